This design comes from an exercise in tuning for small area and few clock cycles on the open sky130 flow, not from production work. Function was checked by simulation only, so behaviour that the tests miss may differ from the original. Order is by start time. A run may have started before the one above it ended, and the first run may already hold edits. Not every run is shown, and edits may drop behaviour that the tests do not exercise. No activity file was given, so power comes from the tool's default toggle rates.

### flow/design.v
module crush_parser #(
    parameter [7:0] SENTINEL = 8'h24,
    parameter       CAPACITY = 80
) (
    input  wire        clk,
    input  wire        rst,
    input  wire        in_fire,       
    input  wire [7:0]  in_byte,
    output reg         err_parse,
    output reg         err_checksum,
    output reg         err_overflow,
    output reg         dispatch,
    output wire [7:0]  cmd,
    output wire [31:0] address,
    output wire [6:0]  payload_len,
    output wire [31:0] req_len,       
    input  wire [6:0]  buf_raddr,
    output wire [7:0]  buf_rdata
);
    localparam [3:0] S_WAIT = 4'd0,
                     S_CMD  = 4'd1,
                     S_WID  = 4'd2,
                     S_LH   = 4'd3,
                     S_LL   = 4'd4,
                     S_ADDR = 4'd5,
                     S_PH   = 4'd6,
                     S_PL   = 4'd7,
                     S_CH   = 4'd8,
                     S_CL   = 4'd9;
    reg  [3:0]  state;
    reg  [7:0]  command;
    reg  [1:0]  width;
    reg  [7:0]  remaining;
    reg  [31:0] addr_acc;
    reg  [7:0]  ck_acc;
    reg  [6:0]  cursor;
    reg  [3:0]  hold;
    reg  [2:0]  k;
    reg  [31:0] reqlen;
    reg  [7:0]  payload [0:CAPACITY-1];
    wire       is_digit = (in_byte >= 8'h30) && (in_byte <= 8'h39);
    wire       is_upper = (in_byte >= 8'h41) && (in_byte <= 8'h46);
    wire       is_lower = (in_byte >= 8'h61) && (in_byte <= 8'h66);
    wire       is_hex   = is_digit || is_upper || is_lower;
    wire [3:0] nib      = is_digit ? in_byte[3:0] : (in_byte[3:0] + 4'd9);
    wire       is_req   = (in_byte == 8'h57) || (in_byte == 8'h52) || (in_byte == 8'h4A);
    wire       is_wid   = (in_byte == 8'h31) || (in_byte == 8'h32) || (in_byte == 8'h33);
    wire [7:0] rem_dec  = remaining - 8'd1;
    wire [2:0] last_k   = {width, 1'b1};             
    wire [7:0] ck_low   = ck_acc + {4'd0, nib};
    assign cmd         = command;
    assign address     = addr_acc;
    assign payload_len = cursor;
    assign req_len     = reqlen;
    assign buf_rdata   = payload[buf_raddr];
    always @(*) begin
        err_parse    = 1'b0;
        err_checksum = 1'b0;
        err_overflow = 1'b0;
        dispatch     = 1'b0;
        case (state)
            S_WAIT: ;
            S_CMD:  err_parse = !is_req;
            S_WID:  err_parse = !is_wid;
            S_LH, S_LL, S_PH: err_parse = !is_hex;
            S_ADDR, S_CH: err_parse = !is_hex || (remaining == 8'd0);
            S_PL: begin
                err_parse    = !is_hex;
                err_overflow = is_hex && (cursor == CAPACITY);
            end
            S_CL: begin
                err_parse    = !is_hex || (remaining != 8'd1);
                err_checksum = is_hex && (remaining == 8'd1) && (ck_low != 8'd0);
                dispatch     = is_hex && (remaining == 8'd1) && (ck_low == 8'd0);
            end
            default: err_parse = 1'b1;
        endcase
    end
    wire session_reset = err_parse || err_checksum || err_overflow || dispatch;
    always @(posedge clk) begin
        if (rst) begin
            state     <= S_WAIT;
            command   <= 8'd0;
            width     <= 2'd0;
            remaining <= 8'd0;
            addr_acc  <= 32'd0;
            ck_acc    <= 8'd0;
            cursor    <= 7'd0;
            hold      <= 4'd0;
            k         <= 3'd0;
            reqlen    <= 32'd0;
        end else if (in_fire) begin
            if (session_reset) begin
                state     <= S_WAIT;
                command   <= 8'd0;
                width     <= 2'd0;
                remaining <= 8'd0;
                addr_acc  <= 32'd0;
                ck_acc    <= 8'd0;
                cursor    <= 7'd0;
                hold      <= 4'd0;
                k         <= 3'd0;
                reqlen    <= 32'd0;
            end else begin
                case (state)
                    S_WAIT: if (in_byte == SENTINEL) begin
                        ck_acc    <= 8'd0;
                        remaining <= 8'd0;
                        addr_acc  <= 32'd0;
                        cursor    <= 7'd0;
                        hold      <= 4'd0;
                        k         <= 3'd0;
                        reqlen    <= 32'd0;
                        state     <= S_CMD;
                    end
                    S_CMD: begin
                        command <= in_byte;
                        ck_acc  <= ck_acc + in_byte;
                        state   <= S_WID;
                    end
                    S_WID: begin
                        width  <= in_byte[1:0];
                        ck_acc <= ck_acc + in_byte;
                        state  <= S_LH;
                    end
                    S_LH: begin
                        remaining <= {nib, 4'd0};
                        ck_acc    <= ck_acc + in_byte;
                        state     <= S_LL;
                    end
                    S_LL: begin
                        remaining <= {remaining[7:4], nib};
                        ck_acc    <= ck_acc + in_byte;
                        k         <= 3'd0;
                        state     <= S_ADDR;
                    end
                    S_ADDR: begin
                        remaining <= rem_dec;
                        addr_acc  <= {addr_acc[27:0], nib};
                        ck_acc    <= ck_acc + in_byte;
                        k         <= k + 3'd1;
                        if (k == last_k)
                            state <= (rem_dec >= 8'd4) ? S_PH : S_CH;
                    end
                    S_PH: begin
                        remaining <= rem_dec;
                        hold      <= nib;
                        ck_acc    <= ck_acc + in_byte;
                        state     <= S_PL;
                    end
                    S_PL: begin
                        remaining       <= rem_dec;
                        payload[cursor] <= {hold, nib};
                        cursor          <= cursor + 7'd1;
                        reqlen          <= {reqlen[23:0], hold, nib};
                        ck_acc          <= ck_acc + in_byte;
                        state           <= (rem_dec >= 8'd4) ? S_PH : S_CH;
                    end
                    S_CH: begin
                        remaining <= rem_dec;
                        ck_acc    <= ck_acc + {nib, 4'd0};
                        state     <= S_CL;
                    end
                    default: state <= S_WAIT;
                endcase
            end
        end
    end
endmodule
module crush_encoder #(
    parameter [7:0] SENTINEL   = 8'h24,
    parameter [7:0] TERMINATOR = 8'h0A
) (
    input  wire        clk,
    input  wire        rst,
    input  wire        start,         
    input  wire [7:0]  start_cmd,
    input  wire [31:0] start_addr,
    input  wire [6:0]  start_len,     
    output wire        busy,
    output wire        done,          
    output wire        pl_req,
    output wire [6:0]  pl_idx,
    input  wire        pl_ack,
    input  wire [7:0]  pl_byte,
    output reg         tx_valid,
    output reg  [7:0]  tx_data,
    input  wire        tx_ready
);
    localparam [3:0] E_IDLE = 4'd0,
                     E_SENT = 4'd1,
                     E_CMD  = 4'd2,
                     E_WID  = 4'd3,
                     E_LH   = 4'd4,
                     E_LL   = 4'd5,
                     E_ADDR = 4'd6,
                     E_FET  = 4'd7,
                     E_PH   = 4'd8,
                     E_PL   = 4'd9,
                     E_CH   = 4'd10,
                     E_CL   = 4'd11,
                     E_TERM = 4'd12;
    function [7:0] hex;
        input [3:0] n;
        hex = (n <= 4'd9) ? (8'h30 + {4'd0, n}) : (8'h37 + {4'd0, n});
    endfunction
    reg [3:0]  st;
    reg [7:0]  cmd;
    reg [1:0]  width;
    reg [7:0]  len;
    reg [31:0] ashift;      
    reg [2:0]  dig;         
    reg [6:0]  n;           
    reg [6:0]  idx;         
    reg [7:0]  data;        
    reg [7:0]  ck;          
    wire [1:0] w_new  = (start_addr[31:16] == 16'd0) ? 2'd1 :
                        (start_addr[31:24] == 8'd0)  ? 2'd2 : 2'd3;
    wire [7:0] ckv    = 8'd0 - ck;
    assign busy   = (st != E_IDLE);
    assign pl_req = (st == E_FET);
    assign pl_idx = idx;
    always @(*) begin
        tx_valid = 1'b1;
        case (st)
            E_SENT:  tx_data = SENTINEL;
            E_CMD:   tx_data = cmd;
            E_WID:   tx_data = 8'h30 + {6'd0, width};
            E_LH:    tx_data = hex(len[7:4]);
            E_LL:    tx_data = hex(len[3:0]);
            E_ADDR:  tx_data = hex(ashift[31:28]);
            E_PH:    tx_data = hex(data[7:4]);
            E_PL:    tx_data = hex(data[3:0]);
            E_CH:    tx_data = hex(ckv[7:4]);
            E_CL:    tx_data = hex(ckv[3:0]);
            E_TERM:  tx_data = TERMINATOR;
            default: begin tx_valid = 1'b0; tx_data = 8'h00; end
        endcase
    end
    wire fire = tx_valid && tx_ready;
    assign done = fire && (st == E_TERM);
    always @(posedge clk) begin
        if (rst) begin
            st <= E_IDLE;
        end else begin
            case (st)
                E_IDLE: if (start) begin
                    cmd   <= start_cmd;
                    width <= w_new;
                    len   <= {5'd0, w_new, 1'b0} + 8'd2 + {start_len, 1'b0} + 8'd2;
                    ashift <= (w_new == 2'd1) ? {start_addr[15:0], 16'd0} :
                              (w_new == 2'd2) ? {start_addr[23:0], 8'd0} : start_addr;
                    dig   <= {w_new, 1'b1};
                    n     <= start_len;
                    idx   <= 7'd0;
                    ck    <= 8'd0;
                    st    <= E_SENT;
                end
                E_SENT: if (fire) st <= E_CMD;
                E_CMD:  if (fire) begin ck <= ck + tx_data; st <= E_WID; end
                E_WID:  if (fire) begin ck <= ck + tx_data; st <= E_LH; end
                E_LH:   if (fire) begin ck <= ck + tx_data; st <= E_LL; end
                E_LL:   if (fire) begin ck <= ck + tx_data; st <= E_ADDR; end
                E_ADDR: if (fire) begin
                    ck     <= ck + tx_data;
                    ashift <= {ashift[27:0], 4'd0};
                    dig    <= dig - 3'd1;
                    if (dig == 3'd0)
                        st <= (n == 7'd0) ? E_CH : E_FET;
                end
                E_FET:  if (pl_ack) begin data <= pl_byte; st <= E_PH; end
                E_PH:   if (fire) begin ck <= ck + tx_data; st <= E_PL; end
                E_PL:   if (fire) begin
                    ck  <= ck + tx_data;
                    idx <= idx + 7'd1;
                    st  <= (idx + 7'd1 == n) ? E_CH : E_FET;
                end
                E_CH:   if (fire) st <= E_CL;
                E_CL:   if (fire) st <= E_TERM;
                E_TERM: if (fire) st <= E_IDLE;
                default: st <= E_IDLE;
            endcase
        end
    end
endmodule
module crush_fp (
    input  wire        clk,
    input  wire        rst,
    input  wire        rx_valid,
    input  wire [7:0]  rx_data,
    output wire        rx_ready,
    output wire        tx_valid,
    output wire [7:0]  tx_data,
    input  wire        tx_ready,
    input  wire        ind_valid,
    input  wire [31:0] ind_addr,
    input  wire [2:0]  ind_len,
    input  wire [31:0] ind_data,
    output wire        ind_ready,
    output reg         mem_valid,
    output reg  [1:0]  mem_op,        
    output reg  [31:0] mem_addr,
    output reg  [7:0]  mem_wdata,
    input  wire        mem_ready,
    input  wire [15:0] mem_rdata,
    output reg  [2:0]  status
);
    localparam [7:0] SENTINEL = 8'h24;
    localparam       CHUNK    = 34;
    localparam [1:0] OP_WRITE = 2'd1, OP_READ = 2'd2, OP_INVOKE = 2'd3;
    localparam [3:0] D_IDLE   = 4'd0,
                     D_WRITE  = 4'd1,
                     D_WREPLY = 4'd2,
                     D_RCHUNK = 4'd3,
                     D_RSEND  = 4'd4,
                     D_INVOKE = 4'd5,
                     D_JREPLY = 4'd6,
                     D_IREPLY = 4'd7;
    reg  [3:0]  dstate;
    reg  [31:0] d_addr;       
    reg  [31:0] d_cursor;     
    reg  [31:0] d_remain;     
    reg  [6:0]  d_len;        
    reg  [6:0]  d_idx;        
    reg  [15:0] d_value;      
    reg  [31:0] i_data;       
    reg  [2:0]  i_len;
    wire        p_err_parse, p_err_ck, p_err_ovf, p_dispatch;
    wire [7:0]  p_cmd;
    wire [31:0] p_addr, p_reqlen;
    wire [6:0]  p_len;
    wire [7:0]  buf_rdata;
    assign rx_ready  = (dstate == D_IDLE) && !ind_valid;
    assign ind_ready = (dstate == D_IDLE);
    wire   rx_fire   = rx_valid && rx_ready;
    wire   ind_fire  = ind_valid && ind_ready;
    crush_parser #(.SENTINEL(SENTINEL), .CAPACITY(80)) u_parser (
        .clk(clk), .rst(rst),
        .in_fire(rx_fire), .in_byte(rx_data),
        .err_parse(p_err_parse), .err_checksum(p_err_ck), .err_overflow(p_err_ovf),
        .dispatch(p_dispatch),
        .cmd(p_cmd), .address(p_addr), .payload_len(p_len), .req_len(p_reqlen),
        .buf_raddr(d_idx), .buf_rdata(buf_rdata)
    );
    reg         e_start;
    reg  [7:0]  e_cmd;
    reg  [31:0] e_addr;
    reg  [6:0]  e_len;
    wire        e_busy, e_done, e_pl_req;
    wire [6:0]  e_pl_idx;
    reg         e_pl_ack;
    reg  [7:0]  e_pl_byte;
    crush_encoder #(.SENTINEL(SENTINEL)) u_enc (
        .clk(clk), .rst(rst),
        .start(e_start), .start_cmd(e_cmd), .start_addr(e_addr), .start_len(e_len),
        .busy(e_busy), .done(e_done),
        .pl_req(e_pl_req), .pl_idx(e_pl_idx), .pl_ack(e_pl_ack), .pl_byte(e_pl_byte),
        .tx_valid(tx_valid), .tx_data(tx_data), .tx_ready(tx_ready)
    );
    wire [31:0] chunk = (d_remain > CHUNK) ? CHUNK : d_remain;
    always @(*) begin
        e_start   = 1'b0;
        e_cmd     = 8'h00;
        e_addr    = d_addr;
        e_len     = 7'd0;
        e_pl_ack  = 1'b0;
        e_pl_byte = 8'h00;
        mem_valid = 1'b0;
        mem_op    = 2'd0;
        mem_addr  = 32'd0;
        mem_wdata = 8'h00;
        case (dstate)
            D_WRITE: begin
                mem_valid = 1'b1;
                mem_op    = OP_WRITE;
                mem_addr  = d_cursor;
                mem_wdata = buf_rdata;
            end
            D_WREPLY: begin
                e_start = !e_busy;
                e_cmd   = 8'h77;           
            end
            D_RCHUNK: begin
                e_start = (d_remain != 32'd0);
                e_cmd   = 8'h72;           
                e_addr  = d_cursor;
                e_len   = chunk[6:0];
            end
            D_RSEND: begin
                mem_valid = e_pl_req;
                mem_op    = OP_READ;
                mem_addr  = d_cursor + {25'd0, e_pl_idx};
                e_pl_ack  = mem_ready;
                e_pl_byte = mem_rdata[7:0];
            end
            D_INVOKE: begin
                mem_valid = 1'b1;
                mem_op    = OP_INVOKE;
                mem_addr  = d_addr;
            end
            D_JREPLY: begin
                e_start   = !e_busy;
                e_cmd     = 8'h6A;         
                e_len     = 7'd2;
                e_pl_ack  = 1'b1;
                e_pl_byte = (e_pl_idx == 7'd0) ? d_value[15:8] : d_value[7:0];
            end
            D_IREPLY: begin
                e_start   = !e_busy;
                e_cmd     = 8'h49;         
                e_len     = {4'd0, i_len};
                e_pl_ack  = 1'b1;
                e_pl_byte = i_data[31:24];
            end
            default: ;
        endcase
    end
    always @(posedge clk) begin
        if (rst) begin
            dstate <= D_IDLE;
            status <= 3'b000;
        end else begin
            if (rx_fire)
                status <= status | {p_err_ovf, p_err_ck, p_err_parse};
            case (dstate)
                D_IDLE: begin
                    if (ind_fire) begin
                        d_addr <= ind_addr;
                        i_len  <= ind_len;
                        i_data <= ind_data;
                        dstate <= D_IREPLY;
                    end else if (rx_fire && p_dispatch) begin
                        d_addr   <= p_addr;
                        d_cursor <= p_addr;
                        d_len    <= p_len;
                        d_idx    <= 7'd0;
                        d_remain <= p_reqlen;
                        if (p_cmd == 8'h57)      dstate <= (p_len == 7'd0) ? D_WREPLY : D_WRITE;
                        else if (p_cmd == 8'h52) dstate <= D_RCHUNK;
                        else                     dstate <= D_INVOKE;
                    end
                end
                D_WRITE: if (mem_ready) begin
                    d_cursor <= d_cursor + 32'd1;
                    d_idx    <= d_idx + 7'd1;
                    if (d_idx + 7'd1 == d_len) dstate <= D_WREPLY;
                end
                D_WREPLY: if (e_done) dstate <= D_IDLE;
                D_RCHUNK: begin
                    if (d_remain == 32'd0) begin
                        dstate <= D_IDLE;
                    end else begin
                        d_len  <= chunk[6:0];
                        dstate <= D_RSEND;
                    end
                end
                D_RSEND: if (e_done) begin
                    d_cursor <= d_cursor + {25'd0, d_len};
                    d_remain <= d_remain - {25'd0, d_len};
                    dstate   <= D_RCHUNK;
                end
                D_INVOKE: if (mem_ready) begin
                    d_value <= mem_rdata;
                    dstate  <= D_JREPLY;
                end
                D_JREPLY: if (e_done) dstate <= D_IDLE;
                D_IREPLY: begin
                    if (e_pl_req) i_data <= {i_data[23:0], 8'h00};
                    if (e_done) dstate <= D_IDLE;
                end
                default: dstate <= D_IDLE;
            endcase
        end
    end
endmodule
### flow/run.sh
#!/bin/bash
# synth_recipe.tcl (not shown) runs the flow's synth.tcl, then flattens the netlist and writes it again
# the make line also repeats each setting of config.mk as NAME=value (left out here)
make -C /OpenROAD-flow-scripts/flow DESIGN_CONFIG=/design/flow/config.mk WORK_HOME=/design/flow/orfs CLKGATE_MAP_FILE= SYNTH_SCRIPT=/design/flow/synth_recipe.tcl finish
### flow/config.mk
export PLATFORM = sky130hd
export DESIGN_NAME = crush_fp
export DESIGN_NICKNAME = crush_fp
export VERILOG_FILES = /design/flow/design.v
export SDC_FILE = /design/flow/constraint.sdc
export NUM_CORES = 4
export LEC_CHECK = 0
export CAP_MARGIN = 20
export CORE_MARGIN = 2
export CORE_UTILIZATION = 40
export SLEW_MARGIN = 20
### flow/constraint.sdc
create_clock -name core_clock -period 10.0 [get_ports {clk}]
set_input_delay 2.0000 -clock core_clock [delete_from_list [all_inputs] [get_ports {clk}]]
set_output_delay 2.0000 -clock core_clock [all_outputs]
set_load 0.01 [all_outputs]
==> results of run 1 <==
## kinds of logic (layout without fill, tap and decap cells)
group                      after synthesis  in the layout
AOI/OAI and AO/OA                      587            587
adders and majority gates               87             87
DFF                                   1006           1006
other                                    1              3
muxes                                  281            281
and+or+nand+nor                       1075           1075
buffers and inverters                  288            462
xor gates and xnor gates               130            130
## cells in the final DEF (no fill, tap or decap), types with 16 or more instances in the layout
master / instances
edfxtp_1: 881
nand2_1: 388
nor2_1: 327
a21oi_1: 202
mux4_2: 200
clkdlybuf4s50_1: 151
o21ai_0: 118
dfxtp_1: 115
clkbuf_16: 103
xnor2_1: 84
ha_1: 79
nor3_1: 74
inv_1: 71
nand3_1: 61
mux2i_1: 47
a22o_1: 46
buf_4: 44
xor2_1: 43
nor2b_1: 41
mux2_2: 33
nor4_1: 31
a22oi_1: 27
a21o_1: 22
and2_1: 19
clkinv_2: 19
and3_1: 18
a211oi_1: 18
clkinv_1: 16
or4_1: 16
or3_1: 16
## critical path, delay by kind of cell, from the launching register on
| kind | cells | cell delay [ns] |
|---|---|---|
| and+or+nand+nor | 3 | 2.09 |
| DFF | 1 | 0.92 |
| buffers and inverters | 2 | 0.88 |
| AOI/OAI and AO/OA | 1 | 0.31 |
## cells in the mapped netlist (all sizes together), types with 23 or more instances
cell type and number:
nor2 330, a22oi 27, o21ai 124, mux4 200, ha 79, xor2 43
nand2 390, nor2b 41, a22o 46, inv 75, buf 54, nor3 77
nand3 61, dfxtp 125, edfxtp 881, xnor2 84, a21oi 204, nor4 35
mux2 33, clkbuf 157, a21o 23, mux2i 48
## stage by stage
stage | hold slack (ns) | cells
floorplan | 0.427 | 3457
global placement | 0.442 | 4955
detailed placement | 0.448 | 4956
CTS | 0.457 | 5142
global route | 0.471 | 5143
finish | 0.455 | 5143
## sequential cells by signal (all words and copies together), names as in the netlist, 4 cells and up, named ones only
signal	count
u_parser.remaining	8
u_parser.reqlen	32
u_parser.ck_acc	8
u_enc.st	4
u_parser.addr_acc	32
d_addr	32
d_value	16
u_parser.state	4
u_parser.cursor	7
u_enc.cmd	6
u_enc.len	7
u_parser.command	8
d_len	7
u_enc.idx	7
u_enc.ashift	32
u_enc.data	8
d_remain	32
d_idx	7
u_enc.n	7
u_parser.payload	640
u_parser.hold	4
i_data	32
d_cursor	32
u_enc.ck	8
## power groups by stage
| stage | logic (mW) | registers [mW] | clock network [mW] |
|---|---|---|---|
| 5_1_grt | 2.38 | 5.07 | 4.23 |
| 4_1_cts | 2.18 | 5.05 | 4.07 |
| 3_5_place_dp | 2.17 | 5.14 | 0 |
| 3_3_place_gp | 2.14 | 5.14 | 0 |
| 6_report | 2.18 | 5.06 | 4.01 |
| 2_1_floorplan | 1.48 | 4.99 | 0 |
## per-layer routing
layer  share of wire (%)  routed length [um]  GRT usage, %
met1                  44               52900          28.8
met2                  47               56600          32.3
met3                 6.9                8340          3.22
met4                 2.2                2700          5.03
met5                   0                   0             0
## worst paths after layout
check | end | depth (start not counted) | from
max | mem_wdata[6] | 6 | dstate[0]$_SDFFE_PP0P_
min | u_parser.reqlen[28]$_SDFFE_PP0P_ | 2 | u_parser.reqlen[28]$_SDFFE_PP0P_
max reg2reg | d_cursor[17]$_DFFE_PP_ | 12 | dstate[0]$_SDFFE_PP0P_
min reg2reg | u_parser.reqlen[28]$_SDFFE_PP0P_ | 2 | u_parser.reqlen[28]$_SDFFE_PP0P_
## layout make-up
cell class / count / area [um^2]
fill: 10012 / 61600
sequential: 1006 / 29000
multi-input combinational: 2163 / 16400
clock buffer: 126 / 2750
timing repair buffer: 199 / 1910
tap: 1512 / 1890
clock inverter: 60 / 788
inverter: 77 / 289
==> reports/qor.csv, run 1 <==
metric,value,unit
grt_usage,20.2,%
hold_viol_final,0,
power.internal,8.04,mW
netSwitchingPower,3.21,mW
grt_max_degree,105,
place_ws,2.78,ns
clkPwrFrac,35.6,%
cpMaxStageDelayCell,nor2_1,
insertion_delay,0.69,ns
rows,124,
die_h,344,um
fin_ws,3.13,ns
peakVddDrop,0.000143,V
ios,154,
routedWlPerCell,23.4,um
drt_iter0_markers,2955,
synth_fa_ha_area_share,2.48,%
initial_core_util,40.4,%
combPwrFrac,19.4,%
clock.fmax,146,MHz
ctsLongestPathBuffers,3,
p_leak,18.2,nW
synth-seq-cells,1006,
antenna_found_initial,0,
tightest_slew,1.15,ns
critPathArrivalTime,4.87,ns
async_reset_ff_share,0,%
finClkSkew,0.0456,ns
synth_xor_area_share,2.54,%
cts_buffers,101,
vias,29247,
crit_path_end_kind,primary output,
via_per_inst,5.69,
report.final.slew_viol_count,0,
setup-tns-final,0,ns
place_hpwl,79.0,mm
insertedDiodeCount,0,
fp.dieW,344,um
design.core.area,0.115,mm^2
synth_cell_types,83,
cts_tree,done,
synthMuxAreaShare,11.6,%
ys_seq_area_share,62.4,%
synth_largest_area_cell,edfxtp_1,
p_total,11.2,mW
dieArea,0.119,mm^2
p_sw_share,28.5,%
clockRootBuffer,clkbuf_16,
synth_simple_gate_area_share,10.5,%
grt_remaining_overflow,0,
clk_pin_slew,0.06,ns
postPlaceCellArea,0.0494,mm^2
syn_avg_cell_area,13.4,um^2
yosys_warnings,3,
fin_crit_sh,68.7,%
nNetsFinal,3732,
synthToLayoutAreaGrowth,14.3,%
route.final.wire_length,120,mm
ctsResizeCount,0,
clock-sinks,1006,
cellPowerDensity,212,mW/mm^2
portBuffers,152,
r2r_setup_slack,5.02,ns
crit_type,reg -> out,
rsz0062_at_grt,false,
syn_inst,3455,
drive_gt1_share,13.4,%
hp-class,reg -> reg,
netlist.area_leader.share,57.1,%
synthTopCellsByArea,"edfxtp_1, mux4_2, dfxtp_1",
grt_pass1_vias,28659,
final_util,46.2,%
synth_enable_flop_cells,881,
drc,0,
holdBufCountCts,0,
slowest_delay,0.93,ns
setup_viol,0,
ys.flop_type,edfxtp_1,
synth_comb_area_leader,multiplexers,
final_cell_area,0.0530,mm^2
relSlewSlack,22.8,%
crit_path_start_kind,flop,
worstPathCellList,"nand2b_1, inv_1, nand2_1, nor2_1, a22o_1, clkdlybuf4s50_1",
cp_max_fo,41,
gp_congestion,0.892,
period_needed,6.87,ns
h-tree-depth,3,
worstPathRequired,8.00,ns
cap_viol_max_count,0,
syn-cell-area,0.0464,mm^2
drtPass1Iterations,6,
synth_compound_area_share,8.04,%
post_cts_buffers,0,
postRouteAntennaNets,0,
outcome,timing/DRC/antenna clean,
seq_power_share,45.0,%
grt_pass1_wl,182,mm
Testbench counts, summed over its fixed seeds: cycles 67,665.
==> inputs of run 2 (changes only) <==
==> flow/design.v (replaced) <==
module crush_parser #(
    parameter [7:0] SENTINEL = 8'h24,
    parameter       CAPACITY = 80
) (
    input  wire        clk,
    input  wire        rst,
    input  wire        rx_valid,
    input  wire [7:0]  rx_data,
    output wire        rx_ready,
    input  wire        can_take,      
    input  wire        buf_busy,      
    output wire [2:0]  err,           
    output wire        dispatch,      
    output reg         cmd_r,
    output reg         cmd_j,
    output reg  [31:0] address,
    output reg  [31:0] req_len,       
    output reg  [6:0]  payload_len,
    output wire        wr_en,
    output wire [6:0]  wr_idx,
    output wire [7:0]  wr_data
);
    localparam [3:0] S_WAIT = 4'd0,
                     S_CMD  = 4'd1,
                     S_WID  = 4'd2,
                     S_LH   = 4'd3,
                     S_LL   = 4'd4,
                     S_ADDR = 4'd5,
                     S_PH   = 4'd6,
                     S_PL   = 4'd7,
                     S_CH   = 4'd8,
                     S_CL   = 4'd9;
    reg  [3:0]  state;
    reg  [1:0]  width;
    reg  [7:0]  remaining;
    reg  [7:0]  ck_acc;
    reg  [2:0]  k;
    wire [7:0] b = rx_data;
    wire       is_digit = (b >= 8'h30) && (b <= 8'h39);
    wire       is_upper = (b >= 8'h41) && (b <= 8'h46);
    wire       is_lower = (b >= 8'h61) && (b <= 8'h66);
    wire       is_hex   = is_digit || is_upper || is_lower;
    wire [3:0] nib      = is_digit ? b[3:0] : (b[3:0] + 4'd9);
    wire       is_req   = (b == 8'h57) || (b == 8'h52) || (b == 8'h4A);
    wire       is_wid   = (b == 8'h31) || (b == 8'h32) || (b == 8'h33);
    wire [7:0] rem_dec  = remaining - 8'd1;
    wire       rem_zero = (remaining == 8'd0);
    wire       rem_one  = (remaining == 8'd1);
    wire       more_pl  = (rem_dec[7:2] != 6'd0);       
    wire [7:0] ck_low   = ck_acc + {4'd0, nib};
    wire       is_w     = !cmd_r && !cmd_j;
    assign rx_ready = !((state == S_CL) && !can_take) &&
                      !((state == S_PL) && is_w && buf_busy);
    wire fire = rx_valid && rx_ready;
    reg e_parse, e_ck, e_ovf, disp;
    always @(*) begin
        e_parse = 1'b0;
        e_ck    = 1'b0;
        e_ovf   = 1'b0;
        disp    = 1'b0;
        case (state)
            S_WAIT: ;
            S_CMD:  e_parse = !is_req;
            S_WID:  e_parse = !is_wid;
            S_LH, S_LL, S_PH: e_parse = !is_hex;
            S_ADDR, S_CH: e_parse = !is_hex || rem_zero;
            S_PL: begin
                e_parse = !is_hex;
                e_ovf   = is_hex && (payload_len == CAPACITY);
            end
            S_CL: begin
                e_parse = !is_hex || !rem_one;
                e_ck    = is_hex && rem_one && (ck_low != 8'd0);
                disp    = is_hex && rem_one && (ck_low == 8'd0);
            end
            default: e_parse = 1'b1;
        endcase
    end
    assign err      = fire ? {e_ovf, e_ck, e_parse} : 3'b000;
    assign dispatch = fire && disp;
    assign wr_en   = fire && (state == S_PL) && is_hex && is_w && (payload_len != CAPACITY);
    assign wr_idx  = payload_len;
    assign wr_data = {req_len[3:0], nib};
    always @(posedge clk) begin
        if (rst) begin
            state <= S_WAIT;
        end else if (fire) begin
            if (e_parse || e_ck || e_ovf || disp) begin
                state <= S_WAIT;
            end else begin
                case (state)
                    S_WAIT: if (b == SENTINEL) begin
                        ck_acc      <= 8'd0;
                        address     <= 32'd0;
                        req_len     <= 32'd0;
                        payload_len <= 7'd0;
                        state       <= S_CMD;
                    end
                    S_CMD: begin
                        cmd_r  <= b[4] && !b[0];         
                        cmd_j  <= !b[4];                 
                        ck_acc <= ck_acc + b;
                        state  <= S_WID;
                    end
                    S_WID: begin
                        width  <= b[1:0];
                        ck_acc <= ck_acc + b;
                        state  <= S_LH;
                    end
                    S_LH: begin
                        remaining <= {nib, 4'd0};
                        ck_acc    <= ck_acc + b;
                        state     <= S_LL;
                    end
                    S_LL: begin
                        remaining <= {remaining[7:4], nib};
                        ck_acc    <= ck_acc + b;
                        k         <= {width, 1'b1};
                        state     <= S_ADDR;
                    end
                    S_ADDR: begin
                        remaining <= rem_dec;
                        address   <= {address[27:0], nib};
                        ck_acc    <= ck_acc + b;
                        k         <= k - 3'd1;
                        if (k == 3'd0)
                            state <= more_pl ? S_PH : S_CH;
                    end
                    S_PH: begin
                        remaining <= rem_dec;
                        req_len   <= {req_len[27:0], nib};
                        ck_acc    <= ck_acc + b;
                        state     <= S_PL;
                    end
                    S_PL: begin
                        remaining   <= rem_dec;
                        req_len     <= {req_len[27:0], nib};
                        payload_len <= payload_len + 7'd1;
                        ck_acc      <= ck_acc + b;
                        state       <= more_pl ? S_PH : S_CH;
                    end
                    S_CH: begin
                        remaining <= rem_dec;
                        ck_acc    <= ck_acc + {nib, 4'd0};
                        state     <= S_CL;
                    end
                    default: state <= S_WAIT;
                endcase
            end
        end
    end
endmodule
module crush_encoder #(
    parameter [7:0] SENTINEL   = 8'h24,
    parameter [7:0] TERMINATOR = 8'h0A
) (
    input  wire        clk,
    input  wire        rst,
    output wire        free,          
    input  wire        take_req,      
    input  wire        req_r,
    input  wire        req_j,
    input  wire [31:0] req_addr,
    input  wire [31:0] req_len,
    input  wire [6:0]  req_n,
    input  wire        take_ind,      
    input  wire [31:0] ind_addr,
    input  wire [2:0]  ind_len,
    input  wire [31:0] ind_data,
    output wire [6:0]  buf_idx,
    input  wire [7:0]  buf_rdata,
    output wire        buf_reading,   
    output wire        mem_valid,
    output wire [1:0]  mem_op,
    output wire [31:0] mem_addr,
    output wire [7:0]  mem_wdata,
    input  wire        mem_ready,
    input  wire [15:0] mem_rdata,
    output reg         tx_valid,
    output reg  [7:0]  tx_data,
    input  wire        tx_ready
);
    localparam [3:0] E_IDLE = 4'd0,
                     E_WR   = 4'd1,
                     E_INV  = 4'd2,
                     E_SENT = 4'd3,
                     E_CMD  = 4'd4,
                     E_WID  = 4'd5,
                     E_LH   = 4'd6,
                     E_LL   = 4'd7,
                     E_ADDR = 4'd8,
                     E_PH   = 4'd9,
                     E_PL   = 4'd10,
                     E_CH   = 4'd11,
                     E_CL   = 4'd12,
                     E_TERM = 4'd13;
    localparam [1:0] T_W = 2'd0, T_R = 2'd1, T_J = 2'd2, T_I = 2'd3;
    function [7:0] hex;
        input [3:0] v;
        hex = (v <= 4'd9) ? (8'h30 + {4'd0, v}) : (8'h37 + {4'd0, v});
    endfunction
    reg [3:0]  st;
    reg [1:0]  typ;
    reg [31:0] base;        
    reg [31:0] remain;      
    reg [6:0]  n;           
    reg [6:0]  idx;         
    reg [7:0]  data;        
    reg        have;        
    reg [7:0]  ckn;         
    wire is_r = (typ == T_R);
    wire is_j = (typ == T_J);
    wire is_i = (typ == T_I);
    wire [1:0] w      = (base[31:16] == 16'd0) ? 2'd1 :
                        (base[31:24] == 8'd0)  ? 2'd2 : 2'd3;
    wire       big    = (remain[31:6] != 26'd0) || (remain[5:0] > 6'd34);
    wire [5:0] chunk  = big ? 6'd34 : remain[5:0];
    wire [6:0] nf     = is_r ? {1'b0, chunk} : is_j ? 7'd2 : is_i ? n : 7'd0;
    wire [7:0] llv    = {5'd0, w, 1'b0} + {nf, 1'b0} + 8'd4;
    wire       last   = !(is_r && big);
    wire [3:0] anib   = base[{idx[2:0], 2'b00} +: 4];
    assign mem_addr  = base + {25'd0, idx};
    assign mem_wdata = buf_rdata;
    assign buf_idx   = idx;
    assign buf_reading = (st == E_WR);
    wire rd_ph   = (st == E_PH) && is_r;
    assign mem_valid = (st == E_WR) || (st == E_INV) || (rd_ph && !have);
    assign mem_op    = (st == E_WR) ? 2'd1 : (st == E_INV) ? 2'd3 : 2'd2;
    wire mem_fire    = mem_valid && mem_ready;
    reg [3:0] dn;
    always @(*) begin
        tx_valid = 1'b1;
        case (st)
            E_LH:   dn = llv[7:4];
            E_LL:   dn = llv[3:0];
            E_ADDR: dn = anib;
            E_PH:   dn = is_r ? (have ? data[7:4] : mem_rdata[7:4]) : remain[31:28];
            E_PL:   dn = is_r ? data[3:0] : remain[31:28];
            E_CH:   dn = ckn[7:4];
            default: dn = ckn[3:0];
        endcase
        case (st)
            E_SENT: tx_data = SENTINEL;
            E_CMD:  tx_data = is_r ? 8'h72 : is_j ? 8'h6A : is_i ? 8'h49 : 8'h77;
            E_WID:  tx_data = {6'b001100, w};
            E_TERM: tx_data = TERMINATOR;
            default: tx_data = hex(dn);
        endcase
        if (st == E_IDLE || st == E_WR || st == E_INV) tx_valid = 1'b0;
        if (rd_ph && !have && !mem_ready) tx_valid = 1'b0;
    end
    wire fire = tx_valid && tx_ready;
    assign free = (st == E_IDLE) || ((st == E_TERM) && tx_ready && last);
    always @(posedge clk) begin
        if (rst) begin
            st   <= E_IDLE;
            have <= 1'b0;
        end else begin
            case (st)
                E_WR: if (mem_ready) begin
                    idx <= idx + 7'd1;
                    if (idx + 7'd1 == n) st <= E_SENT;
                end
                E_INV: if (mem_ready) begin
                    remain[31:16] <= mem_rdata;
                    st <= E_SENT;
                end
                E_SENT: if (fire) begin ckn <= 8'd0; st <= E_CMD; end
                E_CMD:  if (fire) begin ckn <= ckn - tx_data; st <= E_WID; end
                E_WID:  if (fire) begin ckn <= ckn - tx_data; st <= E_LH; end
                E_LH:   if (fire) begin ckn <= ckn - tx_data; st <= E_LL; end
                E_LL:   if (fire) begin
                    ckn <= ckn - tx_data;
                    idx <= {4'd0, w, 1'b1};
                    st  <= E_ADDR;
                end
                E_ADDR: if (fire) begin
                    ckn <= ckn - tx_data;
                    idx <= idx - 7'd1;
                    if (idx[2:0] == 3'd0) begin
                        idx <= 7'd0;
                        st  <= (nf == 7'd0) ? E_CH : E_PH;
                    end
                end
                E_PH: begin
                    if (mem_fire) data <= mem_rdata[7:0];
                    if (fire) begin
                        ckn  <= ckn - tx_data;
                        have <= 1'b0;
                        if (!is_r) remain <= {remain[27:0], 4'd0};
                        st   <= E_PL;
                    end else if (mem_fire) begin
                        have <= 1'b1;
                    end
                end
                E_PL: if (fire) begin
                    ckn <= ckn - tx_data;
                    if (!is_r) remain <= {remain[27:0], 4'd0};
                    idx <= idx + 7'd1;
                    st  <= (idx + 7'd1 == nf) ? E_CH : E_PH;
                end
                E_CH: if (fire) st <= E_CL;
                E_CL: if (fire) st <= E_TERM;
                E_TERM: if (fire) begin
                    if (!last) begin
                        base   <= mem_addr;             
                        remain <= remain - 32'd34;
                        st     <= E_SENT;
                    end else begin
                        st <= E_IDLE;
                    end
                end
                default: ;
            endcase
            if (free && take_ind) begin
                typ    <= T_I;
                base   <= ind_addr;
                remain <= ind_data;
                n      <= {4'd0, ind_len};
                idx    <= 7'd0;
                st     <= E_SENT;
            end else if (free && take_req) begin
                typ    <= {req_j, req_r};
                base   <= req_addr;
                remain <= req_len;
                n      <= req_n;
                idx    <= 7'd0;
                if (req_j)                     st <= E_INV;
                else if (req_r)                st <= (req_len == 32'd0) ? E_IDLE : E_SENT;
                else                           st <= (req_n == 7'd0) ? E_SENT : E_WR;
            end
        end
    end
endmodule
module crush_fp (
    input  wire        clk,
    input  wire        rst,
    input  wire        rx_valid,
    input  wire [7:0]  rx_data,
    output wire        rx_ready,
    output wire        tx_valid,
    output wire [7:0]  tx_data,
    input  wire        tx_ready,
    input  wire        ind_valid,
    input  wire [31:0] ind_addr,
    input  wire [2:0]  ind_len,
    input  wire [31:0] ind_data,
    output wire        ind_ready,
    output wire        mem_valid,
    output wire [1:0]  mem_op,        
    output wire [31:0] mem_addr,
    output wire [7:0]  mem_wdata,
    input  wire        mem_ready,
    input  wire [15:0] mem_rdata,
    output reg  [2:0]  status
);
    localparam [7:0] SENTINEL = 8'h24;
    localparam       CAPACITY = 80;
    wire        free, dispatch, p_r, p_j, wr_en, buf_reading;
    wire [2:0]  p_err;
    wire [31:0] p_addr, p_len;
    wire [6:0]  p_n, wr_idx, rd_idx;
    wire [7:0]  wr_data, rd_data;
    assign ind_ready = free;
    crush_parser #(.SENTINEL(SENTINEL), .CAPACITY(CAPACITY)) u_parser (
        .clk(clk), .rst(rst),
        .rx_valid(rx_valid), .rx_data(rx_data), .rx_ready(rx_ready),
        .can_take(free && !ind_valid),
        .buf_busy(buf_reading && (wr_idx >= rd_idx)),
        .err(p_err), .dispatch(dispatch),
        .cmd_r(p_r), .cmd_j(p_j), .address(p_addr), .req_len(p_len), .payload_len(p_n),
        .wr_en(wr_en), .wr_idx(wr_idx), .wr_data(wr_data)
    );
    reg [7:0] payload [0:CAPACITY-1];
    always @(posedge clk)
        if (wr_en) payload[wr_idx] <= wr_data;
    assign rd_data = payload[rd_idx];
    crush_encoder #(.SENTINEL(SENTINEL)) u_enc (
        .clk(clk), .rst(rst),
        .free(free),
        .take_req(dispatch), .req_r(p_r), .req_j(p_j),
        .req_addr(p_addr), .req_len(p_len), .req_n(p_n),
        .take_ind(ind_valid), .ind_addr(ind_addr), .ind_len(ind_len), .ind_data(ind_data),
        .buf_idx(rd_idx), .buf_rdata(rd_data), .buf_reading(buf_reading),
        .mem_valid(mem_valid), .mem_op(mem_op), .mem_addr(mem_addr), .mem_wdata(mem_wdata),
        .mem_ready(mem_ready), .mem_rdata(mem_rdata),
        .tx_valid(tx_valid), .tx_data(tx_data), .tx_ready(tx_ready)
    );
    always @(posedge clk) begin
        if (rst) status <= 3'b000;
        else     status <= status | p_err;
    end
endmodule
==> reports/qor.csv, run 2 <==
metric,value,unit,change
cts_buffers,87,,-14%
report.final.slew_viol_count,0,,unchanged
drt_iter0_markers,2738,,-7.3%
ctsResizeCount,0,,unchanged
cts_tree,done,,
outcome,timing/DRC/antenna clean,,
synth.most_common_cell,edfxtp_1,,
design.core.area,0.0969,mm^2,-16%
startpoint,u_enc.remain[6]$_DFFE_PP_,,
initial_core_util,40.5,%,about the same
ys.flop_type,edfxtp_1,,
cellPowerDensity,232,mW/mm^2,+9.3%
ctsLongestPathBuffers,3,,unchanged
clockRootBuffer,clkbuf_16,,
final_cell_area,0.0452,mm^2,-15%
syn_avg_cell_area,15.2,um^2,+13%
setup_viol,0,,unchanged
fp.dieW,317,um,-8.0%
synthTopCellsByArea,"edfxtp_1, mux4_2, nor2_1",,
syn_inst,2582,,-25%
cp_max_fo,7,,-83%
postRouteAntennaNets,0,,unchanged
min-delay-start,status[1]$_SDFF_PP0_,,
worstPathRequired,8.00,ns,about the same
h-tree-depth,3,,unchanged
via_per_inst,5.84,,+2.8%
place_ws,1.75,ns,-1.03 ns
synth_common_cells,"edfxtp_1, nor2_1, mux4_2",,
whs_endpoint,status[1]$_SDFF_PP0_,,
rows,114,,-8.1%
relSlewSlack,23.0,%,+0.16 points
route.final.wire_length,104,mm,-14%
syn-cell-area,0.0392,mm^2,-15%
final_util,46.7,%,+0.42 points
ys_seq_area_share,64.5,%,+2.1 points
tightest_slew,1.15,ns,+0.00686 ns
clock.fmax,110,MHz,-24%
slowest_delay,0.76,ns,-0.17 ns
r2r-start,u_enc.remain[6]$_DFFE_PP_,,
r2r_setup_slack,2.28,ns,-2.74 ns
reg2reg_depth,26,,+14
synth_enable_flop_cells,830,,-5.8%
place_inst,3903,,-21%
grt_pass1_wl,154,mm,-16%
fin_ws,0.920,ns,-2.21 ns
holdBufCountCts,0,,unchanged
hp-class,reg -> reg,,
async_reset_ff_share,0,%,unchanged
synth_cell_types,93,,+12%
rsz0062_at_grt,false,,
grt_pass1_vias,23575,,-18%
insertion_delay,0.67,ns,-0.02 ns
crit_type,reg -> out,,
top_register,payload,,
drtPass1Iterations,6,,unchanged
hold_viol_final,0,,unchanged
post_cts_buffers,0,,unchanged
fin_crit_sh,90.8,%,+22 points
peakVddDrop,0.000228,V,+59%
largest_reg_flops,640,,unchanged
nNetsFinal,2882,,-23%
clock-sinks,849,,-16%
postPlaceCellArea,0.0421,mm^2,-15%
cap_viol_max_count,0,,unchanged
drc,0,,unchanged
yosys_warnings,3,,unchanged
crit_path_start_kind,flop,,
place_hpwl,70.9,mm,-10%
setup-tns-final,0,ns,unchanged
stdcell_count,4064,,-21%
final_common_cell,edfxtp_1,,
synth_largest_area_cell,edfxtp_1,,
synth-seq-cells,849,,-16%
clk_pin_slew,0.06,ns,about the same
routedWlPerCell,25.6,um,+9.3%
hold_depth,2,,unchanged
synthToLayoutAreaGrowth,15.3,%,
cpMaxStageDelayCell,nor4_1,,
critPathArrivalTime,7.08,ns,+2.21 ns
crit_path_end_kind,primary output,,
portBuffers,152,,unchanged
vias,23748,,-19%
grt_max_degree,105,,unchanged
r2r-end,u_enc.ckn[6]$_SDFFCE_PN0P_,,
worstPathCellList,"nor4_1, nand4_1, nor4_1, a21oi_1, inv_1, ha_1, inv_1, ha_1, inv_1, fa_1, a21boi_1, o32ai_2, inv_2, ha_1, or2_2, a21boi_2, mux2_2, o22ai_1, clkdlybuf4s50_1",,
finClkSkew,0.0353,ns,-0.0104 ns
final_cell_mix,"edfxtp_1, nor2_1, mux4_2, nand2_1, clkdlybuf4s50_1",,
period_needed,9.08,ns,+2.21 ns
grt_remaining_overflow,0,,unchanged
ios,154,,unchanged
die_h,317,um,-8.0%
holdWs,0.486,ns,+0.0304 ns
p_total,10.5,mW,-6.8%
gp_congestion,0.928,,+4.0%
netlist.area_leader.share,63.6,%,+6.5 points
grt_usage,20.7,%,+0.48 points
drive_gt1_share,16.0,%,+2.6 points
antenna_found_initial,3,,+3
p_leak,14.8,nW,-19%
dieArea,0.101,mm^2,-15%
[run 2: cell types whose count changed after synthesis, moves of 22 or more]
cell      previous run  this run
a22o_1              46         4
nand3_1             61        39
o21ai_0            118        81
and3_1              19        65
nor2_1             330       253
nand2_1            390       159
edfxtp_1           881       830
dfxtp_1            125        19
clkbuf_1           156       113
nor3_1              77        34
a21oi_1            204        95
[run 2: logic make-up after synthesis]
kind of cell             synth area share, %
AND/OR/NAND/NOR                         8.69
adder cells (fa/ha/maj)                 2.25
XOR/XNOR                                2.35
flip-flops                              64.5
multiplexers                            13.8
buffers and inverters                   2.12
other                                0.00956
AO/OA/AOI/OAI                           6.23
[run 2: layout make-up]
cell class / instances / area (um^2)
antenna: 2 / 5.00
clock inverter: 55 / 723
inverter: 69 / 259
tap: 1276 / 1600
multi-input combinational: 1517 / 13100
timing repair buffer: 194 / 1900
fill: 8298 / 51700
sequential: 849 / 25300
clock buffer: 102 / 2250
[run 2: critical path, delay by kind of cell, from the launching register on]
| family | cells | cell delay, ns |
|---|---|---|
| fa+ha+maj | 4 | 1.00 |
| simple gates | 4 | 2.29 |
| mux | 1 | 0.38 |
| buf+inv | 5 | 0.93 |
| flops | 1 | 0.49 |
| compound gates | 5 | 1.32 |
[run 2: power breakdown]
group	internal (mW)	total [mW]	switching [mW]
sequential	4.03	4.24	0.216
clock	1.99	3.38	1.39
combinational	1.38	2.85	1.47
[run 2: worst max-delay path by stage]
stage / endpoint / slack [ns] / depth (start not counted)
final: tx_data[1] / 0.92 / 19
after global routing: tx_data[1] / 0.78 / 19
after CTS: tx_data[1] / 1.03 / 19
after detailed placement: u_enc.st[3]$_SDFFE_PP0P_ / 1.75 / 18
after global placement: tx_data[1] / 1.91 / 19
after floorplan: u_enc.base[0]$_DFFE_PP_ / 2.29 / 16
[run 2: layer usage]
| metal | share of wire [%] | global-route usage (%) |
|---|---|---|
| met4 | 3.4 | 7.25 |
| met5 | 0 | 0 |
| met1 | 43 | 28.9 |
| met2 | 47 | 32.9 |
| met3 | 6.8 | 3.41 |
Testbench counts for the RTL of run 2, summed over its fixed seeds: cycles 44,314.
==> inputs of run 3 (changes only) <==
--- a/flow/design.v
+++ b/flow/design.v
@@ -17,8 +17,8 @@
     output reg  [31:0] req_len,       
     output reg  [6:0]  payload_len,
     output wire        wr_en,
-    output wire [6:0]  wr_idx,
-    output wire [7:0]  wr_data
+    output wire [7:0]  wr_data,
+    output wire [6:0]  age_next       
 );
     localparam [3:0] S_WAIT = 4'd0,
                      S_CMD  = 4'd1,
@@ -35,6 +35,11 @@
     reg  [7:0]  remaining;
     reg  [7:0]  ck_acc;
     reg  [2:0]  k;
+    reg  [6:0]  age;        
+    wire [6:0] pl_m40   = payload_len - 7'd40;
+    wire [6:0] pl_x2    = {payload_len[5:0], 1'b0};
+    wire [6:0] due      = (payload_len < 7'd40) ? pl_x2 - 7'd1 : {pl_m40[5:0], 1'b0};
+    wire       slot_ok  = (payload_len == 7'd0) || (age == due) || (payload_len == CAPACITY);
     wire [7:0] b = rx_data;
     wire       is_digit = (b >= 8'h30) && (b <= 8'h39);
     wire       is_upper = (b >= 8'h41) && (b <= 8'h46);
@@ -50,7 +55,7 @@
     wire [7:0] ck_low   = ck_acc + {4'd0, nib};
     wire       is_w     = !cmd_r && !cmd_j;
     assign rx_ready = !((state == S_CL) && !can_take) &&
-                      !((state == S_PL) && is_w && buf_busy);
+                      !((state == S_PL) && is_w && (buf_busy || !slot_ok));
     wire fire = rx_valid && rx_ready;
     reg e_parse, e_ck, e_ovf, disp;
     always @(*) begin
@@ -79,8 +84,10 @@
     assign err      = fire ? {e_ovf, e_ck, e_parse} : 3'b000;
     assign dispatch = fire && disp;
     assign wr_en   = fire && (state == S_PL) && is_hex && is_w && (payload_len != CAPACITY);
-    assign wr_idx  = payload_len;
     assign wr_data = {req_len[3:0], nib};
+    wire   wr_first = wr_en && (payload_len == 7'd0);
+    assign age_next = wr_first ? 7'd0 : (age == 7'd79) ? 7'd0 : age + 7'd1;
+    always @(posedge clk) age <= age_next;
     always @(posedge clk) begin
         if (rst) begin
             state <= S_WAIT;
@@ -167,9 +174,10 @@
     input  wire [31:0] ind_addr,
     input  wire [2:0]  ind_len,
     input  wire [31:0] ind_data,
-    output wire [6:0]  buf_idx,
-    input  wire [7:0]  buf_rdata,
-    output wire        buf_reading,   
+    input  wire [6:0]  ring_age,      
+    output wire [6:0]  ring_row,
+    input  wire [7:0]  ring_rdata,
+    output wire        ring_busy,     
     output wire        mem_valid,
     output wire [1:0]  mem_op,
     output wire [31:0] mem_addr,
@@ -208,6 +216,8 @@
     reg [7:0]  data;        
     reg        have;        
     reg [7:0]  ckn;         
+    reg [6:0]  dage;        
+    reg [6:0]  row;         
     wire is_r = (typ == T_R);
     wire is_j = (typ == T_J);
     wire is_i = (typ == T_I);
@@ -220,9 +230,16 @@
     wire       last   = !(is_r && big);
     wire [3:0] anib   = base[{idx[2:0], 2'b00} +: 4];
     assign mem_addr  = base + {25'd0, idx};
-    assign mem_wdata = buf_rdata;
-    assign buf_idx   = idx;
-    assign buf_reading = (st == E_WR);
+    assign mem_wdata = ring_rdata;
+    assign ring_row  = row;
+    wire [6:0] zs    = (dage == 7'd79) ? 7'd0 : dage + 7'd1;
+    wire [6:0] jz    = zs[0] ? (7'd40 + {1'b0, zs[6:1]}) : {1'b0, zs[6:1]};
+    assign ring_busy = (st == E_WR) && (idx <= jz) && (jz < n);
+    wire       adv   = (st == E_WR) && mem_ready;
+    wire [6:0] rstep = !adv ? 7'd1 : (idx == 7'd39) ? 7'd78 : 7'd79;    
+    wire [7:0] rsum  = {1'b0, row} + {1'b0, rstep};
+    wire [6:0] row_next  = (rsum >= 8'd80) ? rsum[6:0] - 7'd80 : rsum[6:0];
+    wire [6:0] dage_next = (dage == 7'd79) ? 7'd0 : dage + 7'd1;
     wire rd_ph   = (st == E_PH) && is_r;
     assign mem_valid = (st == E_WR) || (st == E_INV) || (rd_ph && !have);
     assign mem_op    = (st == E_WR) ? 2'd1 : (st == E_INV) ? 2'd3 : 2'd2;
@@ -252,6 +269,8 @@
     wire fire = tx_valid && tx_ready;
     assign free = (st == E_IDLE) || ((st == E_TERM) && tx_ready && last);
     always @(posedge clk) begin
+        dage <= dage_next;
+        row  <= row_next;
         if (rst) begin
             st   <= E_IDLE;
             have <= 1'b0;
@@ -325,6 +344,8 @@
                 remain <= req_len;
                 n      <= req_n;
                 idx    <= 7'd0;
+                dage   <= ring_age;
+                row    <= ring_age;
                 if (req_j)                     st <= E_INV;
                 else if (req_r)                st <= (req_len == 32'd0) ? E_IDLE : E_SENT;
                 else                           st <= (req_n == 7'd0) ? E_SENT : E_WR;
@@ -356,32 +377,32 @@
 );
     localparam [7:0] SENTINEL = 8'h24;
     localparam       CAPACITY = 80;
-    wire        free, dispatch, p_r, p_j, wr_en, buf_reading;
+    wire        free, dispatch, p_r, p_j, wr_en, ring_busy;
     wire [2:0]  p_err;
     wire [31:0] p_addr, p_len;
-    wire [6:0]  p_n, wr_idx, rd_idx;
+    wire [6:0]  p_n, age_next, rd_row;
     wire [7:0]  wr_data, rd_data;
     assign ind_ready = free;
     crush_parser #(.SENTINEL(SENTINEL), .CAPACITY(CAPACITY)) u_parser (
         .clk(clk), .rst(rst),
         .rx_valid(rx_valid), .rx_data(rx_data), .rx_ready(rx_ready),
         .can_take(free && !ind_valid),
-        .buf_busy(buf_reading && (wr_idx >= rd_idx)),
+        .buf_busy(ring_busy),
         .err(p_err), .dispatch(dispatch),
         .cmd_r(p_r), .cmd_j(p_j), .address(p_addr), .req_len(p_len), .payload_len(p_n),
-        .wr_en(wr_en), .wr_idx(wr_idx), .wr_data(wr_data)
+        .wr_en(wr_en), .wr_data(wr_data), .age_next(age_next)
     );
-    reg [7:0] payload [0:CAPACITY-1];
+    reg [8*CAPACITY-1:0] ring;
     always @(posedge clk)
-        if (wr_en) payload[wr_idx] <= wr_data;
-    assign rd_data = payload[rd_idx];
+        ring <= {ring[8*CAPACITY-9:0], wr_en ? wr_data : ring[8*CAPACITY-1 -: 8]};
+    assign rd_data = ring[{rd_row, 3'b000} +: 8];
     crush_encoder #(.SENTINEL(SENTINEL)) u_enc (
         .clk(clk), .rst(rst),
         .free(free),
         .take_req(dispatch), .req_r(p_r), .req_j(p_j),
         .req_addr(p_addr), .req_len(p_len), .req_n(p_n),
         .take_ind(ind_valid), .ind_addr(ind_addr), .ind_len(ind_len), .ind_data(ind_data),
-        .buf_idx(rd_idx), .buf_rdata(rd_data), .buf_reading(buf_reading),
+        .ring_age(age_next), .ring_row(rd_row), .ring_rdata(rd_data), .ring_busy(ring_busy),
         .mem_valid(mem_valid), .mem_op(mem_op), .mem_addr(mem_addr), .mem_wdata(mem_wdata),
         .mem_ready(mem_ready), .mem_rdata(mem_rdata),
         .tx_valid(tx_valid), .tx_data(tx_data), .tx_ready(tx_ready)
==> reports/qor.csv, run 3 <==
metric,value,unit,change
rsz0062_at_grt,false,,
grt_max_degree,81,,-23%
seq_area,0.0192,mm^2,-24%
r2r-end,u_enc.ckn[7]$_SDFFCE_PN0P_,,
p_leak,14.5,nW,-2.1%
rows,106,,-7.0%
cpMostUsedCell,ha_1,,
worstPathRequired,8.00,ns,about the same
route.final.wire_length,86.8,mm,-17%
combPwrFrac,19.6,%,-7.6 points
hold_depth,0,,-2
syn-cell-area,0.0339,mm^2,-13%
netlist.area_leader.share,39.7,%,-24 points
async_reset_ff_share,0,%,unchanged
crit_path_start_kind,flop,,
ios,154,,unchanged
peakVddDrop,0.000144,V,-37%
design.core.area,0.0838,mm^2,-13%
stdcell_count,4004,,-1.5%
cts_buffers,87,,unchanged
synth.most_common_cell,dfxtp_1,,
r2r_setup_slack,3.10,ns,+0.82 ns
initial_core_util,40.5,%,about the same
crit_path_end_kind,primary output,,
multi_input_area,0.0139,mm^2,+5.6%
hp-class,reg -> reg,,
holdBufCountCts,0,,unchanged
cellPowerDensity,231,mW/mm^2,-0.46%
final_common_cell,dfxtp_1,,
report.final.slew_viol_count,0,,unchanged
tightest_slew,1.07,ns,-0.0811 ns
cts_tree,done,,
cpMaxStageDelayCell,or4_4,,
hold_viol_final,0,,unchanged
grt_usage,19.8,%,-0.88 points
vias,22227,,-6.4%
finClkSkew,0.0365,ns,+0.00124 ns
clkPwrFrac,36.4,%,+4.1 points
top_register,ring,,
crit_type,reg -> out,,
synth_enable_flop_cells,190,,-77%
clockRootBuffer,clkbuf_16,,
yosys_warnings,3,,unchanged
whs_endpoint,ring[8]$_DFF_P_,,
netSwitchingPower,2.71,mW,-12%
grt_remaining_overflow,0,,unchanged
power.internal,6.45,mW,-13%
dieArea,0.0872,mm^2,-13%
drt_iter0_markers,2094,,-24%
clk_pin_slew,0.06,ns,about the same
synthTopCellsByArea,"dfxtp_1, edfxtp_1, mux4_2",,
place_ws,2.24,ns,+0.491 ns
p_total,9.16,mW,-13%
routedWlPerCell,21.7,um,-15%
place_inst,3844,,-1.5%
ctsResizeCount,0,,unchanged
syn_inst,2665,,+3.2%
synth_common_cells,"dfxtp_1, mux4_2, edfxtp_1",,
outcome,timing/DRC/antenna clean,,
grt_pass1_wl,134,mm,-13%
synthToLayoutAreaGrowth,17.0,%,
nNetsFinal,2985,,+3.6%
fp.dieW,295,um,-6.9%
h-tree-depth,3,,unchanged
die_h,295,um,-6.9%
drc,0,,unchanged
grt_pass1_vias,22264,,-5.6%
relSlewSlack,26.7,%,+3.8 points
portBuffers,152,,unchanged
clock.fmax,124,MHz,+13%
holdWs,0.320,ns,-0.166 ns
post_cts_buffers,0,,unchanged
r2r-start,u_enc.remain[25]$_DFFE_PP_,,
period_needed,8.07,ns,-1.01 ns
syn_avg_cell_area,12.7,um^2,-16%
postRouteAntennaNets,0,,unchanged
drtPass1Iterations,6,,unchanged
via_per_inst,5.55,,-5.0%
setup_viol,0,,unchanged
min-delay-start,ring[0]$_DFF_P_,,
setup-tns-final,0,ns,unchanged
ctsLongestPathBuffers,3,,unchanged
fin_ws,1.93,ns,+1.01 ns
antenna_found_initial,6,,+3
reg2reg_depth,28,,+7.7%
synth_largest_area_cell,dfxtp_1,,
seq_power_share,44.1,%,+3.6 points
drive_gt1_share,15.3,%,-0.70 points
ys_seq_area_share,56.5,%,-8.0 points
synth_cell_types,89,,-4.3%
gp_congestion,0.910,,-2.0%
place_hpwl,60.4,mm,-15%
p_sw_share,29.6,%,+0.20 points
ys.flop_type,dfxtp_1,,
critPathArrivalTime,6.07,ns,-1.01 ns
synth-seq-cells,863,,+1.6%
slowest_delay,0.60,ns,-0.16 ns
cap_viol_max_count,0,,unchanged
final_cell_mix,"dfxtp_1, mux4_2, edfxtp_1, clkdlybuf4s50_1, nor2_1",,
fillCellCount,7303,,-12%
cp_max_fo,5,,-2
insertion_delay,0.65,ns,-0.02 ns
fin_crit_sh,80.7,%,-10 points
worstPathCellList,"or4_4, or3_4, nor3_1, a31oi_1, inv_1, ha_1, inv_1, ha_1, a21oi_1, or2_2, o211ai_1, nor3b_1, o22ai_1, ha_1, nor2_1, nor2b_1, a21oi_4, mux2_4, o22ai_1, clkdlybuf4s50_1",,
clock-sinks,863,,+1.6%
largest_reg_flops,640,,unchanged
run 3: cell count changes after synthesis, sizes merged, moves of 30 or more:
cell	previous run	this run
dfxtp	19	673
edfxtp	830	190
nor2	254	151
and2	9	66
and3	65	12
inv	68	104
nand2	162	129
a22oi	9	39
run 3: worst max-delay path, delay by kind of cell, from the launching register on:
kind            cells  cell delay [ns]
simple gates        7             2.22
compound gates      6             1.01
buf+inv             3             0.76
fa+ha+maj           3             0.67
flops               1             0.46
mux                 1             0.32
run 3: how the worst max path moves through the flow:
stage	from	end	slack, ns	depth (start not counted)
3_5_place_dp	rx_data[5]	u_enc.base[29]$_DFFE_PP_	2.24	13
5_1_grt	u_enc.remain[4]$_DFFE_PP_	tx_data[1]	1.51	17
4_1_cts	u_enc.remain[25]$_DFFE_PP_	tx_data[1]	1.90	20
6_report	u_enc.remain[25]$_DFFE_PP_	tx_data[1]	1.93	20
2_1_floorplan	rx_data[1]	u_parser.address[0]$_SDFFCE_PN0P_	2.29	10
3_3_place_gp	rx_data[1]	u_enc.base[30]$_DFFE_PP_	2.47	16
run 3: stage by stage:
stage | instance area [um^2] | utilization [%]
2_1_floorplan | 33900 | -
3_3_place_gp | 36700 | 43.7
3_5_place_dp | 36700 | 43.8
4_1_cts | 39600 | 47.3
5_1_grt | 39700 | 47.4
6_report | 39700 | 47.4
run 3: kinds of logic (layout without fill, tap and decap cells):
logic type	count (synthesis)	in the layout	synth area share (%)
AND/OR/NAND/NOR	612	612	9.21
other	1	3	0.0111
XOR/XNOR	124	124	3.32
adder cells (fa/ha/maj)	89	89	3.43
AO/OA/AOI/OAI	476	476	9.54
buffers and inverters	247	450	2.77
flip-flops	863	863	56.5
multiplexers	253	253	15.2
run 3: final cells by class:
class                           count  share of cell area, %
Clock buffer                      125                   6.51
Inverter                          105                  0.993
Timing Repair Buffer              188                   4.60
Multi-Input combinational cell   1555                   35.0
Tap cell                         1134                   3.57
Clock inverter                     32                  0.993
Sequential cell                   863                   48.4
Antenna cell                        2                 0.0126
run 3: power by group through the flow:
| stage | clock network [mW] | registers (mW) | logic, mW |
|---|---|---|---|
| 5_1_grt | 3.54 | 4.06 | 1.93 |
| 3_5_place_dp | 0 | 4.12 | 1.77 |
| 6_report | 3.33 | 4.04 | 1.79 |
| 2_1_floorplan | 0 | 3.84 | 1.32 |
| 4_1_cts | 3.41 | 4.04 | 1.78 |
| 3_3_place_gp | 0 | 4.11 | 1.77 |
run 3: per-layer routing:
layer / up-vias / share of wire, % / global-route usage (%)
met5: - / 0.027 / 0
met4: 4 / 2.8 / 6.20
met3: 158 / 6.3 / 3.41
met2: 773 / 47 / 31.6
met1: 11096 / 44 / 27.5
li1: 10196 / - / -
Testbench counts for the RTL of run 3, summed over its fixed seeds: cycles 44,711.
==> inputs of run 4 (changes only) <==
--- a/flow/design.v
+++ b/flow/design.v
@@ -8,14 +8,14 @@
     input  wire [7:0]  rx_data,
     output wire        rx_ready,
     input  wire        can_take,      
-    input  wire        buf_busy,      
+    input  wire        ring_busy,     
     output wire [2:0]  err,           
     output wire        dispatch,      
     output reg         cmd_r,
     output reg         cmd_j,
     output reg  [31:0] address,
-    output reg  [31:0] req_len,       
     output reg  [6:0]  payload_len,
+    output wire        len_nz,        
     output wire        wr_en,
     output wire [7:0]  wr_data,
     output wire [6:0]  age_next       
@@ -31,15 +31,12 @@
                      S_CH   = 4'd8,
                      S_CL   = 4'd9;
     reg  [3:0]  state;
-    reg  [1:0]  width;
     reg  [7:0]  remaining;
     reg  [7:0]  ck_acc;
-    reg  [2:0]  k;
+    reg  [2:0]  k;          
+    reg  [3:0]  hold;       
+    reg  [3:0]  nz;         
     reg  [6:0]  age;        
-    wire [6:0] pl_m40   = payload_len - 7'd40;
-    wire [6:0] pl_x2    = {payload_len[5:0], 1'b0};
-    wire [6:0] due      = (payload_len < 7'd40) ? pl_x2 - 7'd1 : {pl_m40[5:0], 1'b0};
-    wire       slot_ok  = (payload_len == 7'd0) || (age == due) || (payload_len == CAPACITY);
     wire [7:0] b = rx_data;
     wire       is_digit = (b >= 8'h30) && (b <= 8'h39);
     wire       is_upper = (b >= 8'h41) && (b <= 8'h46);
@@ -53,9 +50,14 @@
     wire       rem_one  = (remaining == 8'd1);
     wire       more_pl  = (rem_dec[7:2] != 6'd0);       
     wire [7:0] ck_low   = ck_acc + {4'd0, nib};
-    wire       is_w     = !cmd_r && !cmd_j;
+    wire       keep     = !cmd_j;                       
+    wire       full     = (payload_len == CAPACITY);
+    wire [6:0] pl_m40   = payload_len - 7'd40;
+    wire [6:0] due      = (payload_len < 7'd40) ? {payload_len[5:0], 1'b0} - 7'd1
+                                                : {pl_m40[5:0], 1'b0};
+    wire       slot_ok  = (payload_len == 7'd0) || (age == due) || full;
     assign rx_ready = !((state == S_CL) && !can_take) &&
-                      !((state == S_PL) && is_w && (buf_busy || !slot_ok));
+                      !((state == S_PL) && keep && (ring_busy || !slot_ok));
     wire fire = rx_valid && rx_ready;
     reg e_parse, e_ck, e_ovf, disp;
     always @(*) begin
@@ -71,7 +73,7 @@
             S_ADDR, S_CH: e_parse = !is_hex || rem_zero;
             S_PL: begin
                 e_parse = !is_hex;
-                e_ovf   = is_hex && (payload_len == CAPACITY);
+                e_ovf   = is_hex && full;
             end
             S_CL: begin
                 e_parse = !is_hex || !rem_one;
@@ -83,10 +85,11 @@
     end
     assign err      = fire ? {e_ovf, e_ck, e_parse} : 3'b000;
     assign dispatch = fire && disp;
-    assign wr_en   = fire && (state == S_PL) && is_hex && is_w && (payload_len != CAPACITY);
-    assign wr_data = {req_len[3:0], nib};
-    wire   wr_first = wr_en && (payload_len == 7'd0);
-    assign age_next = wr_first ? 7'd0 : (age == 7'd79) ? 7'd0 : age + 7'd1;
+    assign len_nz   = (nz != 4'd0);
+    assign wr_en    = fire && (state == S_PL) && is_hex && keep && !full;
+    assign wr_data  = {hold, nib};
+    assign age_next = (wr_en && (payload_len == 7'd0)) ? 7'd0 :
+                      (age == 7'd79) ? 7'd0 : age + 7'd1;
     always @(posedge clk) age <= age_next;
     always @(posedge clk) begin
         if (rst) begin
@@ -99,7 +102,7 @@
                     S_WAIT: if (b == SENTINEL) begin
                         ck_acc      <= 8'd0;
                         address     <= 32'd0;
-                        req_len     <= 32'd0;
+                        nz          <= 4'd0;
                         payload_len <= 7'd0;
                         state       <= S_CMD;
                     end
@@ -110,7 +113,7 @@
                         state  <= S_WID;
                     end
                     S_WID: begin
-                        width  <= b[1:0];
+                        k      <= {b[1:0], 1'b1};        
                         ck_acc <= ck_acc + b;
                         state  <= S_LH;
                     end
@@ -122,7 +125,6 @@
                     S_LL: begin
                         remaining <= {remaining[7:4], nib};
                         ck_acc    <= ck_acc + b;
-                        k         <= {width, 1'b1};
                         state     <= S_ADDR;
                     end
                     S_ADDR: begin
@@ -135,13 +137,13 @@
                     end
                     S_PH: begin
                         remaining <= rem_dec;
-                        req_len   <= {req_len[27:0], nib};
+                        hold      <= nib;
                         ck_acc    <= ck_acc + b;
                         state     <= S_PL;
                     end
                     S_PL: begin
                         remaining   <= rem_dec;
-                        req_len     <= {req_len[27:0], nib};
+                        nz          <= {nz[2:0], (wr_data != 8'd0)};
                         payload_len <= payload_len + 7'd1;
                         ck_acc      <= ck_acc + b;
                         state       <= more_pl ? S_PH : S_CH;
@@ -168,8 +170,8 @@
     input  wire        req_r,
     input  wire        req_j,
     input  wire [31:0] req_addr,
-    input  wire [31:0] req_len,
-    input  wire [6:0]  req_n,
+    input  wire [6:0]  req_n,         
+    input  wire        req_nz,        
     input  wire        take_ind,      
     input  wire [31:0] ind_addr,
     input  wire [2:0]  ind_len,
@@ -211,13 +213,11 @@
     reg [1:0]  typ;
     reg [31:0] base;        
     reg [31:0] remain;      
-    reg [6:0]  n;           
     reg [6:0]  idx;         
     reg [7:0]  data;        
     reg        have;        
     reg [7:0]  ckn;         
     reg [6:0]  dage;        
-    reg [6:0]  row;         
     wire is_r = (typ == T_R);
     wire is_j = (typ == T_J);
     wire is_i = (typ == T_I);
@@ -225,34 +225,33 @@
                         (base[31:24] == 8'd0)  ? 2'd2 : 2'd3;
     wire       big    = (remain[31:6] != 26'd0) || (remain[5:0] > 6'd34);
     wire [5:0] chunk  = big ? 6'd34 : remain[5:0];
-    wire [6:0] nf     = is_r ? {1'b0, chunk} : is_j ? 7'd2 : is_i ? n : 7'd0;
+    wire [6:0] nf     = is_r ? {1'b0, chunk} : is_j ? 7'd2 : is_i ? {4'd0, data[2:0]} : 7'd0;
     wire [7:0] llv    = {5'd0, w, 1'b0} + {nf, 1'b0} + 8'd4;
     wire       last   = !(is_r && big);
     wire [3:0] anib   = base[{idx[2:0], 2'b00} +: 4];
-    assign mem_addr  = base + {25'd0, idx};
-    assign mem_wdata = ring_rdata;
-    assign ring_row  = row;
+    reg  [6:0] row;
+    wire       adv    = ((st == E_WR) && mem_ready) || loading;
+    wire [6:0] rstep  = !adv ? 7'd1 : (idx == 7'd39) ? 7'd78 : 7'd79;    
+    wire [7:0] rsum   = {1'b0, row} + {1'b0, rstep};
+    assign ring_row   = row;
     wire [6:0] zs    = (dage == 7'd79) ? 7'd0 : dage + 7'd1;
     wire [6:0] jz    = zs[0] ? (7'd40 + {1'b0, zs[6:1]}) : {1'b0, zs[6:1]};
-    assign ring_busy = (st == E_WR) && (idx <= jz) && (jz < n);
-    wire       adv   = (st == E_WR) && mem_ready;
-    wire [6:0] rstep = !adv ? 7'd1 : (idx == 7'd39) ? 7'd78 : 7'd79;    
-    wire [7:0] rsum  = {1'b0, row} + {1'b0, rstep};
-    wire [6:0] row_next  = (rsum >= 8'd80) ? rsum[6:0] - 7'd80 : rsum[6:0];
-    wire [6:0] dage_next = (dage == 7'd79) ? 7'd0 : dage + 7'd1;
+    assign ring_busy = (st == E_WR) && (idx <= jz) && (jz < data[6:0]);
+    reg  loading;
+    assign mem_addr  = base + {25'd0, idx};
+    assign mem_wdata = ring_rdata;
     wire rd_ph   = (st == E_PH) && is_r;
     assign mem_valid = (st == E_WR) || (st == E_INV) || (rd_ph && !have);
     assign mem_op    = (st == E_WR) ? 2'd1 : (st == E_INV) ? 2'd3 : 2'd2;
     wire mem_fire    = mem_valid && mem_ready;
     reg [3:0] dn;
     always @(*) begin
-        tx_valid = 1'b1;
         case (st)
             E_LH:   dn = llv[7:4];
             E_LL:   dn = llv[3:0];
             E_ADDR: dn = anib;
             E_PH:   dn = is_r ? (have ? data[7:4] : mem_rdata[7:4]) : remain[31:28];
-            E_PL:   dn = is_r ? data[3:0] : remain[31:28];
+            E_PL:   dn = is_r ? data[3:0] : remain[27:24];
             E_CH:   dn = ckn[7:4];
             default: dn = ckn[3:0];
         endcase
@@ -263,22 +262,28 @@
             E_TERM: tx_data = TERMINATOR;
             default: tx_data = hex(dn);
         endcase
-        if (st == E_IDLE || st == E_WR || st == E_INV) tx_valid = 1'b0;
-        if (rd_ph && !have && !mem_ready) tx_valid = 1'b0;
+        tx_valid = !((st == E_IDLE) || (st == E_WR) || (st == E_INV) ||
+                     (rd_ph && !have && !mem_ready) || ((st == E_LH) && loading));
     end
     wire fire = tx_valid && tx_ready;
     assign free = (st == E_IDLE) || ((st == E_TERM) && tx_ready && last);
     always @(posedge clk) begin
-        dage <= dage_next;
-        row  <= row_next;
+        dage <= (dage == 7'd79) ? 7'd0 : dage + 7'd1;
+        row  <= (rsum >= 8'd80) ? rsum[6:0] - 7'd80 : rsum[6:0];
         if (rst) begin
-            st   <= E_IDLE;
-            have <= 1'b0;
+            st      <= E_IDLE;
+            have    <= 1'b0;
+            loading <= 1'b0;
         end else begin
+            if (loading) begin
+                remain <= {remain[23:0], ring_rdata};
+                idx    <= idx + 7'd1;
+                if (idx + 7'd1 == data[6:0]) loading <= 1'b0;
+            end
             case (st)
                 E_WR: if (mem_ready) begin
                     idx <= idx + 7'd1;
-                    if (idx + 7'd1 == n) st <= E_SENT;
+                    if (idx + 7'd1 == data[6:0]) st <= E_SENT;
                 end
                 E_INV: if (mem_ready) begin
                     remain[31:16] <= mem_rdata;
@@ -306,7 +311,6 @@
                     if (fire) begin
                         ckn  <= ckn - tx_data;
                         have <= 1'b0;
-                        if (!is_r) remain <= {remain[27:0], 4'd0};
                         st   <= E_PL;
                     end else if (mem_fire) begin
                         have <= 1'b1;
@@ -314,7 +318,7 @@
                 end
                 E_PL: if (fire) begin
                     ckn <= ckn - tx_data;
-                    if (!is_r) remain <= {remain[27:0], 4'd0};
+                    if (!is_r) remain <= {remain[23:0], ring_rdata};
                     idx <= idx + 7'd1;
                     st  <= (idx + 7'd1 == nf) ? E_CH : E_PH;
                 end
@@ -335,20 +339,20 @@
                 typ    <= T_I;
                 base   <= ind_addr;
                 remain <= ind_data;
-                n      <= {4'd0, ind_len};
-                idx    <= 7'd0;
+                data   <= {5'd0, ind_len};
                 st     <= E_SENT;
             end else if (free && take_req) begin
                 typ    <= {req_j, req_r};
                 base   <= req_addr;
-                remain <= req_len;
-                n      <= req_n;
+                data   <= {1'b0, req_n};
                 idx    <= 7'd0;
+                if (req_r) remain <= 32'd0;
                 dage   <= ring_age;
                 row    <= ring_age;
-                if (req_j)                     st <= E_INV;
-                else if (req_r)                st <= (req_len == 32'd0) ? E_IDLE : E_SENT;
-                else                           st <= (req_n == 7'd0) ? E_SENT : E_WR;
+                loading <= req_r && req_nz;
+                if (req_j)      st <= E_INV;
+                else if (req_r) st <= req_nz ? E_SENT : E_IDLE;
+                else            st <= (req_n == 7'd0) ? E_SENT : E_WR;
             end
         end
     end
@@ -379,7 +383,8 @@
     localparam       CAPACITY = 80;
     wire        free, dispatch, p_r, p_j, wr_en, ring_busy;
     wire [2:0]  p_err;
-    wire [31:0] p_addr, p_len;
+    wire [31:0] p_addr;
+    wire        p_nz;
     wire [6:0]  p_n, age_next, rd_row;
     wire [7:0]  wr_data, rd_data;
     assign ind_ready = free;
@@ -387,20 +392,28 @@
         .clk(clk), .rst(rst),
         .rx_valid(rx_valid), .rx_data(rx_data), .rx_ready(rx_ready),
         .can_take(free && !ind_valid),
-        .buf_busy(ring_busy),
+        .ring_busy(ring_busy),
         .err(p_err), .dispatch(dispatch),
-        .cmd_r(p_r), .cmd_j(p_j), .address(p_addr), .req_len(p_len), .payload_len(p_n),
+        .cmd_r(p_r), .cmd_j(p_j), .address(p_addr), .payload_len(p_n), .len_nz(p_nz),
         .wr_en(wr_en), .wr_data(wr_data), .age_next(age_next)
     );
     reg [8*CAPACITY-1:0] ring;
     always @(posedge clk)
         ring <= {ring[8*CAPACITY-9:0], wr_en ? wr_data : ring[8*CAPACITY-1 -: 8]};
-    assign rd_data = ring[{rd_row, 3'b000} +: 8];
+    wire [127:0] rd_hot = 128'd1 << rd_row;
+    reg  [7:0]   rd_sel;
+    integer r;
+    always @(*) begin
+        rd_sel = 8'd0;
+        for (r = 0; r < CAPACITY; r = r + 1)
+            rd_sel = rd_sel | (ring[8*r +: 8] & {8{rd_hot[r]}});
+    end
+    assign rd_data = rd_sel;
     crush_encoder #(.SENTINEL(SENTINEL)) u_enc (
         .clk(clk), .rst(rst),
         .free(free),
         .take_req(dispatch), .req_r(p_r), .req_j(p_j),
-        .req_addr(p_addr), .req_len(p_len), .req_n(p_n),
+        .req_addr(p_addr), .req_n(p_n), .req_nz(p_nz),
         .take_ind(ind_valid), .ind_addr(ind_addr), .ind_len(ind_len), .ind_data(ind_data),
         .ring_age(age_next), .ring_row(rd_row), .ring_rdata(rd_data), .ring_busy(ring_busy),
         .mem_valid(mem_valid), .mem_op(mem_op), .mem_addr(mem_addr), .mem_wdata(mem_wdata),
==> reports/qor.csv, run 4 <==
metric,value,unit,change
min-delay-start,ring[578]$_DFF_P_,,
peakVddDrop,0.000174,V,+21%
synth_largest_area_cell,dfxtp_1,,
final_util,47.2,%,-0.11 points
setup-tns-final,0,ns,unchanged
initial_core_util,40.3,%,-0.14 points
ctsResizeCount,0,,unchanged
ctsLongestPathBuffers,3,,unchanged
via_per_inst,6.13,,+10%
antenna_found_initial,10,,+4
clockRootBuffer,clkbuf_16,,
drc,0,,unchanged
largest_reg_flops,640,,unchanged
netlist.area_leader.share,39.3,%,-0.42 points
worstPathRequired,8.00,ns,about the same
h-tree-depth,3,,unchanged
critPathArrivalTime,6.41,ns,+0.34 ns
crit_path_end_kind,primary output,,
yosys_warnings,3,,unchanged
drtPass1Iterations,6,,unchanged
top_register,ring,,
p_leak,14.9,nW,+3.0%
rows,107,,+0.94%
ys.flop_type,dfxtp_1,,
grt_remaining_overflow,0,,unchanged
fin_crit_sh,84.1,%,+3.4 points
whs_endpoint,ring[586]$_DFF_P_,,
finClkSkew,0.0517,ns,+0.0152 ns
syn_inst,3335,,+25%
synth.most_common_cell,dfxtp_1,,
cp_max_fo,10,,+5
r2r-end,u_enc.ckn[7]$_SDFFCE_PN0P_,,
postRouteAntennaNets,0,,unchanged
synth_common_cells,"dfxtp_1, nand2_1, clkbuf_1, nor2_1, edfxtp_1",,
vias,28431,,+28%
grt_usage,26.9,%,+7.1 points
syn-cell-area,0.0343,mm^2,+1.2%
crit_type,reg -> out,,
grt_pass1_wl,180,mm,+35%
fin_ws,1.59,ns,-0.339 ns
synthTopCellsByArea,"dfxtp_1, edfxtp_1, ha_1",,
synthToLayoutAreaGrowth,17.1,%,
dieArea,0.0882,mm^2,+1.2%
hold_viol_final,0,,unchanged
syn_avg_cell_area,10.3,um^2,-19%
route.final.wire_length,122,mm,+41%
final_cell_mix,"dfxtp_1, nand2_1, nor2_1, edfxtp_1, nand3_1",,
final_common_cell,dfxtp_1,,
cts_buffers,86,,-1.1%
relSlewSlack,21.7,%,-5.0 points
r2r-start,u_enc.remain[17]$_DFFE_PN_,,
tightest_slew,1.17,ns,+0.101 ns
portBuffers,152,,unchanged
drive_gt1_share,9.65,%,-5.7 points
setup_viol,0,,unchanged
die_h,297,um,+0.60%
grt_max_degree,74,,-8.6%
crit_path_start_kind,flop,,
rsz0062_at_grt,false,,
ys_seq_area_share,53.0,%,-3.5 points
synth_cell_types,95,,+6.7%
gp_congestion,0.943,,+3.7%
drt_iter0_markers,3503,,+67%
design.core.area,0.0851,mm^2,+1.6%
fp.dieW,297,um,+0.60%
place_ws,2.15,ns,-0.0911 ns
holdBufCountCts,0,,unchanged
outcome,timing/DRC/antenna clean,,
reg2reg_depth,28,,unchanged
synth_enable_flop_cells,157,,-17%
place_hpwl,83.5,mm,+38%
clock-sinks,831,,-3.7%
clk_pin_slew,0.07,ns,about the same
grt_pass1_vias,26941,,+21%
ios,154,,unchanged
r2r_setup_slack,3.09,ns,about the same
nNetsFinal,3606,,+21%
clock.fmax,119,MHz,-4.0%
period_needed,8.41,ns,+0.339 ns
report.final.slew_viol_count,0,,unchanged
routedWlPerCell,26.4,um,+22%
cellPowerDensity,243,mW/mm^2,+5.1%
hp-class,reg -> reg,,
cts_tree,done,,
post_cts_buffers,0,,unchanged
insertion_delay,0.67,ns,+0.02 ns
synth-seq-cells,831,,-3.7%
cap_viol_max_count,0,,unchanged
async_reset_ff_share,0,%,unchanged
hold_depth,0,,unchanged
## run 4: changes by cell type in the layout (fill, tap and decap cells not counted), moves of 33 or more
cell / delta
buf_4: +43
nand2_1: +110
mux4_2: -200
edfxtp_1: -33
a31oi_1: +33
a22o_1: +55
a22oi_1: +55
nand3_1: +115
nand4_1: +35
o21ai_0: +37
and2_1: -41
and3_1: +51
a21oi_1: +42
## run 4: cells by family (layout without fill, tap and decap cells)
| group | count (synthesis) | count (layout) | share of synthesized area [%] |
|---|---|---|---|
| and+or+nand+nor | 1021 | 1021 | 15.7 |
| AOI/OAI and AO/OA | 852 | 852 | 17.7 |
| DFF | 831 | 831 | 53.0 |
| buffers and inverters | 317 | 474 | 3.62 |
| xor gates and xnor gates | 117 | 117 | 2.98 |
| muxes | 107 | 107 | 3.56 |
| adders and majority gates | 89 | 89 | 3.38 |
| other | 1 | 4 | 0.0109 |
## run 4: worst max path at each step
stage / startpoint / cells after the start / to
after global placement: rx_data[1] / 16 / u_enc.base[15]$_DFFE_PP_
after floorplan: rx_data[0] / 10 / u_parser.address[0]$_SDFFCE_PN0P_
after detailed placement: rx_data[1] / 17 / u_enc.base[15]$_DFFE_PP_
after CTS: u_enc.remain[17]$_DFFE_PN_ / 20 / tx_data[6]
after global routing: u_enc.remain[17]$_DFFE_PN_ / 20 / tx_data[6]
final: u_enc.remain[17]$_DFFE_PN_ / 20 / tx_data[6]
## run 4: layout make-up
type,count,area (um^2)
Sequential cell,831,18200
Multi-Input combinational cell,2187,15100
Tap cell,1144,1430
Clock inverter,35,429
Timing Repair Buffer,230,2130
Fill cell,7979,44900
Clock buffer,123,2550
Inverter,86,323
Antenna cell,3,7.51
## run 4: worst max-delay path, stage by stage, from the launching register on
cell and delay [ns]:
edfxtp_1 0.53, or4_1 0.60, or4b_1 0.71, nor2_1 0.19
a22o_1 0.22, ha_1 0.25, inv_1 0.06, ha_1 0.15
inv_1 0.06, fa_1 0.46, nor3_1 0.21, mux2i_1 0.11
a21oi_1 0.36, inv_1 0.11, ha_1 0.24, nor2_1 0.15
o21ai_1 0.21, o21bai_1 0.22, a221o_1 0.34, inv_1 0.06
clkdlybuf4s50_1 0.53
## run 4: power breakdown
group | internal (mW) | leakage (nW) | switching, mW
Clock | 1.93 | 1.45 | 1.41
Combinational | 0.826 | 6.56 | 1.83
Sequential | 3.52 | 6.92 | 0.231
## run 4: metrics by stage
| step | hold WS [ns] | instance area (um^2) | cells | total power [mW] |
|---|---|---|---|---|
| 2_1_floorplan | 0.323 | 34300 | 3335 | 5.13 |
| 3_3_place_gp | 0.326 | 37200 | 4477 | 6.37 |
| 3_5_place_dp | 0.327 | 37200 | 4478 | 6.38 |
| 4_1_cts | 0.334 | 40200 | 4636 | 9.68 |
| 5_1_grt | 0.335 | 40200 | 4637 | 10.0 |
| 6_report | 0.322 | 40200 | 4639 | 9.76 |
## run 4: layer usage
metal  vias up  routed length, um  GRT usage (%)
met1     13942              53300           38.6
met2      1540              52000           39.4
met4        12               4840           10.4
met3       283              12200           5.73
li1      12654                  -              -
met5         -                 80              0
Testbench counts for the RTL of run 4, summed over its fixed seeds: cycles 44,711.
==> inputs of run 5 (changes only) <==
--- a/flow/design.v
+++ b/flow/design.v
@@ -8,14 +8,14 @@
     input  wire [7:0]  rx_data,
     output wire        rx_ready,
     input  wire        can_take,      
-    input  wire        ring_busy,     
+    input  wire        buf_busy,      
     output wire [2:0]  err,           
     output wire        dispatch,      
     output reg         cmd_r,
     output reg         cmd_j,
     output reg  [31:0] address,
+    output reg  [31:0] req_len,       
     output reg  [6:0]  payload_len,
-    output wire        len_nz,        
     output wire        wr_en,
     output wire [7:0]  wr_data,
     output wire [6:0]  age_next       
@@ -31,12 +31,15 @@
                      S_CH   = 4'd8,
                      S_CL   = 4'd9;
     reg  [3:0]  state;
+    reg  [1:0]  width;
     reg  [7:0]  remaining;
     reg  [7:0]  ck_acc;
-    reg  [2:0]  k;          
-    reg  [3:0]  hold;       
-    reg  [3:0]  nz;         
+    reg  [2:0]  k;
     reg  [6:0]  age;        
+    wire [6:0] pl_m40   = payload_len - 7'd40;
+    wire [6:0] pl_x2    = {payload_len[5:0], 1'b0};
+    wire [6:0] due      = (payload_len < 7'd40) ? pl_x2 - 7'd1 : {pl_m40[5:0], 1'b0};
+    wire       slot_ok  = (payload_len == 7'd0) || (age == due) || (payload_len == CAPACITY);
     wire [7:0] b = rx_data;
     wire       is_digit = (b >= 8'h30) && (b <= 8'h39);
     wire       is_upper = (b >= 8'h41) && (b <= 8'h46);
@@ -50,14 +53,9 @@
     wire       rem_one  = (remaining == 8'd1);
     wire       more_pl  = (rem_dec[7:2] != 6'd0);       
     wire [7:0] ck_low   = ck_acc + {4'd0, nib};
-    wire       keep     = !cmd_j;                       
-    wire       full     = (payload_len == CAPACITY);
-    wire [6:0] pl_m40   = payload_len - 7'd40;
-    wire [6:0] due      = (payload_len < 7'd40) ? {payload_len[5:0], 1'b0} - 7'd1
-                                                : {pl_m40[5:0], 1'b0};
-    wire       slot_ok  = (payload_len == 7'd0) || (age == due) || full;
+    wire       is_w     = !cmd_r && !cmd_j;
     assign rx_ready = !((state == S_CL) && !can_take) &&
-                      !((state == S_PL) && keep && (ring_busy || !slot_ok));
+                      !((state == S_PL) && is_w && (buf_busy || !slot_ok));
     wire fire = rx_valid && rx_ready;
     reg e_parse, e_ck, e_ovf, disp;
     always @(*) begin
@@ -73,7 +71,7 @@
             S_ADDR, S_CH: e_parse = !is_hex || rem_zero;
             S_PL: begin
                 e_parse = !is_hex;
-                e_ovf   = is_hex && full;
+                e_ovf   = is_hex && (payload_len == CAPACITY);
             end
             S_CL: begin
                 e_parse = !is_hex || !rem_one;
@@ -85,11 +83,10 @@
     end
     assign err      = fire ? {e_ovf, e_ck, e_parse} : 3'b000;
     assign dispatch = fire && disp;
-    assign len_nz   = (nz != 4'd0);
-    assign wr_en    = fire && (state == S_PL) && is_hex && keep && !full;
-    assign wr_data  = {hold, nib};
-    assign age_next = (wr_en && (payload_len == 7'd0)) ? 7'd0 :
-                      (age == 7'd79) ? 7'd0 : age + 7'd1;
+    assign wr_en   = fire && (state == S_PL) && is_hex && is_w && (payload_len != CAPACITY);
+    assign wr_data = {req_len[3:0], nib};
+    wire   wr_first = wr_en && (payload_len == 7'd0);
+    assign age_next = wr_first ? 7'd0 : (age == 7'd79) ? 7'd0 : age + 7'd1;
     always @(posedge clk) age <= age_next;
     always @(posedge clk) begin
         if (rst) begin
@@ -102,7 +99,7 @@
                     S_WAIT: if (b == SENTINEL) begin
                         ck_acc      <= 8'd0;
                         address     <= 32'd0;
-                        nz          <= 4'd0;
+                        req_len     <= 32'd0;
                         payload_len <= 7'd0;
                         state       <= S_CMD;
                     end
@@ -113,7 +110,7 @@
                         state  <= S_WID;
                     end
                     S_WID: begin
-                        k      <= {b[1:0], 1'b1};        
+                        width  <= b[1:0];
                         ck_acc <= ck_acc + b;
                         state  <= S_LH;
                     end
@@ -125,6 +122,7 @@
                     S_LL: begin
                         remaining <= {remaining[7:4], nib};
                         ck_acc    <= ck_acc + b;
+                        k         <= {width, 1'b1};
                         state     <= S_ADDR;
                     end
                     S_ADDR: begin
@@ -137,13 +135,13 @@
                     end
                     S_PH: begin
                         remaining <= rem_dec;
-                        hold      <= nib;
+                        req_len   <= {req_len[27:0], nib};
                         ck_acc    <= ck_acc + b;
                         state     <= S_PL;
                     end
                     S_PL: begin
                         remaining   <= rem_dec;
-                        nz          <= {nz[2:0], (wr_data != 8'd0)};
+                        req_len     <= {req_len[27:0], nib};
                         payload_len <= payload_len + 7'd1;
                         ck_acc      <= ck_acc + b;
                         state       <= more_pl ? S_PH : S_CH;
@@ -170,8 +168,8 @@
     input  wire        req_r,
     input  wire        req_j,
     input  wire [31:0] req_addr,
-    input  wire [6:0]  req_n,         
-    input  wire        req_nz,        
+    input  wire [31:0] req_len,
+    input  wire [6:0]  req_n,
     input  wire        take_ind,      
     input  wire [31:0] ind_addr,
     input  wire [2:0]  ind_len,
@@ -213,11 +211,13 @@
     reg [1:0]  typ;
     reg [31:0] base;        
     reg [31:0] remain;      
+    reg [6:0]  n;           
     reg [6:0]  idx;         
     reg [7:0]  data;        
     reg        have;        
     reg [7:0]  ckn;         
     reg [6:0]  dage;        
+    reg [6:0]  row;         
     wire is_r = (typ == T_R);
     wire is_j = (typ == T_J);
     wire is_i = (typ == T_I);
@@ -225,33 +225,34 @@
                         (base[31:24] == 8'd0)  ? 2'd2 : 2'd3;
     wire       big    = (remain[31:6] != 26'd0) || (remain[5:0] > 6'd34);
     wire [5:0] chunk  = big ? 6'd34 : remain[5:0];
-    wire [6:0] nf     = is_r ? {1'b0, chunk} : is_j ? 7'd2 : is_i ? {4'd0, data[2:0]} : 7'd0;
+    wire [6:0] nf     = is_r ? {1'b0, chunk} : is_j ? 7'd2 : is_i ? n : 7'd0;
     wire [7:0] llv    = {5'd0, w, 1'b0} + {nf, 1'b0} + 8'd4;
     wire       last   = !(is_r && big);
     wire [3:0] anib   = base[{idx[2:0], 2'b00} +: 4];
-    reg  [6:0] row;
-    wire       adv    = ((st == E_WR) && mem_ready) || loading;
-    wire [6:0] rstep  = !adv ? 7'd1 : (idx == 7'd39) ? 7'd78 : 7'd79;    
-    wire [7:0] rsum   = {1'b0, row} + {1'b0, rstep};
-    assign ring_row   = row;
-    wire [6:0] zs    = (dage == 7'd79) ? 7'd0 : dage + 7'd1;
-    wire [6:0] jz    = zs[0] ? (7'd40 + {1'b0, zs[6:1]}) : {1'b0, zs[6:1]};
-    assign ring_busy = (st == E_WR) && (idx <= jz) && (jz < data[6:0]);
-    reg  loading;
     assign mem_addr  = base + {25'd0, idx};
     assign mem_wdata = ring_rdata;
+    assign ring_row  = row;
+    wire [6:0] zs    = (dage == 7'd79) ? 7'd0 : dage + 7'd1;
+    wire [6:0] jz    = zs[0] ? (7'd40 + {1'b0, zs[6:1]}) : {1'b0, zs[6:1]};
+    assign ring_busy = (st == E_WR) && (idx <= jz) && (jz < n);
+    wire       adv   = (st == E_WR) && mem_ready;
+    wire [6:0] rstep = !adv ? 7'd1 : (idx == 7'd39) ? 7'd78 : 7'd79;    
+    wire [7:0] rsum  = {1'b0, row} + {1'b0, rstep};
+    wire [6:0] row_next  = (rsum >= 8'd80) ? rsum[6:0] - 7'd80 : rsum[6:0];
+    wire [6:0] dage_next = (dage == 7'd79) ? 7'd0 : dage + 7'd1;
     wire rd_ph   = (st == E_PH) && is_r;
     assign mem_valid = (st == E_WR) || (st == E_INV) || (rd_ph && !have);
     assign mem_op    = (st == E_WR) ? 2'd1 : (st == E_INV) ? 2'd3 : 2'd2;
     wire mem_fire    = mem_valid && mem_ready;
     reg [3:0] dn;
     always @(*) begin
+        tx_valid = 1'b1;
         case (st)
             E_LH:   dn = llv[7:4];
             E_LL:   dn = llv[3:0];
             E_ADDR: dn = anib;
             E_PH:   dn = is_r ? (have ? data[7:4] : mem_rdata[7:4]) : remain[31:28];
-            E_PL:   dn = is_r ? data[3:0] : remain[27:24];
+            E_PL:   dn = is_r ? data[3:0] : remain[31:28];
             E_CH:   dn = ckn[7:4];
             default: dn = ckn[3:0];
         endcase
@@ -262,28 +263,22 @@
             E_TERM: tx_data = TERMINATOR;
             default: tx_data = hex(dn);
         endcase
-        tx_valid = !((st == E_IDLE) || (st == E_WR) || (st == E_INV) ||
-                     (rd_ph && !have && !mem_ready) || ((st == E_LH) && loading));
+        if (st == E_IDLE || st == E_WR || st == E_INV) tx_valid = 1'b0;
+        if (rd_ph && !have && !mem_ready) tx_valid = 1'b0;
     end
     wire fire = tx_valid && tx_ready;
     assign free = (st == E_IDLE) || ((st == E_TERM) && tx_ready && last);
     always @(posedge clk) begin
-        dage <= (dage == 7'd79) ? 7'd0 : dage + 7'd1;
-        row  <= (rsum >= 8'd80) ? rsum[6:0] - 7'd80 : rsum[6:0];
+        dage <= dage_next;
+        row  <= row_next;
         if (rst) begin
-            st      <= E_IDLE;
-            have    <= 1'b0;
-            loading <= 1'b0;
+            st   <= E_IDLE;
+            have <= 1'b0;
         end else begin
-            if (loading) begin
-                remain <= {remain[23:0], ring_rdata};
-                idx    <= idx + 7'd1;
-                if (idx + 7'd1 == data[6:0]) loading <= 1'b0;
-            end
             case (st)
                 E_WR: if (mem_ready) begin
                     idx <= idx + 7'd1;
-                    if (idx + 7'd1 == data[6:0]) st <= E_SENT;
+                    if (idx + 7'd1 == n) st <= E_SENT;
                 end
                 E_INV: if (mem_ready) begin
                     remain[31:16] <= mem_rdata;
@@ -311,6 +306,7 @@
                     if (fire) begin
                         ckn  <= ckn - tx_data;
                         have <= 1'b0;
+                        if (!is_r) remain <= {remain[27:0], 4'd0};
                         st   <= E_PL;
                     end else if (mem_fire) begin
                         have <= 1'b1;
@@ -318,7 +314,7 @@
                 end
                 E_PL: if (fire) begin
                     ckn <= ckn - tx_data;
-                    if (!is_r) remain <= {remain[23:0], ring_rdata};
+                    if (!is_r) remain <= {remain[27:0], 4'd0};
                     idx <= idx + 7'd1;
                     st  <= (idx + 7'd1 == nf) ? E_CH : E_PH;
                 end
@@ -339,20 +335,20 @@
                 typ    <= T_I;
                 base   <= ind_addr;
                 remain <= ind_data;
-                data   <= {5'd0, ind_len};
+                n      <= {4'd0, ind_len};
+                idx    <= 7'd0;
                 st     <= E_SENT;
             end else if (free && take_req) begin
                 typ    <= {req_j, req_r};
                 base   <= req_addr;
-                data   <= {1'b0, req_n};
+                remain <= req_len;
+                n      <= req_n;
                 idx    <= 7'd0;
-                if (req_r) remain <= 32'd0;
                 dage   <= ring_age;
                 row    <= ring_age;
-                loading <= req_r && req_nz;
-                if (req_j)      st <= E_INV;
-                else if (req_r) st <= req_nz ? E_SENT : E_IDLE;
-                else            st <= (req_n == 7'd0) ? E_SENT : E_WR;
+                if (req_j)                     st <= E_INV;
+                else if (req_r)                st <= (req_len == 32'd0) ? E_IDLE : E_SENT;
+                else                           st <= (req_n == 7'd0) ? E_SENT : E_WR;
             end
         end
     end
@@ -383,8 +379,7 @@
     localparam       CAPACITY = 80;
     wire        free, dispatch, p_r, p_j, wr_en, ring_busy;
     wire [2:0]  p_err;
-    wire [31:0] p_addr;
-    wire        p_nz;
+    wire [31:0] p_addr, p_len;
     wire [6:0]  p_n, age_next, rd_row;
     wire [7:0]  wr_data, rd_data;
     assign ind_ready = free;
@@ -392,9 +387,9 @@
         .clk(clk), .rst(rst),
         .rx_valid(rx_valid), .rx_data(rx_data), .rx_ready(rx_ready),
         .can_take(free && !ind_valid),
-        .ring_busy(ring_busy),
+        .buf_busy(ring_busy),
         .err(p_err), .dispatch(dispatch),
-        .cmd_r(p_r), .cmd_j(p_j), .address(p_addr), .payload_len(p_n), .len_nz(p_nz),
+        .cmd_r(p_r), .cmd_j(p_j), .address(p_addr), .req_len(p_len), .payload_len(p_n),
         .wr_en(wr_en), .wr_data(wr_data), .age_next(age_next)
     );
     reg [8*CAPACITY-1:0] ring;
@@ -413,7 +408,7 @@
         .clk(clk), .rst(rst),
         .free(free),
         .take_req(dispatch), .req_r(p_r), .req_j(p_j),
-        .req_addr(p_addr), .req_n(p_n), .req_nz(p_nz),
+        .req_addr(p_addr), .req_len(p_len), .req_n(p_n),
         .take_ind(ind_valid), .ind_addr(ind_addr), .ind_len(ind_len), .ind_data(ind_data),
         .ring_age(age_next), .ring_row(rd_row), .ring_rdata(rd_data), .ring_busy(ring_busy),
         .mem_valid(mem_valid), .mem_op(mem_op), .mem_addr(mem_addr), .mem_wdata(mem_wdata),
==> reports/qor.csv, run 5 <==
metric,value,unit,change
outcome,timing/DRC/antenna clean,,
gp_congestion,0.963,,+2.1%
cts_buffers,86,,unchanged
cellPowerDensity,228,mW/mm^2,-5.9%
synth_largest_area_cell,dfxtp_1,,
holdBufCountCts,0,,unchanged
final_common_cell,dfxtp_1,,
setup_viol,0,,unchanged
final_cell_area,0.0394,mm^2,-1.9%
synthToLayoutAreaGrowth,18.8,%,
largest_reg_flops,640,,unchanged
synth_xor_area_share,3.34,%,+0.35 points
post_cts_buffers,0,,unchanged
ys_seq_area_share,57.7,%,+4.7 points
synth_enable_flop_cells,190,,+21%
holdWs,0.317,ns,-0.00552 ns
crit_path_end_kind,primary output,,
slowest_delay,0.66,ns,-0.05 ns
postPlaceCellArea,0.0363,mm^2,-2.4%
route.final.wire_length,115,mm,-5.9%
drc,0,,unchanged
r2r_setup_slack,3.06,ns,-0.03 ns
synthTopCellsByArea,"dfxtp_1, edfxtp_1, a22oi_1",,
h-tree-depth,3,,unchanged
ys.flop_type,dfxtp_1,,
cts_tree,done,,
fp.dieW,292,um,-1.7%
ctsResizeCount,0,,unchanged
relSlewSlack,14.4,%,-7.3 points
vias,26435,,-7.0%
synthMuxAreaShare,1.58,%,-2.0 points
initial_core_util,40.4,%,+0.10 points
startpoint,u_enc.remain[22]$_DFFE_PP_,,
setup-tns-final,0,ns,unchanged
syn_avg_cell_area,10.9,um^2,+5.9%
fillCellCount,7436,,-6.8%
worstPathRequired,8.00,ns,about the same
rsz0062_at_grt,false,,
grt_pass1_wl,169,mm,-6.3%
via_per_inst,6.03,,-1.6%
r2r-end,u_enc.ckn[7]$_SDFFCE_PN0P_,,
r2r-start,u_enc.remain[22]$_DFFE_PP_,,
ctsLongestPathBuffers,3,,unchanged
clock-sinks,863,,+3.9%
synth_comb_area_leader,compound AO/OA/AOI/OAI gates,,
critPathArrivalTime,6.19,ns,-0.22 ns
drt_iter0_markers,3256,,-7.1%
cap_viol_max_count,0,,unchanged
die_h,292,um,-1.7%
stdcell_count,4382,,-5.5%
reg2reg_depth,27,,-3.6%
tightest_slew,1.28,ns,+0.106 ns
synth_cell_types,97,,+2.1%
antenna_found_initial,1,,-9
crit_type,reg -> out,,
cp_max_fo,6,,-4
yosys_warnings,3,,unchanged
clk_pin_slew,0.07,ns,about the same
clock.fmax,122,MHz,+2.6%
postRouteAntennaNets,0,,unchanged
synth-seq-cells,863,,+3.9%
hold_viol_final,0,,unchanged
drive_gt1_share,10.1,%,+0.47 points
final_cell_mix,"dfxtp_1, nor2_1, a22oi_1, nand2_1, edfxtp_1",,
worst-path-buf-inv,4,,-1
fin_crit_sh,81.9,%,-2.2 points
place_inst,4224,,-5.7%
syn_inst,3045,,-8.7%
dieArea,0.0853,mm^2,-3.3%
grt_remaining_overflow,0,,unchanged
netlist.area_leader.share,40.6,%,+1.3 points
grt_usage,26.4,%,-0.47 points
peakVddDrop,0.000146,V,-16%
timing.critical_path.to,tx_data[1],,
report.final.slew_viol_count,0,,unchanged
grt_max_degree,72,,-2.7%
nNetsFinal,3427,,-5.0%
crit_cells,19,,-5.0%
cpMaxStageDelayCell,or4_1,,
crit_path_start_kind,flop,,
ios,154,,unchanged
finClkSkew,0.0598,ns,+0.00806 ns
place_hpwl,84.5,mm,+1.2%
synth.most_common_cell,dfxtp_1,,
insertion_delay,0.67,ns,about the same
drtPass1Iterations,6,,unchanged
period_needed,8.19,ns,-0.215 ns
clockRootBuffer,clkbuf_16,,
routedWlPerCell,26.3,um,-0.35%
rows,105,,-1.9%
synth_compound_area_share,17.0,%,-0.72 points
worstPathCellList,"or4_1, nor4_4, and3_2, a32oi_1, inv_1, ha_1, ha_1, inv_1, fa_1, xnor2_1, a21oi_1, inv_1, ha_1, or2_2, o311ai_0, o31ai_4, mux2i_1, a22o_1, clkdlybuf4s50_1",,
hp-class,reg -> reg,,
design.core.area,0.0821,mm^2,-3.6%
grt_pass1_vias,25757,,-4.4%
portBuffers,152,,unchanged
p_leak,15.0,nW,+0.77%
top_register,ring,,
synth_fa_ha_area_share,3.47,%,+0.093 points
syn-cell-area,0.0332,mm^2,-3.3%
synth_simple_gate_area_share,14.3,%,-1.4 points
cp_top_family,simple AND/OR/NAND/NOR gates,,
synth_common_cells,"dfxtp_1, nor2_1, a22oi_1",,
async_reset_ff_share,0,%,unchanged
==> run 5: cell types whose count changed after synthesis, moves of 16 or more <==
| cell | previous run | this run |
|---|---|---|
| a31oi_1 | 48 | 16 |
| o21ai_0 | 118 | 90 |
| mux2_2 | 36 | 12 |
| nor2_1 | 169 | 258 |
| nand2_1 | 239 | 202 |
| edfxtp_1 | 157 | 190 |
| a22oi_1 | 94 | 204 |
| buf_1 | 36 | 8 |
| nand3_1 | 153 | 88 |
| mux2i_1 | 58 | 21 |
| a221o_1 | 14 | 41 |
| or2_2 | 8 | 24 |
| clkbuf_1 | 169 | 112 |
| a21oi_1 | 140 | 98 |
==> run 5: layout make-up <==
class	instances	area [um^2]	share of cell area, %
antenna	1	2.50	0.00634
clock buffer	122	2530	6.41
clock inverter	35	557	1.41
inverter	89	334	0.847
multi-input combinational	1963	13300	33.8
sequential	863	19200	48.6
tap	1070	1340	3.39
timing repair buffer	239	2170	5.51
==> run 5: cell families after synthesis <==
group / Yosys count
AO/OA/AOI/OAI: 760
XOR/XNOR: 125
adder cells (fa/ha/maj): 88
buffers and inverters: 219
flip-flops: 863
multiplexers: 41
other: 1
AND/OR/NAND/NOR: 948
==> run 5: metal layers <==
metal / vias up / global-route usage [%] / wire length (um)
met2: 1489 / 40.6 / 50700
li1: 11775 / - / -
met3: 279 / 5.27 / 10700
met1: 12892 / 36.5 / 49300
met4: 0 / 10.5 / 4590
met5: - / 0 / 0
==> run 5: power by group <==
part	switching, mW	internal (mW)
Clock	1.45	2.00
Sequential	0.160	3.69
Combinational	1.09	0.628
==> run 5: worst min path at each step <==
stage / start / to / slack [ns] / cells after the start
after floorplan: ring[64]$_DFF_P_ / ring[72]$_DFF_P_ / 0.32 / 0
after global placement: ring[231]$_DFF_P_ / ring[239]$_DFF_P_ / 0.33 / 0
after detailed placement: ring[493]$_DFF_P_ / ring[501]$_DFF_P_ / 0.33 / 0
after CTS: ring[501]$_DFF_P_ / ring[509]$_DFF_P_ / 0.32 / 0
after global routing: ring[42]$_DFF_P_ / ring[50]$_DFF_P_ / 0.33 / 0
final: ring[368]$_DFF_P_ / ring[376]$_DFF_P_ / 0.32 / 0
==> run 5: metrics by stage <==
stage | total power, mW | setup WS, ns | utilization [%]
after detailed placement | 5.58 | 1.86 | 44.2
final | 9.01 | 1.81 | 48.0
after global routing | 9.29 | 1.47 | 48.0
after global placement | 5.57 | 2.11 | 44.2
after floorplan | 4.89 | 2.51 | -
after CTS | 8.99 | 1.83 | 48.0
Testbench counts for the RTL of run 5, summed over its fixed seeds: cycles 44,711.
==> inputs of run 6 (changes only) <==
--- a/flow/design.v
+++ b/flow/design.v
@@ -395,15 +395,7 @@
     reg [8*CAPACITY-1:0] ring;
     always @(posedge clk)
         ring <= {ring[8*CAPACITY-9:0], wr_en ? wr_data : ring[8*CAPACITY-1 -: 8]};
-    wire [127:0] rd_hot = 128'd1 << rd_row;
-    reg  [7:0]   rd_sel;
-    integer r;
-    always @(*) begin
-        rd_sel = 8'd0;
-        for (r = 0; r < CAPACITY; r = r + 1)
-            rd_sel = rd_sel | (ring[8*r +: 8] & {8{rd_hot[r]}});
-    end
-    assign rd_data = rd_sel;
+    assign rd_data = ring[{rd_row, 3'b000} +: 8];
     crush_encoder #(.SENTINEL(SENTINEL)) u_enc (
         .clk(clk), .rst(rst),
         .free(free),
--- a/flow/config.mk
+++ b/flow/config.mk
@@ -8,4 +8,7 @@
 export CAP_MARGIN = 20
 export CORE_MARGIN = 2
 export CORE_UTILIZATION = 40
+export CTS_BUF_LIST = sky130_fd_sc_hd__clkbuf_16
+export CTS_CLUSTER_DIAMETER = 100
+export CTS_CLUSTER_SIZE = 22
 export SLEW_MARGIN = 20
==> reports/qor.csv, run 6 <==
metric,value,unit,change
fp.dieW,295,um,+1.1%
initial_core_util,40.5,%,about the same
h-tree-depth,2,,-1
report.final.slew_viol_count,0,,unchanged
tightest_slew,1.07,ns,-0.212 ns
antenna_found_initial,6,,+5
drt_iter0_markers,2005,,-38%
drtPass1Iterations,8,,+2
route.final.wire_length,85.7,mm,-26%
grt_usage,19.5,%,-6.9 points
clk_pin_slew,0.09,ns,+0.02 ns
seq_area,0.0192,mm^2,about the same
clockRootBuffer,clkbuf_16,,
peakVddDrop,0.000132,V,-9.3%
cts_tree,done,,
via_per_inst,5.59,,-7.3%
rsz0062_at_grt,false,,
synth.most_common_cell,dfxtp_1,,
vias,21902,,-17%
relSlewSlack,27.0,%,+13 points
stdcell_count,3915,,-11%
grt_pass1_vias,21800,,-15%
grt_remaining_overflow,0,,unchanged
drive_gt1_share,12.9,%,+2.8 points
place_hpwl,60.4,mm,-28%
seq_power_share,51.1,%,+8.4 points
clock.fmax,124,MHz,+1.5%
finClkSkew,0.0411,ns,-0.0187 ns
portBuffers,152,,unchanged
outcome,timing/DRC/antenna clean,,
synth_cell_types,89,,-8.2%
syn_avg_cell_area,12.7,um^2,+17%
clock-sinks,863,,unchanged
p_leak,13.7,nW,-8.8%
rows,106,,+0.95%
nNetsFinal,2946,,-14%
cp_max_fo,5,,-1
cts_buffers,48,,-44%
ctsResizeCount,0,,unchanged
final_common_cell,dfxtp_1,,
routedWlPerCell,21.9,um,-17%
postRouteAntennaNets,0,,unchanged
drc,0,,unchanged
largest_reg_flops,640,,unchanged
grt_max_degree,81,,+13%
critPathArrivalTime,6.07,ns,-0.12 ns
syn_inst,2665,,-12%
setup-tns-final,0,ns,unchanged
gp_congestion,0.910,,-5.5%
fillCellCount,7476,,+0.54%
multi_input_area,0.0139,mm^2,+4.1%
crit_path_end_kind,primary output,,
yosys_warnings,3,,unchanged
syn-cell-area,0.0339,mm^2,+2.2%
cap_viol_max_count,0,,unchanged
setup_viol,0,,unchanged
p_sw_share,31.3,%,+1.4 points
die_h,295,um,+1.1%
combPwrFrac,22.8,%,+3.8 points
top_register,ring,,
post_cts_buffers,0,,unchanged
final_util,45.5,%,-2.6 points
synth_largest_area_cell,dfxtp_1,,
netSwitchingPower,2.47,mW,-8.3%
cellPowerDensity,207,mW/mm^2,-9.4%
synth_common_cells,"dfxtp_1, mux4_2, edfxtp_1",,
hold_viol_final,0,,unchanged
crit_type,reg -> out,,
clkPwrFrac,26.1,%,-12 points
hp-class,reg -> reg,,
design.core.area,0.0838,mm^2,+2.1%
worstPathRequired,8.00,ns,about the same
synth-seq-cells,863,,unchanged
final_cell_mix,"dfxtp_1, mux4_2, edfxtp_1, clkdlybuf4s50_1, nor2_1",,
async_reset_ff_share,0,%,unchanged
ys.flop_type,dfxtp_1,,
crit_path_start_kind,flop,,
synthToLayoutAreaGrowth,12.3,%,
power.internal,5.41,mW,-14%
netlist.area_leader.share,39.7,%,-0.87 points
place_inst,3844,,-9.0%
grt_pass1_wl,132,mm,-22%
dieArea,0.0872,mm^2,+2.2%
ctsLongestPathBuffers,3,,unchanged
holdBufCountCts,0,,unchanged
period_needed,8.07,ns,-0.118 ns
ios,154,,unchanged
insertion_delay,0.64,ns,-0.03 ns
synth_enable_flop_cells,190,,unchanged
ys_seq_area_share,56.5,%,-1.2 points
fin_crit_sh,80.7,%,-1.2 points
synthTopCellsByArea,"dfxtp_1, edfxtp_1, mux4_2",,
-- run 6: power by group through the flow --
stage	sequential, mW	clock [mW]	combinational (mW)
floorplan	3.84	0	1.32
CTS	4.03	2.13	1.78
detailed placement	4.12	0	1.77
finish	4.03	2.06	1.79
global route	4.06	2.24	1.93
global placement	4.11	0	1.77
-- run 6: final timing paths --
check                                   from                    endpoint  slack (ns)  depth (start not counted)
setup / recovery  u_enc.remain[25]$_DFFE_PP_                  tx_data[1]        1.93                         20
setup reg to reg  u_enc.remain[25]$_DFFE_PP_  u_enc.ckn[7]$_SDFFCE_PN0P_        3.08                         28
hold / removal             ring[565]$_DFF_P_           ring[573]$_DFF_P_        0.34                          0
hold reg to reg            ring[565]$_DFF_P_           ring[573]$_DFF_P_        0.34                          0
-- run 6: layer usage --
metal,vias to the layer above,global-route usage [%],routed length [um]
met5,-,0,39
met2,698,31.6,40500
met4,6,5.24,2170
li1,10067,-,-
met3,117,2.83,5070
met1,11014,27.2,37900
-- run 6: cells by family (layout without fill, tap and decap cells) --
kind of cell    Yosys count  after routing  share of synthesized area, %
buf+inv                 247            361                          2.77
flops                   863            863                          56.5
simple gates            612            612                          9.21
compound gates          476            476                          9.54
fa+ha+maj                89             89                          3.43
other cells               1              3                        0.0111
mux                     253            253                          15.2
xor+xnor                124            124                          3.32
-- run 6: cell type report --
cell class,instances,share of cell area (%)
timing repair buffer,188,4.79
sequential,863,50.4
clock buffer,49,3.22
antenna,2,0.0131
tap,1134,3.72
multi-input combinational,1555,36.4
clock inverter,19,0.433
inverter,105,1.03
-- run 6: critical path, cell delays in order, from the launching register on --
cell             delay [ns]
edfxtp_1               0.47
or4_4                  0.59
or3_4                  0.39
nor3_1                 0.40
a31oi_1                0.25
inv_1                  0.12
ha_1                   0.14
inv_1                  0.06
ha_1                   0.27
a21oi_1                0.07
or2_2                  0.29
o211ai_1               0.15
nor3b_1                0.27
o22ai_1                0.19
ha_1                   0.26
nor2_1                 0.19
nor2b_1                0.11
a21oi_4                0.20
mux2_4                 0.32
o22ai_1                0.12
clkdlybuf4s50_1        0.58
-- run 6: stage by stage --
step	hold WS (ns)	worst slack [ns]	power, mW	cell area (um^2)
global route	0.345	1.50	8.23	38100
global placement	0.330	2.47	5.88	36700
finish	0.336	1.93	7.88	38100
CTS	0.330	1.88	7.95	38100
floorplan	0.326	2.29	5.16	33900
detailed placement	0.331	2.24	5.89	36700
Testbench counts for the RTL of run 6, summed over its fixed seeds: cycles 44,711.
==> inputs of run 7 (changes only) <==
==> flow/flow/run.sh (new file) <==
#!/bin/bash
# The standard layout (standard.sh), with smaller port buffers and a clock
# tree built from smaller buffers without dummy loads.
set -euo pipefail
export BUFFER_PORTS_ARGS="-buffer_cell sky130_fd_sc_hd__buf_1"
export CTS_ARGS="-sink_clustering_enable -repair_clock_nets -dont_use_dummy_load -buf_list sky130_fd_sc_hd__clkbuf_16 -sink_clustering_size 24 -sink_clustering_max_diameter 80"
bash standard.sh > standard.log 2>&1
==> flow/standard.sh (new file) <==
#!/bin/bash
# synth_recipe.tcl (not shown) runs the flow's synth.tcl, then flattens the netlist and writes it again
# the make line also repeats each setting of config.mk as NAME=value (left out here)
make -C /OpenROAD-flow-scripts/flow DESIGN_CONFIG=/design/flow/config.mk WORK_HOME=/design/flow/orfs CLKGATE_MAP_FILE= SYNTH_SCRIPT=/design/flow/synth_recipe.tcl "${@:-finish}"
--- a/flow/config.mk
+++ b/flow/config.mk
@@ -8,7 +8,4 @@
 export CAP_MARGIN = 20
 export CORE_MARGIN = 2
 export CORE_UTILIZATION = 40
-export CTS_BUF_LIST = sky130_fd_sc_hd__clkbuf_16
-export CTS_CLUSTER_DIAMETER = 100
-export CTS_CLUSTER_SIZE = 22
 export SLEW_MARGIN = 20
removed: flow/run.sh
==> reports/qor.csv, run 7 <==
metric,value,unit,change
cpMostUsedCell,ha_1,,
clockRootBuffer,clkbuf_16,,
route.final.wire_length,84.5,mm,-1.5%
slowest_delay,0.59,ns,about the same
drc,0,,unchanged
peakVddDrop,0.000143,V,+8.1%
cap_viol_max_count,0,,unchanged
synth_largest_area_cell,dfxtp_1,,
ys.flop_type,dfxtp_1,,
ctsLongestPathBuffers,3,,unchanged
place_inst,3843,,-0.026%
die_h,295,um,unchanged
holdBufCountCts,0,,unchanged
cp_max_fo,5,,unchanged
vias,21960,,+0.26%
routedWlPerCell,21.7,um,-0.96%
fillCellCount,7636,,+2.1%
synth_enable_flop_cells,190,,unchanged
postRouteAntennaNets,0,,unchanged
synth_common_cells,"dfxtp_1, mux4_2, edfxtp_1",,
cts_tree,done,,
worstPathCellList,"or4_4, or3_4, nor3_1, a31oi_1, inv_1, ha_1, inv_1, ha_1, a21oi_1, or2_2, o211ai_1, nor3b_1, o22ai_1, ha_1, nor2_1, nor2b_1, a21oi_4, mux2_4, o22ai_1, buf_1",,
hold_viol_final,0,,unchanged
fp.dieW,295,um,unchanged
report.final.slew_viol_count,0,,unchanged
top_register,ring,,
postPlaceCellArea,0.0357,mm^2,-2.6%
clock-sinks,863,,unchanged
p_leak,13.2,nW,-4.1%
rows,106,,unchanged
synth-seq-cells,863,,unchanged
drtPass1Iterations,6,,-2
drive_gt1_share,12.4,%,-0.51 points
synth_compound_area_share,9.54,%,unchanged
insertion_delay,0.64,ns,about the same
place_hpwl,60.1,mm,-0.64%
portBuffers,152,,unchanged
synthToLayoutAreaGrowth,8.78,%,
largest_reg_flops,640,,unchanged
crit_type,reg -> out,,
synth_fa_ha_area_share,3.43,%,unchanged
syn_inst,2665,,unchanged
clock.fmax,130,MHz,+4.5%
crit_path_start_kind,flop,,
grt_pass1_vias,22071,,+1.2%
syn_avg_cell_area,12.7,um^2,unchanged
crit_path_end_kind,primary output,,
syn-cell-area,0.0339,mm^2,unchanged
grt_remaining_overflow,0,,unchanged
holdWs,0.291,ns,-0.0454 ns
synth_comb_area_leader,multiplexers,,
period_needed,7.72,ns,-0.351 ns
clk_pin_slew,0.09,ns,about the same
yosys_warnings,3,,unchanged
fin_ws,2.28,ns,+0.351 ns
setup_viol,0,,unchanged
fin_crit_sh,77.2,%,-3.5 points
cp_top_family,simple AND/OR/NAND/NOR gates,,
cpMaxStageDelayCell,or4_4,,
crit_cells,20,,unchanged
netlist.area_leader.share,39.7,%,unchanged
r2r-start,u_enc.remain[25]$_DFFE_PP_,,
synth_xor_area_share,3.32,%,unchanged
drt_iter0_markers,1932,,-3.6%
worstPathRequired,8.00,ns,about the same
via_per_inst,5.64,,+0.78%
final_cell_area,0.0369,mm^2,-3.1%
r2r-end,u_enc.ckn[7]$_SDFFCE_PN0P_,,
ys_seq_area_share,56.5,%,unchanged
finClkSkew,0.0873,ns,+0.0463 ns
critPathArrivalTime,5.72,ns,-0.35 ns
final_util,44.0,%,-1.4 points
timing.critical_path.to,tx_data[1],,
worst-path-buf-inv,3,,unchanged
place_ws,2.61,ns,+0.365 ns
cellPowerDensity,205,mW/mm^2,-0.93%
hp-class,reg -> reg,,
ios,154,,unchanged
final_cell_mix,"dfxtp_1, mux4_2, edfxtp_1, buf_1, nor2_1",,
reg2reg_depth,28,,unchanged
h-tree-depth,2,,unchanged
hold_depth,0,,unchanged
tightest_slew,1.05,ns,-0.0154 ns
p_total,7.57,mW,-4.0%
nNetsFinal,2943,,-0.10%
cts_buffers,46,,-4.2%
async_reset_ff_share,0,%,unchanged
gp_congestion,0.972,,+6.9%
synthTopCellsByArea,"dfxtp_1, edfxtp_1, mux4_2",,
outcome,timing/DRC/antenna clean,,
setup-tns-final,0,ns,unchanged
relSlewSlack,29.9,%,+2.9 points
final_common_cell,dfxtp_1,,
post_cts_buffers,0,,unchanged
initial_core_util,40.5,%,unchanged
synth_cell_types,89,,unchanged
synthMuxAreaShare,15.2,%,unchanged
synth.most_common_cell,dfxtp_1,,
design.core.area,0.0838,mm^2,unchanged
dieArea,0.0872,mm^2,unchanged
grt_pass1_wl,131,mm,-0.41%
stdcell_count,3895,,-0.51%
ctsResizeCount,0,,unchanged
grt_usage,19.3,%,-0.19 points
rsz0062_at_grt,false,,
grt_max_degree,98,,+21%
synth_simple_gate_area_share,9.21,%,unchanged
antenna_found_initial,6,,unchanged
startpoint,u_enc.remain[25]$_DFFE_PP_,,
r2r_setup_slack,3.00,ns,-0.08 ns
## run 7: cell counts after synthesis
No cell type changed its count.
## run 7: cell families after synthesis
family	Yosys count
adders and majority gates	89
xor gates and xnor gates	124
muxes	253
AOI/OAI and AO/OA	476
buffers and inverters	247
DFF	863
other	1
and+or+nand+nor	612
## run 7: worst min-delay path by stage
stage                            from                end  slack, ns
CTS                 ring[253]$_DFF_P_  ring[261]$_DFF_P_       0.29
global placement    ring[467]$_DFF_P_  ring[475]$_DFF_P_       0.33
floorplan           ring[112]$_DFF_P_  ring[120]$_DFF_P_       0.33
finish              ring[253]$_DFF_P_  ring[261]$_DFF_P_       0.29
global route        ring[373]$_DFF_P_  ring[381]$_DFF_P_       0.31
detailed placement  ring[501]$_DFF_P_  ring[509]$_DFF_P_       0.33
## run 7: final cells by class
cell class	count	area (um^2)	area share [%]
clock buffer	46	1150	3.12
antenna	5	12.5	0.0339
inverter	105	394	1.07
timing repair buffer	187	866	2.35
tap	1134	1420	3.84
multi-input combinational	1555	13900	37.6
sequential	863	19200	52.0
## run 7: where the power goes
| part | internal, mW | switching (mW) | total (mW) |
|---|---|---|---|
| registers | 3.70 | 0.322 | 4.02 |
| logic | 0.686 | 0.985 | 1.67 |
| clock network | 0.819 | 1.05 | 1.87 |
## run 7: layer usage
metal,part of all wire [%],vias up,global-route usage [%]
li1,-,10060,-
met1,43,11007,26.4
met2,47,743,31.7
met3,6.2,148,2.56
met4,3.0,2,6.14
met5,0.015,-,0
==> inputs of run 8 (changes only) <==
==> flow/flow/run.sh (replaced) <==
#!/bin/bash
# The standard layout (standard.sh), with smaller port buffers and a clock
# tree built from smaller buffers without dummy loads.
set -euo pipefail
export BUFFER_PORTS_ARGS="-buffer_cell sky130_fd_sc_hd__buf_1"
export CTS_ARGS="-sink_clustering_enable -repair_clock_nets -dont_use_dummy_load -buf_list sky130_fd_sc_hd__clkbuf_8 -sink_clustering_size 14 -sink_clustering_max_diameter 60"
bash standard.sh > standard.log 2>&1
==> reports/qor.csv, run 8 <==
metric,value,unit,change
cts_tree,done,,
final_util,44.0,%,about the same
syn_inst,2665,,unchanged
postRouteAntennaNets,0,,unchanged
synth_largest_area_cell,dfxtp_1,,
grt_remaining_overflow,0,,unchanged
rows,106,,unchanged
cp_max_fo,5,,unchanged
initial_core_util,40.5,%,unchanged
outcome,timing/DRC/antenna clean,,
drt_iter0_markers,1959,,+1.4%
synth_common_cells,"dfxtp_1, mux4_2, edfxtp_1",,
post_cts_buffers,0,,unchanged
yosys_warnings,3,,unchanged
holdWs,0.300,ns,+0.00901 ns
busiest_layer,met2,,
fin_crit_sh,78.2,%,+0.93 points
critPathArrivalTime,5.82,ns,+0.10 ns
crit_type,reg -> out,,
netSwitchingPower,2.39,mW,+1.4%
finClkSkew,0.0920,ns,+0.00470 ns
relSlewSlack,29.6,%,-0.30 points
synthToLayoutAreaGrowth,8.71,%,about the same
clockRootBuffer,clkbuf_8,,
met2_usage,31.9,%,+0.21 points
hold_viol_final,0,,unchanged
use_met3,2.89,%,+0.33 points
grt_max_degree,98,,unchanged
synth-seq-cells,863,,unchanged
p_sw_share,31.9,%,+0.68 points
p_leak,13.2,nW,+0.17%
dieArea,0.0872,mm^2,unchanged
slowest_delay,0.57,ns,-0.02 ns
rsz0062_at_grt,false,,
h-tree-depth,3,,+1
drive_gt1_share,13.5,%,+1.1 points
gp_congestion,0.972,,unchanged
clock.fmax,128,MHz,-1.2%
crit_path_start_kind,flop,,
synth.most_common_cell,dfxtp_1,,
ys_seq_area_share,56.5,%,unchanged
design.core.area,0.0838,mm^2,unchanged
ctsLongestPathBuffers,3,,unchanged
power.internal,5.12,mW,-1.7%
die_h,295,um,unchanged
cpMostUsedCell,ha_1,,
syn_avg_cell_area,12.7,um^2,unchanged
stdcell_count,3931,,+0.92%
tightest_slew,1.06,ns,+0.00448 ns
cpMaxStageDelayCell,or4_4,,
setup-tns-final,0,ns,unchanged
final_common_cell,dfxtp_1,,
combPwrFrac,22.2,%,about the same
via_per_inst,5.62,,-0.28%
largest_reg_flops,640,,unchanged
fp.dieW,295,um,unchanged
synth_cell_types,89,,unchanged
cts_buffers,82,,+78%
period_needed,7.82,ns,+0.0935 ns
netlist.area_leader.share,39.7,%,unchanged
crit_path_end_kind,primary output,,
grt_pass1_wl,133,mm,+1.1%
synthTopCellsByArea,"dfxtp_1, edfxtp_1, mux4_2",,
cap_viol_max_count,0,,unchanged
syn-cell-area,0.0339,mm^2,unchanged
drtPass1Iterations,5,,-1
peakVddDrop,0.000125,V,-13%
route.final.wire_length,85.3,mm,+0.97%
report.final.slew_viol_count,0,,unchanged
clkPwrFrac,24.2,%,-0.5 points
antenna_found_initial,6,,unchanged
portBuffers,152,,unchanged
cellPowerDensity,204,mW/mm^2,-0.67%
top_register,ring,,
seq_power_share,53.6,%,+0.4 points
ys.flop_type,dfxtp_1,,
setup_viol,0,,unchanged
use_met1,26.7,%,+0.22 points
ios,154,,unchanged
hp-class,reg -> reg,,
routedWlPerCell,21.7,um,about the same
grt_pass1_vias,22406,,+1.5%
clock-sinks,863,,unchanged
ctsResizeCount,0,,unchanged
drc,0,,unchanged
worstPathCellList,"or4_4, or3_4, nor3_1, a31oi_1, inv_1, ha_1, inv_1, ha_1, a21oi_1, or2_2, o211ai_1, nor3b_1, o22ai_1, ha_1, nor2_1, nor2b_1, a21oi_4, mux2_4, o22ai_1, buf_1",,
async_reset_ff_share,0,%,unchanged
place_hpwl,60.1,mm,unchanged
final_cell_mix,"dfxtp_1, mux4_2, edfxtp_1, buf_1, nor2_1",,
synth_enable_flop_cells,190,,unchanged
worstPathRequired,8.00,ns,about the same
place_inst,3843,,unchanged
insertion_delay,0.70,ns,+0.06 ns
vias,22100,,+0.64%
grt_usage,19.6,%,+0.31 points
nNetsFinal,2979,,+1.2%
holdBufCountCts,0,,unchanged
clk_pin_slew,0.08,ns,about the same
==> run 8: layout make-up <==
cell class                 count  area [um^2]
fill                        7666        46900
sequential                   863        19200
multi-input combinational   1555        13900
tap                         1134         1420
clock buffer                  82         1130
timing repair buffer         187          866
inverter                     105          394
antenna                        5         12.5
==> run 8: power groups by stage <==
| stage | Clock [mW] | Sequential, mW | Combinational [mW] |
|---|---|---|---|
| floorplan | 0 | 3.84 | 1.32 |
| CTS | 1.89 | 4.03 | 1.66 |
| global placement | 0 | 4.11 | 1.64 |
| global route | 2.02 | 4.05 | 1.80 |
| finish | 1.82 | 4.02 | 1.67 |
| detailed placement | 0 | 4.11 | 1.66 |
==> run 8: layer usage <==
layer	wire, um	vias to the layer above
met1	36900	11070
met3	5500	164
met2	40200	755
li1	-	10109
met5	13	-
met4	2680	2
==> run 8: critical path, delay by kind of cell (launching register included) <==
| family | cells | cell delay, ns |
|---|---|---|
| simple gates | 7 | 2.27 |
| compound gates | 6 | 1.02 |
| fa+ha+maj | 3 | 0.68 |
| flops | 1 | 0.46 |
| buf+inv | 3 | 0.40 |
| mux | 1 | 0.32 |
==> run 8: path summary, 6_finish.rpt <==
kind                                                 start                    endpoint  cells past startpoint  slack (ns)
worst max-delay path            u_enc.remain[24]$_DFFE_PP_                  tx_data[1]                     20        2.18
worst min-delay path                       ring[0]$_DFF_P_             ring[8]$_DFF_P_                      0        0.30
worst max register to register  u_enc.remain[24]$_DFFE_PP_  u_enc.ckn[7]$_SDFFCE_PN0P_                     28        2.98
worst min register to register             ring[0]$_DFF_P_             ring[8]$_DFF_P_                      0        0.30
==> run 8: kinds of logic after synthesis <==
group	synth area share, %
flops	56.5
buf+inv	2.77
simple gates	9.21
mux	15.2
compound gates	9.54
xor+xnor	3.32
other cells	0.0111
fa+ha+maj	3.43
==> run 8: through the flow <==
step / power (mW) / worst slack, ns / area, um^2
6_report: 7.51 / 2.18 / 36900
5_1_grt: 7.87 / 1.82 / 36900
4_1_cts: 7.58 / 2.17 / 36800
3_5_place_dp: 5.77 / 2.61 / 35700
3_3_place_gp: 5.75 / 2.80 / 35700
2_1_floorplan: 5.16 / 2.29 / 33900
==> inputs of run 9 (changes only) <==
--- a/flow/design.v
+++ b/flow/design.v
@@ -8,14 +8,15 @@
     input  wire [7:0]  rx_data,
     output wire        rx_ready,
     input  wire        can_take,      
-    input  wire        buf_busy,      
+    input  wire        ring_busy,     
+    input  wire        b0_ok,         
     output wire [2:0]  err,           
     output wire        dispatch,      
     output reg         cmd_r,
     output reg         cmd_j,
     output reg  [31:0] address,
-    output reg  [31:0] req_len,       
     output reg  [6:0]  payload_len,
+    output wire        len_nz,        
     output wire        wr_en,
     output wire [7:0]  wr_data,
     output wire [6:0]  age_next       
@@ -31,15 +32,12 @@
                      S_CH   = 4'd8,
                      S_CL   = 4'd9;
     reg  [3:0]  state;
-    reg  [1:0]  width;
     reg  [7:0]  remaining;
     reg  [7:0]  ck_acc;
-    reg  [2:0]  k;
+    reg  [2:0]  k;          
+    reg  [3:0]  hold;       
+    reg  [3:0]  nz;         
     reg  [6:0]  age;        
-    wire [6:0] pl_m40   = payload_len - 7'd40;
-    wire [6:0] pl_x2    = {payload_len[5:0], 1'b0};
-    wire [6:0] due      = (payload_len < 7'd40) ? pl_x2 - 7'd1 : {pl_m40[5:0], 1'b0};
-    wire       slot_ok  = (payload_len == 7'd0) || (age == due) || (payload_len == CAPACITY);
     wire [7:0] b = rx_data;
     wire       is_digit = (b >= 8'h30) && (b <= 8'h39);
     wire       is_upper = (b >= 8'h41) && (b <= 8'h46);
@@ -53,9 +51,14 @@
     wire       rem_one  = (remaining == 8'd1);
     wire       more_pl  = (rem_dec[7:2] != 6'd0);       
     wire [7:0] ck_low   = ck_acc + {4'd0, nib};
-    wire       is_w     = !cmd_r && !cmd_j;
+    wire       keep     = !cmd_j;                       
+    wire       full     = (payload_len == CAPACITY);
+    wire [6:0] pl_m40   = payload_len - 7'd40;
+    wire [6:0] due      = (payload_len < 7'd40) ? {payload_len[5:0], 1'b0} - 7'd1
+                                                : {pl_m40[5:0], 1'b0};
+    wire       slot_ok  = ((payload_len == 7'd0) && b0_ok) || (age == due) || full;
     assign rx_ready = !((state == S_CL) && !can_take) &&
-                      !((state == S_PL) && is_w && (buf_busy || !slot_ok));
+                      !((state == S_PL) && keep && (ring_busy || !slot_ok));
     wire fire = rx_valid && rx_ready;
     reg e_parse, e_ck, e_ovf, disp;
     always @(*) begin
@@ -71,7 +74,7 @@
             S_ADDR, S_CH: e_parse = !is_hex || rem_zero;
             S_PL: begin
                 e_parse = !is_hex;
-                e_ovf   = is_hex && (payload_len == CAPACITY);
+                e_ovf   = is_hex && full;
             end
             S_CL: begin
                 e_parse = !is_hex || !rem_one;
@@ -83,10 +86,11 @@
     end
     assign err      = fire ? {e_ovf, e_ck, e_parse} : 3'b000;
     assign dispatch = fire && disp;
-    assign wr_en   = fire && (state == S_PL) && is_hex && is_w && (payload_len != CAPACITY);
-    assign wr_data = {req_len[3:0], nib};
-    wire   wr_first = wr_en && (payload_len == 7'd0);
-    assign age_next = wr_first ? 7'd0 : (age == 7'd79) ? 7'd0 : age + 7'd1;
+    assign len_nz   = (nz != 4'd0);
+    assign wr_en    = fire && (state == S_PL) && is_hex && keep && !full;
+    assign wr_data  = {hold, nib};
+    assign age_next = (wr_en && (payload_len == 7'd0)) ? 7'd0 :
+                      (age == 7'd79) ? 7'd0 : age + 7'd1;
     always @(posedge clk) age <= age_next;
     always @(posedge clk) begin
         if (rst) begin
@@ -99,7 +103,7 @@
                     S_WAIT: if (b == SENTINEL) begin
                         ck_acc      <= 8'd0;
                         address     <= 32'd0;
-                        req_len     <= 32'd0;
+                        nz          <= 4'd0;
                         payload_len <= 7'd0;
                         state       <= S_CMD;
                     end
@@ -110,7 +114,7 @@
                         state  <= S_WID;
                     end
                     S_WID: begin
-                        width  <= b[1:0];
+                        k      <= {b[1:0], 1'b1};        
                         ck_acc <= ck_acc + b;
                         state  <= S_LH;
                     end
@@ -122,7 +126,6 @@
                     S_LL: begin
                         remaining <= {remaining[7:4], nib};
                         ck_acc    <= ck_acc + b;
-                        k         <= {width, 1'b1};
                         state     <= S_ADDR;
                     end
                     S_ADDR: begin
@@ -135,13 +138,13 @@
                     end
                     S_PH: begin
                         remaining <= rem_dec;
-                        req_len   <= {req_len[27:0], nib};
+                        hold      <= nib;
                         ck_acc    <= ck_acc + b;
                         state     <= S_PL;
                     end
                     S_PL: begin
                         remaining   <= rem_dec;
-                        req_len     <= {req_len[27:0], nib};
+                        nz          <= {nz[2:0], (wr_data != 8'd0)};
                         payload_len <= payload_len + 7'd1;
                         ck_acc      <= ck_acc + b;
                         state       <= more_pl ? S_PH : S_CH;
@@ -168,8 +171,8 @@
     input  wire        req_r,
     input  wire        req_j,
     input  wire [31:0] req_addr,
-    input  wire [31:0] req_len,
-    input  wire [6:0]  req_n,
+    input  wire [6:0]  req_n,         
+    input  wire        req_nz,        
     input  wire        take_ind,      
     input  wire [31:0] ind_addr,
     input  wire [2:0]  ind_len,
@@ -178,6 +181,7 @@
     output wire [6:0]  ring_row,
     input  wire [7:0]  ring_rdata,
     output wire        ring_busy,     
+    output wire        ring_even,     
     output wire        mem_valid,
     output wire [1:0]  mem_op,
     output wire [31:0] mem_addr,
@@ -211,13 +215,11 @@
     reg [1:0]  typ;
     reg [31:0] base;        
     reg [31:0] remain;      
-    reg [6:0]  n;           
     reg [6:0]  idx;         
     reg [7:0]  data;        
     reg        have;        
     reg [7:0]  ckn;         
     reg [6:0]  dage;        
-    reg [6:0]  row;         
     wire is_r = (typ == T_R);
     wire is_j = (typ == T_J);
     wire is_i = (typ == T_I);
@@ -225,34 +227,34 @@
                         (base[31:24] == 8'd0)  ? 2'd2 : 2'd3;
     wire       big    = (remain[31:6] != 26'd0) || (remain[5:0] > 6'd34);
     wire [5:0] chunk  = big ? 6'd34 : remain[5:0];
-    wire [6:0] nf     = is_r ? {1'b0, chunk} : is_j ? 7'd2 : is_i ? n : 7'd0;
+    wire [6:0] nf     = is_r ? {1'b0, chunk} : is_j ? 7'd2 : is_i ? {4'd0, data[2:0]} : 7'd0;
     wire [7:0] llv    = {5'd0, w, 1'b0} + {nf, 1'b0} + 8'd4;
     wire       last   = !(is_r && big);
     wire [3:0] anib   = base[{idx[2:0], 2'b00} +: 4];
-    assign mem_addr  = base + {25'd0, idx};
-    assign mem_wdata = ring_rdata;
-    assign ring_row  = row;
+    reg  [6:0] row;
+    wire       adv    = ((st == E_WR) && mem_ready) || loading;
+    wire [6:0] rstep  = !adv ? 7'd1 : (idx == 7'd39) ? 7'd78 : 7'd79;    
+    wire [7:0] rsum   = {1'b0, row} + {1'b0, rstep};
+    assign ring_row   = row;
     wire [6:0] zs    = (dage == 7'd79) ? 7'd0 : dage + 7'd1;
     wire [6:0] jz    = zs[0] ? (7'd40 + {1'b0, zs[6:1]}) : {1'b0, zs[6:1]};
-    assign ring_busy = (st == E_WR) && (idx <= jz) && (jz < n);
-    wire       adv   = (st == E_WR) && mem_ready;
-    wire [6:0] rstep = !adv ? 7'd1 : (idx == 7'd39) ? 7'd78 : 7'd79;    
-    wire [7:0] rsum  = {1'b0, row} + {1'b0, rstep};
-    wire [6:0] row_next  = (rsum >= 8'd80) ? rsum[6:0] - 7'd80 : rsum[6:0];
-    wire [6:0] dage_next = (dage == 7'd79) ? 7'd0 : dage + 7'd1;
+    assign ring_busy = ((st == E_WR) || loading) && (idx <= jz) && (jz < data[6:0]);
+    assign ring_even = ((st == E_WR) || loading) && !zs[0];
+    reg  loading;
+    assign mem_addr  = base + {25'd0, idx};
+    assign mem_wdata = ring_rdata;
     wire rd_ph   = (st == E_PH) && is_r;
     assign mem_valid = (st == E_WR) || (st == E_INV) || (rd_ph && !have);
     assign mem_op    = (st == E_WR) ? 2'd1 : (st == E_INV) ? 2'd3 : 2'd2;
     wire mem_fire    = mem_valid && mem_ready;
     reg [3:0] dn;
     always @(*) begin
-        tx_valid = 1'b1;
         case (st)
             E_LH:   dn = llv[7:4];
             E_LL:   dn = llv[3:0];
             E_ADDR: dn = anib;
             E_PH:   dn = is_r ? (have ? data[7:4] : mem_rdata[7:4]) : remain[31:28];
-            E_PL:   dn = is_r ? data[3:0] : remain[31:28];
+            E_PL:   dn = is_r ? data[3:0] : remain[27:24];
             E_CH:   dn = ckn[7:4];
             default: dn = ckn[3:0];
         endcase
@@ -263,22 +265,28 @@
             E_TERM: tx_data = TERMINATOR;
             default: tx_data = hex(dn);
         endcase
-        if (st == E_IDLE || st == E_WR || st == E_INV) tx_valid = 1'b0;
-        if (rd_ph && !have && !mem_ready) tx_valid = 1'b0;
+        tx_valid = !((st == E_IDLE) || (st == E_WR) || (st == E_INV) ||
+                     (rd_ph && !have && !mem_ready) || ((st == E_LH) && loading));
     end
     wire fire = tx_valid && tx_ready;
     assign free = (st == E_IDLE) || ((st == E_TERM) && tx_ready && last);
     always @(posedge clk) begin
-        dage <= dage_next;
-        row  <= row_next;
+        dage <= (dage == 7'd79) ? 7'd0 : dage + 7'd1;
+        row  <= (rsum >= 8'd80) ? rsum[6:0] - 7'd80 : rsum[6:0];
         if (rst) begin
-            st   <= E_IDLE;
-            have <= 1'b0;
+            st      <= E_IDLE;
+            have    <= 1'b0;
+            loading <= 1'b0;
         end else begin
+            if (loading) begin
+                remain <= {remain[23:0], ring_rdata};
+                idx    <= idx + 7'd1;
+                if (idx + 7'd1 == data[6:0]) loading <= 1'b0;
+            end
             case (st)
                 E_WR: if (mem_ready) begin
                     idx <= idx + 7'd1;
-                    if (idx + 7'd1 == n) st <= E_SENT;
+                    if (idx + 7'd1 == data[6:0]) st <= E_SENT;
                 end
                 E_INV: if (mem_ready) begin
                     remain[31:16] <= mem_rdata;
@@ -306,7 +314,6 @@
                     if (fire) begin
                         ckn  <= ckn - tx_data;
                         have <= 1'b0;
-                        if (!is_r) remain <= {remain[27:0], 4'd0};
                         st   <= E_PL;
                     end else if (mem_fire) begin
                         have <= 1'b1;
@@ -314,7 +321,7 @@
                 end
                 E_PL: if (fire) begin
                     ckn <= ckn - tx_data;
-                    if (!is_r) remain <= {remain[27:0], 4'd0};
+                    if (!is_r) remain <= {remain[23:0], ring_rdata};
                     idx <= idx + 7'd1;
                     st  <= (idx + 7'd1 == nf) ? E_CH : E_PH;
                 end
@@ -335,20 +342,20 @@
                 typ    <= T_I;
                 base   <= ind_addr;
                 remain <= ind_data;
-                n      <= {4'd0, ind_len};
-                idx    <= 7'd0;
+                data   <= {5'd0, ind_len};
                 st     <= E_SENT;
             end else if (free && take_req) begin
                 typ    <= {req_j, req_r};
                 base   <= req_addr;
-                remain <= req_len;
-                n      <= req_n;
+                data   <= {1'b0, req_n};
                 idx    <= 7'd0;
+                if (req_r) remain <= 32'd0;
                 dage   <= ring_age;
                 row    <= ring_age;
-                if (req_j)                     st <= E_INV;
-                else if (req_r)                st <= (req_len == 32'd0) ? E_IDLE : E_SENT;
-                else                           st <= (req_n == 7'd0) ? E_SENT : E_WR;
+                loading <= req_r && req_nz;
+                if (req_j)      st <= E_INV;
+                else if (req_r) st <= req_nz ? E_SENT : E_IDLE;
+                else            st <= (req_n == 7'd0) ? E_SENT : E_WR;
             end
         end
     end
@@ -379,30 +386,72 @@
     localparam       CAPACITY = 80;
     wire        free, dispatch, p_r, p_j, wr_en, ring_busy;
     wire [2:0]  p_err;
-    wire [31:0] p_addr, p_len;
+    wire [31:0] p_addr;
+    wire        p_nz;
     wire [6:0]  p_n, age_next, rd_row;
     wire [7:0]  wr_data, rd_data;
     assign ind_ready = free;
+    reg         q_valid, q_r, q_j, q_nz;
+    reg  [31:0] q_addr;
+    reg  [6:0]  q_n, q_age;
+    wire [6:0]  q_age_next = (q_age == 7'd79) ? 7'd0 : q_age + 7'd1;
+    wire        d_open  = free && !ind_valid;
+    wire        q_drain = d_open && q_valid;
+    wire        q_load  = dispatch;
+    wire        d_ring_busy;
+    wire [6:0]  q_zs = q_age_next;
+    wire [6:0]  q_jz = q_zs[0] ? (7'd40 + {1'b0, q_zs[6:1]}) : {1'b0, q_zs[6:1]};
+    assign ring_busy = d_ring_busy || (q_valid && !q_j && (q_jz < q_n));
+    wire        d_ring_even;
+    wire        b0_ok = (q_valid && !q_j && (q_n != 7'd0)) ? q_zs[0] : !d_ring_even;
+    always @(posedge clk) begin
+        q_age <= q_age_next;
+        if (rst) begin
+            q_valid <= 1'b0;
+        end else begin
+            if (q_drain) q_valid <= 1'b0;
+            if (q_load) begin
+                q_valid <= 1'b1;
+                q_r     <= p_r;
+                q_j     <= p_j;
+                q_nz    <= p_nz;
+                q_addr  <= p_addr;
+                q_n     <= p_n;
+                q_age   <= age_next;
+            end
+        end
+    end
     crush_parser #(.SENTINEL(SENTINEL), .CAPACITY(CAPACITY)) u_parser (
         .clk(clk), .rst(rst),
         .rx_valid(rx_valid), .rx_data(rx_data), .rx_ready(rx_ready),
-        .can_take(free && !ind_valid),
-        .buf_busy(ring_busy),
+        .can_take(!q_valid || d_open),
+        .ring_busy(ring_busy), .b0_ok(b0_ok),
         .err(p_err), .dispatch(dispatch),
-        .cmd_r(p_r), .cmd_j(p_j), .address(p_addr), .req_len(p_len), .payload_len(p_n),
+        .cmd_r(p_r), .cmd_j(p_j), .address(p_addr), .payload_len(p_n), .len_nz(p_nz),
         .wr_en(wr_en), .wr_data(wr_data), .age_next(age_next)
     );
     reg [8*CAPACITY-1:0] ring;
     always @(posedge clk)
         ring <= {ring[8*CAPACITY-9:0], wr_en ? wr_data : ring[8*CAPACITY-1 -: 8]};
-    assign rd_data = ring[{rd_row, 3'b000} +: 8];
+    wire [127:0] rd_hot = 128'd1 << rd_row;
+    reg  [7:0]   rd_sel;
+    integer r;
+    always @(*) begin
+        rd_sel = 8'd0;
+        for (r = 0; r < CAPACITY; r = r + 1)
+            rd_sel = rd_sel | (ring[8*r +: 8] & {8{rd_hot[r]}});
+    end
+    assign rd_data = rd_sel;
     crush_encoder #(.SENTINEL(SENTINEL)) u_enc (
         .clk(clk), .rst(rst),
         .free(free),
-        .take_req(dispatch), .req_r(p_r), .req_j(p_j),
-        .req_addr(p_addr), .req_len(p_len), .req_n(p_n),
+        .take_req(q_valid),
+        .req_r(q_r), .req_j(q_j),
+        .req_addr(q_addr), .req_n(q_n),
+        .req_nz(q_nz),
         .take_ind(ind_valid), .ind_addr(ind_addr), .ind_len(ind_len), .ind_data(ind_data),
-        .ring_age(age_next), .ring_row(rd_row), .ring_rdata(rd_data), .ring_busy(ring_busy),
+        .ring_age(q_age_next), .ring_row(rd_row), .ring_rdata(rd_data),
+        .ring_busy(d_ring_busy), .ring_even(d_ring_even),
         .mem_valid(mem_valid), .mem_op(mem_op), .mem_addr(mem_addr), .mem_wdata(mem_wdata),
         .mem_ready(mem_ready), .mem_rdata(mem_rdata),
         .tx_valid(tx_valid), .tx_data(tx_data), .tx_ready(tx_ready)
==> flow/flow/run.sh (replaced) <==
#!/bin/bash
# The standard layout (standard.sh), with smaller port buffers and a clock
# tree built from smaller buffers without dummy loads.
set -euo pipefail
export BUFFER_PORTS_ARGS="-buffer_cell sky130_fd_sc_hd__buf_1"
export CTS_ARGS="-sink_clustering_enable -repair_clock_nets -dont_use_dummy_load -buf_list sky130_fd_sc_hd__clkbuf_16 -sink_clustering_size 24 -sink_clustering_max_diameter 80"
bash standard.sh > standard.log 2>&1
==> reports/qor.csv, run 9 <==
metric,value,unit,change
outcome,timing/DRC/antenna clean,,
slowest_delay,0.68,ns,+0.11 ns
peakVddDrop,0.000181,V,+45%
grt_max_degree,48,,-51%
insertion_delay,0.67,ns,-0.03 ns
clockRootBuffer,clkbuf_16,,
gp_congestion,0.951,,-2.2%
synthTopCellsByArea,"dfxtp_1, edfxtp_1, ha_1",,
initial_core_util,40.3,%,-0.17 points
crit_path_start_kind,flop,,
syn_avg_cell_area,10.4,um^2,-18%
holdBufCountCts,0,,unchanged
report.final.slew_viol_count,0,,unchanged
relSlewSlack,22.7,%,-6.8 points
vias,28333,,+28%
ios,154,,unchanged
cp_top_family,simple AND/OR/NAND/NOR gates,,
finClkSkew,0.108,ns,+0.0162 ns
worstPathRequired,8.00,ns,about the same
hold_viol_final,0,,unchanged
p_leak,14.3,nW,+8.2%
worst-path-buf-inv,4,,+1
grt_pass1_vias,27213,,+21%
via_per_inst,6.01,,+6.9%
final_cell_area,0.0394,mm^2,+6.9%
synth_largest_area_cell,dfxtp_1,,
rsz0062_at_grt,false,,
dieArea,0.0930,mm^2,+6.7%
drc,0,,unchanged
setup_viol,0,,unchanged
syn_inst,3480,,+31%
setup-tns-final,0,ns,unchanged
h-tree-depth,2,,-1
cap_viol_max_count,0,,unchanged
worstPathCellList,"or4_1, or4_1, nor4_4, a21o_1, ha_1, inv_1, ha_1, inv_1, fa_1, a211o_1, a31oi_1, inv_1, ha_1, nor2_1, o31a_1, mux2i_1, nor2_1, or2_1, buf_1",,
nNetsFinal,3726,,+25%
fillCellCount,8539,,+11%
fin_crit_sh,82.7,%,+4.5 points
hp-class,reg -> reg,,
cp_max_fo,10,,+5
final_cell_mix,"dfxtp_1, nand2_1, edfxtp_1, a21oi_1, nor2_1",,
postPlaceCellArea,0.0382,mm^2,+7.1%
ys.flop_type,dfxtp_1,,
netlist.area_leader.share,37.7,%,-2.0 points
crit_path_end_kind,primary output,,
drive_gt1_share,7.45,%,-6.1 points
fp.dieW,305,um,+3.3%
critPathArrivalTime,6.27,ns,+0.45 ns
yosys_warnings,3,,unchanged
p_total,8.39,mW,+12%
synth-seq-cells,881,,+2.1%
synth.most_common_cell,dfxtp_1,,
synth_common_cells,"dfxtp_1, clkbuf_1, edfxtp_1, nand2_1, a21oi_1",,
syn-cell-area,0.0362,mm^2,+6.8%
place_hpwl,81.3,mm,+35%
drtPass1Iterations,8,,+3
grt_usage,24.0,%,+4.4 points
ctsResizeCount,0,,unchanged
top_register,ring,,
ctsLongestPathBuffers,3,,unchanged
grt_remaining_overflow,0,,unchanged
cts_tree,done,,
grt_pass1_wl,173,mm,+30%
async_reset_ff_share,0,%,unchanged
synth_cell_types,98,,+10%
clk_pin_slew,0.09,ns,about the same
final_common_cell,dfxtp_1,,
antenna_found_initial,3,,-3
post_cts_buffers,0,,unchanged
rows,110,,+3.8%
clock-sinks,881,,+2.1%
tightest_slew,1.16,ns,+0.100 ns
synthToLayoutAreaGrowth,8.87,%,
ys_seq_area_share,54.2,%,-2.3 points
portBuffers,152,,unchanged
postRouteAntennaNets,0,,unchanged
routedWlPerCell,24.5,um,+13%
largest_reg_flops,640,,unchanged
route.final.wire_length,115,mm,+35%
design.core.area,0.0899,mm^2,+7.2%
clock.fmax,121,MHz,-5.5%
die_h,305,um,+3.3%
cts_buffers,48,,-41%
period_needed,8.27,ns,+0.454 ns
crit_type,reg -> out,,
synth_enable_flop_cells,199,,+4.7%
cpMaxStageDelayCell,or4_1,,
cellPowerDensity,213,mW/mm^2,+4.5%
drt_iter0_markers,3260,,+66%
## run 9: changes by cell type after synthesis, moves of 70 or more
| cell | previous run | this run |
|---|---|---|
| a22oi_1 | 39 | 145 |
| clkbuf_1 | 107 | 199 |
| a21oi_1 | 99 | 186 |
| nand3_1 | 38 | 136 |
| mux4_2 | 208 | 11 |
| nand2_1 | 129 | 199 |
| o21ai_0 | 81 | 158 |
## run 9: worst reg2reg max path, delay by kind of cell, from the launching register on
family          cells  cell delay [ns]
simple gates        8             2.48
compound gates     10             2.33
fa+ha+maj           5             1.32
flops               1             0.52
buf+inv             3             0.22
mux                 1             0.23
## run 9: cell type report
class / count / area [um^2] / share of cell area (%)
sequential: 881 / 19600 / 49.8
multi-input combinational: 2248 / 15400 / 39.1
tap: 1176 / 1470 / 3.73
timing repair buffer: 239 / 1250 / 3.18
clock buffer: 48 / 1200 / 3.05
inverter: 116 / 435 / 1.10
antenna: 5 / 12.5 / 0.0317
## run 9: kinds of logic after synthesis
group | after synthesis | share of synthesized area [%]
XOR/XNOR | 121 | 2.95
AO/OA/AOI/OAI | 933 | 17.8
adder cells (fa/ha/maj) | 95 | 3.43
flip-flops | 881 | 54.2
multiplexers | 124 | 3.98
other | 1 | 0.0103
AND/OR/NAND/NOR | 974 | 14.0
buffers and inverters | 351 | 3.70
## run 9: path summary, 6_finish.rpt
check | startpoint | end | slack (ns) | cells past startpoint
min | ring[16]$_DFF_P_ | ring[24]$_DFF_P_ | 0.26 | 0
max reg2reg | u_enc.remain[25]$_DFFE_PN_ | u_enc.ckn[7]$_SDFFCE_PN0P_ | 2.68 | 27
max | u_enc.remain[25]$_DFFE_PN_ | tx_data[1] | 1.73 | 19
min reg2reg | ring[16]$_DFF_P_ | ring[24]$_DFF_P_ | 0.26 | 0
## run 9: power by group
part	internal, mW	switching [mW]	leakage, nW
logic	0.727	1.74	6.34
clock network	0.854	1.12	0.592
registers	3.77	0.185	7.35
## run 9: per-layer routing
metal | GRT usage (%) | vias to the layer above | wire (um)
met5 | 0 | - | 0
met1 | 34.6 | 13941 | 52300
met2 | 37.5 | 1224 | 51400
met4 | 6.76 | 0 | 2940
met3 | 3.39 | 169 | 8600
li1 | - | 12999 | -
## run 9: metrics by stage
stage	util [%]	setup WS [ns]	cells	hold WS [ns]
floorplan	-	1.27	3480	0.323
global placement	42.5	2.54	4658	0.326
CTS	43.9	1.79	4708	0.256
global route	43.9	1.45	4711	0.269
finish	43.9	1.73	4713	0.257
detailed placement	42.5	2.46	4660	0.331
Testbench counts for the RTL of run 9, summed over its fixed seeds: cycles 42,119.
==> inputs of run 10 (changes only) <==
==> flow/design.v: back to that of run 5 <==
==> flow/flow/run.sh (replaced) <==
#!/bin/bash
# The standard layout (standard.sh) with two changes: each port gets the
# smallest buffer (buf_1), and the clock tree uses clkbuf_8 clusters of up to
# 14 sinks without dummy loads. The make output goes to standard.log; ORFS
# keeps each step's log under orfs/logs/.
set -euo pipefail
export BUFFER_PORTS_ARGS="-buffer_cell sky130_fd_sc_hd__buf_1"
export CTS_ARGS="-sink_clustering_enable -repair_clock_nets -dont_use_dummy_load -buf_list sky130_fd_sc_hd__clkbuf_8 -sink_clustering_size 14 -sink_clustering_max_diameter 60"
bash standard.sh > standard.log 2>&1
==> reports/qor.csv, run 10 <==
metric,value,unit,change
outcome,timing/DRC/antenna clean,,
final_cell_mix,"dfxtp_1, nor2_1, a22oi_1, nand2_1, edfxtp_1",,
syn_inst,3045,,-13%
grt_pass1_vias,25105,,-7.7%
h-tree-depth,3,,+1
ctsResizeCount,0,,unchanged
place_ws,2.09,ns,-0.370 ns
cap_viol_max_count,0,,unchanged
setup-tns-final,0,ns,unchanged
rows,105,,-4.5%
async_reset_ff_share,0,%,unchanged
ys_seq_area_share,57.7,%,+3.6 points
synth_common_cells,"dfxtp_1, nor2_1, a22oi_1",,
ios,154,,unchanged
ctsLongestPathBuffers,3,,unchanged
synth-seq-cells,863,,-2.0%
period_needed,7.86,ns,-0.414 ns
p_sw_share,32.5,%,-3.7 points
final_common_cell,dfxtp_1,,
top_register,ring,,
synth_enable_flop_cells,190,,-4.5%
crit_type,reg -> out,,
design.core.area,0.0821,mm^2,-8.6%
cp_top_family,simple AND/OR/NAND/NOR gates,,
syn_avg_cell_area,10.9,um^2,+4.8%
critPathArrivalTime,5.86,ns,-0.41 ns
drc,0,,unchanged
grt_remaining_overflow,0,,unchanged
largest_reg_flops,640,,unchanged
fin_crit_sh,78.6,%,-4.1 points
cts_tree,done,,
grt_pass1_wl,166,mm,-3.9%
rsz0062_at_grt,false,,
p_total,7.28,mW,-13%
drt_iter0_markers,3072,,-5.8%
via_per_inst,6.09,,+1.3%
seq_power_share,52.8,%,+5.7 points
fillCellCount,7749,,-9.3%
relSlewSlack,11.8,%,-11 points
dieArea,0.0853,mm^2,-8.2%
hold_viol_final,0,,unchanged
portBuffers,152,,unchanged
crit_path_end_kind,primary output,,
drive_gt1_share,8.15,%,+0.70 points
finClkSkew,0.101,ns,-0.00771 ns
clock.fmax,127,MHz,+5.3%
grt_max_degree,48,,unchanged
worstPathRequired,8.00,ns,about the same
route.final.wire_length,114,mm,-0.93%
slowest_delay,0.67,ns,about the same
antenna_found_initial,1,,-2
postRouteAntennaNets,0,,unchanged
peakVddDrop,0.000113,V,-37%
fp.dieW,292,um,-4.2%
initial_core_util,40.4,%,+0.13 points
hp-class,reg -> reg,,
p_leak,13.7,nW,-4.1%
r2r-start,u_enc.remain[22]$_DFFE_PP_,,
r2r-end,u_enc.ckn[7]$_SDFFCE_PN0P_,,
synth_largest_area_cell,dfxtp_1,,
cellPowerDensity,200,mW/mm^2,-6.1%
clock-sinks,863,,-2.0%
cts_buffers,78,,+63%
drtPass1Iterations,6,,-2
syn-cell-area,0.0332,mm^2,-8.3%
ys.flop_type,dfxtp_1,,
netSwitchingPower,2.37,mW,-22%
clkPwrFrac,24.8,%,+1.3 points
whs_endpoint,ring[21]$_DFF_P_,,
post_cts_buffers,0,,unchanged
gp_congestion,0.965,,+1.5%
synth.most_common_cell,dfxtp_1,,
r2r_setup_slack,3.09,ns,+0.41 ns
crit_path_start_kind,flop,,
netlist.area_leader.share,40.6,%,+2.9 points
vias,26182,,-7.6%
nNetsFinal,3415,,-8.3%
fin_ws,2.14,ns,+0.414 ns
synthTopCellsByArea,"dfxtp_1, edfxtp_1, a22oi_1",,
synthToLayoutAreaGrowth,9.77,%,
insertion_delay,0.77,ns,+0.10 ns
power.internal,4.91,mW,-8.2%
cp_max_fo,6,,-4
combPwrFrac,22.3,%,-7.1 points
clk_pin_slew,0.09,ns,about the same
worstPathCellList,"or4_1, nor4_4, and3_2, a32oi_1, inv_1, ha_1, ha_1, inv_1, fa_1, xnor2_1, a21oi_1, inv_1, ha_1, or2_2, o311ai_0, o31ai_4, mux2i_1, a22o_1, buf_1",,
yosys_warnings,3,,unchanged
clockRootBuffer,clkbuf_8,,
multi_input_area,0.0133,mm^2,-14%
routedWlPerCell,26.6,um,+8.6%
grt_usage,26.0,%,+2.0 points
holdBufCountCts,0,,unchanged
setup_viol,0,,unchanged
reg2reg_depth,27,,unchanged
seq_area,0.0192,mm^2,-2.3%
cpMaxStageDelayCell,or4_1,,
place_hpwl,83.8,mm,+3.1%
die_h,292,um,-4.2%
hold_depth,0,,unchanged
tightest_slew,1.32,ns,+0.162 ns
synth_cell_types,97,,-1.0%
min-delay-start,ring[13]$_DFF_P_,,
worst-path-buf-inv,4,,unchanged
report.final.slew_viol_count,0,,unchanged
==> run 10: changes by cell type after synthesis, sizes merged, moves of 39 or more <==
cell,change
a21oi,-88
nor2,+76
nand3,-47
mux2i,-41
clkbuf,-88
a22oi,+59
mux2,-39
o21ai,-68
==> run 10: how the worst max path moves through the flow <==
stage                               startpoint                                end  slack, ns  cells after the start
finish              u_enc.remain[22]$_DFFE_PP_                         tx_data[1]       2.14                     19
global route        u_enc.remain[22]$_DFFE_PP_                         tx_data[1]       1.85                     19
CTS                 u_enc.remain[22]$_DFFE_PP_                         tx_data[0]       2.13                     19
detailed placement                  rx_data[1]         u_enc.remain[24]$_DFFE_PP_       2.09                     18
global placement                    rx_data[1]         u_enc.remain[24]$_DFFE_PP_       2.26                     18
floorplan                           rx_data[0]  u_parser.address[0]$_SDFFCE_PN0P_       2.51                     10
==> run 10: power groups by stage <==
stage / logic [mW] / registers [mW] / clock network [mW]
6_report: 1.63 / 3.85 / 1.81
5_1_grt: 1.73 / 3.86 / 1.96
4_1_cts: 1.57 / 3.84 / 1.83
3_5_place_dp: 1.56 / 3.92 / 0
3_3_place_gp: 1.56 / 3.92 / 0
2_1_floorplan: 1.06 / 3.83 / 0
==> run 10: logic make-up after synthesis <==
family	share of synthesized area [%]
flops	57.7
fa+ha+maj	3.47
compound gates	17.0
other cells	0.0113
simple gates	14.3
buf+inv	2.56
mux	1.58
xor+xnor	3.34
==> run 10: routing by layer <==
metal | GRT usage, % | part of all wire (%)
met1 | 36.0 | 42
met2 | 40.3 | 44
met3 | 5.03 | 9.7
met4 | 10.0 | 3.9
met5 | 0 | 0
==> run 10: metrics by stage <==
step,std cells,hold slack (ns),utilization (%),cell area (um^2)
2_1_floorplan,3045,0.323,-,33200
3_3_place_gp,4216,0.326,43.0,35300
3_5_place_dp,4218,0.332,43.0,35300
4_1_cts,4296,0.260,44.3,36400
5_1_grt,4299,0.270,44.4,36500
6_report,4299,0.280,44.4,36500
==> run 10: final cells by class <==
class / instances / share of cell area (%)
repair buffers: 235 / 3.32
diodes: 1 / 0.00686
flip-flops and latches: 863 / 52.6
well taps: 1070 / 3.67
clock buffers: 78 / 2.94
inverters: 89 / 0.916
multi-input cells: 1963 / 36.5
Testbench counts for the RTL of run 10, summed over its fixed seeds: cycles 44,711.
==> inputs of run 11 (changes only) <==
--- a/flow/design.v
+++ b/flow/design.v
@@ -17,8 +17,8 @@
     output reg  [31:0] req_len,       
     output reg  [6:0]  payload_len,
     output wire        wr_en,
-    output wire [7:0]  wr_data,
-    output wire [6:0]  age_next       
+    output wire [6:0]  wr_idx,
+    output wire [7:0]  wr_data
 );
     localparam [3:0] S_WAIT = 4'd0,
                      S_CMD  = 4'd1,
@@ -31,15 +31,9 @@
                      S_CH   = 4'd8,
                      S_CL   = 4'd9;
     reg  [3:0]  state;
-    reg  [1:0]  width;
     reg  [7:0]  remaining;
     reg  [7:0]  ck_acc;
     reg  [2:0]  k;
-    reg  [6:0]  age;        
-    wire [6:0] pl_m40   = payload_len - 7'd40;
-    wire [6:0] pl_x2    = {payload_len[5:0], 1'b0};
-    wire [6:0] due      = (payload_len < 7'd40) ? pl_x2 - 7'd1 : {pl_m40[5:0], 1'b0};
-    wire       slot_ok  = (payload_len == 7'd0) || (age == due) || (payload_len == CAPACITY);
     wire [7:0] b = rx_data;
     wire       is_digit = (b >= 8'h30) && (b <= 8'h39);
     wire       is_upper = (b >= 8'h41) && (b <= 8'h46);
@@ -55,7 +49,7 @@
     wire [7:0] ck_low   = ck_acc + {4'd0, nib};
     wire       is_w     = !cmd_r && !cmd_j;
     assign rx_ready = !((state == S_CL) && !can_take) &&
-                      !((state == S_PL) && is_w && (buf_busy || !slot_ok));
+                      !((state == S_PL) && is_w && buf_busy);
     wire fire = rx_valid && rx_ready;
     reg e_parse, e_ck, e_ovf, disp;
     always @(*) begin
@@ -84,10 +78,8 @@
     assign err      = fire ? {e_ovf, e_ck, e_parse} : 3'b000;
     assign dispatch = fire && disp;
     assign wr_en   = fire && (state == S_PL) && is_hex && is_w && (payload_len != CAPACITY);
+    assign wr_idx  = payload_len;
     assign wr_data = {req_len[3:0], nib};
-    wire   wr_first = wr_en && (payload_len == 7'd0);
-    assign age_next = wr_first ? 7'd0 : (age == 7'd79) ? 7'd0 : age + 7'd1;
-    always @(posedge clk) age <= age_next;
     always @(posedge clk) begin
         if (rst) begin
             state <= S_WAIT;
@@ -110,7 +102,7 @@
                         state  <= S_WID;
                     end
                     S_WID: begin
-                        width  <= b[1:0];
+                        k      <= {b[1:0], 1'b1};        
                         ck_acc <= ck_acc + b;
                         state  <= S_LH;
                     end
@@ -122,7 +114,6 @@
                     S_LL: begin
                         remaining <= {remaining[7:4], nib};
                         ck_acc    <= ck_acc + b;
-                        k         <= {width, 1'b1};
                         state     <= S_ADDR;
                     end
                     S_ADDR: begin
@@ -174,10 +165,9 @@
     input  wire [31:0] ind_addr,
     input  wire [2:0]  ind_len,
     input  wire [31:0] ind_data,
-    input  wire [6:0]  ring_age,      
-    output wire [6:0]  ring_row,
-    input  wire [7:0]  ring_rdata,
-    output wire        ring_busy,     
+    output wire [6:0]  buf_idx,
+    input  wire [7:0]  buf_rdata,
+    output wire        buf_reading,   
     output wire        mem_valid,
     output wire [1:0]  mem_op,
     output wire [31:0] mem_addr,
@@ -216,8 +206,6 @@
     reg [7:0]  data;        
     reg        have;        
     reg [7:0]  ckn;         
-    reg [6:0]  dage;        
-    reg [6:0]  row;         
     wire is_r = (typ == T_R);
     wire is_j = (typ == T_J);
     wire is_i = (typ == T_I);
@@ -230,16 +218,9 @@
     wire       last   = !(is_r && big);
     wire [3:0] anib   = base[{idx[2:0], 2'b00} +: 4];
     assign mem_addr  = base + {25'd0, idx};
-    assign mem_wdata = ring_rdata;
-    assign ring_row  = row;
-    wire [6:0] zs    = (dage == 7'd79) ? 7'd0 : dage + 7'd1;
-    wire [6:0] jz    = zs[0] ? (7'd40 + {1'b0, zs[6:1]}) : {1'b0, zs[6:1]};
-    assign ring_busy = (st == E_WR) && (idx <= jz) && (jz < n);
-    wire       adv   = (st == E_WR) && mem_ready;
-    wire [6:0] rstep = !adv ? 7'd1 : (idx == 7'd39) ? 7'd78 : 7'd79;    
-    wire [7:0] rsum  = {1'b0, row} + {1'b0, rstep};
-    wire [6:0] row_next  = (rsum >= 8'd80) ? rsum[6:0] - 7'd80 : rsum[6:0];
-    wire [6:0] dage_next = (dage == 7'd79) ? 7'd0 : dage + 7'd1;
+    assign mem_wdata = buf_rdata;
+    assign buf_idx   = idx;
+    assign buf_reading = (st == E_WR);
     wire rd_ph   = (st == E_PH) && is_r;
     assign mem_valid = (st == E_WR) || (st == E_INV) || (rd_ph && !have);
     assign mem_op    = (st == E_WR) ? 2'd1 : (st == E_INV) ? 2'd3 : 2'd2;
@@ -269,8 +250,6 @@
     wire fire = tx_valid && tx_ready;
     assign free = (st == E_IDLE) || ((st == E_TERM) && tx_ready && last);
     always @(posedge clk) begin
-        dage <= dage_next;
-        row  <= row_next;
         if (rst) begin
             st   <= E_IDLE;
             have <= 1'b0;
@@ -344,8 +323,6 @@
                 remain <= req_len;
                 n      <= req_n;
                 idx    <= 7'd0;
-                dage   <= ring_age;
-                row    <= ring_age;
                 if (req_j)                     st <= E_INV;
                 else if (req_r)                st <= (req_len == 32'd0) ? E_IDLE : E_SENT;
                 else                           st <= (req_n == 7'd0) ? E_SENT : E_WR;
@@ -377,31 +354,31 @@
 );
     localparam [7:0] SENTINEL = 8'h24;
     localparam       CAPACITY = 80;
-    wire        free, dispatch, p_r, p_j, wr_en, ring_busy;
+    wire        free, dispatch, p_r, p_j, wr_en, buf_reading;
     wire [2:0]  p_err;
     wire [31:0] p_addr, p_len;
-    wire [6:0]  p_n, age_next, rd_row;
+    wire [6:0]  p_n, wr_idx, rd_idx;
     wire [7:0]  wr_data, rd_data;
     assign ind_ready = free;
     crush_parser #(.SENTINEL(SENTINEL), .CAPACITY(CAPACITY)) u_parser (
         .clk(clk), .rst(rst),
         .rx_valid(rx_valid), .rx_data(rx_data), .rx_ready(rx_ready),
         .can_take(free && !ind_valid),
-        .buf_busy(ring_busy),
+        .buf_busy(buf_reading && (wr_idx >= rd_idx)),
         .err(p_err), .dispatch(dispatch),
         .cmd_r(p_r), .cmd_j(p_j), .address(p_addr), .req_len(p_len), .payload_len(p_n),
-        .wr_en(wr_en), .wr_data(wr_data), .age_next(age_next)
+        .wr_en(wr_en), .wr_idx(wr_idx), .wr_data(wr_data)
     );
-    reg [8*CAPACITY-1:0] ring;
+    reg [7:0] payload [0:CAPACITY-1];
     always @(posedge clk)
-        ring <= {ring[8*CAPACITY-9:0], wr_en ? wr_data : ring[8*CAPACITY-1 -: 8]};
-    wire [127:0] rd_hot = 128'd1 << rd_row;
+        if (wr_en) payload[wr_idx] <= wr_data;
+    wire [127:0] rd_hot = 128'd1 << rd_idx;
     reg  [7:0]   rd_sel;
     integer r;
     always @(*) begin
         rd_sel = 8'd0;
         for (r = 0; r < CAPACITY; r = r + 1)
-            rd_sel = rd_sel | (ring[8*r +: 8] & {8{rd_hot[r]}});
+            rd_sel = rd_sel | (payload[r] & {8{rd_hot[r]}});
     end
     assign rd_data = rd_sel;
     crush_encoder #(.SENTINEL(SENTINEL)) u_enc (
@@ -410,7 +387,7 @@
         .take_req(dispatch), .req_r(p_r), .req_j(p_j),
         .req_addr(p_addr), .req_len(p_len), .req_n(p_n),
         .take_ind(ind_valid), .ind_addr(ind_addr), .ind_len(ind_len), .ind_data(ind_data),
-        .ring_age(age_next), .ring_row(rd_row), .ring_rdata(rd_data), .ring_busy(ring_busy),
+        .buf_idx(rd_idx), .buf_rdata(rd_data), .buf_reading(buf_reading),
         .mem_valid(mem_valid), .mem_op(mem_op), .mem_addr(mem_addr), .mem_wdata(mem_wdata),
         .mem_ready(mem_ready), .mem_rdata(mem_rdata),
         .tx_valid(tx_valid), .tx_data(tx_data), .tx_ready(tx_ready)
==> reports/qor.csv, run 11 <==
metric,value,unit,change
drt_iter0_markers,4897,,+59%
finClkSkew,0.122,ns,+0.0212 ns
syn-cell-area,0.0377,mm^2,+14%
p_leak,13.4,nW,-2.4%
portBuffers,152,,unchanged
dieArea,0.0967,mm^2,+13%
antenna_found_initial,12,,+11
period_needed,8.28,ns,+0.422 ns
hold_viol_final,0,,unchanged
grt_pass1_vias,26393,,+5.1%
place_hpwl,96.7,mm,+15%
synth_enable_flop_cells,828,,+340%
via_per_inst,6.43,,+5.6%
slowest_delay,0.75,ns,+0.08 ns
peakVddDrop,0.000105,V,-7.1%
crit_path_start_kind,flop,,
ctsResizeCount,0,,unchanged
h-tree-depth,3,,unchanged
clockRootBuffer,clkbuf_8,,
nNetsFinal,3244,,-5.0%
ys_seq_area_share,66.6,%,+8.8 points
final_common_cell,edfxtp_1,,
ios,154,,unchanged
hp-class,reg -> reg,,
ctsLongestPathBuffers,3,,unchanged
worstPathCellList,"nor4_1, nand4_2, o31ai_2, and2_1, ha_1, ha_1, inv_1, fa_1, a221oi_2, xor2_1, a221oi_1, o22a_1, o21ba_2, o21ai_1, a221oi_1, buf_1",,
async_reset_ff_share,0,%,unchanged
reg2reg_depth,24,,-11%
grt_max_degree,84,,+75%
top_register,payload,,
whs_endpoint,status[0]$_SDFF_PP0_,,
r2r-start,u_enc.remain[28]$_DFFE_PP_,,
vias,27867,,+6.4%
synth_cell_types,92,,-5.2%
synthToLayoutAreaGrowth,10.4,%,
routedWlPerCell,32.4,um,+22%
grt_usage,28.3,%,+2.2 points
holdBufCountCts,0,,unchanged
die_h,311,um,+6.5%
report.final.slew_viol_count,0,,unchanged
clock-sinks,840,,-2.7%
outcome,timing/DRC/antenna clean,,
final_cell_mix,"edfxtp_1, nor2_1, nand2_1, buf_1, buf_4",,
yosys_warnings,3,,unchanged
drive_gt1_share,9.27,%,+1.1 points
clock.fmax,121,MHz,-5.1%
cp_max_fo,9,,+3
critPathArrivalTime,6.28,ns,+0.42 ns
initial_core_util,40.4,%,-0.045 points
crit_type,reg -> out,,
clk_pin_slew,0.10,ns,about the same
postRouteAntennaNets,0,,unchanged
design.core.area,0.0933,mm^2,+14%
setup_viol,0,,unchanged
p_total,7.27,mW,-0.17%
syn_avg_cell_area,13.3,um^2,+22%
grt_pass1_wl,196,mm,+18%
cts_tree,done,,
cpMaxStageDelayCell,o31ai_2,,
grt_remaining_overflow,0,,unchanged
cts_buffers,80,,+2.6%
largest_reg_flops,640,,unchanged
ys.flop_type,edfxtp_1,,
synth-seq-cells,840,,-2.7%
crit_path_end_kind,primary output,,
synthTopCellsByArea,"edfxtp_1, nor2_1, a221oi_1",,
drc,0,,unchanged
cap_viol_max_count,0,,unchanged
tightest_slew,1.23,ns,-0.0905 ns
r2r_setup_slack,2.64,ns,-0.45 ns
netlist.area_leader.share,65.9,%,+25 points
min-delay-start,status[0]$_SDFF_PP0_,,
fin_crit_sh,82.8,%,+4.2 points
gp_congestion,0.996,,+3.2%
insertion_delay,0.78,ns,about the same
synth_largest_area_cell,edfxtp_1,,
cellPowerDensity,175,mW/mm^2,-13%
route.final.wire_length,140,mm,+23%
relSlewSlack,18.2,%,+6.4 points
syn_inst,2830,,-7.1%
synth_common_cells,"edfxtp_1, nor2_1, nand2_1",,
setup-tns-final,0,ns,unchanged
post_cts_buffers,0,,unchanged
r2r-end,u_enc.ckn[7]$_SDFFCE_PN0P_,,
worstPathRequired,8.00,ns,about the same
rows,112,,+6.7%
hold_depth,2,,+2
fp.dieW,311,um,+6.5%
rsz0062_at_grt,false,,
synth.most_common_cell,edfxtp_1,,
drtPass1Iterations,7,,+1
-- run 11: how the worst max path moves through the flow --
stage / startpoint / depth (start not counted) / end
after CTS: u_enc.remain[28]$_DFFE_PP_ / 16 / tx_data[6]
final: u_enc.remain[28]$_DFFE_PP_ / 16 / tx_data[6]
after detailed placement: rx_data[1] / 15 / u_enc.base[29]$_DFFE_PP_
after global placement: rx_data[1] / 17 / u_enc.base[25]$_DFFE_PP_
after global routing: u_enc.remain[28]$_DFFE_PP_ / 16 / tx_data[6]
after floorplan: rx_data[1] / 17 / u_enc.base[0]$_DFFE_PP_
-- run 11: cell type report --
cell class,instances,area (um^2)
tap,1254,1570
clock buffer,80,1100
inverter,58,218
timing repair buffer,274,1530
fill,8487,51700
sequential,840,25100
antenna,5,12.5
multi-input combinational,1823,12100
-- run 11: kinds of logic (layout without fill, tap and decap cells) --
family	after synthesis	after routing	synth area share [%]
DFF	840	840	66.6
xor gates and xnor gates	106	106	2.46
other	1	6	0.00995
AOI/OAI and AO/OA	706	706	13.7
adders and majority gates	71	71	2.47
and+or+nand+nor	912	912	12.0
muxes	27	27	0.989
buffers and inverters	167	412	1.70
-- run 11: power breakdown --
| group | internal, mW | switching, mW | leakage (nW) | total [mW] |
|---|---|---|---|---|
| logic | 0.418 | 0.928 | 5.18 | 1.35 |
| clock network | 0.713 | 1.13 | 0.575 | 1.84 |
| registers | 3.97 | 0.114 | 7.61 | 4.08 |
-- run 11: critical path, delay by kind of cell, from the launching register on --
kind	cells	cell delay (ns)
AO/OA/AOI/OAI	7	2.61
AND/OR/NAND/NOR	3	1.26
adder cells (fa/ha/maj)	3	0.82
flip-flops	1	0.52
buffers and inverters	2	0.26
XOR/XNOR	1	0.11
-- run 11: layer usage --
metal / routed length, um / global-route usage (%)
met3: 17400 / 6.62
met1: 53900 / 38.7
met5: 92 / 0
met2: 62600 / 43.4
met4: 6330 / 11.6
-- run 11: stage by stage --
stage / setup WS [ns] / instance area (um^2) / util, % / hold WS (ns) / instances
2_1_floorplan: 2.09 / 37700 / - / 0.504 / 2830
3_3_place_gp: 2.01 / 40400 / 43.3 / 0.471 / 4241
3_5_place_dp: 1.81 / 40400 / 43.3 / 0.480 / 4244
4_1_cts: 1.85 / 41500 / 44.5 / 0.505 / 4324
5_1_grt: 1.56 / 41600 / 44.6 / 0.525 / 4332
6_report: 1.72 / 41600 / 44.6 / 0.504 / 4334
Testbench counts for the RTL of run 11, summed over its fixed seeds: cycles 44,314.
==> inputs of run 12 (changes only) <==
--- a/flow/config.mk
+++ b/flow/config.mk
@@ -7,5 +7,5 @@
 export LEC_CHECK = 0
 export CAP_MARGIN = 20
 export CORE_MARGIN = 2
-export CORE_UTILIZATION = 40
+export CORE_UTILIZATION = 60
 export SLEW_MARGIN = 20
==> reports/qor.csv, run 12 <==
metric,value,unit,change
dieArea,0.0649,mm^2,-33%
cp_max_fo,9,,unchanged
period_needed,7.88,ns,-0.395 ns
postRouteAntennaNets,0,,unchanged
grt_usage,40.9,%,+13 points
synthToLayoutAreaGrowth,8.47,%,
post_cts_buffers,0,,unchanged
drive_gt1_share,8.42,%,-0.85 points
setup_viol,0,,unchanged
ys_seq_area_share,66.6,%,unchanged
hp-class,reg -> reg,,
synthTopCellsByArea,"edfxtp_1, nor2_1, a221oi_1",,
synth_enable_flop_cells,828,,unchanged
p_leak,13.2,nW,-0.94%
yosys_warnings,3,,unchanged
rows,91,,-19%
place_ws,2.17,ns,+0.361 ns
async_reset_ff_share,0,%,unchanged
synth-seq-cells,840,,unchanged
crit_type,reg -> out,,
drc,0,,unchanged
clock-sinks,840,,unchanged
report.final.slew_viol_count,0,,unchanged
clock.fmax,127,MHz,+5.0%
fp.dieW,255,um,-18%
synth_fa_ha_area_share,2.47,%,unchanged
syn_avg_cell_area,13.3,um^2,unchanged
insertion_delay,0.73,ns,-0.05 ns
peakVddDrop,0.000135,V,+29%
nNetsFinal,3223,,-0.65%
synth_cell_types,92,,unchanged
crit_path_start_kind,flop,,
synth_simple_gate_area_share,12.0,%,unchanged
ctsLongestPathBuffers,3,,unchanged
grt_pass1_vias,26286,,-0.41%
routedWlPerCell,34.1,um,+5.2%
postPlaceCellArea,0.0398,mm^2,-1.7%
synth_compound_area_share,13.7,%,unchanged
ys.flop_type,edfxtp_1,,
route.final.wire_length,133,mm,-5.4%
via_per_inst,7.20,,+12%
syn_inst,2830,,unchanged
hold_viol_final,0,,unchanged
synth_largest_area_cell,edfxtp_1,,
tightest_slew,1.30,ns,+0.0744 ns
vias,28048,,+0.65%
grt_pass1_wl,185,mm,-5.4%
grt_max_degree,84,,unchanged
gp_congestion,1.03,,+3.2%
design.core.area,0.0619,mm^2,-34%
holdBufCountCts,0,,unchanged
grt_remaining_overflow,0,,unchanged
relSlewSlack,12.9,%,-5.3 points
fin_crit_sh,78.8,%,-3.9 points
portBuffers,152,,unchanged
die_h,255,um,-18%
p_total,7.17,mW,-1.3%
antenna_found_initial,8,,-4
critPathArrivalTime,5.88,ns,-0.40 ns
worstPathRequired,8.00,ns,about the same
drtPass1Iterations,8,,+1
synth_common_cells,"edfxtp_1, nor2_1, nand2_1",,
syn-cell-area,0.0377,mm^2,unchanged
place_hpwl,92.0,mm,-4.9%
synth_xor_area_share,2.46,%,unchanged
initial_core_util,60.9,%,+20 points
netlist.area_leader.share,65.9,%,unchanged
cts_tree,done,,
h-tree-depth,3,,unchanged
top_register,payload,,
synth.most_common_cell,edfxtp_1,,
clk_pin_slew,0.09,ns,about the same
final_common_cell,edfxtp_1,,
ctsResizeCount,0,,unchanged
drt_iter0_markers,5035,,+2.8%
cap_viol_max_count,0,,unchanged
cts_buffers,75,,-6.3%
finClkSkew,0.100,ns,-0.0217 ns
synthMuxAreaShare,0.989,%,unchanged
fin_ws,2.12,ns,+0.395 ns
outcome,timing/DRC/antenna clean,,
final_cell_mix,"edfxtp_1, nor2_1, nand2_1, buf_1, a22oi_1",,
rsz0062_at_grt,false,,
cellPowerDensity,175,mW/mm^2,+0.49%
synth_comb_area_leader,compound AO/OA/AOI/OAI gates,,
clockRootBuffer,clkbuf_8,,
setup-tns-final,0,ns,unchanged
largest_reg_flops,640,,unchanged
crit_path_end_kind,primary output,,
final_cell_area,0.0409,mm^2,-1.8%
ios,154,,unchanged
[run 12: cell counts after synthesis]
No cell type changed its count.
[run 12: kinds of logic (layout without fill, tap and decap cells)]
group	after synthesis	after routing
muxes	27	27
adders and majority gates	71	71
DFF	840	840
and+or+nand+nor	912	912
xor gates and xnor gates	106	106
AOI/OAI and AO/OA	706	706
other	1	6
buffers and inverters	167	391
[run 12: final cells by class]
cell class | instances | area (um^2)
sequential | 840 | 25100
fill | 4696 | 21000
multi-input combinational | 1823 | 12100
timing repair buffer | 258 | 1390
tap | 837 | 1050
clock buffer | 75 | 1030
inverter | 58 | 218
antenna | 5 | 12.5
[run 12: worst max-delay path, stage by stage, from the launching register on]
cell	delay [ns]
edfxtp_1	0.48
nor4_1	0.56
nand4_2	0.30
o31ai_2	0.76
and2_1	0.23
ha_1	0.15
ha_1	0.17
inv_1	0.06
fa_1	0.48
and4_1	0.17
nor3_1	0.52
inv_1	0.10
ha_1	0.24
nor2_1	0.16
o21ba_2	0.23
o21ai_1	0.10
a221oi_1	0.30
buf_1	0.19
[run 12: metal layers]
| layer | global-route usage, % | wire, um | up-vias |
|---|---|---|---|
| li1 | - | - | 11563 |
| met1 | 57.0 | 48100 | 13755 |
| met2 | 59.2 | 56500 | 2325 |
| met3 | 14.0 | 21400 | 405 |
| met4 | 16.7 | 6780 | 0 |
| met5 | 0 | 0 | - |
[run 12: per-stage QoR]
step	hold WS (ns)	util, %	std cells
5_1_grt	0.544	66.0	3896
6_report	0.532	66.0	3896
4_1_cts	0.526	65.9	3885
3_5_place_dp	0.511	64.2	3810
2_1_floorplan	0.504	-	2830
3_3_place_gp	0.451	64.1	3809
[run 12: where the power goes]
group          internal [mW]  switching (mW)
registers               3.97           0.121
clock network          0.671            1.10
logic                  0.414           0.902
total                   5.05            2.12
[run 12: path summary, 6_finish.rpt]
path / start / endpoint / slack [ns] / depth (start not counted)
worst max register to register: u_enc.remain[27]$_DFFE_PP_ / u_enc.ckn[7]$_SDFFCE_PN0P_ / 2.96 / 24
worst max-delay path: u_enc.remain[27]$_DFFE_PP_ / tx_data[6] / 2.12 / 17
worst min register to register: status[0]$_SDFF_PP0_ / status[0]$_SDFF_PP0_ / 0.53 / 2
worst min-delay path: status[0]$_SDFF_PP0_ / status[0]$_SDFF_PP0_ / 0.53 / 2
==> inputs of run 13 (changes only) <==
--- a/flow/design.v
+++ b/flow/design.v
@@ -17,7 +17,6 @@
     output reg  [31:0] req_len,       
     output reg  [6:0]  payload_len,
     output wire        wr_en,
-    output wire [6:0]  wr_idx,
     output wire [7:0]  wr_data
 );
     localparam [3:0] S_WAIT = 4'd0,
@@ -78,7 +77,6 @@
     assign err      = fire ? {e_ovf, e_ck, e_parse} : 3'b000;
     assign dispatch = fire && disp;
     assign wr_en   = fire && (state == S_PL) && is_hex && is_w && (payload_len != CAPACITY);
-    assign wr_idx  = payload_len;
     assign wr_data = {req_len[3:0], nib};
     always @(posedge clk) begin
         if (rst) begin
@@ -165,8 +163,9 @@
     input  wire [31:0] ind_addr,
     input  wire [2:0]  ind_len,
     input  wire [31:0] ind_data,
-    output wire [6:0]  buf_idx,
+    output wire [6:0]  buf_idx,       
     input  wire [7:0]  buf_rdata,
+    input  wire        buf_shift,     
     output wire        buf_reading,   
     output wire        mem_valid,
     output wire [1:0]  mem_op,
@@ -219,7 +218,8 @@
     wire [3:0] anib   = base[{idx[2:0], 2'b00} +: 4];
     assign mem_addr  = base + {25'd0, idx};
     assign mem_wdata = buf_rdata;
-    assign buf_idx   = idx;
+    reg  [6:0] row;         
+    assign buf_idx   = row;
     assign buf_reading = (st == E_WR);
     wire rd_ph   = (st == E_PH) && is_r;
     assign mem_valid = (st == E_WR) || (st == E_INV) || (rd_ph && !have);
@@ -254,9 +254,11 @@
             st   <= E_IDLE;
             have <= 1'b0;
         end else begin
+            if (buf_shift) row <= row + 7'd1;
             case (st)
                 E_WR: if (mem_ready) begin
                     idx <= idx + 7'd1;
+                    row <= row - {6'd0, !buf_shift};
                     if (idx + 7'd1 == n) st <= E_SENT;
                 end
                 E_INV: if (mem_ready) begin
@@ -323,6 +325,7 @@
                 remain <= req_len;
                 n      <= req_n;
                 idx    <= 7'd0;
+                row    <= req_n - 7'd1;
                 if (req_j)                     st <= E_INV;
                 else if (req_r)                st <= (req_len == 32'd0) ? E_IDLE : E_SENT;
                 else                           st <= (req_n == 7'd0) ? E_SENT : E_WR;
@@ -357,28 +360,28 @@
     wire        free, dispatch, p_r, p_j, wr_en, buf_reading;
     wire [2:0]  p_err;
     wire [31:0] p_addr, p_len;
-    wire [6:0]  p_n, wr_idx, rd_idx;
+    wire [6:0]  p_n, rd_idx;
     wire [7:0]  wr_data, rd_data;
     assign ind_ready = free;
     crush_parser #(.SENTINEL(SENTINEL), .CAPACITY(CAPACITY)) u_parser (
         .clk(clk), .rst(rst),
         .rx_valid(rx_valid), .rx_data(rx_data), .rx_ready(rx_ready),
         .can_take(free && !ind_valid),
-        .buf_busy(buf_reading && (wr_idx >= rd_idx)),
+        .buf_busy(buf_reading && (rd_idx == CAPACITY - 1)),
         .err(p_err), .dispatch(dispatch),
         .cmd_r(p_r), .cmd_j(p_j), .address(p_addr), .req_len(p_len), .payload_len(p_n),
-        .wr_en(wr_en), .wr_idx(wr_idx), .wr_data(wr_data)
+        .wr_en(wr_en), .wr_data(wr_data)
     );
-    reg [7:0] payload [0:CAPACITY-1];
+    reg [8*CAPACITY-1:0] payload;
     always @(posedge clk)
-        if (wr_en) payload[wr_idx] <= wr_data;
+        if (wr_en) payload <= {payload[8*CAPACITY-9:0], wr_data};
     wire [127:0] rd_hot = 128'd1 << rd_idx;
     reg  [7:0]   rd_sel;
     integer r;
     always @(*) begin
         rd_sel = 8'd0;
         for (r = 0; r < CAPACITY; r = r + 1)
-            rd_sel = rd_sel | (payload[r] & {8{rd_hot[r]}});
+            rd_sel = rd_sel | (payload[8*r +: 8] & {8{rd_hot[r]}});
     end
     assign rd_data = rd_sel;
     crush_encoder #(.SENTINEL(SENTINEL)) u_enc (
@@ -387,7 +390,7 @@
         .take_req(dispatch), .req_r(p_r), .req_j(p_j),
         .req_addr(p_addr), .req_len(p_len), .req_n(p_n),
         .take_ind(ind_valid), .ind_addr(ind_addr), .ind_len(ind_len), .ind_data(ind_data),
-        .buf_idx(rd_idx), .buf_rdata(rd_data), .buf_reading(buf_reading),
+        .buf_idx(rd_idx), .buf_rdata(rd_data), .buf_shift(wr_en), .buf_reading(buf_reading),
         .mem_valid(mem_valid), .mem_op(mem_op), .mem_addr(mem_addr), .mem_wdata(mem_wdata),
         .mem_ready(mem_ready), .mem_rdata(mem_rdata),
         .tx_valid(tx_valid), .tx_data(tx_data), .tx_ready(tx_ready)
==> reports/qor.csv, run 13 <==
metric,value,unit,change
route.final.wire_length,125,mm,-5.7%
rows,92,,+1.1%
cts_buffers,75,,unchanged
gp_congestion,1.00,,-2.6%
worstPathRequired,8.00,ns,about the same
fp.dieW,255,um,+0.27%
finClkSkew,0.0927,ns,-0.00732 ns
crit_path_start_kind,flop,,
ctsLongestPathBuffers,3,,unchanged
final_cell_area,0.0408,mm^2,-0.32%
period_needed,7.51,ns,-0.371 ns
postRouteAntennaNets,0,,unchanged
vias,27125,,-3.3%
final_util,65.0,%,-1.0 points
p_total,7.12,mW,-0.71%
antenna_found_initial,3,,-5
synthToLayoutAreaGrowth,7.52,%,
drc,0,,unchanged
top_register,payload,,
synth_largest_area_cell,edfxtp_1,,
outcome,timing/DRC/antenna clean,,
clk_pin_slew,0.09,ns,about the same
largest_reg_flops,640,,unchanged
p_sw_share,28.4,%,-1.2 points
combPwrFrac,17.0,%,-1.3 points
hold_viol_final,0,,unchanged
post_cts_buffers,0,,unchanged
portBuffers,152,,unchanged
ys.flop_type,edfxtp_1,,
place_inst,3683,,-3.3%
h-tree-depth,3,,unchanged
place_ws,2.79,ns,+0.612 ns
ctsResizeCount,0,,unchanged
place_hpwl,83.4,mm,-9.3%
grt_pass1_wl,178,mm,-3.9%
holdBufCountCts,0,,unchanged
min-delay-start,payload[238]$_DFFE_PP_,,
syn-cell-area,0.0379,mm^2,+0.55%
crit_path_end_kind,primary output,,
final_common_cell,edfxtp_1,,
drtPass1Iterations,9,,+1
clockRootBuffer,clkbuf_8,,
fin_crit_sh,75.1,%,-3.7 points
power.internal,5.10,mW,+0.98%
clock-sinks,847,,+0.83%
via_per_inst,7.21,,+0.21%
async_reset_ff_share,0,%,unchanged
dieArea,0.0652,mm^2,+0.54%
startpoint,u_enc.remain[9]$_DFFE_PP_,,
netlist.area_leader.share,66.1,%,+0.19 points
clkPwrFrac,25.2,%,+0.5 points
stdcell_count,3760,,-3.5%
drt_iter0_markers,4984,,-1.0%
postPlaceCellArea,0.0397,mm^2,-0.13%
holdWs,0.412,ns,-0.120 ns
synth-seq-cells,847,,+0.83%
cellPowerDensity,175,mW/mm^2,-0.39%
cp_max_fo,6,,-3
grt_remaining_overflow,0,,unchanged
setup_viol,0,,unchanged
critPathArrivalTime,5.51,ns,-0.37 ns
synth_enable_flop_cells,835,,+0.85%
final_cell_mix,"edfxtp_1, nor2_1, nand2_1, buf_1, a22oi_1",,
design.core.area,0.0627,mm^2,+1.3%
initial_core_util,60.4,%,-0.44 points
die_h,255,um,+0.27%
setup-tns-final,0,ns,unchanged
peakVddDrop,0.000125,V,-7.4%
syn_avg_cell_area,13.8,um^2,+3.5%
yosys_warnings,3,,unchanged
crit_type,reg -> out,,
ios,154,,unchanged
synthTopCellsByArea,"edfxtp_1, a22oi_1, a22o_1",,
r2r-start,u_enc.remain[9]$_DFFE_PP_,,
seq_power_share,57.8,%,+0.8 points
rsz0062_at_grt,false,,
p_leak,12.3,nW,-7.1%
cap_viol_max_count,0,,unchanged
cts_tree,done,,
netSwitchingPower,2.02,mW,-4.7%
synth.most_common_cell,edfxtp_1,,
ys_seq_area_share,66.8,%,+0.19 points
report.final.slew_viol_count,0,,unchanged
grt_usage,37.7,%,-3.2 points
nNetsFinal,3081,,-4.4%
hp-class,reg -> reg,,
routedWlPerCell,33.3,um,-2.3%
insertion_delay,0.70,ns,-0.03 ns
r2r_setup_slack,3.45,ns,+0.49 ns
syn_inst,2750,,-2.8%
fin_ws,2.49,ns,+0.371 ns
tightest_slew,1.30,ns,-0.00368 ns
synth_common_cells,"edfxtp_1, nor2_1, nand2_1",,
grt_max_degree,202,,+140%
clock.fmax,133,MHz,+4.9%
synth_cell_types,106,,+15%
relSlewSlack,13.3,%,+0.47 points
drive_gt1_share,8.62,%,+0.20 points
grt_pass1_vias,25656,,-2.4%
## run 13: path summary, 6_finish.rpt
check	end	depth (start not counted)
setup / recovery	tx_data[1]	18
hold / removal	payload[246]$_DFFE_PP_	0
setup reg to reg	u_enc.ckn[7]$_SDFFCE_PN0P_	26
hold reg to reg	payload[246]$_DFFE_PP_	0
## run 13: area by class of cell
cell class,count,area (um^2)
Sequential cell,847,25300
Fill cell,4672,22000
Multi-Input combinational cell,1722,12100
Tap cell,846,1060
Clock buffer,75,1030
Timing Repair Buffer,207,1010
Inverter,62,258
Antenna cell,1,2.50
## run 13: kinds of logic after synthesis
family | count (synthesis) | synth area share, %
buffers and inverters | 181 | 2.00
DFF | 847 | 66.8
xor gates and xnor gates | 115 | 2.74
AOI/OAI and AO/OA | 710 | 14.1
adders and majority gates | 70 | 2.42
muxes | 34 | 1.19
and+or+nand+nor | 792 | 10.7
other | 1 | 0.00989
## run 13: power by group through the flow
stage	Combinational (mW)	Clock (mW)	Sequential (mW)
2_1_floorplan	0.844	0	4.12
3_3_place_gp	1.16	0	4.19
3_5_place_dp	1.18	0	4.19
4_1_cts	1.18	1.80	4.11
5_1_grt	1.30	1.92	4.13
6_report	1.21	1.79	4.12
## run 13: worst max-delay path: stages (launching register included)
cell and delay [ns]:
edfxtp_1 0.45, or4_4 0.58, or2_2 0.36, nor4_4 0.32, a32oi_1 0.25, inv_1 0.12
ha_1 0.15, ha_1 0.17, inv_1 0.06, fa_1 0.54, nor2b_1 0.05, nor3_1 0.16
o22ai_1 0.12, o32a_1 0.36, a211oi_2 0.20, nand2_1 0.19, and2_4 0.20, a311o_1 0.40
buf_1 0.15
## run 13: routing by layer
metal	routed length, um	GRT usage [%]	part of all wire (%)
met5	43	0	0.034
met4	7710	19.9	6.2
met2	56000	57.1	45
met1	45100	50.4	36
met3	16400	10.1	13
Testbench counts for the RTL of run 13, summed over its fixed seeds: cycles 44,314.
==> inputs of run 14 (changes only) <==
==> flow/design.v: back to that of run 11 <==
==> flow/flow/run.sh (replaced) <==
#!/bin/bash
# The standard layout (standard.sh) with two changes: each port gets the
# smallest buffer (buf_1), and the clock tree uses clkbuf_8 clusters of up to
# 14 sinks without dummy loads. The make output goes to standard.log; ORFS
# keeps each step's log under orfs/logs/.
set -euo pipefail
export BUFFER_PORTS_ARGS="-buffer_cell sky130_fd_sc_hd__buf_1"
export CTS_ARGS="-sink_clustering_enable -repair_clock_nets -dont_use_dummy_load -buf_list sky130_fd_sc_hd__clkbuf_4 -sink_clustering_size 10 -sink_clustering_max_diameter 50"
bash standard.sh > standard.log 2>&1
==> reports/qor.csv, run 14 <==
metric,value,unit,change
outcome,timing/DRC/antenna clean,,
routedWlPerCell,33.9,um,+1.7%
syn_avg_cell_area,13.3,um^2,-3.4%
hold_viol_final,0,,unchanged
cp_max_fo,9,,+3
period_needed,8.06,ns,+0.544 ns
worstPathRequired,8.00,ns,about the same
finClkSkew,0.137,ns,+0.0440 ns
holdBufCountCts,0,,unchanged
p_leak,13.2,nW,+7.2%
portBuffers,152,,unchanged
cp_top_family,simple AND/OR/NAND/NOR gates,,
crit_type,reg -> out,,
p_total,6.97,mW,-2.1%
tightest_slew,1.31,ns,+0.00904 ns
clock-sinks,840,,-0.83%
gp_congestion,1.03,,+2.7%
cts_tree,done,,
antenna_found_initial,9,,+6
fin_crit_sh,80.6,%,+5.4 points
fillCellCount,4741,,+1.5%
report.final.slew_viol_count,0,,unchanged
rsz0062_at_grt,false,,
cellPowerDensity,172,mW/mm^2,-1.9%
critPathArrivalTime,6.06,ns,+0.55 ns
worstPathCellList,"nor4_1, nand4_2, o31ai_2, and2_1, ha_1, ha_1, inv_1, fa_1, and4_1, nor3_1, inv_1, ha_1, nor2_1, o21ba_2, o21ai_1, a221oi_1, buf_1",,
peakVddDrop,0.000149,V,+19%
crit_cells,17,,-1
synth_enable_flop_cells,828,,-0.84%
dieArea,0.0649,mm^2,-0.54%
vias,28227,,+4.1%
top_register,payload,,
grt_usage,41.0,%,+3.3 points
postRouteAntennaNets,0,,unchanged
hp-class,reg -> reg,,
ys_seq_area_share,66.6,%,-0.19 points
setup_viol,0,,unchanged
clockRootBuffer,clkbuf_4,,
ctsResizeCount,0,,unchanged
cpMostUsedCell,ha_1,,
place_inst,3810,,+3.4%
die_h,255,um,-0.27%
cpMaxStageDelayCell,o31ai_2,,
synthToLayoutAreaGrowth,7.82,%,
insertion_delay,0.97,ns,+0.27 ns
grt_max_degree,84,,-58%
nNetsFinal,3252,,+5.6%
synth.most_common_cell,edfxtp_1,,
ios,154,,unchanged
route.final.wire_length,133,mm,+6.3%
stdcell_count,3928,,+4.5%
hold_depth,2,,+2
initial_core_util,60.9,%,+0.44 points
drc,0,,unchanged
final_cell_mix,"edfxtp_1, nor2_1, nand2_1, buf_1, a22oi_1",,
yosys_warnings,3,,unchanged
worst-path-buf-inv,3,,unchanged
synthTopCellsByArea,"edfxtp_1, nor2_1, a221oi_1",,
design.core.area,0.0619,mm^2,-1.3%
clock.fmax,124,MHz,-6.7%
drive_gt1_share,9.28,%,+0.66 points
via_per_inst,7.19,,-0.39%
synth_cell_types,92,,-13%
reg2reg_depth,24,,-7.7%
h-tree-depth,3,,unchanged
grt_pass1_vias,26441,,+3.1%
final_util,65.6,%,+0.66 points
syn-cell-area,0.0377,mm^2,-0.55%
final_common_cell,edfxtp_1,,
setup-tns-final,0,ns,unchanged
clk_pin_slew,0.09,ns,about the same
cap_viol_max_count,0,,unchanged
rows,91,,-1.1%
drtPass1Iterations,6,,-3
grt_remaining_overflow,0,,unchanged
place_hpwl,92.0,mm,+10%
largest_reg_flops,640,,unchanged
synth-seq-cells,840,,-0.83%
crit_path_end_kind,primary output,,
drt_iter0_markers,5180,,+3.9%
post_cts_buffers,0,,unchanged
holdWs,0.543,ns,+0.131 ns
relSlewSlack,12.5,%,-0.83 points
fp.dieW,255,um,-0.27%
netlist.area_leader.share,65.9,%,-0.19 points
grt_pass1_wl,186,mm,+4.4%
syn_inst,2830,,+2.9%
ctsLongestPathBuffers,3,,unchanged
slowest_delay,0.75,ns,+0.17 ns
synth_common_cells,"edfxtp_1, nor2_1, nand2_1",,
async_reset_ff_share,0,%,unchanged
synth_largest_area_cell,edfxtp_1,,
cts_buffers,103,,+37%
ys.flop_type,edfxtp_1,,
crit_path_start_kind,flop,,
[run 14: cell count changes in the layout (fill, tap and decap cells not counted), sizes merged, moves of 25 or more]
cell | previous run | this run
a21o | 40 | 15
and2 | 75 | 43
and3 | 19 | 49
buf | 207 | 257
clkbuf | 75 | 105
nor2 | 214 | 319
[run 14: through the flow]
| stage | cell area (um^2) | setup slack, ns |
|---|---|---|
| 4_1_cts | 40500 | 2.00 |
| 5_1_grt | 40700 | 1.57 |
| 3_5_place_dp | 39800 | 2.17 |
| 2_1_floorplan | 37700 | 2.09 |
| 3_3_place_gp | 39700 | 2.41 |
| 6_report | 40700 | 1.94 |
[run 14: final timing paths]
check / from / end / slack [ns]
hold / removal: status[0]$_SDFF_PP0_ / status[0]$_SDFF_PP0_ / 0.54
setup reg to reg: u_enc.remain[27]$_DFFE_PP_ / u_enc.ckn[7]$_SDFFCE_PN0P_ / 3.04
setup / recovery: u_enc.remain[27]$_DFFE_PP_ / tx_data[6] / 1.94
hold reg to reg: status[0]$_SDFF_PP0_ / status[0]$_SDFF_PP0_ / 0.54
[run 14: kinds of logic after synthesis]
kind of cell | synth area share (%)
multiplexers | 0.989
flip-flops | 66.6
AND/OR/NAND/NOR | 12.0
XOR/XNOR | 2.46
AO/OA/AOI/OAI | 13.7
buffers and inverters | 1.70
other | 0.00995
adder cells (fa/ha/maj) | 2.47
[run 14: layout make-up]
type | instances | area (um^2) | share of cell area (%)
timing repair buffer | 259 | 1400 | 3.43
sequential | 840 | 25100 | 61.8
multi-input combinational | 1823 | 12100 | 29.8
clock buffer | 103 | 773 | 1.90
antenna | 8 | 20.0 | 0.0492
tap | 837 | 1050 | 2.58
inverter | 58 | 218 | 0.536
[run 14: worst register-to-register path: stages (launching register included)]
cell and delay (ns):
edfxtp_1 0.48, nor4_1 0.55, nand4_2 0.30, o31ai_2 0.75, and2_1 0.23, ha_1 0.15
ha_1 0.17, inv_1 0.06, fa_1 0.48, and4_1 0.17, nor3_1 0.52, ha_1 0.31
nor2_1 0.07, o21bai_1 0.30, mux2i_1 0.28, a21o_1 0.18, ha_1 0.23, nor2b_1 0.13
o21ai_0 0.21, a21boi_0 0.15, o21ai_0 0.25, a21boi_0 0.16, o21ai_0 0.26, a21oi_1 0.10
a31o_2 0.21
[run 14: power breakdown]
group,switching [mW],total (mW),internal [mW]
combinational,0.900,1.31,0.414
sequential,0.119,4.08,3.97
clock,1.11,1.57,0.469
total,2.12,6.97,4.85
[run 14: routing by layer]
layer | global-route usage, % | share of wire, % | wire length [um] | vias up
met1 | 56.3 | 37 | 48600 | 13844
met5 | 0 | 0.073 | 97 | -
met4 | 17.7 | 5.2 | 6860 | 6
met2 | 58.9 | 43 | 56800 | 2289
met3 | 15.4 | 16 | 20700 | 416
li1 | - | - | - | 11672
Testbench counts for the RTL of run 14, summed over its fixed seeds: cycles 44,314.
==> inputs of run 15 (changes only) <==
==> flow/flow/run.sh (replaced) <==
#!/bin/bash
# The standard layout (standard.sh) with two changes: each port gets the
# smallest buffer (buf_1), and the clock tree is built from clkbuf_8 clusters
# of up to 14 sinks without dummy loads. The make output goes to
# standard.log; ORFS keeps each step's own log under orfs/logs/.
set -euo pipefail
export BUFFER_PORTS_ARGS="-buffer_cell sky130_fd_sc_hd__buf_1"
export CTS_ARGS="-sink_clustering_enable -repair_clock_nets -dont_use_dummy_load -buf_list sky130_fd_sc_hd__clkbuf_8 -sink_clustering_size 14 -sink_clustering_max_diameter 60"
bash standard.sh > standard.log 2>&1
==> reports/qor.csv, run 15 <==
metric,value,unit,change
gp_congestion,1.03,,unchanged
syn-cell-area,0.0377,mm^2,unchanged
r2r-start,u_enc.remain[27]$_DFFE_PP_,,
async_reset_ff_share,0,%,unchanged
tightest_slew,1.30,ns,-0.00537 ns
worst-path-buf-inv,3,,unchanged
crit_path_end_kind,primary output,,
cts_tree,done,,
cap_viol_max_count,0,,unchanged
p_leak,13.2,nW,+0.47%
synth_enable_flop_cells,828,,unchanged
relSlewSlack,12.9,%,+0.36 points
seq_power_share,57.0,%,-1.6 points
setup-tns-final,0,ns,unchanged
reg2reg_depth,24,,unchanged
postPlaceCellArea,0.0398,mm^2,unchanged
setup_viol,0,,unchanged
grt_remaining_overflow,0,,unchanged
combPwrFrac,18.3,%,-0.5 points
clockRootBuffer,clkbuf_8,,
route.final.wire_length,133,mm,-0.23%
hold_depth,2,,unchanged
cts_buffers,75,,-27%
min-delay-start,status[0]$_SDFF_PP0_,,
insertion_delay,0.73,ns,-0.24 ns
finClkSkew,0.100,ns,-0.0367 ns
yosys_warnings,3,,unchanged
nNetsFinal,3223,,-0.89%
report.final.slew_viol_count,0,,unchanged
synthToLayoutAreaGrowth,8.47,%,
antenna_found_initial,8,,-1
synthTopCellsByArea,"edfxtp_1, nor2_1, a221oi_1",,
syn_inst,2830,,unchanged
hold_viol_final,0,,unchanged
vias,28048,,-0.63%
initial_core_util,60.9,%,unchanged
cellPowerDensity,175,mW/mm^2,+2.3%
portBuffers,152,,unchanged
clk_pin_slew,0.09,ns,about the same
netSwitchingPower,2.12,mW,about the same
r2r-end,u_enc.ckn[7]$_SDFFCE_PN0P_,,
ctsLongestPathBuffers,3,,unchanged
post_cts_buffers,0,,unchanged
synth.most_common_cell,edfxtp_1,,
final_cell_mix,"edfxtp_1, nor2_1, nand2_1, buf_1, a22oi_1",,
ios,154,,unchanged
peakVddDrop,0.000135,V,-9.0%
rsz0062_at_grt,false,,
whs_endpoint,status[0]$_SDFF_PP0_,,
drc,0,,unchanged
grt_pass1_wl,185,mm,-0.36%
clock.fmax,127,MHz,+2.2%
drt_iter0_markers,5035,,-2.8%
synth_largest_area_cell,edfxtp_1,,
cpMostUsedCell,ha_1,,
worstPathRequired,8.00,ns,about the same
ys_seq_area_share,66.6,%,unchanged
dieArea,0.0649,mm^2,unchanged
design.core.area,0.0619,mm^2,unchanged
die_h,255,um,unchanged
outcome,timing/DRC/antenna clean,,
final_cell_area,0.0409,mm^2,+0.60%
holdWs,0.532,ns,-0.0109 ns
slowest_delay,0.76,ns,about the same
routedWlPerCell,34.1,um,+0.59%
final_common_cell,edfxtp_1,,
clkPwrFrac,24.7,%,+2.1 points
drive_gt1_share,8.42,%,-0.86 points
holdBufCountCts,0,,unchanged
place_hpwl,92.0,mm,unchanged
rows,91,,unchanged
synth_cell_types,92,,unchanged
netlist.area_leader.share,65.9,%,unchanged
fillCellCount,4696,,-0.95%
p_sw_share,29.6,%,-0.85 points
r2r_setup_slack,2.96,ns,-0.08 ns
postRouteAntennaNets,0,,unchanged
multi_input_area,0.0121,mm^2,about the same
synth_common_cells,"edfxtp_1, nor2_1, nand2_1",,
largest_reg_flops,640,,unchanged
worstPathCellList,"nor4_1, nand4_2, o31ai_2, and2_1, ha_1, ha_1, inv_1, fa_1, and4_1, nor3_1, inv_1, ha_1, nor2_1, o21ba_2, o21ai_1, a221oi_1, buf_1",,
period_needed,7.88,ns,-0.173 ns
ctsResizeCount,0,,unchanged
clock-sinks,840,,unchanged
seq_area,0.0251,mm^2,unchanged
fin_crit_sh,78.8,%,-1.7 points
fp.dieW,255,um,unchanged
synth-seq-cells,840,,unchanged
drtPass1Iterations,8,,+2
crit_path_start_kind,flop,,
grt_usage,40.9,%,-0.14 points
cp_top_family,simple AND/OR/NAND/NOR gates,,
crit_type,reg -> out,,
power.internal,5.05,mW,+4.2%
ys.flop_type,edfxtp_1,,
h-tree-depth,3,,unchanged
via_per_inst,7.20,,+0.18%
hp-class,reg -> reg,,
grt_max_degree,84,,unchanged
cp_max_fo,9,,unchanged
critPathArrivalTime,5.88,ns,-0.18 ns
final_util,66.0,%,+0.39 points
top_register,payload,,
syn_avg_cell_area,13.3,um^2,unchanged
grt_pass1_vias,26286,,-0.59%
cpMaxStageDelayCell,o31ai_2,,
## run 15: cell type report
cell class	count	share of cell area (%)
Antenna cell	5	0.0306
Clock buffer	75	2.52
Inverter	58	0.532
Multi-Input combinational cell	1823	29.6
Sequential cell	840	61.4
Tap cell	837	2.56
Timing Repair Buffer	258	3.40
## run 15: power by group through the flow
stage / Sequential (mW) / Clock (mW) / Combinational, mW
floorplan: 4.10 / 0 / 0.822
global placement: 4.16 / 0 / 1.25
detailed placement: 4.16 / 0 / 1.27
CTS: 4.08 / 1.77 / 1.27
global route: 4.09 / 1.87 / 1.40
finish: 4.09 / 1.77 / 1.32
## run 15: kinds of logic after synthesis
| logic type | after synthesis | share of synthesized area (%) |
|---|---|---|
| compound gates | 706 | 13.7 |
| xor+xnor | 106 | 2.46 |
| fa+ha+maj | 71 | 2.47 |
| buf+inv | 167 | 1.70 |
| flops | 840 | 66.6 |
| mux | 27 | 0.989 |
| other cells | 1 | 0.00995 |
| simple gates | 912 | 12.0 |
## run 15: worst max-delay path by stage
| stage | from | end | slack, ns | cells past startpoint |
|---|---|---|---|---|
| 6_report | u_enc.remain[27]$_DFFE_PP_ | tx_data[6] | 2.12 | 17 |
| 5_1_grt | u_enc.remain[27]$_DFFE_PP_ | tx_data[6] | 1.81 | 17 |
| 3_3_place_gp | rx_data[0] | u_enc.remain[23]$_DFFE_PP_ | 2.41 | 19 |
| 4_1_cts | u_enc.remain[27]$_DFFE_PP_ | tx_data[6] | 2.25 | 17 |
| 2_1_floorplan | rx_data[1] | u_enc.base[0]$_DFFE_PP_ | 2.09 | 17 |
| 3_5_place_dp | rx_data[0] | u_enc.base[12]$_DFFE_PP_ | 2.17 | 18 |
## run 15: routing by layer
metal / up-vias / global-route usage, % / part of all wire (%)
met5: - / 0 / 0
met3: 405 / 14.0 / 16
li1: 11563 / - / -
met2: 2325 / 59.2 / 43
met1: 13755 / 57.0 / 36
met4: 0 / 16.7 / 5.1
## run 15: worst register-to-register path, cell delays in order (launching register included)
cell and delay [ns]:
edfxtp_1 0.48, nor4_1 0.56, nand4_2 0.30, o31ai_2 0.76, and2_1 0.23, ha_1 0.15, ha_1 0.17, inv_1 0.06
fa_1 0.48, and4_1 0.17, nor3_1 0.52, ha_1 0.32, nor2_1 0.08, o21bai_1 0.30, mux2i_1 0.28, a21o_1 0.19
ha_1 0.23, nor2b_1 0.13, o21ai_0 0.21, a21boi_0 0.15, o21ai_0 0.25, a21boi_0 0.16, o21ai_0 0.25, a21oi_1 0.10
a31o_2 0.21
## run 15: stage by stage
step / power (mW) / setup WS (ns) / cells
after detailed placement: 5.43 / 2.17 / 3810
after floorplan: 4.92 / 2.09 / 2830
after CTS: 7.12 / 2.25 / 3885
after global placement: 5.40 / 2.41 / 3809
final: 7.17 / 2.12 / 3896
after global routing: 7.35 / 1.81 / 3896
==> inputs of run 16 (changes only) <==
==> flow/flow/run.sh (replaced) <==
#!/bin/bash
# The standard layout (standard.sh) with two changes: each port gets the
# smallest buffer (buf_1), and the clock tree uses clkbuf_8 clusters of up to
# 14 sinks without dummy loads. The make output goes to standard.log; ORFS
# keeps each step's log under orfs/logs/.
set -euo pipefail
export BUFFER_PORTS_ARGS="-buffer_cell sky130_fd_sc_hd__buf_1"
export CTS_ARGS="-sink_clustering_enable -repair_clock_nets -dont_use_dummy_load -buf_list sky130_fd_sc_hd__clkbuf_4 -sink_clustering_size 8 -sink_clustering_max_diameter 40"
bash standard.sh > standard.log 2>&1
==> reports/qor.csv, run 16 <==
metric,value,unit,change
post_cts_buffers,0,,unchanged
clock-sinks,840,,unchanged
async_reset_ff_share,0,%,unchanged
dieArea,0.0649,mm^2,unchanged
postRouteAntennaNets,0,,unchanged
grt_pass1_vias,26848,,+2.1%
syn_avg_cell_area,13.3,um^2,unchanged
grt_pass1_wl,187,mm,+0.75%
fillCellCount,4745,,+1.0%
insertion_delay,1.03,ns,+0.30 ns
route.final.wire_length,133,mm,+0.38%
peakVddDrop,0.000122,V,-9.6%
r2r-end,u_enc.ckn[7]$_SDFFCE_PN0P_,,
outcome,timing/DRC/antenna clean,,
grt_max_degree,84,,unchanged
tightest_slew,1.31,ns,+0.00741 ns
syn-cell-area,0.0377,mm^2,unchanged
hp-class,reg -> reg,,
nNetsFinal,3283,,+1.9%
crit_type,reg -> out,,
power.internal,5.00,mW,-1.0%
clockRootBuffer,clkbuf_4,,
setup_viol,0,,unchanged
final_cell_mix,"edfxtp_1, nor2_1, nand2_1, buf_1, clkbuf_4",,
yosys_warnings,3,,unchanged
rows,91,,unchanged
fp.dieW,255,um,unchanged
clock.fmax,122,MHz,-3.6%
r2r_setup_slack,2.98,ns,+0.02 ns
via_per_inst,7.17,,-0.38%
synth_common_cells,"edfxtp_1, nor2_1, nand2_1",,
clkPwrFrac,24.5,%,-0.2 points
finClkSkew,0.146,ns,+0.0457 ns
ctsResizeCount,0,,unchanged
drc,0,,unchanged
gp_congestion,1.03,,unchanged
clk_pin_slew,0.08,ns,about the same
synth.most_common_cell,edfxtp_1,,
seq_area,0.0251,mm^2,unchanged
synthToLayoutAreaGrowth,8.42,%,about the same
initial_core_util,60.9,%,unchanged
crit_path_start_kind,flop,,
report.final.slew_viol_count,0,,unchanged
postPlaceCellArea,0.0398,mm^2,unchanged
largest_reg_flops,640,,unchanged
rsz0062_at_grt,false,,
drive_gt1_share,10.2,%,+1.8 points
drt_iter0_markers,5200,,+3.3%
reg2reg_depth,24,,unchanged
netlist.area_leader.share,65.9,%,unchanged
ys_seq_area_share,66.6,%,unchanged
synth_largest_area_cell,edfxtp_1,,
ys.flop_type,edfxtp_1,,
cellPowerDensity,175,mW/mm^2,-0.17%
cts_buffers,135,,+80%
syn_inst,2830,,unchanged
fin_crit_sh,81.8,%,+2.9 points
portBuffers,152,,unchanged
period_needed,8.18,ns,+0.293 ns
seq_power_share,57.1,%,about the same
worstPathRequired,8.00,ns,about the same
cp_max_fo,9,,unchanged
design.core.area,0.0619,mm^2,unchanged
final_common_cell,edfxtp_1,,
top_register,payload,,
synth_enable_flop_cells,828,,unchanged
critPathArrivalTime,6.18,ns,+0.30 ns
place_hpwl,92.0,mm,unchanged
netSwitchingPower,2.16,mW,+1.7%
ctsLongestPathBuffers,3,,unchanged
synth-seq-cells,840,,unchanged
final_util,66.0,%,about the same
startpoint,u_enc.remain[28]$_DFFE_PP_,,
cts_tree,done,,
timing.critical_path.to,tx_data[6],,
antenna_found_initial,12,,+4
final_cell_area,0.0409,mm^2,about the same
holdBufCountCts,0,,unchanged
synthTopCellsByArea,"edfxtp_1, nor2_1, a221oi_1",,
synth_cell_types,92,,unchanged
drtPass1Iterations,7,,-1
grt_usage,41.3,%,+0.42 points
relSlewSlack,11.9,%,-0.98 points
p_sw_share,30.2,%,+0.56 points
hold_viol_final,0,,unchanged
routedWlPerCell,33.7,um,-1.1%
setup-tns-final,0,ns,unchanged
crit_path_end_kind,primary output,,
h-tree-depth,4,,+1
p_leak,13.3,nW,+0.62%
r2r-start,u_enc.remain[28]$_DFFE_PP_,,
cap_viol_max_count,0,,unchanged
combPwrFrac,18.4,%,about the same
die_h,255,um,unchanged
grt_remaining_overflow,0,,unchanged
multi_input_area,0.0121,mm^2,about the same
ios,154,,unchanged
vias,28371,,+1.2%
run 16: cell count changes in the layout (fill, tap and decap cells not counted), sizes merged:
cell	before	now
clkbuf	77	136
buf	256	257
run 16: power groups by stage:
| stage | clock (mW) | sequential, mW | combinational (mW) |
|---|---|---|---|
| after floorplan | 0 | 4.10 | 0.822 |
| after global placement | 0 | 4.16 | 1.25 |
| after detailed placement | 0 | 4.16 | 1.27 |
| after CTS | 1.75 | 4.08 | 1.27 |
| after global routing | 1.88 | 4.09 | 1.40 |
| final | 1.76 | 4.09 | 1.32 |
run 16: kinds of logic after synthesis:
family	after synthesis	share of synthesized area (%)
adders and majority gates	71	2.47
buffers and inverters	167	1.70
DFF	840	66.6
xor gates and xnor gates	106	2.46
and+or+nand+nor	912	12.0
muxes	27	0.989
AOI/OAI and AO/OA	706	13.7
other	1	0.00995
run 16: per-layer routing:
layer	vias up	wire, um	track usage [%]
met2	2327	56300	58.6
met1	13878	49100	56.8
met5	-	54	0
met4	8	7140	18.8
met3	426	20700	15.7
li1	11732	-	-
run 16: worst min-delay path by stage:
stage	to	from	slack [ns]	depth (start not counted)
6_report	status[1]$_SDFF_PP0_	status[1]$_SDFF_PP0_	0.54	2
3_5_place_dp	status[0]$_SDFF_PP0_	status[0]$_SDFF_PP0_	0.51	2
2_1_floorplan	status[2]$_SDFF_PP0_	status[2]$_SDFF_PP0_	0.50	2
3_3_place_gp	status[1]$_SDFF_PP0_	status[1]$_SDFF_PP0_	0.45	2
5_1_grt	u_parser.address[12]$_SDFFCE_PN0P_	u_parser.address[8]$_SDFFCE_PN0P_	0.56	1
4_1_cts	status[0]$_SDFF_PP0_	status[0]$_SDFF_PP0_	0.53	2
run 16: area by class of cell:
| class | count | share of cell area (%) |
|---|---|---|
| sequential | 840 | 61.4 |
| inverter | 58 | 0.533 |
| clock buffer | 135 | 2.48 |
| multi-input combinational | 1823 | 29.6 |
| tap | 837 | 2.56 |
| antenna | 5 | 0.0306 |
| timing repair buffer | 258 | 3.40 |
run 16: metrics by stage:
step	worst slack (ns)	cells	hold slack [ns]	total power, mW
global placement	2.41	3809	0.451	5.40
CTS	1.94	3945	0.527	7.10
detailed placement	2.17	3810	0.511	5.43
global route	1.53	3955	0.562	7.37
floorplan	2.09	2830	0.504	4.92
finish	1.82	3956	0.536	7.16
run 16: critical path, cell delays in order, from the launching register on:
cell,delay (ns)
edfxtp_1,0.48
nor4_1,0.57
nand4_2,0.30
o31ai_2,0.76
and2_1,0.23
ha_1,0.14
ha_1,0.17
inv_1,0.06
fa_1,0.48
and4_1,0.17
nor3_1,0.51
inv_1,0.10
ha_1,0.24
nor2_1,0.16
o21ba_2,0.23
o21ai_1,0.10
a221oi_1,0.30
buf_1,0.19
==> inputs of run 17 (changes only) <==
==> flow/design.v: back to that of run 13 <==
==> flow/flow/run.sh (replaced) <==
#!/bin/bash
# The standard layout (standard.sh) with two changes: each port gets the
# smallest buffer (buf_1), and the clock tree is built from clkbuf_8 clusters
# of up to 14 sinks without dummy loads. The make output goes to
# standard.log; ORFS keeps each step's own log under orfs/logs/.
set -euo pipefail
export BUFFER_PORTS_ARGS="-buffer_cell sky130_fd_sc_hd__buf_1"
export CTS_ARGS="-sink_clustering_enable -repair_clock_nets -dont_use_dummy_load -buf_list sky130_fd_sc_hd__clkbuf_8 -sink_clustering_size 14 -sink_clustering_max_diameter 60"
bash standard.sh > standard.log 2>&1
==> reports/qor.csv, run 17 <==
metric,value,unit,change
ios,154,,unchanged
grt_pass1_wl,178,mm,-4.6%
initial_core_util,60.4,%,-0.44 points
r2r_setup_slack,3.45,ns,+0.47 ns
tightest_slew,1.30,ns,-0.0111 ns
critPathArrivalTime,5.51,ns,-0.67 ns
crit_type,reg -> out,,
setup-tns-final,0,ns,unchanged
crit_path_end_kind,primary output,,
vias,27125,,-4.4%
final_cell_mix,"edfxtp_1, nor2_1, nand2_1, buf_1, a22oi_1",,
reg2reg_depth,26,,+8.3%
rsz0062_at_grt,false,,
cellPowerDensity,175,mW/mm^2,-0.22%
top_register,payload,,
holdBufCountCts,0,,unchanged
finClkSkew,0.0927,ns,-0.0530 ns
peakVddDrop,0.000125,V,+2.4%
cp_max_fo,6,,-3
setup_viol,0,,unchanged
hp-class,reg -> reg,,
synth_common_cells,"edfxtp_1, nor2_1, nand2_1",,
ys_seq_area_share,66.8,%,+0.19 points
fillCellCount,4672,,-1.5%
ctsLongestPathBuffers,3,,unchanged
design.core.area,0.0627,mm^2,+1.3%
synth_cell_types,106,,+15%
async_reset_ff_share,0,%,unchanged
use_met3,10.1,%,-5.6 points
syn_inst,2750,,-2.8%
route.final.wire_length,125,mm,-6.0%
final_cell_area,0.0408,mm^2,-0.28%
crit_path_start_kind,flop,,
via_per_inst,7.21,,+0.59%
drt_iter0_markers,4984,,-4.2%
ys.flop_type,edfxtp_1,,
cap_viol_max_count,0,,unchanged
antenna_found_initial,3,,-9
hold_depth,0,,-2
drive_gt1_share,8.62,%,-1.6 points
syn_avg_cell_area,13.8,um^2,+3.5%
fin_crit_sh,75.1,%,-6.6 points
place_hpwl,83.4,mm,-9.3%
grt_pass1_vias,25656,,-4.4%
relSlewSlack,13.3,%,+1.5 points
insertion_delay,0.70,ns,-0.33 ns
grt_max_degree,202,,+140%
netlist.area_leader.share,66.1,%,+0.19 points
post_cts_buffers,0,,unchanged
hold_viol_final,0,,unchanged
portBuffers,152,,unchanged
synth_enable_flop_cells,835,,+0.85%
place_ws,2.79,ns,+0.612 ns
clock.fmax,133,MHz,+8.8%
p_leak,12.3,nW,-7.7%
use_met1,50.4,%,-6.4 points
clock-sinks,847,,+0.83%
outcome,timing/DRC/antenna clean,,
h-tree-depth,3,,-1
final_common_cell,edfxtp_1,,
rows,92,,+1.1%
fin_ws,2.49,ns,+0.664 ns
drtPass1Iterations,9,,+2
synth-seq-cells,847,,+0.83%
die_h,255,um,+0.27%
yosys_warnings,3,,unchanged
synth.most_common_cell,edfxtp_1,,
routedWlPerCell,33.3,um,-1.1%
period_needed,7.51,ns,-0.664 ns
fp.dieW,255,um,+0.27%
grt_remaining_overflow,0,,unchanged
met2_usage,57.1,%,-1.5 points
largest_reg_flops,640,,unchanged
clk_pin_slew,0.09,ns,about the same
synthToLayoutAreaGrowth,7.52,%,
drc,0,,unchanged
gp_congestion,1.00,,-2.6%
clockRootBuffer,clkbuf_8,,
cts_buffers,75,,-44%
syn-cell-area,0.0379,mm^2,+0.55%
synth_largest_area_cell,edfxtp_1,,
synthTopCellsByArea,"edfxtp_1, a22oi_1, a22o_1",,
holdWs,0.412,ns,-0.124 ns
ctsResizeCount,0,,unchanged
busiest_layer,met2,,
grt_usage,37.7,%,-3.6 points
cts_tree,done,,
report.final.slew_viol_count,0,,unchanged
worstPathRequired,8.00,ns,about the same
dieArea,0.0652,mm^2,+0.54%
postPlaceCellArea,0.0397,mm^2,-0.13%
nNetsFinal,3081,,-6.2%
postRouteAntennaNets,0,,unchanged
## run 17: cell types whose count changed in the layout (fill, tap and decap cells not counted), moves of 29 or more
| cell | delta |
|---|---|
| nor2_1 | -130 |
| buf_4 | -50 |
| and3_1 | -29 |
| clkbuf_4 | -135 |
| clkbuf_8 | +75 |
| and2_1 | +33 |
## run 17: routing by layer
| metal | up-vias | routed length, um |
|---|---|---|
| met3 | 441 | 16400 |
| li1 | 11211 | - |
| met5 | - | 43 |
| met4 | 8 | 7710 |
| met1 | 13320 | 45100 |
| met2 | 2145 | 56000 |
## run 17: cell type report
cell class	instances	area, um^2	area share [%]
diodes	1	2.50	0.00614
well taps	846	1060	2.60
inverters	62	258	0.632
flip-flops and latches	847	25300	62.1
multi-input cells	1722	12100	29.7
clock buffers	75	1030	2.53
repair buffers	207	1010	2.48
## run 17: final timing paths
path                             start                          to
max          u_enc.remain[9]$_DFFE_PP_                  tx_data[1]
min reg2reg     payload[238]$_DFFE_PP_      payload[246]$_DFFE_PP_
max reg2reg  u_enc.remain[9]$_DFFE_PP_  u_enc.ckn[7]$_SDFFCE_PN0P_
min             payload[238]$_DFFE_PP_      payload[246]$_DFFE_PP_
## run 17: critical path, cell delays in order, from the launching register on
cell and delay, ns:
edfxtp_1 0.45, or4_4 0.58, or2_2 0.36, nor4_4 0.32, a32oi_1 0.25, inv_1 0.12
ha_1 0.15, ha_1 0.17, inv_1 0.06, fa_1 0.54, nor2b_1 0.05, nor3_1 0.16
o22ai_1 0.12, o32a_1 0.36, a211oi_2 0.20, nand2_1 0.19, and2_4 0.20, a311o_1 0.40
buf_1 0.15
## run 17: per-stage QoR
step                std cells  total power [mW]  util [%]
CTS                      3758              7.10      64.9
finish                   3760              7.12      65.0
floorplan                2750              4.97         -
global placement         3683              5.35      63.3
global route             3760              7.35      65.0
detailed placement       3683              5.37      63.3
## run 17: where the power goes
part / total [mW] / switching, mW / internal (mW)
Sequential: 4.12 / 0.136 / 3.98
Clock: 1.79 / 1.12 / 0.671
Combinational: 1.21 / 0.767 / 0.445
Total: 7.12 / 2.02 / 5.10
## run 17: kinds of logic (layout without fill, tap and decap cells)
kind of cell               after synthesis  after routing  share of synthesized area, %
DFF                                    847            847                          66.8
and+or+nand+nor                        792            792                          10.7
AOI/OAI and AO/OA                      710            710                          14.1
buffers and inverters                  181            344                          2.00
xor gates and xnor gates               115            115                          2.74
adders and majority gates               70             70                          2.42
muxes                                   34             34                          1.19
other                                    1              2                       0.00989
Testbench counts for the RTL of run 17, summed over its fixed seeds: cycles 44,314.
==> inputs of run 18 (changes only) <==
==> flow/design.v: back to that of run 11 <==
==> flow/run.sh (new file) <==
#!/bin/bash
# synth_recipe.tcl (not shown) runs the flow's synth.tcl, then flattens the netlist and writes it again
# the make line also repeats each setting of config.mk as NAME=value (left out here)
make -C /OpenROAD-flow-scripts/flow DESIGN_CONFIG=/design/flow/config.mk WORK_HOME=/design/flow/orfs CLKGATE_MAP_FILE= SYNTH_SCRIPT=/design/flow/synth_recipe.tcl finish
--- a/flow/config.mk
+++ b/flow/config.mk
@@ -8,4 +8,7 @@
 export CAP_MARGIN = 20
 export CORE_MARGIN = 2
 export CORE_UTILIZATION = 60
+export CTS_BUF_LIST = sky130_fd_sc_hd__clkbuf_16
+export CTS_CLUSTER_DIAMETER = 100
+export CTS_CLUSTER_SIZE = 22
 export SLEW_MARGIN = 20
removed: flow/flow/run.sh
removed: flow/standard.sh
==> reports/qor.csv, run 18 <==
metric,value,unit,change
design.core.area,0.0619,mm^2,-1.3%
vias,28369,,+4.6%
clock.fmax,121,MHz,-9.4%
initial_core_util,60.9,%,+0.44 points
drc,0,,unchanged
synthTopCellsByArea,"edfxtp_1, nor2_1, a221oi_1",,
synth.most_common_cell,edfxtp_1,,
hold_viol_final,0,,unchanged
reg2reg_depth,24,,-7.7%
dieArea,0.0649,mm^2,-0.54%
worst-path-buf-inv,2,,-1
synth_enable_flop_cells,828,,-0.84%
netSwitchingPower,2.16,mW,+6.5%
clk_pin_slew,0.10,ns,about the same
syn-cell-area,0.0377,mm^2,-0.55%
route.final.wire_length,133,mm,+6.5%
clkPwrFrac,26.2,%,+1.0 points
grt_remaining_overflow,0,,unchanged
syn_inst,2830,,+2.9%
rsz0062_at_grt,false,,
crit_path_start_kind,flop,,
syn_avg_cell_area,13.3,um^2,-3.4%
setup-tns-final,0,ns,unchanged
ys.flop_type,edfxtp_1,,
holdBufCountCts,0,,unchanged
setup_viol,0,,unchanged
grt_pass1_wl,187,mm,+4.9%
hold_depth,2,,+2
synth_common_cells,"edfxtp_1, nor2_1, nand2_1",,
ctsLongestPathBuffers,3,,unchanged
relSlewSlack,13.8,%,+0.50 points
worstPathRequired,8.00,ns,about the same
largest_reg_flops,640,,unchanged
worstPathCellList,"nor4_1, nand4_2, o31ai_2, and2_1, ha_1, ha_1, inv_1, fa_1, and4_1, nor3_1, ha_1, nor2_1, o21bai_1, o21ai_1, a221oi_1, clkdlybuf4s50_1",,
synth_cell_types,92,,-13%
report.final.slew_viol_count,0,,unchanged
async_reset_ff_share,0,%,unchanged
grt_pass1_vias,26551,,+3.5%
drt_iter0_markers,4992,,+0.16%
cap_viol_max_count,0,,unchanged
clockRootBuffer,clkbuf_16,,
portBuffers,152,,unchanged
synth_largest_area_cell,edfxtp_1,,
final_cell_mix,"edfxtp_1, nor2_1, nand2_1, clkdlybuf4s50_1, a22oi_1",,
crit_path_end_kind,primary output,,
r2r_setup_slack,3.02,ns,-0.43 ns
grt_max_degree,84,,-58%
yosys_warnings,3,,unchanged
peakVddDrop,0.000190,V,+52%
finClkSkew,0.0385,ns,-0.0542 ns
cellPowerDensity,178,mW/mm^2,+2.0%
r2r-end,u_enc.ckn[7]$_SDFFCE_PN0P_,,
drive_gt1_share,7.65,%,-0.96 points
insertion_delay,0.65,ns,-0.05 ns
synthToLayoutAreaGrowth,11.5,%,
cp_max_fo,9,,+3
ios,154,,unchanged
tightest_slew,1.29,ns,-0.0108 ns
outcome,timing/DRC/antenna clean,,
drtPass1Iterations,6,,-3
cts_tree,done,,
p_leak,13.8,nW,+12%
postRouteAntennaNets,0,,unchanged
place_hpwl,92.8,mm,+11%
antenna_found_initial,5,,+2
cpMaxStageDelayCell,o31ai_2,,
top_register,payload,,
final_common_cell,edfxtp_1,,
clock-sinks,840,,-0.83%
grt_usage,41.1,%,+3.3 points
r2r-start,u_enc.remain[27]$_DFFE_PP_,,
fillCellCount,4522,,-3.2%
period_needed,8.29,ns,+0.775 ns
via_per_inst,7.31,,+1.3%
combPwrFrac,19.4,%,+2.4 points
min-delay-start,status[0]$_SDFF_PP0_,,
ctsResizeCount,0,,unchanged
fp.dieW,255,um,-0.27%
gp_congestion,1.04,,+3.9%
synth-seq-cells,840,,-0.83%
cp_top_family,simple AND/OR/NAND/NOR gates,,
h-tree-depth,2,,-1
routedWlPerCell,34.4,um,+3.2%
hp-class,reg -> reg,,
seq_power_share,54.4,%,-3.4 points
crit_type,reg -> out,,
power.internal,5.34,mW,+4.7%
fin_crit_sh,82.9,%,+7.8 points
p_sw_share,28.8,%,+0.34 points
netlist.area_leader.share,65.9,%,-0.19 points
post_cts_buffers,0,,unchanged
ys_seq_area_share,66.6,%,-0.19 points
slowest_delay,0.69,ns,+0.11 ns
cpMostUsedCell,ha_1,,
crit_cells,16,,-2
die_h,255,um,-0.27%
final_util,67.9,%,+2.9 points
cts_buffers,44,,-41%
whs_endpoint,status[0]$_SDFF_PP0_,,
critPathArrivalTime,6.29,ns,+0.78 ns
rows,91,,-1.1%
nNetsFinal,3195,,+3.7%
## run 18: changes by cell type after synthesis, sizes merged, moves of 24 or more
cell / before / now
nor2: 214 / 319
and2: 75 / 43
nand2: 156 / 180
and3: 19 / 49
a21o: 40 / 15
## run 18: per-layer routing
metal	track usage, %	share of wire, %	vias to the layer above
met3	13.3	16	451
met5	2.18	0.14	-
met2	60.1	43	2453
met1	56.9	36	13928
met4	17.0	5.1	8
li1	-	-	11529
## run 18: worst max-delay path by stage
stage / start / endpoint / slack, ns
4_1_cts: u_enc.remain[27]$_DFFE_PP_ / tx_data[4] / 1.83
2_1_floorplan: rx_data[1] / u_enc.base[0]$_DFFE_PP_ / 2.09
5_1_grt: u_enc.remain[27]$_DFFE_PP_ / tx_data[4] / 1.57
6_report: u_enc.remain[27]$_DFFE_PP_ / tx_data[4] / 1.71
3_5_place_dp: rx_data[0] / u_enc.remain[25]$_DFFE_PP_ / 1.78
3_3_place_gp: rx_data[0] / u_enc.remain[17]$_DFFE_PP_ / 1.89
## run 18: power by group through the flow
stage          Sequential, mW  Combinational [mW]  Clock (mW)
4_1_cts                  4.07                1.41        1.94
2_1_floorplan            4.10               0.822           0
5_1_grt                  4.08                1.53        2.03
6_report                 4.08                1.46        1.96
3_3_place_gp             4.15                1.38           0
3_5_place_dp             4.15                1.40           0
## run 18: layout make-up
type                       count  area (um^2)  share of cell area (%)
multi-input combinational   1823        12100                    28.7
antenna                        1         2.50                 0.00595
clock inverter                18          136                   0.324
sequential                   840        25100                    59.7
tap                          837         1050                    2.49
clock buffer                  44         1100                    2.62
timing repair buffer         261         2360                    5.61
inverter                      58          218                   0.518
## run 18: cell families (layout without fill, tap and decap cells)
kind of cell | Yosys count | in the layout | share of synthesized area, %
compound gates | 706 | 706 | 13.7
xor+xnor | 106 | 106 | 2.46
fa+ha+maj | 71 | 71 | 2.47
buf+inv | 167 | 381 | 1.70
flops | 840 | 840 | 66.6
mux | 27 | 27 | 0.989
other cells | 1 | 2 | 0.00995
simple gates | 912 | 912 | 12.0
## run 18: per-stage QoR
step           hold slack [ns]  total power [mW]  instance area [um^2]  std cells  worst slack (ns)
2_1_floorplan            0.504              4.92                 37700       2830              2.09
3_3_place_gp             0.505              5.53                 40700       3815              1.89
3_5_place_dp             0.532              5.55                 40800       3816              1.78
4_1_cts                  0.532              7.42                 42000       3878              1.83
5_1_grt                  0.596              7.65                 42100       3881              1.57
6_report                 0.539              7.50                 42100       3882              1.71
## run 18: worst reg2reg max path: stages (launching register included)
cell and delay [ns]:
edfxtp_1 0.48, nor4_1 0.60, nand4_2 0.30, o31ai_2 0.69
and2_1 0.23, ha_1 0.15, ha_1 0.16, inv_1 0.06
fa_1 0.49, and4_1 0.19, nor3_1 0.52, ha_1 0.32
nor2_1 0.07, o21bai_1 0.30, mux2i_1 0.27, a21o_1 0.19
ha_1 0.24, nor2b_1 0.12, o21ai_0 0.20, a21boi_0 0.16
o21ai_0 0.25, a21boi_0 0.16, o21ai_0 0.27, a21oi_1 0.13
a31o_2 0.22
Testbench counts for the RTL of run 18, summed over its fixed seeds: cycles 44,314.

## port drivers added, routing unchanged
The results above use ideal ports. As a check the final layouts listed here were re-extracted and re-timed, cells and wires unchanged.
Step 1 (the two cells are an assumption about what drives the block):
set clk [get_ports {clk}]
set_driving_cell -lib_cell sky130_fd_sc_hd__clkbuf_16 $clk
set_driving_cell -lib_cell sky130_fd_sc_hd__buf_2 [delete_from_list [all_inputs] $clk]
Step 2 times the ports against the registers' clock, not the clock port: input delays grow and output delays shrink by t, the midpoint of the rising clock arrivals with the driver on.
Three values: no drivers, after step 1, after step 2; two values: the first two.
run	shift t [ns]	setup slack, ns	pins driven straight from the clock port
run 1	0.737	3.128 / 3.060 / 2.892	1
run 2	0.724	0.920 / 0.851 / 1.574	1
run 3	0.698	1.932 / 1.867 / 2.294	1
run 4	0.716	1.593 / 1.523 / 2.059	1
run 5	0.714	1.809 / 1.742 / 1.756	1
run 6	0.685	1.927 / 1.863 / 2.361	1
run 7	0.660	2.278 / 2.213 / 2.610	1
run 8	0.715	2.185 / 2.125 / 2.644	1
run 9	0.677	1.730 / 1.662 / 2.339	1
run 10	0.748	2.144 / 2.085 / 2.050	1
run 11	0.775	1.723 / 1.656 / 2.090	1
run 12	0.753	2.117 / 2.045 / 2.075	1
run 13	0.716	2.488 / 2.423 / 2.745	1
run 14	0.968	1.944 / 1.874 / 2.080	1
run 15	0.753	2.117 / 2.045 / 2.075	1
run 16	1.028	1.824 / 1.757 / 2.063	1
run 17	0.716	2.488 / 2.423 / 2.745	1
run 18	0.697	1.713 / 1.646 / 1.642	1
After both steps setup and hold are still met in every run listed. The setup slack of run 1, which loses most, moves by -0.068 ns with the drivers and by -0.236 ns with both steps.
